What follows belongs to an exercise in optimizing a design on an open flow for small area, a short achievable clock period and few clock cycles; a production flow would make more cautious choices.
Function was checked by simulation only, so behaviour that the tests miss may differ from the original.
Order is by start time. A run may have started before the one above it ended, and the first run may already hold edits.
The series may have gaps, and a smaller design here may also do less where the tests do not look.
Power and IR drop assume default switching activity.

### flow/run.sh
#!/bin/bash
# synth_recipe.tcl (not shown) runs the flow's synth.tcl, then flattens the netlist and writes it again
# the make line also repeats each setting of config.mk as NAME=value (left out here)
make -C /OpenROAD-flow-scripts/flow DESIGN_CONFIG=/design/flow/config.mk WORK_HOME=/design/flow/orfs CLKGATE_MAP_FILE= SYNTH_SCRIPT=/design/flow/synth_recipe.tcl finish
### flow/config.mk
export PLATFORM = sky130hd
export DESIGN_NAME = wts_core
export DESIGN_NICKNAME = wts_core
export VERILOG_FILES = /design/flow/design.v
export SDC_FILE = /design/flow/constraint.sdc
export NUM_CORES = 4
export LEC_CHECK = 0
export CAP_MARGIN = 20
export CORE_MARGIN = 2
export CORE_UTILIZATION = 40
export SLEW_MARGIN = 20
### flow/constraint.sdc
create_clock -name core_clock -period 10.0 [get_ports {clk}]
set_input_delay 2.0000 -clock core_clock [delete_from_list [all_inputs] [get_ports {clk}]]
set_output_delay 2.0000 -clock core_clock [all_outputs]
set_load 0.01 [all_outputs]
### flow/design.v
module wts_mulaw (
    input  wire [15:0] x,
    output reg  [7:0]  code
);
    reg [16:0] magb;
    reg [2:0]  tier;
    reg [3:0]  mant;
    always @* begin
        magb = x[15] ? ({1'b0, ~x} + 17'd129) : ({1'b0, x} + 17'd128);
        if (magb[16] || magb[15])
            magb = 17'h07FFF;
        if      (magb[14]) begin tier = 3'd7; mant = magb[13:10]; end
        else if (magb[13]) begin tier = 3'd6; mant = magb[12:9];  end
        else if (magb[12]) begin tier = 3'd5; mant = magb[11:8];  end
        else if (magb[11]) begin tier = 3'd4; mant = magb[10:7];  end
        else if (magb[10]) begin tier = 3'd3; mant = magb[9:6];   end
        else if (magb[9])  begin tier = 3'd2; mant = magb[8:5];   end
        else if (magb[8])  begin tier = 3'd1; mant = magb[7:4];   end
        else               begin tier = 3'd0; mant = magb[6:3];   end
        code = {x[15], tier, mant};
    end
endmodule
module wts_core (
    input  wire        clk,
    input  wire        rst,
    input  wire        cmd_valid,
    output wire        cmd_ready,
    input  wire [31:0] cmd,
    input  wire [31:0] dat,
    output reg         rsp_valid,
    output reg  [31:0] rsp_data,
    output reg         rsp_err,
    output reg  [3:0]  rsp_code,
    output wire        out_valid,
    input  wire        out_ready,
    output reg         out_kind,
    output reg  [1:0]  out_rg,
    output reg  [31:0] out_word,
    output reg         out_eol,
    output wire        sb_req,
    input  wire        sb_ack,
    output wire [31:0] sb_addr,
    input  wire [7:0]  sb_rdata,
    output wire        busy
);
    localparam OP_NOP = 4'h0, OP_CLR = 4'h1, OP_WREG = 4'h2, OP_RREG = 4'h3,
               OP_SEG = 4'h4, OP_PADQ = 4'h5, OP_WCQ = 4'h6, OP_PCM = 4'h7,
               OP_MULAW = 4'h8, OP_ENCQ = 4'h9, OP_PUSHB = 4'hA, OP_PAD = 4'hB,
               OP_HDR = 4'hC, OP_REGION = 4'hD, OP_EXPORT = 4'hE;
    localparam [4:0] S_IDLE = 5'd0,  S_DEC = 5'd1,
                     S_G1 = 5'd2,  S_G2 = 5'd3,  S_G3 = 5'd4,  S_G4 = 5'd5,
                     S_G5 = 5'd6,  S_G6 = 5'd7,  S_G7 = 5'd8,  S_G8 = 5'd9,
                     S_G9 = 5'd10, S_G10 = 5'd11, S_G11 = 5'd12, S_GF = 5'd13,
                     S_WT1 = 5'd14, S_WT2 = 5'd15,
                     S_D1 = 5'd16, S_D2 = 5'd17, S_D3 = 5'd18, S_D3P = 5'd19,
                     S_D4 = 5'd20, S_D5 = 5'd21,
                     S_P1 = 5'd22, S_P2 = 5'd23,
                     S_R0 = 5'd24, S_R1 = 5'd25, S_R2 = 5'd26,
                     S_STR = 5'd27, S_PAD = 5'd28, S_FIN = 5'd29;
    reg        ctrl_mode, ctrl_force;
    reg [31:0] r_start, r_end, r_sloop, r_eloop, r_dur, r_ldur;
    reg        segv, ok, smode, done, ill, nrdy;
    reg        e_order, e_malf, e_len, e_looplen, e_endloop;
    reg        rvld;                  
    reg [23:0] qa;                    
    reg [24:0] ql;                    
    reg [25:0] qd;                    
    reg [23:0] acc;
    reg [1:0]  bcnt;
    reg [2:0]  lcnt;
    reg [4:0]  st;
    reg        busy_q, crdy_q;
    reg [3:0]  op_q;
    reg [5:0]  sel;
    reg [1:0]  cur_rg;
    reg        bad_q;
    reg        cflag;
    reg [1:0]  dk;                    
    reg [6:0]  pc;                    
    reg        sb_req_q;
    reg [26:0] sb_a;
    reg        rd_v, rd_hi;
    reg [7:0]  rd_q, lo_q;
    reg        out_valid_q;
    assign busy      = busy_q;
    assign cmd_ready = crdy_q;
    assign out_valid = out_valid_q;
    assign sb_req    = sb_req_q;
    assign sb_addr   = {5'd0, sb_a};
    wire [31:0] T = rsp_data;
    wire [3:0] c_op = cmd[31:28];
    wire [7:0] c_ra = cmd[23:16];
    reg        c_radef;
    always @* begin
        case (c_ra)
            8'h00, 8'h01, 8'h02, 8'h03, 8'h04, 8'h05, 8'h06, 8'h07, 8'h08,
            8'h10, 8'h11, 8'h12, 8'h13, 8'h14, 8'h15,
            8'h18, 8'h19, 8'h1A, 8'h1C, 8'h1D, 8'h1E,
            8'h20, 8'h21, 8'h22, 8'h23, 8'h24, 8'h25, 8'h26:
                c_radef = 1'b1;
            default:
                c_radef = 1'b0;
        endcase
    end
    wire c_z27_24 = (cmd[27:24] == 4'd0);
    wire c_z23_16 = (cmd[23:16] == 8'd0);
    wire c_z15_8  = (cmd[15:8] == 8'd0);
    wire c_z7_0   = (cmd[7:0] == 8'd0);
    reg  c_bad;
    always @* begin
        case (c_op)
            OP_NOP, OP_CLR, OP_SEG, OP_PADQ, OP_WCQ, OP_EXPORT:
                c_bad = !(c_z27_24 && c_z23_16 && c_z15_8 && c_z7_0);
            OP_WREG:
                c_bad = !(c_z27_24 && c_z15_8 && c_z7_0 && (c_ra <= 8'h07) && (c_ra != 8'h01));
            OP_RREG:
                c_bad = !(c_z27_24 && c_z15_8 && c_z7_0 && c_radef);
            OP_PCM, OP_MULAW, OP_ENCQ:
                c_bad = !(c_z27_24 && c_z23_16);
            OP_PUSHB:
                c_bad = !(c_z27_24 && c_z23_16 && c_z15_8);
            OP_PAD, OP_HDR, OP_REGION:
                c_bad = !((cmd[27:26] == 2'd0) && (cmd[25:24] != 2'd3) && c_z23_16 &&
                          c_z15_8 && c_z7_0);
            default:
                c_bad = 1'b1;
        endcase
    end
    wire [31:0] status = {7'd0, (bcnt != 2'd0), 1'b0, lcnt, 2'd0, bcnt, 3'd0,
                          e_endloop, e_looplen, e_len, e_malf, e_order,
                          2'd0, nrdy, ill, smode, done, ok, segv};
    wire [1:0]  k = {1'b0, (qa[6:0] != 7'd0)} + {1'b0, (ql[6:0] > qa[6:0])} +
                    {1'b0, (qd[6:0] > ql[6:0])};
    wire [31:0] wct_base = !rvld ? 32'd0 :
                           smode ? {8'd0, qd[25:7], 5'b00011} : {7'd0, qd[25:7], 6'b000011};
    wire [31:0] kterm = smode ? {25'd0, k, 5'd0} : {24'd0, k, 6'd0};
    reg [31:0] rv;
    always @* begin
        case (sel)
            6'h00:        rv = {30'd0, ctrl_force, ctrl_mode};
            6'h01:        rv = status;
            6'h02:        rv = r_start;
            6'h03:        rv = r_end;
            6'h04:        rv = r_sloop;
            6'h05:        rv = r_eloop;
            6'h06:        rv = r_dur;
            6'h07:        rv = r_ldur;
            6'h08:        rv = {8'd0, acc};
            6'h0A:        rv = wct_base;
            6'h0B:        rv = kterm;
            6'h0C:        rv = 32'd127;
            6'h0E:        rv = 32'd1;
            6'h11, 6'h12: rv = {7'd0, qa, 1'b0};
            6'h13, 6'h14: rv = {6'd0, ql, 1'b0};
            6'h15:        rv = {5'd0, qd, 1'b0};
            default:      rv = 32'd0;
        endcase
    end
    wire asub = (st == S_G2) || (st == S_G3) || (st == S_G4) || (st == S_G6) ||
                (st == S_G8) || (st == S_G9) || (st == S_G11) || (st == S_D2) ||
                (st == S_R1);
    wire acin = asub || (st == S_STR) || (st == S_PAD);
    wire [32:0] asum = {1'b0, rv} + {1'b0, (asub ? ~T : T)} + {32'd0, acin};
    wire        bo   = !asum[32];                   
    wire        big  = (asum[31:25] != 7'd0);       
    wire [7:0]  mu;
    wts_mulaw u_mu (.x({rd_q, lo_q}), .code(mu));
    wire [7:0]  tag     = smode ? 8'h01 : 8'h81;
    wire        hdr_vis = segv && ok;
    wire [6:0]  npad2   = 7'd0 - T[7:1];            
    wire [6:0]  npad1   = 7'd0 - T[6:0];            
    wire        wmode   = (op_q == OP_WCQ) ? ctrl_mode : smode;
    wire        wgate   = (op_q == OP_WCQ) || rvld;
    wire [31:0] wcf     = !wgate ? 32'd0 :
                          wmode ? {1'b0, cflag, T[31:7], 5'b00001} : {cflag, T[31:7], 6'b000001};
    wire [3:0]  code    = e_order   ? 4'd3 :
                          e_malf    ? 4'd4 :
                          e_len     ? 4'd5 :
                          e_looplen ? 4'd6 :
                          e_endloop ? 4'd7 : 4'd0;
    wire        fatal   = e_order || e_malf || e_len;
    wire        okc     = !fatal && (!(e_looplen || e_endloop) || ctrl_force);
    wire [5:0]  rb_code = {3'b010, cur_rg, 1'b0};
    wire [5:0]  re_code = {3'b010, cur_rg, 1'b1};
    wire        ofree    = !out_valid_q || out_ready;
    wire [25:0] q_e      = (cur_rg == 2'd0) ? {2'd0, qa} :
                           (cur_rg == 2'd1) ? {1'b0, ql} : qd;
    wire [26:0] end_addr = {q_e, 1'b0};
    wire [26:0] sb_inc   = sb_a + 27'd1;
    wire        in_str   = (st == S_STR);
    wire        push_v   = in_str && rd_v && (!smode || rd_hi);
    wire        blk      = push_v && (bcnt == 2'd3) && !ofree;
    wire        cap      = sb_req_q && sb_ack && !blk;
    wire        cnt_en   = (op_q == OP_REGION);
    reg         do_push;
    reg  [7:0]  pb;
    always @* begin
        do_push = 1'b0;
        pb      = rd_q;
        case (st)
            S_STR: begin
                do_push = push_v && !blk;
                pb      = smode ? mu : rd_q;
            end
            S_P1: begin
                do_push = (bcnt != 2'd3) || ofree;
                pb      = (op_q == OP_MULAW) ? mu : lo_q;
            end
            S_P2: begin
                do_push = (bcnt != 2'd3) || ofree;
                pb      = rd_q;
            end
            default: ;
        endcase
    end
    wire [7:0] psum = {1'b0, pc} + {6'd0, bcnt};
    always @(posedge clk) begin
        if (rst) begin
            ctrl_mode <= 1'b0; ctrl_force <= 1'b0;
            r_start <= 32'd0; r_end <= 32'd0; r_sloop <= 32'd0;
            r_eloop <= 32'd0; r_dur <= 32'd0; r_ldur <= 32'd0;
            segv <= 1'b0; ok <= 1'b0; smode <= 1'b0; done <= 1'b0;
            ill <= 1'b0; nrdy <= 1'b0;
            e_order <= 1'b0; e_malf <= 1'b0; e_len <= 1'b0;
            e_looplen <= 1'b0; e_endloop <= 1'b0;
            rvld <= 1'b0;
            qa <= 24'd0; ql <= 25'd0; qd <= 26'd0;
            acc <= 24'd0; bcnt <= 2'd0; lcnt <= 3'd0;
            st <= S_IDLE;
            busy_q <= 1'b0;
            crdy_q <= 1'b1;
            rsp_valid <= 1'b0;
            out_valid_q <= 1'b0;
            sb_req_q <= 1'b0;
            rd_v <= 1'b0;
        end else begin
            rsp_valid <= 1'b0;
            if (out_ready)
                out_valid_q <= 1'b0;
            if (do_push) begin
                if (bcnt == 2'd3) begin
                    out_word    <= {pb, acc};
                    out_kind    <= 1'b0;
                    out_rg      <= 2'd0;
                    out_eol     <= (lcnt == 3'd7);
                    out_valid_q <= 1'b1;
                    lcnt        <= lcnt + 3'd1;
                    acc         <= 24'd0;
                    bcnt        <= 2'd0;
                    if (in_str && cnt_en)
                        rsp_data <= asum[31:0];
                end else begin
                    case (bcnt)
                        2'd0:    acc[7:0]   <= pb;
                        2'd1:    acc[15:8]  <= pb;
                        default: acc[23:16] <= pb;
                    endcase
                    bcnt <= bcnt + 2'd1;
                end
            end
            if (in_str) begin
                if (cap) begin
                    rd_q  <= sb_rdata;
                    rd_hi <= sb_a[0];
                    sb_a  <= sb_inc;
                end
                rd_v     <= cap || blk;
                sb_req_q <= sb_req_q && (cap ? (sb_inc != end_addr) : (sb_a != end_addr));
                if (rd_v && smode && !rd_hi)
                    lo_q <= rd_q;
            end
            case (st)
            S_IDLE: begin
                op_q     <= c_op;
                sel      <= cmd[21:16];
                cur_rg   <= cmd[25:24];
                bad_q    <= c_bad;
                rsp_data <= dat;
                rd_q     <= cmd[15:8];
                lo_q     <= cmd[7:0];
                if (cmd_valid) begin
                    busy_q <= 1'b1;
                    crdy_q <= 1'b0;
                    st     <= S_DEC;
                end
            end
            S_DEC: begin
                if (bad_q) begin
                    ill <= 1'b1;
                    rsp_data <= 32'd0;
                    rsp_valid <= 1'b1; rsp_err <= 1'b1; rsp_code <= 4'd1;
                    busy_q <= 1'b0; crdy_q <= 1'b1; st <= S_IDLE;
                end else if (((op_q == OP_PAD) || (op_q == OP_HDR) || (op_q == OP_REGION)) &&
                             !(segv && ok)) begin
                    nrdy <= 1'b1;
                    rsp_data <= 32'd0;
                    rsp_valid <= 1'b1; rsp_err <= 1'b1; rsp_code <= 4'd2;
                    busy_q <= 1'b0; crdy_q <= 1'b1; st <= S_IDLE;
                end else begin
                    case (op_q)
                    OP_NOP, OP_CLR, OP_WREG: begin
                        if (op_q == OP_CLR) begin
                            acc <= 24'd0; bcnt <= 2'd0; lcnt <= 3'd0;
                            ill <= 1'b0; nrdy <= 1'b0; done <= 1'b0;
                        end
                        if (op_q == OP_WREG) begin
                            case (sel[2:0])
                                3'd0: begin ctrl_mode <= T[0]; ctrl_force <= T[1]; end
                                3'd2: r_start <= T;
                                3'd3: r_end   <= T;
                                3'd4: r_sloop <= T;
                                3'd5: r_eloop <= T;
                                3'd6: r_dur   <= T;
                                default: r_ldur <= T;
                            endcase
                            segv <= 1'b0;
                            ok   <= 1'b0;
                        end
                        rsp_data <= 32'd0;
                        rsp_valid <= 1'b1; rsp_err <= 1'b0; rsp_code <= 4'd0;
                        busy_q <= 1'b0; crdy_q <= 1'b1; st <= S_IDLE;
                    end
                    OP_RREG: begin
                        if (!sel[5] && (sel[4:3] != 2'b11)) begin
                            rsp_data <= rv;
                            rsp_valid <= 1'b1; rsp_err <= 1'b0; rsp_code <= 4'd0;
                            busy_q <= 1'b0; crdy_q <= 1'b1; st <= S_IDLE;
                        end else if (sel == 6'h23) begin
                            sel <= 6'h0A;
                            st  <= S_WT1;
                        end else begin
                            cur_rg <= sel[1:0];
                            dk     <= {sel[5], sel[2]};
                            sel    <= {3'b010, sel[1:0], 1'b0};
                            st     <= S_D1;
                        end
                    end
                    OP_SEG, OP_EXPORT: begin
                        if (op_q == OP_EXPORT) begin
                            acc <= 24'd0; bcnt <= 2'd0; lcnt <= 3'd0;
                            ill <= 1'b0; nrdy <= 1'b0; done <= 1'b0;
                        end
                        sel <= 6'h02;
                        st  <= S_G1;
                    end
                    OP_PADQ: begin
                        rsp_data <= {25'd0, npad1};
                        rsp_valid <= 1'b1; rsp_err <= 1'b0; rsp_code <= 4'd0;
                        busy_q <= 1'b0; crdy_q <= 1'b1; st <= S_IDLE;
                    end
                    OP_WCQ: begin
                        sel <= 6'h0C;
                        st  <= S_D4;
                    end
                    OP_ENCQ: begin
                        rsp_data <= {24'd0, mu};
                        rsp_valid <= 1'b1; rsp_err <= 1'b0; rsp_code <= 4'd0;
                        busy_q <= 1'b0; crdy_q <= 1'b1; st <= S_IDLE;
                    end
                    OP_PCM, OP_MULAW, OP_PUSHB: begin
                        rsp_data <= 32'd0;
                        st <= S_P1;
                    end
                    default: begin  
                        sel <= rb_code;
                        st  <= S_R0;
                    end
                    endcase
                end
            end
            S_G1: begin rsp_data <= rv; sel <= 6'h04; st <= S_G2; end           
            S_G2: begin                                                          
                qa <= asum[24:1];
                e_order <= bo; e_malf <= asum[0]; e_len <= big;
                sel <= 6'h05; st <= S_G3;
            end
            S_G3: begin ql <= asum[25:1]; sel <= 6'h03; st <= S_G4; end        
            S_G4: begin qd <= asum[26:1]; sel <= 6'h04; st <= S_G5; end        
            S_G5: begin rsp_data <= rv; sel <= 6'h05; st <= S_G6; end           
            S_G6: begin                                                          
                e_order <= e_order | bo; e_malf <= e_malf | asum[0]; e_len <= e_len | big;
                sel <= 6'h05; st <= S_G7;
            end
            S_G7: begin rsp_data <= rv; sel <= 6'h03; st <= S_G8; end           
            S_G8: begin                                                          
                e_order <= e_order | bo; e_malf <= e_malf | asum[0]; e_len <= e_len | big;
                sel <= 6'h06; st <= S_G9;
            end
            S_G9: begin e_endloop <= bo; sel <= 6'h06; st <= S_G10; end        
            S_G10: begin rsp_data <= rv; sel <= 6'h07; st <= S_G11; end         
            S_G11: begin e_looplen <= !bo; st <= S_GF; end                      
            S_GF: begin
                e_malf <= e_malf && !e_order;
                e_len  <= e_len && !e_order;
                ok     <= okc;
                segv   <= 1'b1;
                smode  <= ctrl_mode;
                done   <= 1'b0;
                rvld   <= !fatal;
                if (fatal) begin
                    qa <= 24'd0; ql <= 25'd0; qd <= 26'd0;
                end
                if (fatal || (op_q == OP_EXPORT && !okc)) begin
                    rsp_data <= 32'd0;
                    rsp_valid <= 1'b1; rsp_err <= 1'b1; rsp_code <= code;
                    busy_q <= 1'b0; crdy_q <= 1'b1; st <= S_IDLE;
                end else if (op_q == OP_SEG) begin
                    sel <= 6'h0A;
                    st  <= S_WT1;
                end else begin
                    cur_rg <= 2'd0;
                    sel    <= 6'h10;
                    st     <= S_R0;
                end
            end
            S_WT1: begin rsp_data <= rv; sel <= 6'h0B; st <= S_WT2; end
            S_WT2: begin
                rsp_data <= asum[31:0];
                if (op_q == OP_EXPORT) begin
                    st <= S_FIN;
                end else begin
                    rsp_valid <= 1'b1;
                    rsp_err   <= (op_q == OP_SEG) ? !ok : 1'b0;
                    rsp_code  <= (op_q == OP_SEG) ? code : 4'd0;
                    busy_q <= 1'b0; crdy_q <= 1'b1; st <= S_IDLE;
                end
            end
            S_D1: begin rsp_data <= rv; sel <= re_code; st <= S_D2; end
            S_D2: begin rsp_data <= asum[31:0]; st <= S_D3; end
            S_D3: begin
                case (dk)
                    2'b00: begin  
                        rsp_data <= {1'b0, T[31:1]};
                        rsp_valid <= 1'b1; rsp_err <= 1'b0; rsp_code <= 4'd0;
                        busy_q <= 1'b0; crdy_q <= 1'b1; st <= S_IDLE;
                    end
                    2'b01: begin  
                        rsp_data <= {25'd0, npad2};
                        rsp_valid <= 1'b1; rsp_err <= 1'b0; rsp_code <= 4'd0;
                        busy_q <= 1'b0; crdy_q <= 1'b1; st <= S_IDLE;
                    end
                    2'b11: begin  
                        rsp_data <= hdr_vis ? {tag, T[24:1]} : 32'd0;
                        rsp_valid <= 1'b1; rsp_err <= 1'b0; rsp_code <= 4'd0;
                        busy_q <= 1'b0; crdy_q <= 1'b1; st <= S_IDLE;
                    end
                    default: begin  
                        rsp_data <= {1'b0, T[31:1]};
                        sel <= 6'h0C;
                        st  <= S_D4;
                    end
                endcase
            end
            S_D4: begin rsp_data <= asum[31:0]; cflag <= asum[32]; st <= S_D5; end
            S_D5: begin
                rsp_data <= wcf;
                rsp_valid <= 1'b1; rsp_err <= 1'b0; rsp_code <= 4'd0;
                busy_q <= 1'b0; crdy_q <= 1'b1; st <= S_IDLE;
            end
            S_P1: if (do_push) st <= (op_q == OP_PCM) ? S_P2 : S_FIN;
            S_P2: if (do_push) st <= S_FIN;
            S_R0: begin
                rsp_data <= rv;
                sb_a     <= rv[26:0];
                sel      <= re_code;
                st       <= S_R1;
            end
            S_R1: begin rsp_data <= asum[31:0]; sel <= 6'h0E; st <= S_R2; end
            S_R2: begin
                if (op_q == OP_PAD) begin
                    pc       <= npad2;
                    rsp_data <= 32'd0;
                    sel      <= 6'h09;
                    st       <= S_PAD;
                end else if (ofree) begin
                    out_word    <= {tag, T[24:1]};
                    out_kind    <= 1'b1;
                    out_rg      <= cur_rg;
                    out_eol     <= 1'b0;
                    out_valid_q <= 1'b1;
                    if (op_q == OP_HDR) begin
                        rsp_data <= 32'd0;
                        st       <= S_FIN;
                    end else begin
                        pc       <= npad2;
                        sb_req_q <= (T[24:1] != 24'd0);
                        rsp_data <= rv;        
                        sel      <= 6'h09;
                        st       <= S_STR;
                    end
                end
            end
            S_STR: begin
                if (!sb_req_q && !rd_v)
                    st <= S_PAD;
            end
            S_PAD: begin
                if (pc != 7'd0) begin
                    if (psum[7:2] != 6'd0) begin
                        if (ofree) begin
                            out_word    <= {8'h00, acc};
                            out_kind    <= 1'b0;
                            out_rg      <= 2'd0;
                            out_eol     <= (lcnt == 3'd7);
                            out_valid_q <= 1'b1;
                            lcnt        <= lcnt + 3'd1;
                            acc         <= 24'd0;
                            bcnt        <= 2'd0;
                            pc          <= psum[6:0] - 7'd4;
                            if (cnt_en)
                                rsp_data <= asum[31:0];
                        end
                    end else begin
                        bcnt <= psum[1:0];
                        pc   <= 7'd0;
                    end
                end else if (op_q == OP_EXPORT) begin
                    if (cur_rg != 2'd2) begin
                        cur_rg <= cur_rg + 2'd1;
                        sel    <= {3'b010, cur_rg + 2'd1, 1'b0};
                        st     <= S_R0;
                    end else begin
                        done <= 1'b1;
                        sel  <= 6'h0A;
                        st   <= S_WT1;
                    end
                end else begin
                    st <= S_FIN;
                end
            end
            default: begin  
                if (ofree) begin
                    rsp_valid <= 1'b1;
                    rsp_err   <= 1'b0;
                    rsp_code  <= (op_q == OP_EXPORT) ? code : 4'd0;
                    busy_q <= 1'b0; crdy_q <= 1'b1; st <= S_IDLE;
                end
            end
            endcase
        end
    end
endmodule
==> results of run 1 <==
-- logic make-up (layout without fill, tap and decap cells) --
kind of cell | count (synthesis) | in the layout | share of synthesized area, %
muxes | 81 | 81 | 2.96
xor gates and xnor gates | 140 | 140 | 4.24
and+or+nand+nor | 1470 | 1470 | 22.2
AOI/OAI and AO/OA | 1151 | 1151 | 26.1
buffers and inverters | 377 | 461 | 5.03
other | 1 | 9 | 0.0129
DFF | 460 | 460 | 36.5
adders and majority gates | 67 | 67 | 2.98
-- stage by stage --
stage	worst slack (ns)	hold WS [ns]	power [W]	cell area, sq um
floorplan	3.84	0.432	0.00522	29100
global placement	3.94	0.442	0.00686	31800
detailed placement	3.80	0.446	0.00682	31800
CTS	3.78	0.454	0.00879	33500
global route	3.11	0.468	0.00932	33500
finish	3.62	0.453	0.00897	33500
-- power groups by stage --
stage	Combinational, W	Clock (W)	Sequential, W
global placement	0.00418	0	0.00268
detailed placement	0.00414	0	0.00267
global route	0.00459	0.00205	0.00269
floorplan	0.00280	0	0.00242
CTS	0.00417	0.00198	0.00264
finish	0.00434	0.00196	0.00267
-- final cells by class --
class                           count  share of cell area, %
Clock buffer                       82                   4.65
Timing Repair Buffer              271                   7.47
Inverter                           93                   1.05
Sequential cell                   460                   31.6
Antenna cell                        3                 0.0224
Tap cell                          950                   3.55
Clock inverter                     15                  0.482
Multi-Input combinational cell   2915                   51.2
-- registers in the layout (all words and copies together), names as in the netlist, 27 cells and up --
name      count
r_dur        32
r_sloop      32
rsp_data     32
r_start      32
sb_a         27
r_eloop      32
out_word     32
r_ldur       32
r_end        32
-- layout by cell type, fill, tap and decap left out, drive strengths merged, types with 35 or more instances in the layout --
cell           instances
a21o                  40
a21oi                376
a222oi                48
a22oi                194
buf                   92
clkbuf                82
clkdlybuf4s50        179
dfxtp                321
edfxtp               139
ha                    62
inv                   96
mux2i                 49
nand2                761
nand3                104
nor2                 309
nor2b                 35
nor3                  61
o21ai                204
xnor2                 90
xor2                  50
-- worst max-delay path by stage --
stage	startpoint	to	slack, ns	depth (start not counted)
after global routing	sel[2]	e_len	3.11	22
final	sel[2]	rsp_data[18]	3.62	22
after CTS	sel[2]	rsp_data[18]	3.78	22
after floorplan	rst	sb_a[0]	3.84	5
after global placement	sel[2]	rsp_data[18]	3.94	22
after detailed placement	sel[2]	rsp_data[18]	3.80	22
-- routing by layer --
| metal | vias up | routed length (um) | track usage, % |
|---|---|---|---|
| met5 | - | 0 | 0 |
| met4 | 0 | 4330 | 10.6 |
| met3 | 244 | 16000 | 8.49 |
| met2 | 1938 | 51600 | 46.2 |
| met1 | 14644 | 55700 | 48.5 |
| li1 | 13686 | - | - |
-- cell usage after synthesis, types with 14 or more instances --
| cell | number |
|---|---|
| a21o_1 | 40 |
| clkbuf_1 | 245 |
| o22ai_1 | 19 |
| nor2b_1 | 35 |
| nor3_1 | 58 |
| or3_1 | 15 |
| ha_1 | 62 |
| dfxtp_1 | 321 |
| a222oi_1 | 48 |
| xnor2_1 | 90 |
| a221o_1 | 16 |
| nor4_1 | 25 |
| and3_1 | 33 |
| nand3_1 | 103 |
| nand4_1 | 33 |
| mux2_2 | 31 |
| a21oi_1 | 375 |
| nand2_1 | 761 |
| o21ai_0 | 195 |
| a31oi_1 | 26 |
| xor2_1 | 49 |
| a22o_1 | 17 |
| buf_1 | 20 |
| nor2_1 | 308 |
| a22oi_1 | 194 |
| o221ai_1 | 14 |
| edfxtp_1 | 139 |
| mux2i_1 | 49 |
| o211ai_1 | 16 |
| inv_1 | 90 |
| nand2b_1 | 30 |
| a221oi_1 | 33 |
| a211oi_1 | 23 |
-- tightest hold or removal path, stage by stage, from the launching register on --
cell and delay [ns]:
dfxtp_1 0.31, nand2_1 0.05, a21oi_1 0.05
==> results.toml, run 1 <==
[run_status]
status = "complete, no violations"

[synth]
synth_enable_flop_cells = 139
synthFlopType = "dfxtp_1"
syn_inst = 3747
synth_seq_cells = 460
avgSynthCellArea_sq_um = 7.76
synth-async-reset-ratio_pct = 0
synthDistinctLibCells = 103
syn-cell-area_sq_um = 29100
ys_seq_area_share_pct = 36.5
synth_top_area_cell = "dfxtp_1"
synth.area.top_cells = "dfxtp_1, edfxtp_1, nand2_1"
ys_warn_count = 2
synth_top_cell_area_share_pct = 22.1

[hold_path]
min_path_type = "reg -> reg"
whs_path_depth = 2
min_to = "r_sloop[3]"
min_from = "r_sloop[3]"

[die]
ios = 187
die_w_um = 274
design.die.area_sq_um = 74900
design.core.area_sq_um = 71700
floorplan.initialDensity_pct = 40.5
rows = 98
die_h_um = 274

[grt]
track_usage_pct = 32.9
antenna_found_initial = 2
grt_pass1_wl_um = 186000
grt_max_degree = 212
grt_pass1_vias = 27299
grt_overflow = 0

[sta]
period_share_pct = 63.8
finClkSkew_ns = 0.0188
drv_slew = 0
worst_slew_pin_slew_ns = 1.17
rsz0062_at_grt = "no"
fin_setup_tns_ns = 0
finalHoldViolations = 0
final.min_clock_period_ns = 6.38
setup_viol = 0
fmax_ghz = 0.157
slew_headroom_pct = 20.7

[cts]
clk_pin_slew_ns = 0.06
ctsLongestPathBuffers = 3
cts_htree_levels = 2
cts_setup_buffers = 0
clk_latency_ns = 0.63
cts_tree = "done"
hold_buffers = 0
cts_root_buffer = "clkbuf_16"
cts_sinks = 460
cts_buffers = 52
postCtsResizedCells = 0

[critical_path]
rrSetupSlack_ns = 3.62
worstPathCellList = "nor2_1 -> nand2_1 -> nor2_2 -> buf_4 -> a22o_1 -> a221oi_1 -> nand3_1 -> a31oi_1 -> inv_1 -> fa_1 -> fa_1 -> a211oi_1 -> o21ai_0 -> nor2b_1 -> o32ai_1 -> nand2_1 -> a211oi_2 -> o21ai_0 -> xor2_1 -> nand2_1 -> nand2_1 -> a221o_1"
slowest_delay_ns = 0.91
critPathCaptureType = "flop"
crit_arrival_ns = 6.76
critical_path_class = "reg -> reg"
startpoint_type = "flop"
rr_worst_depth = 22
r2r-start = "sel[2]"
cp.required_ns = 10.37
path_buf_inv = 2
worst_path_max_delay_cell = "edfxtp_1"
crit_path_max_fanout = 31
crit_family = "compound AO/OA/AOI/OAI gates"
r2r_end = "rsp_data[18]"
worst_path_most_repeated_cell = "nand2_1"

[final_layout]
fill_cells = 7180
nets = 3936
seq_area_sq_um = 10600
fin_cells = 4789
area_growth_pct = 15.3
multiInputGateArea_sq_um = 17100
fin_util_pct = 46.7
layout-drive-gt1-share_pct = 6.99

[pwr]
p_comb_share_pct = 48.3
p_switching_w = 0.00423
p_int_w = 0.00474
power.leakage_nw = 12.0
ir_drop_uv = 130
p_seq_share_pct = 29.8
cellPowerDensity_nw_per_um2 = 268
swShare_pct = 47.2
clkPwrFrac_pct = 21.9

[placement]
placed_cells = 4689
io_buffers = 180
place_hpwl_um = 91900
finalWeightedCongestion = 0.999

[route]
dr_total_vias = 30512
vias_per_cell = 6.37
wirelength_um = 128000
drc = 0
firstDrtPassIters = 8
ant_nets = 0
drtIter0Drc = 4727
wire_per_inst_um = 26.6

[job]
drv_cap = 0
Testbench counts, summed over its fixed seeds: cycles 100,293.
==> inputs of run 2 (changes only) <==
==> flow/design.v (replaced) <==
module wts_mulaw (
    input  wire [15:0] x,
    output wire [7:0]  code
);
    wire        s = x[15];
    wire [15:0] y = x ^ {16{s}};
    wire [15:0] yall;                     
    wts_pand #(.W(16)) u_py (.a(y), .y(yall));
    wire [15:0] ya = {yall[14:0], 1'b1} & {16{s}};
    wire [16:0] ab = {s & yall[15], y ^ ya};
    wire [9:0]  h  = ab[16:7];
    wire [9:0]  hall;
    wts_pand #(.W(10)) u_ph (.a(h), .y(hall));
    wire [9:0]  ha = {hall[8:0], 1'b1};
    wire [9:0]  hm = h ^ ha;               
    wire [16:0] magr = {hm, ab[6:0]};
    wire        sat = magr[16] | magr[15];
    wire [14:0] m = sat ? 15'h7FFF : magr[14:0];
    reg [2:0] tier;
    reg [3:0] mant;
    always @* begin
        if      (m[14]) begin tier = 3'd7; mant = m[13:10]; end
        else if (m[13]) begin tier = 3'd6; mant = m[12:9];  end
        else if (m[12]) begin tier = 3'd5; mant = m[11:8];  end
        else if (m[11]) begin tier = 3'd4; mant = m[10:7];  end
        else if (m[10]) begin tier = 3'd3; mant = m[9:6];   end
        else if (m[9])  begin tier = 3'd2; mant = m[8:5];   end
        else if (m[8])  begin tier = 3'd1; mant = m[7:4];   end
        else            begin tier = 3'd0; mant = m[6:3];   end
    end
    assign code = {s, tier, mant};
endmodule
module wts_core (
    input  wire        clk,
    input  wire        rst,
    input  wire        cmd_valid,
    output wire        cmd_ready,
    input  wire [31:0] cmd,
    input  wire [31:0] dat,
    output reg         rsp_valid,
    output reg  [31:0] rsp_data,
    output reg         rsp_err,
    output reg  [3:0]  rsp_code,
    output wire        out_valid,
    input  wire        out_ready,
    output reg         out_kind,
    output reg  [1:0]  out_rg,
    output wire [31:0] out_word,
    output reg         out_eol,
    output wire        sb_req,
    input  wire        sb_ack,
    output wire [31:0] sb_addr,
    input  wire [7:0]  sb_rdata,
    output wire        busy
);
    localparam OP_NOP = 4'h0, OP_CLR = 4'h1, OP_WREG = 4'h2, OP_RREG = 4'h3,
               OP_SEG = 4'h4, OP_PADQ = 4'h5, OP_WCQ = 4'h6, OP_PCM = 4'h7,
               OP_MULAW = 4'h8, OP_ENCQ = 4'h9, OP_PUSHB = 4'hA, OP_PAD = 4'hB,
               OP_HDR = 4'hC, OP_REGION = 4'hD, OP_EXPORT = 4'hE;
    localparam [5:0] S_IDLE = 6'd0,  S_DEC = 6'd1,
                     S_G1 = 6'd2,  S_G2 = 6'd3,  S_G3 = 6'd4,  S_G4 = 6'd5,
                     S_G5 = 6'd6,  S_G6 = 6'd7,  S_G7 = 6'd8,  S_G8 = 6'd9,
                     S_G9 = 6'd10, S_G10 = 6'd11, S_G11 = 6'd12, S_GF = 6'd13,
                     S_WT1 = 6'd14, S_WT2 = 6'd15,
                     S_D1 = 6'd16, S_D2 = 6'd17, S_D3 = 6'd18, S_D3P = 6'd19,
                     S_D4 = 6'd20, S_D5 = 6'd21,
                     S_P1 = 6'd22, S_P2 = 6'd23,
                     S_R0 = 6'd24, S_R1 = 6'd25, S_R2 = 6'd26,
                     S_STR = 6'd27, S_PAD = 6'd28, S_FIN = 6'd29,
                     S_C0 = 6'd30, S_C1 = 6'd31, S_C2 = 6'd32, S_C3 = 6'd33,
                     S_C4 = 6'd34, S_C5 = 6'd35, S_GW = 6'd36;
    reg        ctrl_mode, ctrl_force;
    reg [31:0] r_start, r_end, r_sloop, r_eloop, r_dur, r_ldur;    
    reg [7:2]  wv;                    
    reg        segv, ok, smode, done, ill, nrdy;
    reg        e_order, e_malf, e_len, e_looplen, e_endloop;
    reg        rvld;                  
    reg [23:0] qa;                    
    reg [24:0] ql;                    
    reg [25:0] qd;                    
    reg [23:0] acc;
    reg [1:0]  bcnt;
    reg [2:0]  lcnt;
    reg [5:0]  st;
    reg        busy_q, crdy_q;
    reg [3:0]  op_q;
    reg [5:0]  sel;
    reg [5:0]  sel_n;                 
    reg [31:0] opa;                   
    reg [1:0]  cur_rg;
    reg        bad_q;
    reg        der_q, wct_q;
    reg        cflag;
    reg [1:0]  dk;                    
    reg [6:0]  pc;                    
    reg        sb_req_q;
    reg [26:0] sb_a;
    reg        rd_v;
    wire       rd_hi = !sb_a[0];      
    reg [7:0]  rd_q, lo_q;
    reg        out_valid_q;
    assign busy      = busy_q;
    assign cmd_ready = crdy_q;
    assign out_valid = out_valid_q;
    assign sb_req    = sb_req_q;
    assign sb_addr   = {5'd0, sb_a};
    assign out_word  = rsp_data;
    wire [31:0] T = rsp_data;
    wire [3:0] c_op = cmd[31:28];
    wire [7:0] c_ra = cmd[23:16];
    reg        c_radef;
    always @* begin
        case (c_ra)
            8'h00, 8'h01, 8'h02, 8'h03, 8'h04, 8'h05, 8'h06, 8'h07, 8'h08,
            8'h10, 8'h11, 8'h12, 8'h13, 8'h14, 8'h15,
            8'h18, 8'h19, 8'h1A, 8'h1C, 8'h1D, 8'h1E,
            8'h20, 8'h21, 8'h22, 8'h23, 8'h24, 8'h25, 8'h26:
                c_radef = 1'b1;
            default:
                c_radef = 1'b0;
        endcase
    end
    wire c_z27_24 = (cmd[27:24] == 4'd0);
    wire c_z23_16 = (cmd[23:16] == 8'd0);
    wire c_z15_8  = (cmd[15:8] == 8'd0);
    wire c_z7_0   = (cmd[7:0] == 8'd0);
    wire c_fastw = cmd_valid && (cmd[31:24] == 8'h20) && c_z15_8 && c_z7_0 &&
                   (cmd[23:19] == 5'd0) && (cmd[18:16] != 3'd1);
    wire c_der = cmd[21] || (cmd[20:19] == 2'b11);
    wire c_wct = (cmd[21:16] == 6'h23);
    reg  c_bad;
    always @* begin
        case (c_op)
            OP_NOP, OP_CLR, OP_SEG, OP_PADQ, OP_WCQ, OP_EXPORT:
                c_bad = !(c_z27_24 && c_z23_16 && c_z15_8 && c_z7_0);
            OP_WREG:
                c_bad = !(c_z27_24 && c_z15_8 && c_z7_0 && (c_ra <= 8'h07) && (c_ra != 8'h01));
            OP_RREG:
                c_bad = !(c_z27_24 && c_z15_8 && c_z7_0 && c_radef);
            OP_PCM, OP_MULAW, OP_ENCQ:
                c_bad = !(c_z27_24 && c_z23_16);
            OP_PUSHB:
                c_bad = !(c_z27_24 && c_z23_16 && c_z15_8);
            OP_PAD, OP_HDR, OP_REGION:
                c_bad = !((cmd[27:26] == 2'd0) && (cmd[25:24] != 2'd3) && c_z23_16 &&
                          c_z15_8 && c_z7_0);
            default:
                c_bad = 1'b1;
        endcase
    end
    wire [31:0] status = {7'd0, (bcnt != 2'd0), 1'b0, lcnt, 2'd0, bcnt, 3'd0,
                          e_endloop, e_looplen, e_len, e_malf, e_order,
                          2'd0, nrdy, ill, smode, done, ok, segv};
    wire [1:0]  k = {1'b0, (qa[6:0] != 7'd0)} + {1'b0, (ql[6:0] > qa[6:0])} +
                    {1'b0, (qd[6:0] > ql[6:0])};
    wire [31:0] wct_base = !rvld ? 32'd0 :
                           smode ? {8'd0, qd[25:7], 5'b00011} : {7'd0, qd[25:7], 6'b000011};
    wire [31:0] kterm = !rvld ? 32'd0 : smode ? {25'd0, k, 5'd0} : {24'd0, k, 6'd0};
    wire [6:0]  npad2   = 7'd0 - T[7:1];            
    reg [31:0] rv;
    always @* begin
        case (sel_n)
            6'h00:        rv = {30'd0, ctrl_force, ctrl_mode};
            6'h01:        rv = status;
            6'h02:        rv = wv[2] ? r_start : 32'd0;
            6'h03:        rv = wv[3] ? r_end : 32'd0;
            6'h04:        rv = wv[4] ? r_sloop : 32'd0;
            6'h05:        rv = wv[5] ? r_eloop : 32'd0;
            6'h06:        rv = wv[6] ? r_dur : 32'd0;
            6'h07:        rv = wv[7] ? r_ldur : 32'd0;
            6'h08:        rv = {8'd0, acc};
            6'h0A:        rv = wct_base;
            6'h0B:        rv = kterm;
            6'h0C:        rv = 32'd127;
            6'h0D:        rv = {24'd0, {1'b0, npad2} + {6'd0, dk} + 8'd4};
            6'h11, 6'h12: rv = rvld ? {7'd0, qa, 1'b0} : 32'd0;
            6'h13, 6'h14: rv = rvld ? {6'd0, ql, 1'b0} : 32'd0;
            6'h15:        rv = rvld ? {5'd0, qd, 1'b0} : 32'd0;
            default:      rv = 32'd0;
        endcase
    end
    reg         asub_q;               
    wire [32:0] asum;
    wts_add32 u_add (.a(opa), .b(asub_q ? ~T : T), .ci(asub_q), .s(asum));
    wire        bo   = !asum[32];                   
    wire        big  = (asum[31:25] != 7'd0);       
    wire [7:0]  mu;
    wts_mulaw u_mu (.x({rd_q, lo_q}), .code(mu));
    wire [7:0]  tag     = smode ? 8'h01 : 8'h81;
    wire        hdr_vis = segv && ok;
    wire [6:0]  npad1   = 7'd0 - T[6:0];            
    wire        wmode   = (op_q == OP_WCQ) ? ctrl_mode : smode;
    wire        wgate   = (op_q == OP_WCQ) || rvld;
    wire [31:0] wcf     = wmode ? {1'b0, cflag, T[31:7], 5'b00001} : {cflag, T[31:7], 6'b000001};
    wire [3:0]  code    = e_order   ? 4'd3 :
                          e_malf    ? 4'd4 :
                          e_len     ? 4'd5 :
                          e_looplen ? 4'd6 :
                          e_endloop ? 4'd7 : 4'd0;
    wire        fatal   = e_order || e_malf || e_len;
    wire        okc     = !fatal && (!(e_looplen || e_endloop) || ctrl_force);
    wire [5:0]  rb_code = {3'b010, cur_rg, 1'b0};
    wire [5:0]  re_code = {3'b010, cur_rg, 1'b1};
    wire [1:0]  nxt_rg  = cur_rg + 2'd1;
    wire        ofree    = !out_valid_q || out_ready;
    wire [25:0] q_e      = (cur_rg == 2'd0) ? {2'd0, qa} :
                           (cur_rg == 2'd1) ? {1'b0, ql} : qd;
    wire [26:0] end_addr = {q_e, 1'b0};
    wire [26:0] sb_all;                     
    wts_pand #(.W(27)) u_inc (.a(sb_a), .y(sb_all));
    wire [26:0] sb_inc   = sb_a ^ {sb_all[25:0], 1'b1};
    wire        in_str   = (st == S_STR);
    wire        push_v   = in_str && rd_v && (!smode || rd_hi);
    wire        blk      = push_v && (bcnt == 2'd3) && !ofree;
    wire        cap      = sb_req_q && sb_ack && !blk;
    wire        cnt_en   = (op_q == OP_REGION);
    wire        can_push = (bcnt != 2'd3) || ofree;
    wire [7:0]  psum     = {1'b0, pc} + {6'd0, bcnt};
    reg  [5:0]  st_n;
    reg         t_en, t_dat, t_rv, t_sum, t_hs, t_hstag, t_wcf, t_np, t_mu, t_wd;
    reg         rsp_go, rsp_e;
    reg  [3:0]  rsp_c;
    reg         psh;                  
    reg  [1:0]  pbs;                  
    reg         hdr_emit, pad_close, pad_fit;
    reg         wreg_en, clr_en;
    reg         g_first, g_acc, g_endl, g_lool, g_fin;
    reg         qa_ld, ql_ld, qd_ld;
    reg         ill_set, nrdy_set, done_set;
    reg         sba_ld, str_go, pc_ld;
    reg         cur_ld, dk_ld, cf_ld;
    reg  [1:0]  cur_n;
    reg         pnext;
    always @* begin
        st_n = st;       sel_n = sel;
        t_en = 1'b0;     t_dat = 1'b0;   t_rv = 1'b0;   t_sum = 1'b0;
        t_hs = 1'b0;     t_hstag = 1'b0; t_wcf = 1'b0;  t_np = 1'b0;  t_mu = 1'b0;  t_wd = 1'b0;
        rsp_go = 1'b0;   rsp_e = 1'b0;   rsp_c = 4'd0;
        psh = 1'b0;      pbs = 2'd0;
        hdr_emit = 1'b0; pad_close = 1'b0; pad_fit = 1'b0;
        wreg_en = 1'b0;  clr_en = 1'b0;
        g_first = 1'b0;  g_acc = 1'b0;   g_endl = 1'b0; g_lool = 1'b0; g_fin = 1'b0;
        qa_ld = 1'b0;    ql_ld = 1'b0;   qd_ld = 1'b0;
        ill_set = 1'b0;  nrdy_set = 1'b0; done_set = 1'b0;
        sba_ld = 1'b0;   str_go = 1'b0;  pc_ld = 1'b0;
        cur_ld = 1'b0;   cur_n = cur_rg; dk_ld = 1'b0;  cf_ld = 1'b0;  pnext = 1'b0;
        case (st)
        S_IDLE: begin
            wreg_en = c_fastw;
            t_en = 1'b1; t_dat = !c_fastw;
            sel_n = c_wct ? 6'h0B : c_der ? {3'b010, cmd[17:16], 1'b0} : cmd[21:16];
            cur_ld = 1'b1; cur_n = (c_op == OP_RREG) ? cmd[17:16] : cmd[25:24];
            if (cmd_valid && !c_fastw) st_n = S_DEC;
        end
        S_DEC: begin
            if (bad_q) begin
                ill_set = 1'b1;
                t_en = 1'b1;
                rsp_go = 1'b1; rsp_e = 1'b1; rsp_c = 4'd1;
            end else if (((op_q == OP_PAD) || (op_q == OP_HDR) || (op_q == OP_REGION)) &&
                         !(segv && ok)) begin
                nrdy_set = 1'b1;
                t_en = 1'b1;
                rsp_go = 1'b1; rsp_e = 1'b1; rsp_c = 4'd2;
            end else begin
                case (op_q)
                OP_NOP: begin
                    t_en = 1'b1; rsp_go = 1'b1;
                end
                OP_CLR: begin
                    clr_en = 1'b1; t_en = 1'b1; rsp_go = 1'b1;
                end
                OP_RREG: begin
                    t_en = 1'b1; t_rv = 1'b1;
                    if (wct_q) begin
                        sel_n = 6'h0A; st_n = S_WT2;
                    end else if (der_q) begin
                        sel_n = re_code; st_n = S_D2;
                    end else begin
                        rsp_go = 1'b1;
                    end
                end
                OP_SEG, OP_EXPORT: begin
                    clr_en = (op_q == OP_EXPORT);
                    sel_n = 6'h02; st_n = S_G1;
                end
                OP_PADQ: begin
                    t_en = 1'b1; t_np = 1'b1; rsp_go = 1'b1;
                end
                OP_WCQ: begin
                    sel_n = 6'h0C; st_n = S_D4;
                end
                OP_ENCQ: begin
                    t_en = 1'b1; t_mu = 1'b1; rsp_go = 1'b1;
                end
                OP_PCM, OP_MULAW, OP_PUSHB: begin
                    st_n = S_P1;
                end
                default: begin  
                    dk_ld = 1'b1;
                    sel_n = rb_code; st_n = S_R0;
                end
                endcase
            end
        end
        S_G1:  begin t_en = 1'b1; t_rv = 1'b1; sel_n = 6'h04; st_n = S_G2; end
        S_G2:  begin qa_ld = 1'b1; g_first = 1'b1; sel_n = 6'h05; st_n = S_G3; end
        S_G3:  begin ql_ld = 1'b1; sel_n = 6'h03; st_n = S_G4; end
        S_G4:  begin qd_ld = 1'b1; sel_n = 6'h04; st_n = S_G5; end
        S_G5:  begin t_en = 1'b1; t_rv = 1'b1; sel_n = 6'h05; st_n = S_G6; end
        S_G6:  begin g_acc = 1'b1; st_n = S_G7; end
        S_G7:  begin t_en = 1'b1; t_rv = 1'b1; sel_n = 6'h03; st_n = S_G8; end
        S_G8:  begin g_acc = 1'b1; sel_n = 6'h06; st_n = S_G9; end
        S_G9:  begin g_endl = 1'b1; st_n = S_G10; end
        S_G10: begin t_en = 1'b1; t_rv = 1'b1; sel_n = 6'h07; st_n = S_G11; end
        S_G11: begin g_lool = 1'b1; st_n = S_GF; end
        S_GF: begin
            g_fin = 1'b1;
            if (fatal || ((op_q == OP_EXPORT) && !okc)) begin
                t_en = 1'b1;
                rsp_go = 1'b1; rsp_e = 1'b1; rsp_c = code;
            end else if (op_q == OP_SEG) begin
                sel_n = 6'h0B; st_n = S_GW;
            end else begin
                cur_ld = 1'b1; cur_n = 2'd0;
                sel_n = 6'h10; st_n = S_R0;
            end
        end
        S_GW:  st_n = S_WT1;
        S_WT1: if (ofree) begin t_en = 1'b1; t_rv = 1'b1; sel_n = 6'h0A; st_n = S_WT2; end
        S_WT2: begin
            t_en = 1'b1; t_sum = 1'b1;
            rsp_go = 1'b1;
            rsp_e  = (op_q == OP_SEG) && !ok;
            rsp_c  = (op_q == OP_RREG) ? 4'd0 : code;
        end
        S_D1: begin t_en = 1'b1; t_rv = 1'b1; sel_n = re_code; st_n = S_D2; end
        S_D2: begin t_en = 1'b1; t_sum = 1'b1; st_n = S_D3; end
        S_D3: begin
            t_en = 1'b1;
            case (dk)
                2'b00: begin t_hs = 1'b1; rsp_go = 1'b1; end                   
                2'b01: begin t_hs = 1'b1; st_n = S_D3P; end                    
                2'b11: begin t_hs = hdr_vis; t_hstag = 1'b1; rsp_go = 1'b1; end  
                default: begin t_hs = 1'b1; sel_n = 6'h0C; st_n = S_D4; end     
            endcase
        end
        S_D3P: begin t_en = 1'b1; t_np = 1'b1; rsp_go = 1'b1; end
        S_D4:  begin t_en = 1'b1; t_sum = 1'b1; cf_ld = 1'b1; st_n = S_D5; end
        S_D5:  begin t_en = 1'b1; t_wcf = wgate; rsp_go = 1'b1; end
        S_P1: begin
            pbs = (op_q == OP_MULAW) ? 2'd2 : 2'd1;
            if (can_push) begin
                psh = 1'b1;
                if (bcnt == 2'd3) begin t_en = 1'b1; t_wd = 1'b1; end
                st_n = (op_q == OP_PCM) ? S_P2 : S_FIN;
            end
        end
        S_P2: begin
            pbs = 2'd0;
            if (can_push) begin
                psh = 1'b1;
                if (bcnt == 2'd3) begin t_en = 1'b1; t_wd = 1'b1; end
                st_n = S_FIN;
            end
        end
        S_R0: if (ofree) begin t_en = 1'b1; t_rv = 1'b1; sba_ld = 1'b1; sel_n = re_code; st_n = S_R1; end
        S_R1: begin t_en = 1'b1; t_sum = 1'b1; st_n = S_R2; end
        S_R2: begin
            if (op_q == OP_PAD) begin
                pc_ld = 1'b1; sel_n = 6'h09; st_n = S_PAD;
            end else if (ofree) begin
                hdr_emit = 1'b1;
                t_en = 1'b1; t_hs = 1'b1; t_hstag = 1'b1;
                if (op_q == OP_HDR) begin
                    st_n = S_FIN;
                end else begin
                    pc_ld = 1'b1; str_go = 1'b1;
                    sel_n = 6'h09; st_n = S_STR;
                end
            end
        end
        S_STR: begin
            pbs  = smode ? 2'd2 : 2'd0;
            psh  = push_v && !blk;
            if (psh && (bcnt == 2'd3)) begin
                t_en = 1'b1; t_wd = 1'b1;
            end
            if (!sb_req_q && !(rd_v && blk)) st_n = S_PAD;
        end
        S_PAD: begin
            pnext = 1'b0;
            if (pc == 7'd0) begin
                pnext = 1'b1;
            end else if (psum[7:2] != 6'd0) begin
                if (ofree) begin
                    pad_close = 1'b1;
                    t_en = 1'b1; t_wd = 1'b1;
                    pnext = (psum == 8'd4);
                end
            end else begin
                pad_fit = 1'b1;
                pnext = 1'b1;
            end
            if (!pnext) begin
            end else if (op_q == OP_EXPORT) begin
                if (cur_rg != 2'd2) begin
                    cur_ld = 1'b1; cur_n = nxt_rg;
                    sel_n = {3'b010, nxt_rg, 1'b0}; st_n = S_R0;
                end else begin
                    done_set = 1'b1;
                    sel_n = 6'h0B; st_n = S_WT1;
                end
            end else if (cnt_en) begin
                sel_n = rb_code; st_n = S_C0;
            end else begin
                st_n = S_FIN;
            end
        end
        S_C0: if (ofree) begin t_en = 1'b1; t_rv = 1'b1; sel_n = re_code; st_n = S_C1; end
        S_C1: begin t_en = 1'b1; t_sum = 1'b1; st_n = S_C2; end
        S_C2: begin                        
            if (smode) begin t_en = 1'b1; t_hs = 1'b1; end
            sel_n = 6'h0D; st_n = S_C3;
        end
        S_C3: begin t_en = 1'b1; t_sum = 1'b1; st_n = S_C4; end
        S_C4: begin t_en = 1'b1; t_hs = 1'b1; st_n = S_C5; end
        S_C5: begin t_en = 1'b1; t_hs = 1'b1; rsp_go = 1'b1; end
        default: begin  
            if (ofree) begin
                t_en = 1'b1;
                rsp_go = 1'b1;
            end
        end
        endcase
        if (rsp_go) st_n = S_IDLE;
    end
    reg  [7:0]  pb;
    always @* begin
        case (pbs)
            2'd0:    pb = rd_q;
            2'd1:    pb = lo_q;
            default: pb = mu;
        endcase
    end
    wire        close = (psh && (bcnt == 2'd3)) || pad_close;
    wire [7:0]  pbz   = pad_close ? 8'h00 : pb;
    wire [31:0] t_next = ({32{t_dat}} & dat) |
                         ({32{t_rv}}  & opa) |
                         ({32{t_sum}} & asum[31:0]) |
                         ({32{t_hs}}  & {(t_hstag ? tag : {7'd0, T[25]}), T[24:1]}) |
                         ({32{t_wd}}  & {pbz, acc}) |
                         ({32{t_wcf}} & wcf) |
                         ({32{t_np}}  & {25'd0, npad1}) |
                         ({32{t_mu}}  & {24'd0, mu});
    always @(posedge clk) begin
        if (t_en) rsp_data <= t_next;
        if (rsp_go || wreg_en) begin
            rsp_err  <= rsp_e;
            rsp_code <= rsp_c;
        end
        if (cf_ld) cflag <= asum[32];
        if (qa_ld) qa <= asum[24:1];
        if (ql_ld) ql <= asum[25:1];
        if (qd_ld) qd <= asum[26:1];
        if (st == S_IDLE) begin
            op_q  <= c_op;
            bad_q <= c_bad;
            der_q <= c_der;
            wct_q <= c_wct;
        end
        sel <= sel_n;
        opa <= rv;
        if (cur_ld) cur_rg <= cur_n;
        if (st == S_IDLE) dk <= {cmd[21], cmd[18]};
        else if (dk_ld)   dk <= bcnt;
        if (hdr_emit) begin
            out_kind <= 1'b1;
            out_rg   <= cur_rg;
            out_eol  <= 1'b0;
        end else if (close) begin
            out_kind <= 1'b0;
            out_rg   <= 2'd0;
            out_eol  <= (lcnt == 3'd7);
        end
        if (pc_ld)
            pc <= npad2;
        else if (pad_close)
            pc <= psum[6:0] - 7'd4;
        else if (pad_fit)
            pc <= 7'd0;
        if (sba_ld)
            sb_a <= opa[26:0];
        else if (in_str && cap)
            sb_a <= sb_inc;
        if (st == S_IDLE) begin
            rd_q <= cmd[15:8];
            lo_q <= cmd[7:0];
        end else if (in_str) begin
            if (cap) begin
                rd_q  <= sb_rdata;
            end
            if (rd_v && smode && !rd_hi)
                lo_q <= rd_q;
        end
        if (rst) begin
            ctrl_mode <= 1'b0; ctrl_force <= 1'b0;
            wv <= 6'd0;
            segv <= 1'b0; ok <= 1'b0; smode <= 1'b0; done <= 1'b0;
            ill <= 1'b0; nrdy <= 1'b0;
            e_order <= 1'b0; e_malf <= 1'b0; e_len <= 1'b0;
            e_looplen <= 1'b0; e_endloop <= 1'b0;
            rvld <= 1'b0;
            acc <= 24'd0; bcnt <= 2'd0; lcnt <= 3'd0;
            st <= S_IDLE;
            asub_q <= 1'b0;
            busy_q <= 1'b0;
            crdy_q <= 1'b1;
            rsp_valid <= 1'b0;
            out_valid_q <= 1'b0;
            sb_req_q <= 1'b0;
            rd_v <= 1'b0;
        end else begin
            st <= st_n;
            asub_q <= (st_n == S_G2) || (st_n == S_G3) || (st_n == S_G4) || (st_n == S_G6) ||
                      (st_n == S_G8) || (st_n == S_G9) || (st_n == S_G11) || (st_n == S_D2) ||
                      (st_n == S_R1) || (st_n == S_C1);
            rsp_valid <= rsp_go || ((st == S_IDLE) && c_fastw);
            if ((st == S_IDLE) && cmd_valid && !c_fastw) begin
                busy_q <= 1'b1;
                crdy_q <= 1'b0;
            end else if (rsp_go) begin
                busy_q <= 1'b0;
                crdy_q <= 1'b1;
            end
            if (wreg_en && (cmd[18:17] != 2'd0))
                wv[cmd[18:16]] <= 1'b1;
            if (wreg_en) begin
                case (cmd[18:16])
                    3'd0: begin ctrl_mode <= dat[0]; ctrl_force <= dat[1]; end
                    3'd2: r_start <= dat;
                    3'd3: r_end   <= dat;
                    3'd4: r_sloop <= dat;
                    3'd5: r_eloop <= dat;
                    3'd6: r_dur   <= dat;
                    default: r_ldur <= dat;
                endcase
            end
            if (ill_set) ill <= 1'b1;
            else if (clr_en) ill <= 1'b0;
            if (nrdy_set) nrdy <= 1'b1;
            else if (clr_en) nrdy <= 1'b0;
            if (done_set) done <= 1'b1;
            else if (clr_en || g_fin) done <= 1'b0;
            if (wreg_en) begin
                segv <= 1'b0;
                ok   <= 1'b0;
            end else if (g_fin) begin
                segv <= 1'b1;
                ok   <= okc;
            end
            if (g_fin) begin
                smode <= ctrl_mode;
                rvld  <= !fatal;
            end
            if (g_first) begin
                e_order <= bo; e_malf <= asum[0]; e_len <= big;
            end else if (g_acc) begin
                e_order <= e_order | bo; e_malf <= e_malf | asum[0]; e_len <= e_len | big;
            end else if (g_fin) begin
                e_malf <= e_malf && !e_order;
                e_len  <= e_len && !e_order;
            end
            if (g_endl) e_endloop <= bo;
            if (g_lool) e_looplen <= !bo;
            if (clr_en || close) begin
                acc  <= 24'd0;
                bcnt <= 2'd0;
            end else if (psh) begin
                case (bcnt)
                    2'd0:    acc[7:0]   <= pb;
                    2'd1:    acc[15:8]  <= pb;
                    default: acc[23:16] <= pb;
                endcase
                bcnt <= bcnt + 2'd1;
            end else if (pad_fit) begin
                bcnt <= psum[1:0];
            end
            if (clr_en)
                lcnt <= 3'd0;
            else if (close)
                lcnt <= lcnt + 3'd1;
            if (hdr_emit || close)
                out_valid_q <= 1'b1;
            else if (out_ready)
                out_valid_q <= 1'b0;
            if (str_go)
                sb_req_q <= (T[24:1] != 24'd0);
            else if (in_str)
                sb_req_q <= sb_req_q && !(cap && (sb_inc == end_addr));
            if (in_str)
                rd_v <= cap || blk;
        end
    end
endmodule
module wts_add32 (
    input  wire [31:0] a,
    input  wire [31:0] b,
    input  wire        ci,
    output wire [32:0] s
);
    localparam N = 33;                    
    wire [N*7-1:0] G, P;
    assign G[N-1:0] = {a & b, ci};
    assign P[N-1:0] = {a ^ b, 1'b0};
    genvar l, i;
    generate
        for (l = 0; l < 6; l = l + 1) begin : g_lv
            for (i = 0; i < N; i = i + 1) begin : g_bt
                if ((i >> l) & 1) begin : g_op
                    localparam integer J = ((i >> l) << l) - 1;
                    assign G[(l+1)*N+i] = G[l*N+i] | (P[l*N+i] & G[l*N+J]);
                    assign P[(l+1)*N+i] = P[l*N+i] & P[l*N+J];
                end else begin : g_pass
                    assign G[(l+1)*N+i] = G[l*N+i];
                    assign P[(l+1)*N+i] = P[l*N+i];
                end
            end
        end
    endgenerate
    wire [N-1:0] C = G[6*N +: N];         
    assign s = {C[32], (a ^ b) ^ C[31:0]};
endmodule
module wts_pand #(parameter W = 8) (
    input  wire [W-1:0] a,
    output wire [W-1:0] y
);
    localparam L = (W <= 2) ? 1 : (W <= 4) ? 2 : (W <= 8) ? 3 : (W <= 16) ? 4 : (W <= 32) ? 5 : 6;
    wire [W*(L+1)-1:0] n;
    assign n[W-1:0] = a;
    genvar l, i;
    generate
        for (l = 0; l < L; l = l + 1) begin : g_lv
            for (i = 0; i < W; i = i + 1) begin : g_bt
                if ((i >> l) & 1) begin : g_op
                    localparam integer J = ((i >> l) << l) - 1;
                    assign n[(l+1)*W+i] = n[l*W+i] & n[l*W+J];
                end else begin : g_pass
                    assign n[(l+1)*W+i] = n[l*W+i];
                end
            end
        end
    endgenerate
    assign y = n[L*W +: W];
endmodule
--- a/flow/config.mk
+++ b/flow/config.mk
@@ -8,4 +8,5 @@
 export CAP_MARGIN = 20
 export CORE_MARGIN = 2
-export CORE_UTILIZATION = 40
+export CORE_UTILIZATION = 60
+export PLACE_DENSITY = 0.7
 export SLEW_MARGIN = 20
==> run 2 against run 1 <==
Still clean on timing, DRC and antenna; clock skew up 0.014 ns; critical path depth down 8; worst setup slack worse by 0.082 ns; hold slack gained 0.0065 ns; die area is 37% lower; sequential cell count up 9; sequential share of layout area grew 11 points; area after synthesis is 6.9% lower; critical path type is now in -> reg.
==> results.toml, run 2 <==
[route]
drc = 0
ant_nets = 0
wire_per_inst_um = 31.0
firstDrtPassIters = 8
wirelength_um = 104000
vias_per_cell = 7.33
drtIter0Drc = 4523
dr_total_vias = 24679

[die]
die_h_um = 216
ios = 187
design.die.area_sq_um = 46800
design.core.area_sq_um = 44400
rows = 77
floorplan.initialDensity_pct = 61.0
die_w_um = 216

[final_layout]
seq_area_sq_um = 13100
mostFrequentLayoutCell = "edfxtp_1"
area_growth_pct = 13.5
nets = 2904
layout_common_cells = "edfxtp_1, nand2_1, nor2_1"
multiInputGateArea_sq_um = 12800
layout-drive-gt1-share_pct = 7.72
fill_cells = 3247

[cts]
cts_sinks = 469
clk_pin_slew_ns = 0.06
cts_htree_levels = 2
clk_latency_ns = 0.62
hold_buffers = 0
cts_tree = "done"
postCtsResizedCells = 0
cts_buffers = 49
ctsLongestPathBuffers = 3
cts_root_buffer = "clkbuf_16"
cts_setup_buffers = 0

[pwr]
p_int_w = 0.00469
p_seq_share_pct = 35.0
cellPowerDensity_nw_per_um2 = 264
p_switching_w = 0.00342
p_comb_share_pct = 42.1
power.leakage_nw = 11.1
clkPwrFrac_pct = 22.9
ir_drop_uv = 280
power_w = 0.00811
swShare_pct = 42.1

[synth]
ys_seq_area_share_pct = 48.3
synth-async-reset-ratio_pct = 0
synth_seq_cells = 469
ys_warn_count = 2
synth_comb_area_leader = "compound AO/OA/AOI/OAI gates"
synth_mux_area_share_pct = 2.81
synth_compound_area_share_pct = 19.2
syn_inst = 2648
synth_enable_flop_cells = 367
synth.area.top_cells = "edfxtp_1, dfxtp_1, ha_1"
yosys.area_share.simple_pct = 15.9
synthFlopType = "edfxtp_1"
synth_xor_area_share_pct = 4.30
synth_top_area_cell = "edfxtp_1"
synthAdderAreaFrac_pct = 4.64
synth_top_cell_area_share_pct = 40.7
synth_common_cells = "edfxtp_1, nand2_1, nor2_1"
syn-cell-area_sq_um = 27100
synth_most_common_cell = "edfxtp_1"
synthDistinctLibCells = 101
avgSynthCellArea_sq_um = 10.2

[sta]
setup_viol = 0
fmax_ghz = 0.155
drv_slew = 0
slew_headroom_pct = 11.4
fin_setup_tns_ns = 0
worst_slew_pin_slew_ns = 1.29
final.min_clock_period_ns = 6.47
period_share_pct = 64.7
finalHoldViolations = 0
rsz0062_at_grt = "no"
finClkSkew_ns = 0.0332

[job]
drv_cap = 0

[placement]
place_hpwl_um = 71200
finalWeightedCongestion = 0.994
io_buffers = 180

[grt]
grt_pass1_wl_um = 152000
track_usage_pct = 43.7
grt_overflow = 0
antenna_found_initial = 2
grt_max_degree = 52
grt_pass1_vias = 23717

[critical_path]
cp.required_ns = 10.55
critPathCaptureType = "flop"
startpoint_type = "input port"
crit_path_max_fanout = 19
worst_path_max_delay_cell = "and3_1"
crit_arrival_ns = 7.01
critical_path_class = "in -> reg"
worstPathCellList = "clkdlybuf4s50_1 -> nand2b_1 -> buf_4 -> a41oi_1 -> a211oi_1 -> o21ai_1 -> o221ai_1 -> or4_4 -> nor3_1 -> and3_1 -> buf_4 -> a222oi_1 -> and3_1 -> nand3_1"
slowest_delay_ns = 1.00

[hold_path]
min_path_type = "reg -> reg"

[run_status]
status = "complete, no violations"
run 2: final cells by class:
| type | instances | area share [%] |
|---|---|---|
| Timing Repair Buffer | 228 | 7.08 |
| Clock inverter | 26 | 0.949 |
| Multi-Input combinational cell | 1900 | 41.7 |
| Sequential cell | 469 | 42.5 |
| Tap cell | 592 | 2.41 |
| Antenna cell | 3 | 0.0244 |
| Inverter | 84 | 1.03 |
| Clock buffer | 65 | 4.29 |
run 2: power groups by stage:
| stage | Combinational, W | Sequential [W] | Clock [W] |
|---|---|---|---|
| 6_report | 0.00341 | 0.00284 | 0.00186 |
| 3_3_place_gp | 0.00318 | 0.00284 | 0 |
| 5_1_grt | 0.00360 | 0.00284 | 0.00192 |
| 3_5_place_dp | 0.00325 | 0.00285 | 0 |
| 4_1_cts | 0.00329 | 0.00281 | 0.00185 |
| 2_1_floorplan | 0.00222 | 0.00265 | 0 |
run 2: cells by family after synthesis:
| kind of cell | count (synthesis) |
|---|---|
| DFF | 469 |
| and+or+nand+nor | 865 |
| adders and majority gates | 95 |
| xor gates and xnor gates | 133 |
| other | 1 |
| buffers and inverters | 284 |
| muxes | 73 |
| AOI/OAI and AO/OA | 728 |
run 2: metrics by stage:
stage               util (%)  worst slack (ns)  instance area (sq um)  std cells  hold WS [ns]
global placement        65.4              3.29                  29000       3272         0.436
detailed placement      65.4              3.21                  29100       3272         0.446
floorplan                  -              4.60                  27100       2653         0.421
CTS                     69.0              3.76                  30700       3363         0.460
global route            69.1              3.41                  30700       3365         0.486
finish                  69.2              3.53                  30700       3367         0.460
run 2: final timing paths:
path / start / to / slack (ns) / cells after the start
hold / removal: r_start[29] / opa[29] / 0.46 / 2
hold reg to reg: r_start[29] / opa[29] / 0.46 / 2
setup reg to reg: rd_q[7] / rsp_data[27] / 3.61 / 15
setup / recovery: out_ready / opa[19] / 3.53 / 14
run 2: routing by layer:
layer	share of wire, %	vias to the layer above	global-route usage [%]
met5	0.012	-	0
met4	5.3	2	20.7
met3	14	396	11.5
met2	43	2137	65.0
met1	37	11888	59.9
li1	-	10256	-
run 2: worst max-delay path: cells and delay by family:
kind                   cells  cell delay, ns
AND/OR/NAND/NOR            6            2.36
AO/OA/AOI/OAI              5            1.54
buffers and inverters      3            1.08
Testbench counts for the RTL of run 2, summed over its fixed seeds: cycles 99,460.
==> inputs of run 3 (changes only) <==
--- a/flow/design.v
+++ b/flow/design.v
@@ -69,5 +69,6 @@
                      S_STR = 6'd27, S_PAD = 6'd28, S_FIN = 6'd29,
                      S_C0 = 6'd30, S_C1 = 6'd31, S_C2 = 6'd32, S_C3 = 6'd33,
-                     S_C4 = 6'd34, S_C5 = 6'd35, S_GW = 6'd36;
+                     S_C4 = 6'd34, S_C5 = 6'd35, S_GW = 6'd36,
+                     S_EQ = 6'd37, S_RR = 6'd38;
     reg        ctrl_mode, ctrl_force;
     reg [31:0] r_start, r_end, r_sloop, r_eloop, r_dur, r_ldur;    
@@ -99,4 +100,6 @@
     wire       rd_hi = !sb_a[0];      
     reg [7:0]  rd_q, lo_q;
+    reg [7:0]  mu_q;                  
+    reg        mu_v;
     reg        out_valid_q;
     assign busy      = busy_q;
@@ -211,7 +214,10 @@
     wire [26:0] sb_inc   = sb_a ^ {sb_all[25:0], 1'b1};
     wire        in_str   = (st == S_STR);
-    wire        push_v   = in_str && rd_v && (!smode || rd_hi);
+    wire        push_v   = in_str && (smode ? mu_v : rd_v);
     wire        blk      = push_v && (bcnt == 2'd3) && !ofree;
-    wire        cap      = sb_req_q && sb_ack && !blk;
+    wire        mu_free  = !mu_v || !blk;
+    wire        rd_keep  = in_str && rd_v && (smode ? (rd_hi && !mu_free) : blk);
+    wire        mu_load  = in_str && smode && rd_v && rd_hi && mu_free;
+    wire        cap      = sb_req_q && sb_ack && !rd_keep;
     wire        cnt_en   = (op_q == OP_REGION);
     wire        can_push = (bcnt != 2'd3) || ofree;
@@ -249,5 +255,4 @@
             wreg_en = c_fastw;
             t_en = 1'b1; t_dat = !c_fastw;
-            sel_n = c_wct ? 6'h0B : c_der ? {3'b010, cmd[17:16], 1'b0} : cmd[21:16];
             cur_ld = 1'b1; cur_n = (c_op == OP_RREG) ? cmd[17:16] : cmd[25:24];
             if (cmd_valid && !c_fastw) st_n = S_DEC;
@@ -272,12 +277,5 @@
                 end
                 OP_RREG: begin
-                    t_en = 1'b1; t_rv = 1'b1;
-                    if (wct_q) begin
-                        sel_n = 6'h0A; st_n = S_WT2;
-                    end else if (der_q) begin
-                        sel_n = re_code; st_n = S_D2;
-                    end else begin
-                        rsp_go = 1'b1;
-                    end
+                    st_n = S_RR;
                 end
                 OP_SEG, OP_EXPORT: begin
@@ -292,5 +290,5 @@
                 end
                 OP_ENCQ: begin
-                    t_en = 1'b1; t_mu = 1'b1; rsp_go = 1'b1;
+                    st_n = S_EQ;
                 end
                 OP_PCM, OP_MULAW, OP_PUSHB: begin
@@ -328,4 +326,15 @@
         end
         S_GW:  st_n = S_WT1;
+        S_RR: begin
+            t_en = 1'b1; t_rv = 1'b1;
+            if (wct_q) begin
+                sel_n = 6'h0A; st_n = S_WT2;
+            end else if (der_q) begin
+                sel_n = re_code; st_n = S_D2;
+            end else begin
+                rsp_go = 1'b1;
+            end
+        end
+        S_EQ:  begin t_en = 1'b1; t_mu = 1'b1; rsp_go = 1'b1; end
         S_WT1: if (ofree) begin t_en = 1'b1; t_rv = 1'b1; sel_n = 6'h0A; st_n = S_WT2; end
         S_WT2: begin
@@ -387,5 +396,5 @@
                 t_en = 1'b1; t_wd = 1'b1;
             end
-            if (!sb_req_q && !(rd_v && blk)) st_n = S_PAD;
+            if (!sb_req_q && !rd_keep && !mu_load && !(mu_v && blk)) st_n = S_PAD;
         end
         S_PAD: begin
@@ -441,5 +450,5 @@
             2'd0:    pb = rd_q;
             2'd1:    pb = lo_q;
-            default: pb = mu;
+            default: pb = mu_q;
         endcase
     end
@@ -453,5 +462,5 @@
                          ({32{t_wcf}} & wcf) |
                          ({32{t_np}}  & {25'd0, npad1}) |
-                         ({32{t_mu}}  & {24'd0, mu});
+                         ({32{t_mu}}  & {24'd0, mu_q});
     always @(posedge clk) begin
         if (t_en) rsp_data <= t_next;
@@ -461,4 +470,10 @@
         end
         if (cf_ld) cflag <= asum[32];
+        if (wreg_en && (cmd[18:16] == 3'd2)) r_start <= dat;
+        if (wreg_en && (cmd[18:16] == 3'd3)) r_end   <= dat;
+        if (wreg_en && (cmd[18:16] == 3'd4)) r_sloop <= dat;
+        if (wreg_en && (cmd[18:16] == 3'd5)) r_eloop <= dat;
+        if (wreg_en && (cmd[18:16] == 3'd6)) r_dur   <= dat;
+        if (wreg_en && (cmd[18:16] == 3'd7)) r_ldur  <= dat;
         if (qa_ld) qa <= asum[24:1];
         if (ql_ld) ql <= asum[25:1];
@@ -470,5 +485,6 @@
             wct_q <= c_wct;
         end
-        sel <= sel_n;
+        sel <= (st == S_IDLE) ? (c_wct ? 6'h0B : c_der ? {3'b010, cmd[17:16], 1'b0} : cmd[21:16])
+                              : sel_n;
         opa <= rv;
         if (cur_ld) cur_rg <= cur_n;
@@ -504,4 +520,6 @@
                 lo_q <= rd_q;
         end
+        if (mu_load || (st == S_DEC))
+            mu_q <= mu;
         if (rst) begin
             ctrl_mode <= 1'b0; ctrl_force <= 1'b0;
@@ -521,4 +539,5 @@
             sb_req_q <= 1'b0;
             rd_v <= 1'b0;
+            mu_v <= 1'b0;
         end else begin
             st <= st_n;
@@ -536,15 +555,5 @@
             if (wreg_en && (cmd[18:17] != 2'd0))
                 wv[cmd[18:16]] <= 1'b1;
-            if (wreg_en) begin
-                case (cmd[18:16])
-                    3'd0: begin ctrl_mode <= dat[0]; ctrl_force <= dat[1]; end
-                    3'd2: r_start <= dat;
-                    3'd3: r_end   <= dat;
-                    3'd4: r_sloop <= dat;
-                    3'd5: r_eloop <= dat;
-                    3'd6: r_dur   <= dat;
-                    default: r_ldur <= dat;
-                endcase
-            end
+            if (wreg_en && (cmd[18:16] == 3'd0)) begin ctrl_mode <= dat[0]; ctrl_force <= dat[1]; end
             if (ill_set) ill <= 1'b1;
             else if (clr_en) ill <= 1'b0;
@@ -600,5 +609,7 @@
                 sb_req_q <= sb_req_q && !(cap && (sb_inc == end_addr));
             if (in_str)
-                rd_v <= cap || blk;
+                rd_v <= cap || rd_keep;
+            if (in_str)
+                mu_v <= mu_load || (mu_v && blk);
         end
     end
--- a/flow/config.mk
+++ b/flow/config.mk
@@ -10,3 +10,4 @@
 export CORE_UTILIZATION = 60
 export PLACE_DENSITY = 0.7
+export SETUP_SLACK_MARGIN = 5
 export SLEW_MARGIN = 20
==> run 3 against run 2 <==
Critical path depth is 2 higher; critical path type is now reg -> reg; cell count increased by 2.4%; highest routed layer unchanged; utilization rose by 1.0 points; register-to-register slack improved by 1.4 ns.
==> results.toml, run 3 <==
[grt]
grt_max_degree = 51
grt_overflow = 0
track_usage_pct = 44.0
antenna_found_initial = 2
grt_pass1_vias = 23514
grt_pass1_wl_um = 154000

[route]
wirelength_um = 107000
drc = 0
wire_per_inst_um = 30.9
firstDrtPassIters = 13
vias_per_cell = 7.25
drtIter0Drc = 4914
dr_total_vias = 25004
ant_nets = 0

[final_layout]
layout_common_cells = "edfxtp_1, nand2_1, nor2_1"
layout-drive-gt1-share_pct = 9.73
fill_cells = 3333
mostFrequentLayoutCell = "edfxtp_1"
area_growth_pct = 15.7
nets = 2976

[synth]
syn-cell-area_sq_um = 27500
synth_seq_cells = 478
synth-async-reset-ratio_pct = 0
synth_common_cells = "edfxtp_1, nand2_1, nor2_1"
synthFlopType = "edfxtp_1"
avgSynthCellArea_sq_um = 10.2
syn_inst = 2692
synth_top_area_cell = "edfxtp_1"
synth_most_common_cell = "edfxtp_1"
synthDistinctLibCells = 103
ys_seq_area_share_pct = 48.5
ys_warn_count = 2
synth_enable_flop_cells = 375
synth.area.top_cells = "edfxtp_1, dfxtp_1, ha_1"
synth_top_cell_area_share_pct = 41.0

[sta]
setup_viol = 0
final.min_clock_period_ns = 5.03
finClkSkew_ns = 0.0529
drv_slew = 0
worst_slew_pin_slew_ns = 1.22
rsz0062_at_grt = "yes"
finalHoldViolations = 0
fmax_ghz = 0.199
fin_setup_tns_ns = 0
slew_headroom_pct = 17.6
period_share_pct = 50.3

[die]
rows = 78
design.core.area_sq_um = 45300
design.die.area_sq_um = 47500
ios = 187
floorplan.initialDensity_pct = 60.7
die_h_um = 218
die_w_um = 218

[cts]
clk_pin_slew_ns = 0.06
clk_latency_ns = 0.64
ctsLongestPathBuffers = 3
cts_tree = "done"
cts_root_buffer = "clkbuf_16"
cts_htree_levels = 2
cts_sinks = 478
cts_buffers = 50

[placement]
io_buffers = 180
place_hpwl_um = 73600
finalWeightedCongestion = 1.04

[hold_path]
min_path_type = "reg -> reg"
whs_path_depth = 2
min_from = "r_sloop[16]"
min_to = "opa[16]"

[critical_path]
rr_worst_depth = 16
r2r-start = "bcnt[1]"
r2r_end = "opa[5]"
rrSetupSlack_ns = 4.97
startpoint_type = "flop"
critical_path_class = "reg -> reg"
critPathCaptureType = "flop"
crit_arrival_ns = 5.54
cp.required_ns = 10.51
crit_path_max_fanout = 32

[pwr]
p_int_w = 0.00509
clkPwrFrac_pct = 20.9
p_switching_w = 0.00395
p_comb_share_pct = 45.4
power.leakage_nw = 11.6
p_seq_share_pct = 33.7
cellPowerDensity_nw_per_um2 = 284
power_w = 0.00904
ir_drop_uv = 223
swShare_pct = 43.7

[run_status]
status = "complete, no violations"

[job]
drv_cap = 0
## run 3: worst max-delay path: stages (launching register included)
cell and delay (ns):
dfxtp_1 0.58, inv_1 0.27, fa_1 0.59, xnor2_1 0.31
ha_1 0.21, nand2_1 0.09, nor3_4 0.22, o221a_4 0.24
nor2_4 0.08, or2_4 0.28, o41a_1 0.45, o211ai_4 0.26
nor4_4 0.07, buf_6 0.22, a222oi_1 0.41, nand2_1 0.09
or4_1 0.49
## run 3: logic make-up (layout without fill, tap and decap cells)
group                      after synthesis  after routing  synth area share (%)
AOI/OAI and AO/OA                      699            699                  18.3
xor gates and xnor gates               141            141                  4.49
other                                    1              9                0.0136
buffers and inverters                  279            428                  4.67
and+or+nand+nor                        921            921                  16.5
DFF                                    478            478                  48.5
muxes                                   78             78                  2.97
adders and majority gates               95             95                  4.57
## run 3: timing repair
item	CTS	global route
setup buffers	9	15
gates resized for setup	31	48
hold buffers	0	0
cloned	0	1
endpoints found under the setup margin	238	84
pin swaps	8	15
## run 3: stage by stage
stage	worst slack [ns]	utilization (%)	hold WS, ns	cells	cell area (sq um)
floorplan	5.03	-	0.434	2697	27500
global placement	3.83	65.2	0.441	3327	29500
detailed placement	3.65	65.2	0.450	3327	29500
CTS	5.01	69.4	0.466	3430	31400
global route	4.96	70.2	0.487	3447	31800
finish	4.97	70.2	0.467	3449	31800
## run 3: worst max-delay path by stage
stage,start,endpoint,depth (start not counted)
final,bcnt[1],opa[5],16
after global placement,out_ready,opa[24],14
after global routing,cmd[12],asub_q,13
after CTS,out_ready,opa[5],14
after floorplan,cmd[21],r_eloop[0],6
after detailed placement,out_ready,opa[18],13
## run 3: final cells by class
cell class | instances | area, sq um | share of cell area (%)
Sequential cell | 478 | 13300 | 41.9
Clock inverter | 16 | 173 | 0.543
Antenna cell | 3 | 7.51 | 0.0236
Clock buffer | 78 | 1480 | 4.65
Inverter | 82 | 308 | 0.968
Multi-Input combinational cell | 1940 | 13300 | 41.9
Timing Repair Buffer | 252 | 2420 | 7.63
Tap cell | 600 | 751 | 2.36
## run 3: power groups by stage
| stage | sequential [W] | combinational (W) | clock, W |
|---|---|---|---|
| 4_1_cts | 0.00299 | 0.00384 | 0.00187 |
| 3_5_place_dp | 0.00304 | 0.00373 | 0 |
| 2_1_floorplan | 0.00278 | 0.00262 | 0 |
| 5_1_grt | 0.00305 | 0.00435 | 0.00195 |
| 3_3_place_gp | 0.00303 | 0.00365 | 0 |
| 6_report | 0.00304 | 0.00410 | 0.00189 |
## run 3: layer usage
layer	global-route usage, %	vias to the layer above	share of wire (%)
li1	-	10433	-
met1	59.1	11978	36
met2	64.1	2237	42
met3	17.7	352	17
met4	16.3	4	4.3
met5	0	-	0.023
Testbench counts for the RTL of run 3, summed over its fixed seeds: cycles 99,877.
==> inputs of run 4 (changes only) <==
--- a/flow/design.v
+++ b/flow/design.v
@@ -70,5 +70,5 @@
                      S_C0 = 6'd30, S_C1 = 6'd31, S_C2 = 6'd32, S_C3 = 6'd33,
                      S_C4 = 6'd34, S_C5 = 6'd35, S_GW = 6'd36,
-                     S_EQ = 6'd37, S_RR = 6'd38;
+                     S_EQ = 6'd37, S_RR = 6'd38, S_GX = 6'd39;
     reg        ctrl_mode, ctrl_force;
     reg [31:0] r_start, r_end, r_sloop, r_eloop, r_dur, r_ldur;    
@@ -188,4 +188,5 @@
     wire        bo   = !asum[32];                   
     wire        big  = (asum[31:25] != 7'd0);       
+    reg         bo_q, big_q;                        
     wire [7:0]  mu;
     wts_mulaw u_mu (.x({rd_q, lo_q}), .code(mu));
@@ -231,5 +232,5 @@
     reg         hdr_emit, pad_close, pad_fit;
     reg         wreg_en, clr_en;
-    reg         g_first, g_acc, g_endl, g_lool, g_fin;
+    reg         g_m0, g_m1, g_o0, g_o1, g_endl, g_lool, g_fin;
     reg         qa_ld, ql_ld, qd_ld;
     reg         ill_set, nrdy_set, done_set;
@@ -246,5 +247,5 @@
         hdr_emit = 1'b0; pad_close = 1'b0; pad_fit = 1'b0;
         wreg_en = 1'b0;  clr_en = 1'b0;
-        g_first = 1'b0;  g_acc = 1'b0;   g_endl = 1'b0; g_lool = 1'b0; g_fin = 1'b0;
+        g_m0 = 1'b0; g_m1 = 1'b0; g_o0 = 1'b0; g_o1 = 1'b0; g_endl = 1'b0; g_lool = 1'b0; g_fin = 1'b0;
         qa_ld = 1'b0;    ql_ld = 1'b0;   qd_ld = 1'b0;
         ill_set = 1'b0;  nrdy_set = 1'b0; done_set = 1'b0;
@@ -303,14 +304,15 @@
         end
         S_G1:  begin t_en = 1'b1; t_rv = 1'b1; sel_n = 6'h04; st_n = S_G2; end
-        S_G2:  begin qa_ld = 1'b1; g_first = 1'b1; sel_n = 6'h05; st_n = S_G3; end
-        S_G3:  begin ql_ld = 1'b1; sel_n = 6'h03; st_n = S_G4; end
+        S_G2:  begin qa_ld = 1'b1; g_m0 = 1'b1; sel_n = 6'h05; st_n = S_G3; end
+        S_G3:  begin ql_ld = 1'b1; g_o0 = 1'b1; sel_n = 6'h03; st_n = S_G4; end
         S_G4:  begin qd_ld = 1'b1; sel_n = 6'h04; st_n = S_G5; end
         S_G5:  begin t_en = 1'b1; t_rv = 1'b1; sel_n = 6'h05; st_n = S_G6; end
-        S_G6:  begin g_acc = 1'b1; st_n = S_G7; end
-        S_G7:  begin t_en = 1'b1; t_rv = 1'b1; sel_n = 6'h03; st_n = S_G8; end
-        S_G8:  begin g_acc = 1'b1; sel_n = 6'h06; st_n = S_G9; end
-        S_G9:  begin g_endl = 1'b1; st_n = S_G10; end
-        S_G10: begin t_en = 1'b1; t_rv = 1'b1; sel_n = 6'h07; st_n = S_G11; end
-        S_G11: begin g_lool = 1'b1; st_n = S_GF; end
+        S_G6:  begin g_m1 = 1'b1; st_n = S_G7; end
+        S_G7:  begin t_en = 1'b1; t_rv = 1'b1; g_o1 = 1'b1; sel_n = 6'h03; st_n = S_G8; end
+        S_G8:  begin g_m1 = 1'b1; sel_n = 6'h06; st_n = S_G9; end
+        S_G9:  begin g_o1 = 1'b1; st_n = S_G10; end
+        S_G10: begin t_en = 1'b1; t_rv = 1'b1; g_endl = 1'b1; sel_n = 6'h07; st_n = S_G11; end
+        S_G11: begin st_n = S_GX; end
+        S_GX:  begin g_lool = 1'b1; st_n = S_GF; end
         S_GF: begin
             g_fin = 1'b1;
@@ -337,5 +339,5 @@
         end
         S_EQ:  begin t_en = 1'b1; t_mu = 1'b1; rsp_go = 1'b1; end
-        S_WT1: if (ofree) begin t_en = 1'b1; t_rv = 1'b1; sel_n = 6'h0A; st_n = S_WT2; end
+        S_WT1: begin sel_n = 6'h0A; if (ofree) begin t_en = 1'b1; t_rv = 1'b1; st_n = S_WT2; end end
         S_WT2: begin
             t_en = 1'b1; t_sum = 1'b1;
@@ -374,9 +376,10 @@
             end
         end
-        S_R0: if (ofree) begin t_en = 1'b1; t_rv = 1'b1; sba_ld = 1'b1; sel_n = re_code; st_n = S_R1; end
+        S_R0: begin sel_n = re_code; if (ofree) begin t_en = 1'b1; t_rv = 1'b1; sba_ld = 1'b1; st_n = S_R1; end end
         S_R1: begin t_en = 1'b1; t_sum = 1'b1; st_n = S_R2; end
         S_R2: begin
+            sel_n = 6'h09;
             if (op_q == OP_PAD) begin
-                pc_ld = 1'b1; sel_n = 6'h09; st_n = S_PAD;
+                pc_ld = 1'b1; st_n = S_PAD;
             end else if (ofree) begin
                 hdr_emit = 1'b1;
@@ -386,5 +389,5 @@
                 end else begin
                     pc_ld = 1'b1; str_go = 1'b1;
-                    sel_n = 6'h09; st_n = S_STR;
+                    st_n = S_STR;
                 end
             end
@@ -400,4 +403,8 @@
         S_PAD: begin
             pnext = 1'b0;
+            if (op_q == OP_EXPORT)
+                sel_n = (cur_rg != 2'd2) ? {3'b010, nxt_rg, 1'b0} : 6'h0B;
+            else
+                sel_n = rb_code;
             if (pc == 7'd0) begin
                 pnext = 1'b1;
@@ -416,16 +423,16 @@
                 if (cur_rg != 2'd2) begin
                     cur_ld = 1'b1; cur_n = nxt_rg;
-                    sel_n = {3'b010, nxt_rg, 1'b0}; st_n = S_R0;
+                    st_n = S_R0;
                 end else begin
                     done_set = 1'b1;
-                    sel_n = 6'h0B; st_n = S_WT1;
+                    st_n = S_WT1;
                 end
             end else if (cnt_en) begin
-                sel_n = rb_code; st_n = S_C0;
+                st_n = S_C0;
             end else begin
                 st_n = S_FIN;
             end
         end
-        S_C0: if (ofree) begin t_en = 1'b1; t_rv = 1'b1; sel_n = re_code; st_n = S_C1; end
+        S_C0: begin sel_n = re_code; if (ofree) begin t_en = 1'b1; t_rv = 1'b1; st_n = S_C1; end end
         S_C1: begin t_en = 1'b1; t_sum = 1'b1; st_n = S_C2; end
         S_C2: begin                        
@@ -487,5 +494,8 @@
         sel <= (st == S_IDLE) ? (c_wct ? 6'h0B : c_der ? {3'b010, cmd[17:16], 1'b0} : cmd[21:16])
                               : sel_n;
-        opa <= rv;
+        if (!((st == S_R0) || (st == S_C0) || (st == S_WT1)) || ofree)
+            opa <= rv;
+        bo_q  <= bo;
+        big_q <= big;
         if (cur_ld) cur_rg <= cur_n;
         if (st == S_IDLE) dk <= {cmd[21], cmd[18]};
@@ -542,7 +552,8 @@
         end else begin
             st <= st_n;
-            asub_q <= (st_n == S_G2) || (st_n == S_G3) || (st_n == S_G4) || (st_n == S_G6) ||
-                      (st_n == S_G8) || (st_n == S_G9) || (st_n == S_G11) || (st_n == S_D2) ||
-                      (st_n == S_R1) || (st_n == S_C1);
+            asub_q <= (st == S_G1) || (st == S_G2) || (st == S_G3) || (st == S_G5) ||
+                      (st == S_G7) || (st == S_G8) || (st == S_G10) ||
+                      ((st == S_RR) && der_q && !wct_q) ||
+                      (((st == S_R0) || (st == S_C0)) && ofree);
             rsp_valid <= rsp_go || ((st == S_IDLE) && c_fastw);
             if ((st == S_IDLE) && cmd_valid && !c_fastw) begin
@@ -573,14 +584,19 @@
                 rvld  <= !fatal;
             end
-            if (g_first) begin
-                e_order <= bo; e_malf <= asum[0]; e_len <= big;
-            end else if (g_acc) begin
-                e_order <= e_order | bo; e_malf <= e_malf | asum[0]; e_len <= e_len | big;
-            end else if (g_fin) begin
+            if (g_m0)
+                e_malf <= asum[0];
+            else if (g_m1)
+                e_malf <= e_malf | asum[0];
+            else if (g_fin)
                 e_malf <= e_malf && !e_order;
+            if (g_o0) begin
+                e_order <= bo_q; e_len <= big_q;
+            end else if (g_o1) begin
+                e_order <= e_order | bo_q; e_len <= e_len | big_q;
+            end else if (g_fin) begin
                 e_len  <= e_len && !e_order;
             end
-            if (g_endl) e_endloop <= bo;
-            if (g_lool) e_looplen <= !bo;
+            if (g_endl) e_endloop <= bo_q;
+            if (g_lool) e_looplen <= !bo_q;
             if (clr_en || close) begin
                 acc  <= 24'd0;
==> flow/flow/run.sh (new file) <==
#!/bin/bash
set -euo pipefail
sed -i '/SETUP_SLACK_MARGIN/d' config.mk
echo 'export SETUP_SLACK_MARGIN = 6' >> config.mk
bash standard.sh > standard.log 2>&1
==> flow/standard.sh (new file) <==
#!/bin/bash
# synth_recipe.tcl (not shown) runs the flow's synth.tcl, then flattens the netlist and writes it again
# the make line also repeats each setting of config.mk as NAME=value (left out here)
make -C /OpenROAD-flow-scripts/flow DESIGN_CONFIG=/design/flow/config.mk WORK_HOME=/design/flow/orfs CLKGATE_MAP_FILE= SYNTH_SCRIPT=/design/flow/synth_recipe.tcl "${@:-finish}"
--- a/flow/config.mk
+++ b/flow/config.mk
@@ -10,4 +10,4 @@
 export CORE_UTILIZATION = 60
 export PLACE_DENSITY = 0.7
-export SETUP_SLACK_MARGIN = 5
 export SLEW_MARGIN = 20
+export SETUP_SLACK_MARGIN = 6
removed: flow/run.sh
==> run 4 against run 3 <==
Combinational power is 19% higher; first-iteration DRC count is 2.9% lower; clock power is 4% higher; routed wire length is 1.0% higher; register-to-register slack better by 0.81 ns.
==> results.toml, run 4 <==
[hold_path]
min_path_type = "reg -> reg"

[route]
drtIter0Drc = 4773
drc = 0
vias_per_cell = 7.22
dr_total_vias = 25448
wire_per_inst_um = 30.5
wirelength_um = 108000
firstDrtPassIters = 10
ant_nets = 0

[sta]
worst_slew_pin_slew_ns = 1.28
drv_slew = 0
rsz0062_at_grt = "yes"
finalHoldViolations = 0
fmax_ghz = 0.237
setup_viol = 0
finClkSkew_ns = 0.0228
final.min_clock_period_ns = 4.22
fin_setup_tns_ns = 0
slew_headroom_pct = 13.7
period_share_pct = 42.2

[pwr]
cellPowerDensity_nw_per_um2 = 294
ir_drop_uv = 433
power.leakage_nw = 12.3

[run_status]
status = "complete, no violations"

[synth]
synth_common_cells = "edfxtp_1, nand2_1, nor2_1"
syn_inst = 2661
ys_seq_area_share_pct = 49.7
synthFlopType = "edfxtp_1"
synth_top_area_cell = "edfxtp_1"
synth_enable_flop_cells = 407
synth-async-reset-ratio_pct = 0
avgSynthCellArea_sq_um = 10.4
synthDistinctLibCells = 95
synth_most_common_cell = "edfxtp_1"
ys_warn_count = 2
synth_seq_cells = 480
synth_top_cell_area_share_pct = 44.4
syn-cell-area_sq_um = 27600
synth.area.top_cells = "edfxtp_1, dfxtp_1, nand2_1"

[grt]
grt_pass1_vias = 23947
grt_overflow = 0
track_usage_pct = 44.5
grt_use_met2_pct = 63.5
use_met3_pct = 16.0
grt_pass1_wl_um = 156000
gr-usage-met1_pct = 59.5
grt_max_degree = 52
grt.busiest_layer = "met2"
antenna_found_initial = 2

[cts]
clk_pin_slew_ns = 0.07
cts_tree = "done"
cts_buffers = 50
clk_latency_ns = 0.62
cts_htree_levels = 2
cts_sinks = 480
cts_root_buffer = "clkbuf_16"
hold_buffers = 0
ctsLongestPathBuffers = 3

[critical_path]
critical_path_class = "reg -> reg"
crit_family = "compound AO/OA/AOI/OAI gates"
startpoint_type = "flop"
worst_path_most_repeated_cell = "a21oi_2"
slowest_delay_ns = 0.47
worst_path_max_delay_cell = "dfxtp_4"
worstPathCellList = "buf_16 -> xor2_1 -> ha_1 -> and4_1 -> buf_4 -> a21oi_1 -> o21ai_2 -> nand3_1 -> a21oi_2 -> nor3_4 -> o211ai_1 -> a21oi_2 -> o21bai_1 -> fa_1 -> a221o_1 -> a21oi_2 -> o21ai_1"
path_buf_inv = 2
critPathCaptureType = "flop"
crit_arrival_ns = 4.56
crit_path_max_fanout = 16
cp.required_ns = 10.34

[die]
floorplan.initialDensity_pct = 60.7
die_h_um = 218
rows = 78
ios = 187
design.core.area_sq_um = 45400
design.die.area_sq_um = 47700
die_w_um = 218

[final_layout]
nets = 3055
mostFrequentLayoutCell = "edfxtp_1"
fill_cells = 3126
layout_common_cells = "edfxtp_1, nand2_1, nor2_1"
area_growth_pct = 21.0
layout-drive-gt1-share_pct = 15.5
fin_area_sq_um = 33400

[placement]
finalWeightedCongestion = 1.01
placed_cell_area_sq_um = 29700
place_hpwl_um = 70900
io_buffers = 180

[job]
drv_cap = 0
-- run 4: where the power goes --
| group | leakage [nW] | internal (W) | switching [W] |
|---|---|---|---|
| Clock | 0.827 | 0.00113 | 0.000829 |
| Sequential | 4.45 | 0.00260 | 0.000375 |
| Combinational | 6.99 | 0.00186 | 0.00301 |
-- run 4: repair_timing --
action	4_1_cts	5_1_grt
setup buffers	80	36
gates cloned	10	0
resized for setup	166	93
pin swaps	59	45
setup endpoints to repair	312	346
-- run 4: stage by stage --
step / hold WS [ns] / instances / util, % / total power [W] / worst slack (ns)
3_3_place_gp: 0.434 / 3304 / 65.4 / 0.00680 / 4.53
4_1_cts: 0.461 / 3489 / 72.0 / 0.00929 / 5.84
5_1_grt: 0.474 / 3525 / 73.5 / 0.0101 / 5.74
2_1_floorplan: 0.436 / 2666 / - / 0.00555 / 5.61
6_report: 0.456 / 3527 / 73.5 / 0.00981 / 5.78
3_5_place_dp: 0.448 / 3305 / 65.4 / 0.00689 / 4.42
-- run 4: cell type report --
type	instances	area (sq um)	share of cell area (%)
clock buffer	69	1430	4.28
clock inverter	25	288	0.863
inverter	84	322	0.964
sequential	480	13700	41.1
multi-input combinational	1922	13500	40.6
antenna	2	5.00	0.0150
tap	600	751	2.25
timing repair buffer	345	3340	10.0
-- run 4: layer usage --
| metal | vias up | part of all wire [%] |
|---|---|---|
| met5 | - | 0.012 |
| met4 | 2 | 5.8 |
| met3 | 462 | 17 |
| met2 | 2317 | 42 |
| met1 | 12079 | 35 |
| li1 | 10588 | - |
-- run 4: path summary, 6_finish.rpt --
check / start / to / slack (ns) / depth (start not counted)
worst max-delay path: asub_q / rsp_data[31] / 5.78 / 17
worst min register to register: out_kind / out_kind / 0.46 / 1
worst min-delay path: out_kind / out_kind / 0.46 / 1
worst max register to register: asub_q / rsp_data[31] / 5.78 / 17
-- run 4: cell families (layout without fill, tap and decap cells) --
logic type               Yosys count  after routing  share of synthesized area [%]
AND/OR/NAND/NOR                  892            900                           15.9
AO/OA/AOI/OAI                    727            727                           18.7
flip-flops                       480            480                           49.7
buffers and inverters            272            523                           4.56
XOR/XNOR                         131            131                           4.16
adder cells (fa/ha/maj)           97             97                           4.63
multiplexers                      61             61                           2.37
other                              1              8                         0.0136
-- run 4: worst reg2reg max path: stages (launching register included) --
cell	delay [ns]
dfxtp_4	0.47
buf_16	0.25
xor2_1	0.21
ha_1	0.28
and4_1	0.23
buf_4	0.14
a21oi_1	0.20
o21ai_2	0.15
nand3_1	0.22
a21oi_2	0.11
nor3_4	0.27
o211ai_1	0.19
a21oi_2	0.17
o21bai_1	0.09
fa_1	0.46
a221o_1	0.32
a21oi_2	0.12
o21ai_1	0.10
Testbench counts for the RTL of run 4, summed over its fixed seeds: cycles 99,941.
==> inputs of run 5 (changes only) <==
--- a/flow/design.v
+++ b/flow/design.v
@@ -70,5 +70,6 @@
                      S_C0 = 6'd30, S_C1 = 6'd31, S_C2 = 6'd32, S_C3 = 6'd33,
                      S_C4 = 6'd34, S_C5 = 6'd35, S_GW = 6'd36,
-                     S_EQ = 6'd37, S_RR = 6'd38, S_GX = 6'd39;
+                     S_EQ = 6'd37, S_RR = 6'd38, S_GX = 6'd39,
+                     S_R0W = 6'd40, S_C0W = 6'd41, S_WT1W = 6'd42;
     reg        ctrl_mode, ctrl_force;
     reg [31:0] r_start, r_end, r_sloop, r_eloop, r_dur, r_ldur;    
@@ -339,5 +340,6 @@
         end
         S_EQ:  begin t_en = 1'b1; t_mu = 1'b1; rsp_go = 1'b1; end
-        S_WT1: begin sel_n = 6'h0A; if (ofree) begin t_en = 1'b1; t_rv = 1'b1; st_n = S_WT2; end end
+        S_WT1: begin sel_n = 6'h0A; if (ofree) begin t_en = 1'b1; t_rv = 1'b1; st_n = S_WT2; end else st_n = S_WT1W; end
+        S_WT1W: begin sel_n = 6'h0B; st_n = S_WT1; end
         S_WT2: begin
             t_en = 1'b1; t_sum = 1'b1;
@@ -376,5 +378,6 @@
             end
         end
-        S_R0: begin sel_n = re_code; if (ofree) begin t_en = 1'b1; t_rv = 1'b1; sba_ld = 1'b1; st_n = S_R1; end end
+        S_R0: begin sel_n = re_code; if (ofree) begin t_en = 1'b1; t_rv = 1'b1; sba_ld = 1'b1; st_n = S_R1; end else st_n = S_R0W; end
+        S_R0W: begin sel_n = rb_code; st_n = S_R0; end
         S_R1: begin t_en = 1'b1; t_sum = 1'b1; st_n = S_R2; end
         S_R2: begin
@@ -434,5 +437,6 @@
             end
         end
-        S_C0: begin sel_n = re_code; if (ofree) begin t_en = 1'b1; t_rv = 1'b1; st_n = S_C1; end end
+        S_C0: begin sel_n = re_code; if (ofree) begin t_en = 1'b1; t_rv = 1'b1; st_n = S_C1; end else st_n = S_C0W; end
+        S_C0W: begin sel_n = rb_code; st_n = S_C0; end
         S_C1: begin t_en = 1'b1; t_sum = 1'b1; st_n = S_C2; end
         S_C2: begin                        
@@ -494,6 +498,5 @@
         sel <= (st == S_IDLE) ? (c_wct ? 6'h0B : c_der ? {3'b010, cmd[17:16], 1'b0} : cmd[21:16])
                               : sel_n;
-        if (!((st == S_R0) || (st == S_C0) || (st == S_WT1)) || ofree)
-            opa <= rv;
+        opa <= rv;
         bo_q  <= bo;
         big_q <= big;
--- a/flow/config.mk
+++ b/flow/config.mk
@@ -9,4 +9,6 @@
 export CORE_MARGIN = 2
 export CORE_UTILIZATION = 60
+export CTS_CLUSTER_DIAMETER = 80
+export CTS_CLUSTER_SIZE = 30
 export PLACE_DENSITY = 0.7
 export SLEW_MARGIN = 20
==> run 5 against run 4 <==
Critical path type unchanged; combinational power decreased by 8.2%; critical endpoint unchanged; sequential power rose by 1%; cell count down 1.2%; die area decreased by 0.86%; hold slack better by 0.027 ns; maximum frequency fell by 4.4%; synthesized cell count rose by 0.75%.
==> results.toml, run 5 <==
[critical_path]
worst_path_most_repeated_cell = "a21o_1"
slowest_delay_ns = 0.47
crit_path_max_fanout = 4
critical_path_class = "reg -> reg"
cp.required_ns = 10.38
path_buf_inv = 2
startpoint_type = "flop"
worst_path_max_delay_cell = "or4_4"
crit_arrival_ns = 4.80
critPathCaptureType = "flop"
crit_family = "compound AO/OA/AOI/OAI gates"
worstPathCellList = "buf_12 -> buf_16 -> xor2_1 -> ha_1 -> a21o_1 -> a21o_1 -> a21oi_2 -> o221ai_4 -> or4_4 -> o21ai_4 -> o221ai_2 -> and2_4 -> o21a_1 -> or2_4 -> fa_2 -> a222oi_1 -> nand2_1"

[grt]
grt.busiest_layer = "met2"
grt_pass1_vias = 23753
track_usage_pct = 43.9
use_met3_pct = 18.1
gr-usage-met1_pct = 57.2
grt_max_degree = 51
antenna_found_initial = 5
grt_pass1_wl_um = 153000
grt_overflow = 0
grt_use_met2_pct = 63.5

[sta]
rsz0062_at_grt = "yes"
fmax_ghz = 0.226
fin_setup_tns_ns = 0
finClkSkew_ns = 0.0463
setup_viol = 0
finalHoldViolations = 0
slew_headroom_pct = 21.6
fin_ws_ns = 5.58
drv_slew = 0
worst_slew_pin_slew_ns = 1.18
final.min_clock_period_ns = 4.42
period_share_pct = 44.2

[synth]
syn-cell-area_sq_um = 27300
synth-async-reset-ratio_pct = 0
synthDistinctLibCells = 99
ys_seq_area_share_pct = 48.9
synth_most_common_cell = "edfxtp_1"
synthFlopType = "edfxtp_1"
synth_seq_cells = 480
synth_top_cell_area_share_pct = 41.2
synth_enable_flop_cells = 375
synth.area.top_cells = "edfxtp_1, dfxtp_1, ha_1"
ys_warn_count = 2
synth_common_cells = "edfxtp_1, nand2_1, nor2_1"
avgSynthCellArea_sq_um = 10.2
syn_inst = 2681
synth_top_area_cell = "edfxtp_1"

[die]
design.core.area_sq_um = 45200
design.die.area_sq_um = 47200
die_h_um = 217
die_w_um = 217
rows = 78
floorplan.initialDensity_pct = 60.4
ios = 187

[final_layout]
layout-drive-gt1-share_pct = 14.8
area_growth_pct = 17.9
layout_common_cells = "edfxtp_1, nand2_1, nor2_1"
nets = 3033
mostFrequentLayoutCell = "edfxtp_1"
fin_cells = 3485

[hold_path]
min_path_type = "reg -> reg"

[cts]
ctsLongestPathBuffers = 3
cts_root_buffer = "clkbuf_16"
clk_latency_ns = 0.65
hold_buffers = 0
cts_buffers = 26
cts_htree_levels = 1
clk_pin_slew_ns = 0.11
cts_tree = "done"
cts_sinks = 480

[pwr]
cellPowerDensity_nw_per_um2 = 273
ir_drop_uv = 323
power.leakage_nw = 11.6

[run_status]
status = "complete, no violations"

[route]
firstDrtPassIters = 15
drtIter0Drc = 4864
ant_nets = 0
vias_per_cell = 7.25
dr_total_vias = 25282
wirelength_um = 107000
wire_per_inst_um = 30.6
drc = 0

[placement]
io_buffers = 180
finalWeightedCongestion = 1.01
placed_cells = 3313
place_hpwl_um = 69500
pre_cts_ws_ns = 4.58

[job]
drv_cap = 0
-- run 5: per-layer routing --
metal	wire (um)	share of wire, %	up-vias
met1	37600	35	12045
li1	-	-	10509
met5	280	0.26	-
met2	44400	42	2248
met3	18400	17	468
met4	6040	5.7	12
-- run 5: report_power, final --
group / switching [W] / internal [W] / leakage (nW)
Clock: 0.000770 / 0.000538 / 0.444
Combinational: 0.00275 / 0.00172 / 6.82
Sequential: 0.000418 / 0.00260 / 4.32
-- run 5: cell type report --
type	instances	area, sq um
antenna	4	10.0
clock buffer	32	674
clock inverter	16	270
fill	3257	13000
inverter	84	327
multi-input combinational	1929	13500
sequential	480	13400
tap	600	751
timing repair buffer	340	3260
-- run 5: worst paths after layout --
check	slack [ns]	end	cells past startpoint	startpoint
max	5.58	rsp_data[31]	17	asub_q
min	0.48	busy_q	2	busy_q
max reg2reg	5.58	rsp_data[31]	17	asub_q
min reg2reg	0.48	busy_q	2	busy_q
-- run 5: cell families after synthesis --
group | after synthesis | share of synthesized area (%)
xor gates and xnor gates | 133 | 4.27
adders and majority gates | 96 | 4.64
buffers and inverters | 282 | 4.79
DFF | 480 | 48.9
AOI/OAI and AO/OA | 718 | 18.5
muxes | 63 | 2.41
and+or+nand+nor | 908 | 16.5
other | 1 | 0.0137
-- run 5: per-stage QoR --
| step | utilization [%] | area [sq um] | hold slack (ns) | power [W] |
|---|---|---|---|---|
| floorplan | - | 27600 | 0.418 | 0.00546 |
| global placement | 65.2 | 29500 | 0.434 | 0.00667 |
| detailed placement | 65.2 | 29500 | 0.455 | 0.00677 |
| CTS | 69.4 | 31400 | 0.470 | 0.00833 |
| global route | 71.2 | 32200 | 0.504 | 0.00908 |
| finish | 71.2 | 32200 | 0.483 | 0.00879 |
-- run 5: what timing repair did --
action                                  4_1_cts  5_1_grt
cloned                                       10        1
pin swaps                                    36       50
gates resized for setup                     119      122
setup buffers                                60       49
endpoints found under the setup margin      359      357
-- run 5: worst reg2reg max path, cell delays in order, from the launching register on --
cell      delay (ns)
dfxtp_4         0.38
buf_12          0.13
buf_16          0.13
xor2_1          0.16
ha_1            0.34
a21o_1          0.20
a21o_1          0.20
a21oi_2         0.23
o221ai_4        0.21
or4_4           0.47
o21ai_4         0.19
o221ai_2        0.12
and2_4          0.15
o21a_1          0.17
or2_4           0.23
fa_2            0.43
a222oi_1        0.35
nand2_1         0.10
Testbench counts for the RTL of run 5, summed over its fixed seeds: cycles 99,941.
==> inputs of run 6 (changes only) <==
--- a/flow/design.v
+++ b/flow/design.v
@@ -186,5 +186,5 @@
     reg         asub_q;               
     wire [32:0] asum;
-    wts_add32 u_add (.a(opa), .b(asub_q ? ~T : T), .ci(asub_q), .s(asum));
+    wts_add32 u_add (.a(opa), .b(T), .ci(asub_q), .s(asum));
     wire        bo   = !asum[32];                   
     wire        big  = (asum[31:25] != 7'd0);       
@@ -226,4 +226,5 @@
     wire [7:0]  psum     = {1'b0, pc} + {6'd0, bcnt};
     reg  [5:0]  st_n;
+    reg         t_inv;                
     reg         t_en, t_dat, t_rv, t_sum, t_hs, t_hstag, t_wcf, t_np, t_mu, t_wd;
     reg         rsp_go, rsp_e;
@@ -242,5 +243,5 @@
     always @* begin
         st_n = st;       sel_n = sel;
-        t_en = 1'b0;     t_dat = 1'b0;   t_rv = 1'b0;   t_sum = 1'b0;
+        t_en = 1'b0;     t_dat = 1'b0;   t_rv = 1'b0;   t_sum = 1'b0;  t_inv = 1'b0;
         t_hs = 1'b0;     t_hstag = 1'b0; t_wcf = 1'b0;  t_np = 1'b0;  t_mu = 1'b0;  t_wd = 1'b0;
         rsp_go = 1'b0;   rsp_e = 1'b0;   rsp_c = 4'd0;
@@ -304,14 +305,14 @@
             end
         end
-        S_G1:  begin t_en = 1'b1; t_rv = 1'b1; sel_n = 6'h04; st_n = S_G2; end
+        S_G1:  begin t_en = 1'b1; t_rv = 1'b1; t_inv = 1'b1; sel_n = 6'h04; st_n = S_G2; end
         S_G2:  begin qa_ld = 1'b1; g_m0 = 1'b1; sel_n = 6'h05; st_n = S_G3; end
         S_G3:  begin ql_ld = 1'b1; g_o0 = 1'b1; sel_n = 6'h03; st_n = S_G4; end
         S_G4:  begin qd_ld = 1'b1; sel_n = 6'h04; st_n = S_G5; end
-        S_G5:  begin t_en = 1'b1; t_rv = 1'b1; sel_n = 6'h05; st_n = S_G6; end
+        S_G5:  begin t_en = 1'b1; t_rv = 1'b1; t_inv = 1'b1; sel_n = 6'h05; st_n = S_G6; end
         S_G6:  begin g_m1 = 1'b1; st_n = S_G7; end
-        S_G7:  begin t_en = 1'b1; t_rv = 1'b1; g_o1 = 1'b1; sel_n = 6'h03; st_n = S_G8; end
+        S_G7:  begin t_en = 1'b1; t_rv = 1'b1; t_inv = 1'b1; g_o1 = 1'b1; sel_n = 6'h03; st_n = S_G8; end
         S_G8:  begin g_m1 = 1'b1; sel_n = 6'h06; st_n = S_G9; end
         S_G9:  begin g_o1 = 1'b1; st_n = S_G10; end
-        S_G10: begin t_en = 1'b1; t_rv = 1'b1; g_endl = 1'b1; sel_n = 6'h07; st_n = S_G11; end
+        S_G10: begin t_en = 1'b1; t_rv = 1'b1; t_inv = 1'b1; g_endl = 1'b1; sel_n = 6'h07; st_n = S_G11; end
         S_G11: begin st_n = S_GX; end
         S_GX:  begin g_lool = 1'b1; st_n = S_GF; end
@@ -330,5 +331,5 @@
         S_GW:  st_n = S_WT1;
         S_RR: begin
-            t_en = 1'b1; t_rv = 1'b1;
+            t_en = 1'b1; t_rv = 1'b1; t_inv = der_q && !wct_q;
             if (wct_q) begin
                 sel_n = 6'h0A; st_n = S_WT2;
@@ -348,5 +349,4 @@
             rsp_c  = (op_q == OP_RREG) ? 4'd0 : code;
         end
-        S_D1: begin t_en = 1'b1; t_rv = 1'b1; sel_n = re_code; st_n = S_D2; end
         S_D2: begin t_en = 1'b1; t_sum = 1'b1; st_n = S_D3; end
         S_D3: begin
@@ -378,5 +378,5 @@
             end
         end
-        S_R0: begin sel_n = re_code; if (ofree) begin t_en = 1'b1; t_rv = 1'b1; sba_ld = 1'b1; st_n = S_R1; end else st_n = S_R0W; end
+        S_R0: begin sel_n = re_code; if (ofree) begin t_en = 1'b1; t_rv = 1'b1; t_inv = 1'b1; sba_ld = 1'b1; st_n = S_R1; end else st_n = S_R0W; end
         S_R0W: begin sel_n = rb_code; st_n = S_R0; end
         S_R1: begin t_en = 1'b1; t_sum = 1'b1; st_n = S_R2; end
@@ -437,5 +437,5 @@
             end
         end
-        S_C0: begin sel_n = re_code; if (ofree) begin t_en = 1'b1; t_rv = 1'b1; st_n = S_C1; end else st_n = S_C0W; end
+        S_C0: begin sel_n = re_code; if (ofree) begin t_en = 1'b1; t_rv = 1'b1; t_inv = 1'b1; st_n = S_C1; end else st_n = S_C0W; end
         S_C0W: begin sel_n = rb_code; st_n = S_C0; end
         S_C1: begin t_en = 1'b1; t_sum = 1'b1; st_n = S_C2; end
@@ -467,5 +467,5 @@
     wire [7:0]  pbz   = pad_close ? 8'h00 : pb;
     wire [31:0] t_next = ({32{t_dat}} & dat) |
-                         ({32{t_rv}}  & opa) |
+                         ({32{t_rv}}  & (opa ^ {32{t_inv}})) |
                          ({32{t_sum}} & asum[31:0]) |
                          ({32{t_hs}}  & {(t_hstag ? tag : {7'd0, T[25]}), T[24:1]}) |
--- a/flow/config.mk
+++ b/flow/config.mk
@@ -9,6 +9,4 @@
 export CORE_MARGIN = 2
 export CORE_UTILIZATION = 60
-export CTS_CLUSTER_DIAMETER = 80
-export CTS_CLUSTER_SIZE = 30
 export PLACE_DENSITY = 0.7
 export SLEW_MARGIN = 20
==> run 6 against run 5 <==
Clock power grew 54%; clock skew shrank 0.020 ns; first-iteration DRC count grew 2.5%; sequential power shrank 3%; hold slack lost 0.026 ns; still clean on timing, DRC and antenna; worst setup slack gained 0.31 ns; die area shrank 0.38%; critical path depth grew 4; via count grew 0.30%; total power grew 7.6%; utilization grew 2.4 points.
==> results.toml, run 6 <==
[cts]
hold_buffers = 0
ctsLongestPathBuffers = 3
cts_tree = "done"
clk_pin_slew_ns = 0.07
cts_root_buffer = "clkbuf_16"
cts_htree_levels = 2
cts_buffers = 50
cts_sinks = 480
clk_latency_ns = 0.63

[sta]
rsz0062_at_grt = "yes"
worst_slew_pin_slew_ns = 1.23
fin_setup_tns_ns = 0
setup_viol = 0
drv_slew = 0
finClkSkew_ns = 0.0262
finalHoldViolations = 0
final.min_clock_period_ns = 4.11
slew_headroom_pct = 17.2
fmax_ghz = 0.243
period_share_pct = 41.1

[placement]
finalWeightedCongestion = 1.02
place_hpwl_um = 70800
placed_cell_area_sq_um = 29200
placed_cells = 3277
io_buffers = 180

[final_layout]
fin_area_sq_um = 33200
fill_cells = 3109
layout_common_cells = "edfxtp_1, nand2_1, nor2_1"
nets = 3046
layout-drive-gt1-share_pct = 15.6
mostFrequentLayoutCell = "edfxtp_1"
fin_cells = 3517
area_growth_pct = 22.0

[hold_path]
min_path_type = "reg -> reg"
min_to = "opa[29]"
whs_path_depth = 2
min_from = "r_sloop[29]"

[synth]
synthDistinctLibCells = 96
synth_most_common_cell = "edfxtp_1"
syn_inst = 2647
avgSynthCellArea_sq_um = 10.3
synth_enable_flop_cells = 375
syn-cell-area_sq_um = 27200
ys_warn_count = 2
ys_seq_area_share_pct = 49.1
synth_top_cell_area_share_pct = 41.4
synth_top_area_cell = "edfxtp_1"
synth_common_cells = "edfxtp_1, nand2_1, nor2_1"
synth-async-reset-ratio_pct = 0
synth_seq_cells = 480
synth.area.top_cells = "edfxtp_1, dfxtp_1, ha_1"
synthFlopType = "edfxtp_1"

[critical_path]
crit_arrival_ns = 4.46
startpoint_type = "input port"
critical_path_class = "in -> reg"
rrSetupSlack_ns = 5.91
r2r-start = "op_q[1]"
rr_worst_depth = 11
crit_path_max_fanout = 2
critPathCaptureType = "flop"
cp.required_ns = 10.35
r2r_end = "opa[17]"

[grt]
grt_max_degree = 52
grt_pass1_vias = 23289
grt_overflow = 0
track_usage_pct = 44.9
antenna_found_initial = 3
grt_pass1_wl_um = 155000

[job]
drv_cap = 0

[die]
ios = 187
floorplan.initialDensity_pct = 60.3
die_h_um = 217
design.die.area_sq_um = 47100
die_w_um = 217
design.core.area_sq_um = 45100
rows = 78

[route]
drc = 0
ant_nets = 0
dr_total_vias = 25358
vias_per_cell = 7.21
wire_per_inst_um = 31.2
firstDrtPassIters = 21
wirelength_um = 110000
drtIter0Drc = 4984

[pwr]
cellPowerDensity_nw_per_um2 = 285
ir_drop_uv = 335
power.leakage_nw = 12.3

[run_status]
status = "complete, no violations"
## run 6: changes by cell type in the layout (fill, tap and decap cells not counted), sizes merged, moves of 13 or more
cell,before,now
a222oi,67,51
a221oi,30,49
nand2,276,259
nor3,54,67
clkbuf,46,68
nand3,78,91
a22oi,82,59
and2,16,31
buf,158,180
and3,43,27
## run 6: cells by family after synthesis
kind of cell,synth area share [%]
adder cells (fa/ha/maj),4.69
buffers and inverters,4.69
multiplexers,2.38
other,0.0138
flip-flops,49.1
AO/OA/AOI/OAI,18.3
AND/OR/NAND/NOR,16.2
XOR/XNOR,4.64
## run 6: repair_timing
| action | CTS | global route |
|---|---|---|
| resized for setup | 175 | 73 |
| cloned | 11 | 2 |
| setup buffers | 74 | 57 |
| pin swaps | 38 | 35 |
| hold endpoints to repair | 0 | 0 |
| setup endpoints to repair | 350 | 325 |
## run 6: worst max path at each step
stage | from | to
2_1_floorplan | cmd[8] | rsp_data[23]
3_3_place_gp | out_ready | rsp_data[6]
3_5_place_dp | out_ready | rsp_data[6]
4_1_cts | st[0] | opa[17]
5_1_grt | cmd[10] | rsp_data[27]
6_report | cmd[10] | bad_q
## run 6: through the flow
| step | setup slack [ns] | util, % | total power (W) | hold slack, ns |
|---|---|---|---|---|
| global route | 5.79 | 73.6 | 0.00971 | 0.481 |
| detailed placement | 4.34 | 64.8 | 0.00656 | 0.448 |
| CTS | 5.94 | 71.7 | 0.00895 | 0.462 |
| global placement | 4.47 | 64.8 | 0.00648 | 0.430 |
| finish | 5.89 | 73.6 | 0.00946 | 0.457 |
| floorplan | 5.76 | - | 0.00529 | 0.421 |
## run 6: final cells by class
class | instances | area [sq um] | share of cell area [%]
timing repair buffer | 355 | 3520 | 10.6
clock inverter | 29 | 355 | 1.07
antenna | 3 | 7.51 | 0.0226
tap | 600 | 751 | 2.26
inverter | 76 | 285 | 0.860
sequential | 480 | 13400 | 40.3
clock buffer | 64 | 1400 | 4.20
multi-input combinational | 1910 | 13500 | 40.7
## run 6: metal layers
layer	track usage (%)	vias up	routed length (um)
met1	61.9	11996	39500
met3	17.6	458	19500
li1	-	10484	-
met2	62.6	2418	44900
met4	19.4	2	5790
met5	0	-	11
## run 6: worst max-delay path, stage by stage
cell       delay [ns]
buf_6            0.09
or4_4            0.54
nor2_4           0.14
buf_4            0.12
buf_6            0.08
buf_6            0.08
buf_6            0.09
buf_6            0.09
buf_4            0.10
buf_6            0.08
buf_6            0.08
buf_6            0.08
buf_6            0.08
buf_6            0.08
buf_6            0.08
buf_4            0.09
buf_4            0.09
buf_4            0.09
a31oi_1          0.07
a22oi_1          0.16
o2111ai_1        0.16
## run 6: where the power goes
part           internal (W)  switching, W
logic               0.00172       0.00278
registers           0.00256      0.000379
clock network       0.00115      0.000868
Testbench counts for the RTL of run 6, summed over its fixed seeds: cycles 99,941.
==> inputs of run 7 (changes only) <==
==> flow/flow/run.sh (replaced) <==
#!/bin/bash
set -euo pipefail
sed -i '/SETUP_SLACK_MARGIN/d' config.mk
echo 'export SETUP_SLACK_MARGIN = 6' >> config.mk
bash standard.sh MATCH_CELL_FOOTPRINT=0 finish > standard.log 2>&1
==> run 7 against run 6 <==
Routed wire length down 1.4%; clock power down 6%; utilization up 0.21 points; via count down 0.28%; sequential cell count unchanged; area after synthesis unchanged; critical endpoint is now rsp_data[25].
==> results.toml, run 7 <==
[synth]
synth_most_common_cell = "edfxtp_1"
ys_seq_area_share_pct = 49.1
synthFlopType = "edfxtp_1"
synth.area.top_cells = "edfxtp_1, dfxtp_1, ha_1"
synthDistinctLibCells = 96
synth_seq_cells = 480
synth_enable_flop_cells = 375
synth_top_cell_area_share_pct = 41.4
synth_common_cells = "edfxtp_1, nand2_1, nor2_1"
synth_top_area_cell = "edfxtp_1"
syn_inst = 2647
syn-cell-area_sq_um = 27200
avgSynthCellArea_sq_um = 10.3
ys_warn_count = 2
synth-async-reset-ratio_pct = 0

[route]
wirelength_um = 108000
dr_total_vias = 25286
drtIter0Drc = 5136
firstDrtPassIters = 14
ant_nets = 0
vias_per_cell = 7.20
drc = 0
wire_per_inst_um = 30.8

[critical_path]
r2r-start = "rsp_data[0]"
cp.required_ns = 10.34
crit_path_max_fanout = 6
crit_arrival_ns = 4.53
cp-startpoint = "cmd[10]"
startpoint_type = "input port"
critPathCaptureType = "flop"
critical_path_class = "in -> reg"
rr_worst_depth = 14

[sta]
worst_slew_pin_slew_ns = 1.16
setup_viol = 0
rsz0062_at_grt = "yes"
finalHoldViolations = 0
slew_headroom_pct = 21.9
drv_slew = 0
final.min_clock_period_ns = 4.19
finClkSkew_ns = 0.0280
fmax_ghz = 0.239
period_share_pct = 41.9
fin_setup_tns_ns = 0
hold_slack_ns = 0.456
fin_ws_ns = 5.81

[die]
floorplan.initialDensity_pct = 60.3
rows = 78
ios = 187
design.core.area_sq_um = 45100
die_w_um = 217
design.die.area_sq_um = 47100
die_h_um = 217

[final_layout]
layout_common_cells = "edfxtp_1, nand2_1, nor2_1"
nets = 3045
layout-drive-gt1-share_pct = 15.3
area_growth_pct = 22.4
fin_area_sq_um = 33300
mostFrequentLayoutCell = "edfxtp_1"

[cts]
cts_sinks = 480
cts_root_buffer = "clkbuf_16"
cts_tree = "done"
ctsLongestPathBuffers = 3
clk_pin_slew_ns = 0.07
hold_buffers = 0
clk_latency_ns = 0.63
cts_buffers = 49
cts_htree_levels = 2

[placement]
pre_cts_ws_ns = 4.49
io_buffers = 180
finalWeightedCongestion = 0.993
placed_cell_area_sq_um = 29200
place_hpwl_um = 70300

[run_status]
status = "complete, no violations"

[pwr]
power_w = 0.00933
ir_drop_uv = 355
cellPowerDensity_nw_per_um2 = 280
power.leakage_nw = 12.4

[hold_path]
min_path_type = "reg -> reg"
min_from = "out_eol"
whs_path_depth = 2

[grt]
track_usage_pct = 44.1
antenna_found_initial = 3
grt_max_degree = 52
grt_overflow = 0
grt_pass1_wl_um = 152000
grt_pass1_vias = 23325

[job]
drv_cap = 0
## run 7: cell counts after synthesis
Identical to the previous run, type by type.
## run 7: kinds of logic after synthesis
logic type	after synthesis	synth area share [%]
xor gates and xnor gates	144	4.64
muxes	63	2.38
and+or+nand+nor	891	16.2
DFF	480	49.1
buffers and inverters	272	4.69
other	1	0.0138
adders and majority gates	96	4.69
AOI/OAI and AO/OA	700	18.3
## run 7: report_power, final
| part | total [W] | internal, W | switching (W) |
|---|---|---|---|
| clock | 0.00189 | 0.00104 | 0.000850 |
| combinational | 0.00451 | 0.00172 | 0.00279 |
| sequential | 0.00293 | 0.00255 | 0.000372 |
| total | 0.00933 | 0.00532 | 0.00401 |
## run 7: critical path, cell delays in order
cell       delay (ns)
buf_6            0.09
or4_4            0.54
nor2_4           0.13
and3_4           0.19
and4_4           0.24
a31oi_4          0.22
clkbuf_16        0.26
a222oi_1         0.46
o21ai_1          0.14
a21oi_1          0.16
o21ai_1          0.09
## run 7: per-stage QoR
stage,std cells,utilization [%]
after CTS,3448,71.4
final,3513,73.8
after global placement,3277,64.8
after floorplan,2652,-
after global routing,3512,73.8
after detailed placement,3277,64.8
## run 7: cell type report
cell class | count | area [sq um]
Multi-Input combinational cell | 1909 | 13600
Sequential cell | 480 | 13400
Fill cell | 3078 | 11800
Timing Repair Buffer | 356 | 3690
Clock buffer | 58 | 1300
Tap cell | 600 | 751
Clock inverter | 32 | 324
Inverter | 76 | 289
Antenna cell | 2 | 5.00
## run 7: path summary, 6_finish.rpt
| kind | to | slack (ns) |
|---|---|---|
| hold reg to reg | out_eol | 0.46 |
| setup / recovery | rsp_data[25] | 5.81 |
| setup reg to reg | rsp_data[31] | 5.90 |
| hold / removal | out_eol | 0.46 |
## run 7: routing by layer
layer | track usage [%] | up-vias | routed length, um
met3 | 17.5 | 414 | 19000
met5 | 0.417 | - | 98
met2 | 62.0 | 2402 | 43700
li1 | - | 10492 | -
met4 | 19.3 | 8 | 5910
met1 | 60.3 | 11970 | 39300
## run 7: repair_timing
item,CTS,global route
gates cloned,12,0
resized for setup,138,78
setup buffers,69,63
pin swaps,35,38
hold endpoints to repair,0,0
setup endpoints to repair,345,249
==> inputs of run 8 (changes only) <==
==> flow/flow/run.sh (replaced) <==
#!/bin/bash
set -euo pipefail
sed -i '/SETUP_SLACK_MARGIN/d; /BUFFER_PORTS_ARGS/d' config.mk
echo 'export SETUP_SLACK_MARGIN = 6' >> config.mk
echo 'export BUFFER_PORTS_ARGS = -buffer_cell sky130_fd_sc_hd__buf_2' >> config.mk
bash standard.sh > standard.log 2>&1
--- a/flow/config.mk
+++ b/flow/config.mk
@@ -12,2 +12,3 @@
 export SLEW_MARGIN = 20
 export SETUP_SLACK_MARGIN = 6
+export BUFFER_PORTS_ARGS = -buffer_cell sky130_fd_sc_hd__buf_2
==> run 8 against run 7 <==
Still clean on timing, DRC and antenna; combinational power down 5.3%; worst setup slack worse by 0.0091 ns; routed wire length down 1.6%.
==> results.toml, run 8 <==
[grt]
grt_overflow = 0
grt_max_degree = 52
track_usage_pct = 43.3
grt_pass1_wl_um = 149000
antenna_found_initial = 6
use_met3_pct = 15.0
gr-usage-met1_pct = 60.2
grt_use_met2_pct = 61.5
grt.busiest_layer = "met2"
grt_pass1_vias = 22788

[synth]
syn-cell-area_sq_um = 27200
avgSynthCellArea_sq_um = 10.3
synth_most_common_cell = "edfxtp_1"
synthFlopType = "edfxtp_1"
synthDistinctLibCells = 96
synth.area.top_cells = "edfxtp_1, dfxtp_1, ha_1"
synth_compound_area_share_pct = 18.3
synth_top_cell_area_share_pct = 41.4
synth_enable_flop_cells = 375
syn_inst = 2647
synth_comb_area_leader = "compound AO/OA/AOI/OAI gates"
synth_xor_area_share_pct = 4.64
synthAdderAreaFrac_pct = 4.69
synth_top_area_cell = "edfxtp_1"
ys_warn_count = 2
yosys.area_share.simple_pct = 16.2
ys_seq_area_share_pct = 49.1
synth-async-reset-ratio_pct = 0
synth_common_cells = "edfxtp_1, nand2_1, nor2_1"
synth_mux_area_share_pct = 2.38
synth_seq_cells = 480

[sta]
period_share_pct = 42.0
slew_headroom_pct = 20.6
worst_slew_pin_slew_ns = 1.18
final.min_clock_period_ns = 4.20
fin_setup_tns_ns = 0
finClkSkew_ns = 0.0311
fmax_ghz = 0.238
finalHoldViolations = 0
setup_viol = 0
hold_slack_ns = 0.446
rsz0062_at_grt = "yes"
drv_slew = 0

[die]
design.core.area_sq_um = 45100
floorplan.initialDensity_pct = 60.3
ios = 187
die_h_um = 217
die_w_um = 217
rows = 78
design.die.area_sq_um = 47100

[hold_path]
min_path_type = "reg -> reg"
min_from = "out_eol"

[critical_path]
cp-startpoint = "rsp_data[2]"
crit_family = "compound AO/OA/AOI/OAI gates"
rrSetupSlack_ns = 5.80
slowest_delay_ns = 0.54
crit_arrival_ns = 4.69
startpoint_type = "flop"
worstPathCellList = "ha_1 -> o21ai_0 -> o21bai_2 -> o2111ai_2 -> o31ai_2 -> buf_4 -> a31oi_4 -> o21ai_4 -> a21oi_4 -> o21bai_4 -> and3_1 -> a211oi_2 -> fa_1 -> nand2_1 -> a211oi_1 -> o21ai_0"
worst_path_most_repeated_cell = "o21ai_0"
crit_path_max_fanout = 5
r2r-start = "rsp_data[2]"
critical_path_class = "reg -> reg"
critPathCaptureType = "flop"
cp.required_ns = 10.49
worst_path_max_delay_cell = "fa_1"
path_buf_inv = 1

[route]
drtIter0Drc = 4958
dr_total_vias = 24872
wirelength_um = 106000
vias_per_cell = 7.13
wire_per_inst_um = 30.5
drc = 0
ant_nets = 0
firstDrtPassIters = 10

[cts]
clk_latency_ns = 0.63
cts_buffers = 51
hold_buffers = 0
ctsLongestPathBuffers = 3
clk_pin_slew_ns = 0.07
cts_tree = "done"
cts_root_buffer = "clkbuf_16"
cts_sinks = 480
cts_htree_levels = 2

[job]
drv_cap = 0

[pwr]
cellPowerDensity_nw_per_um2 = 287
power.leakage_nw = 12.0
ir_drop_uv = 363

[placement]
place_hpwl_um = 70600
placed_cells = 3276
io_buffers = 180
finalWeightedCongestion = 0.985

[final_layout]
fill_cells = 3352
fin_util_pct = 70.4
area_growth_pct = 16.6
layout-drive-gt1-share_pct = 19.4
fin_cells = 3486
nets = 3015
mostFrequentLayoutCell = "edfxtp_1"
layout_common_cells = "edfxtp_1, nand2_1, nor2_1"

[run_status]
status = "complete, no violations"
## run 8: changes by cell type in the layout (fill, tap and decap cells not counted), moves of 4 or more
| cell | previous run | this run |
|---|---|---|
| buf_2 | 0 | 179 |
| buf_4 | 117 | 110 |
| buf_12 | 31 | 17 |
| a221oi_1 | 35 | 39 |
| buf_6 | 19 | 8 |
| clkdlybuf4s50_1 | 159 | 0 |
| clkbuf_1 | 5 | 11 |
| dlymetal6s2s_1 | 15 | 0 |
| nor4_1 | 17 | 21 |
## run 8: final timing paths
| check | cells past startpoint | to |
|---|---|---|
| min | 2 | out_eol |
| min reg2reg | 2 | out_eol |
| max reg2reg | 16 | big_q |
| max | 16 | big_q |
## run 8: cell type report
cell class	count	area (sq um)	area share [%]
antenna	3	7.51	0.0237
clock buffer	67	1390	4.37
clock inverter	27	270	0.852
inverter	76	285	0.899
multi-input combinational	1909	13300	42.1
sequential	480	13400	42.1
tap	600	751	2.37
timing repair buffer	324	2310	7.30
## run 8: metal layers
layer,wire (um),part of all wire (%)
met5,12,0.011
met4,5530,5.2
met2,43700,41
met3,18100,17
met1,38900,37
## run 8: repair_timing
item                                    4_1_cts  5_1_grt
endpoints found under the setup margin      332      301
resized for setup                            76       75
pin swaps                                    14       29
cloned                                        9        3
setup buffers                                50       51
## run 8: cells by family (layout without fill, tap and decap cells)
family / Yosys count / after routing
adder cells (fa/ha/maj): 96 / 96
buffers and inverters: 272 / 494
AND/OR/NAND/NOR: 891 / 900
flip-flops: 480 / 480
AO/OA/AOI/OAI: 700 / 700
multiplexers: 63 / 63
XOR/XNOR: 144 / 144
other: 1 / 9
## run 8: worst register-to-register path: stages, from the launching register on
cell,delay [ns]
edfxtp_1,0.49
ha_1,0.38
o21ai_0,0.12
o21bai_2,0.29
o2111ai_2,0.22
o31ai_2,0.40
buf_4,0.24
a31oi_4,0.14
o21ai_4,0.22
a21oi_4,0.10
o21bai_4,0.17
and3_1,0.22
a211oi_2,0.06
fa_1,0.54
nand2_1,0.06
a211oi_1,0.26
o21ai_0,0.17
## run 8: through the flow
step | setup slack, ns | instance area (sq um) | power [W]
2_1_floorplan | 5.76 | 27400 | 0.00529
5_1_grt | 5.67 | 31700 | 0.00940
3_5_place_dp | 4.79 | 28300 | 0.00641
3_3_place_gp | 4.77 | 28300 | 0.00631
4_1_cts | 5.69 | 30800 | 0.00856
6_report | 5.80 | 31700 | 0.00909
## run 8: power by group
part | internal (W) | total, W | switching (W)
sequential | 0.00255 | 0.00293 | 0.000375
clock | 0.00106 | 0.00189 | 0.000832
combinational | 0.00156 | 0.00427 | 0.00271
==> inputs of run 9 (changes only) <==
--- a/flow/design.v
+++ b/flow/design.v
@@ -189,5 +189,7 @@
     wire        bo   = !asum[32];                   
     wire        big  = (asum[31:25] != 7'd0);       
-    reg         bo_q, big_q;                        
+    reg         bo_q;                               
+    reg  [6:0]  hi_q;                               
+    wire        big_q = (hi_q != 7'd0);
     wire [7:0]  mu;
     wts_mulaw u_mu (.x({rd_q, lo_q}), .code(mu));
@@ -466,7 +468,6 @@
     wire        close = (psh && (bcnt == 2'd3)) || pad_close;
     wire [7:0]  pbz   = pad_close ? 8'h00 : pb;
-    wire [31:0] t_next = ({32{t_dat}} & dat) |
+    wire [31:0] t_oth  = ({32{t_dat}} & dat) |
                          ({32{t_rv}}  & (opa ^ {32{t_inv}})) |
-                         ({32{t_sum}} & asum[31:0]) |
                          ({32{t_hs}}  & {(t_hstag ? tag : {7'd0, T[25]}), T[24:1]}) |
                          ({32{t_wd}}  & {pbz, acc}) |
@@ -474,4 +475,5 @@
                          ({32{t_np}}  & {25'd0, npad1}) |
                          ({32{t_mu}}  & {24'd0, mu_q});
+    wire [31:0] t_next = t_sum ? asum[31:0] : t_oth;
     always @(posedge clk) begin
         if (t_en) rsp_data <= t_next;
@@ -500,5 +502,5 @@
         opa <= rv;
         bo_q  <= bo;
-        big_q <= big;
+        hi_q  <= asum[31:25];
         if (cur_ld) cur_rg <= cur_n;
         if (st == S_IDLE) dk <= {cmd[21], cmd[18]};
==> run 9 against run 8 <==
Critical path type unchanged; area after synthesis is 0.71% higher; utilization increased by 2.2 points; sequential power increased by 2%; clock skew up 0.018 ns; worst setup slack better by 0.12 ns; still clean; global-route usage down 0.66 points; maximum frequency increased by 3.1%; non-clock buffer count rose by 24.
==> results.toml, run 9 <==
[final_layout]
fill_cells = 3194
fin_cells = 3511
fin_area_sq_um = 32800
area_growth_pct = 19.6
multiInputGateArea_sq_um = 13800
nets = 3034
layout_common_cells = "edfxtp_1, nand2_1, nor2_1"
layout-drive-gt1-share_pct = 22.4
mostFrequentLayoutCell = "edfxtp_1"
seq_area_sq_um = 13500

[route]
drc = 0
drtIter0Drc = 4349
ant_nets = 0
wire_per_inst_um = 30.5
vias_per_cell = 7.13
wirelength_um = 107000
dr_total_vias = 25035
firstDrtPassIters = 10

[pwr]
cellPowerDensity_nw_per_um2 = 288
power.leakage_nw = 12.5
ir_drop_uv = 553

[critical_path]
cp-startpoint = "op_q[0]"
critical_path_class = "reg -> reg"
cp.required_ns = 10.50
r2r-start = "op_q[0]"
crit_path_max_fanout = 25
crit_arrival_ns = 4.57
cp-endpoint = "opa[13]"
rr_worst_depth = 11
rrSetupSlack_ns = 5.93
startpoint_type = "flop"
critPathCaptureType = "flop"
r2r_end = "opa[13]"

[synth]
synth-async-reset-ratio_pct = 0
synth_enable_flop_cells = 375
avgSynthCellArea_sq_um = 10.4
ys_warn_count = 2
syn_inst = 2631
synth_top_cell_area_share_pct = 41.1
synth.area.top_cells = "edfxtp_1, dfxtp_1, ha_1"
synth_top_area_cell = "edfxtp_1"
synth_most_common_cell = "edfxtp_1"
ys_seq_area_share_pct = 49.2
synth_seq_cells = 486
synth_common_cells = "edfxtp_1, nand2_1, nor2_1"
synthFlopType = "edfxtp_1"
synthDistinctLibCells = 100
syn-cell-area_sq_um = 27400

[cts]
cts_sinks = 486
cts_tree = "done"
clk_latency_ns = 0.65
cts_htree_levels = 2
cts_buffers = 52
clk_pin_slew_ns = 0.06
cts_root_buffer = "clkbuf_16"
ctsLongestPathBuffers = 3

[sta]
rsz0062_at_grt = "yes"
finClkSkew_ns = 0.0491
period_share_pct = 40.7
drv_slew = 0
fin_setup_tns_ns = 0
finalHoldViolations = 0
final.min_clock_period_ns = 4.07
worst_slew_pin_slew_ns = 1.35
slew_headroom_pct = 9.16
hold_slack_ns = 0.451
fin_ws_ns = 5.93
setup_viol = 0
fmax_ghz = 0.245

[grt]
grt_pass1_wl_um = 148000
use_met3_pct = 15.0
gr-usage-met1_pct = 59.4
grt_pass1_vias = 22411
grt_max_degree = 53
antenna_found_initial = 9
grt_overflow = 0
track_usage_pct = 42.6
grt_use_met2_pct = 60.7
grt.busiest_layer = "met2"

[placement]
io_buffers = 180
place_hpwl_um = 70200
finalWeightedCongestion = 0.988
pre_cts_ws_ns = 4.71
placed_cell_area_sq_um = 28900
placed_cells = 3280

[die]
design.core.area_sq_um = 45200
rows = 78
die_h_um = 218
ios = 187
design.die.area_sq_um = 47400
floorplan.initialDensity_pct = 60.6
die_w_um = 218

[run_status]
status = "complete, no violations"

[job]
drv_cap = 0

[hold_path]
min_path_type = "reg -> reg"
==> run 9: cell types whose count changed in the layout (fill, tap and decap cells not counted), moves of 8 or more <==
| cell | before | now |
|---|---|---|
| nand2_1 | 251 | 236 |
| and3_4 | 2 | 15 |
| a221oi_1 | 39 | 25 |
| and2_4 | 12 | 1 |
| a21oi_1 | 155 | 164 |
| nand4_1 | 21 | 35 |
| buf_4 | 110 | 128 |
| nand2b_1 | 33 | 25 |
| nand3_1 | 88 | 75 |
| a22o_1 | 34 | 16 |
| a221oi_2 | 10 | 25 |
| o22a_1 | 2 | 12 |
| xnor2_1 | 74 | 60 |
==> run 9: layer usage <==
metal	part of all wire [%]	vias up	wire length, um
met4	5.3	10	5640
met3	16	363	16700
met1	37	12105	40200
met5	0.13	-	141
met2	42	2053	44600
li1	-	10504	-
==> run 9: cells by family after synthesis <==
| group | share of synthesized area [%] |
|---|---|
| AND/OR/NAND/NOR | 15.5 |
| other | 0.0137 |
| flip-flops | 49.2 |
| adder cells (fa/ha/maj) | 4.66 |
| AO/OA/AOI/OAI | 18.9 |
| buffers and inverters | 4.56 |
| multiplexers | 2.51 |
| XOR/XNOR | 4.56 |
==> run 9: layout make-up <==
type / count / share of cell area (%)
antenna: 6 / 0.0458
clock buffer: 69 / 4.38
clock inverter: 29 / 1.19
inverter: 82 / 0.951
multi-input combinational: 1891 / 42.0
sequential: 486 / 41.2
tap: 600 / 2.29
timing repair buffer: 348 / 7.95
==> run 9: worst min path at each step <==
stage | cells past startpoint | to | from | slack, ns
2_1_floorplan | 2 | opa[27] | r_end[27] | 0.42
3_3_place_gp | 2 | opa[27] | r_end[27] | 0.43
3_5_place_dp | 2 | opa[28] | r_end[28] | 0.44
4_1_cts | 2 | busy_q | busy_q | 0.45
5_1_grt | 2 | busy_q | busy_q | 0.47
6_report | 2 | busy_q | busy_q | 0.45
==> run 9: timing repair <==
| item | in CTS | in global routing |
|---|---|---|
| hold buffers | 0 | 0 |
| pin swaps | 17 | 43 |
| setup endpoints to repair | 294 | 270 |
| setup buffers | 42 | 68 |
| gates cloned | 6 | 10 |
| resized for setup | 64 | 123 |
==> run 9: through the flow <==
| stage | power, W | utilization, % |
|---|---|---|
| after CTS | 0.00868 | 69.5 |
| after detailed placement | 0.00643 | 63.9 |
| after global routing | 0.00972 | 72.5 |
| final | 0.00945 | 72.5 |
| after global placement | 0.00636 | 63.8 |
| after floorplan | 0.00537 | - |
==> run 9: worst max-delay path, cell delays in order, from the launching register on <==
cell      delay [ns]
edfxtp_1        0.53
nand3b_1        0.23
a221oi_4        0.13
o41ai_4         0.53
nand3_2         0.23
a211oi_4        0.51
or3_4           0.22
a21oi_2         0.06
buf_8           0.21
a222oi_1        0.89
and3_1          0.28
nand3_1         0.11
==> run 9: power by group <==
group	switching, W	leakage, nW	total, W	internal (W)
clock network	0.000862	0.892	0.00206	0.00120
registers	0.000417	4.39	0.00299	0.00258
logic	0.00273	7.24	0.00440	0.00167
total	0.00401	12.5	0.00945	0.00544
Testbench counts for the RTL of run 9, summed over its fixed seeds: cycles 99,941.
==> inputs of run 10 (changes only) <==
--- a/flow/design.v
+++ b/flow/design.v
@@ -189,7 +189,5 @@
     wire        bo   = !asum[32];                   
     wire        big  = (asum[31:25] != 7'd0);       
-    reg         bo_q;                               
-    reg  [6:0]  hi_q;                               
-    wire        big_q = (hi_q != 7'd0);
+    reg         bo_q, big_q;                        
     wire [7:0]  mu;
     wts_mulaw u_mu (.x({rd_q, lo_q}), .code(mu));
@@ -468,6 +466,7 @@
     wire        close = (psh && (bcnt == 2'd3)) || pad_close;
     wire [7:0]  pbz   = pad_close ? 8'h00 : pb;
-    wire [31:0] t_oth  = ({32{t_dat}} & dat) |
+    wire [31:0] t_next = ({32{t_dat}} & dat) |
                          ({32{t_rv}}  & (opa ^ {32{t_inv}})) |
+                         ({32{t_sum}} & asum[31:0]) |
                          ({32{t_hs}}  & {(t_hstag ? tag : {7'd0, T[25]}), T[24:1]}) |
                          ({32{t_wd}}  & {pbz, acc}) |
@@ -475,5 +474,4 @@
                          ({32{t_np}}  & {25'd0, npad1}) |
                          ({32{t_mu}}  & {24'd0, mu_q});
-    wire [31:0] t_next = t_sum ? asum[31:0] : t_oth;
     always @(posedge clk) begin
         if (t_en) rsp_data <= t_next;
@@ -502,5 +500,5 @@
         opa <= rv;
         bo_q  <= bo;
-        hi_q  <= asum[31:25];
+        big_q <= big;
         if (cur_ld) cur_rg <= cur_n;
         if (st == S_IDLE) dk <= {cmd[21], cmd[18]};
==> flow/flow/run.sh (replaced) <==
#!/bin/bash
set -euo pipefail
sed -i '/SETUP_SLACK_MARGIN/d; /BUFFER_PORTS_ARGS/d' config.mk
echo 'export SETUP_SLACK_MARGIN = 6' >> config.mk
echo 'export BUFFER_PORTS_ARGS = -buffer_cell sky130_fd_sc_hd__buf_1' >> config.mk
bash standard.sh > standard.log 2>&1
--- a/flow/config.mk
+++ b/flow/config.mk
@@ -12,3 +12,3 @@
 export SLEW_MARGIN = 20
 export SETUP_SLACK_MARGIN = 6
-export BUFFER_PORTS_ARGS = -buffer_cell sky130_fd_sc_hd__buf_2
+export BUFFER_PORTS_ARGS = -buffer_cell sky130_fd_sc_hd__buf_1
==> run 10 against run 9 <==
Die area decreased by 0.69%; critical path depth is 1 lower; global-route usage is 0.85 points higher; synthesized cell count is 0.61% higher; sequential power is 3% lower; cell count down 0.77%; combinational power shrank 3%; clock skew shrank 0.019 ns; routed wire length decreased by 1.1%; first-iteration DRC count grew 9.1%; hold slack improved by 0.0010 ns; sequential share of layout area rose by 1.2 points; highest routed layer unchanged.
==> results.toml, run 10 <==
[synth]
synth_enable_flop_cells = 375
avgSynthCellArea_sq_um = 10.3
synth_most_common_cell = "edfxtp_1"
synth_seq_cells = 480
ys_warn_count = 2
synth_top_cell_area_share_pct = 41.4
synth-async-reset-ratio_pct = 0
syn_inst = 2647
synth.area.top_cells = "edfxtp_1, dfxtp_1, ha_1"
synth_top_area_cell = "edfxtp_1"
syn-cell-area_sq_um = 27200
synthFlopType = "edfxtp_1"
synthDistinctLibCells = 96
synth_common_cells = "edfxtp_1, nand2_1, nor2_1"
ys_seq_area_share_pct = 49.1

[pwr]
p_seq_share_pct = 32.1
power.leakage_nw = 11.5
p_switching_w = 0.00392
swShare_pct = 43.3
clkPwrFrac_pct = 20.7
ir_drop_uv = 249
p_int_w = 0.00513
p_comb_share_pct = 47.2
cellPowerDensity_nw_per_um2 = 287

[sta]
setup_viol = 0
rsz0062_at_grt = "yes"
fin_setup_tns_ns = 0
fmax_ghz = 0.245
slew_headroom_pct = 16.2
finalHoldViolations = 0
fin_ws_ns = 5.92
final.min_clock_period_ns = 4.08
finClkSkew_ns = 0.0299
drv_slew = 0
worst_slew_pin_slew_ns = 1.26
period_share_pct = 40.8

[route]
wire_per_inst_um = 30.5
vias_per_cell = 7.11
drc = 0
wirelength_um = 106000
dr_total_vias = 24756
ant_nets = 0
drtIter0Drc = 4746
firstDrtPassIters = 10

[final_layout]
nets = 3014
multiInputGateArea_sq_um = 13400
mostFrequentLayoutCell = "edfxtp_1"
layout_common_cells = "edfxtp_1, nand2_1, nor2_1"
fill_cells = 3333
area_growth_pct = 16.1
seq_area_sq_um = 13400
layout-drive-gt1-share_pct = 13.7

[cts]
ctsLongestPathBuffers = 3
clk_latency_ns = 0.63
cts_tree = "done"
clk_pin_slew_ns = 0.08
cts_root_buffer = "clkbuf_16"
cts_buffers = 49
cts_sinks = 480
cts_htree_levels = 2

[grt]
grt_pass1_vias = 22758
track_usage_pct = 43.5
grt_overflow = 0
antenna_found_initial = 4
grt_max_degree = 53
grt_pass1_wl_um = 150000

[hold_path]
min_path_type = "reg -> reg"
whs_path_depth = 2

[critical_path]
critPathCaptureType = "flop"
rr_worst_depth = 12
rrSetupSlack_ns = 5.99
cp.required_ns = 10.37
crit_arrival_ns = 4.45
startpoint_type = "input port"
critical_path_class = "in -> reg"
crit_path_max_fanout = 5

[placement]
pre_cts_ws_ns = 4.36
io_buffers = 180
place_hpwl_um = 70000
finalWeightedCongestion = 1.02

[die]
ios = 187
die_w_um = 217
die_h_um = 217
design.core.area_sq_um = 45100
floorplan.initialDensity_pct = 60.3
design.die.area_sq_um = 47100
rows = 78

[job]
drv_cap = 0

[run_status]
status = "complete, no violations"
-- run 10: changes by cell type in the layout (fill, tap and decap cells not counted), sizes merged, moves of 10 or more --
cell    change
a21oi      -11
a22o       +17
and2       +16
buf        -23
nand2      +11
nand2b     +10
nand4      -14
o22a       -10
xnor2      +12
-- run 10: logic make-up (layout without fill, tap and decap cells) --
family                   count (synthesis)  count (layout)  synth area share [%]
flip-flops                             480             480                  49.1
AND/OR/NAND/NOR                        891             899                  16.2
AO/OA/AOI/OAI                          700             700                  18.3
XOR/XNOR                               144             144                  4.64
multiplexers                            63              63                  2.38
adder cells (fa/ha/maj)                 96              96                  4.69
buffers and inverters                  272             493                  4.69
other                                    1               9                0.0138
-- run 10: through the flow --
stage | utilization [%] | instances | instance area (sq um) | hold slack [ns] | power [W]
detailed placement | 62.4 | 3277 | 28100 | 0.446 | 0.00638
floorplan | - | 2652 | 27400 | 0.421 | 0.00529
global placement | 62.3 | 3276 | 28100 | 0.426 | 0.00631
finish | 70.0 | 3484 | 31600 | 0.452 | 0.00906
global route | 70.0 | 3481 | 31600 | 0.489 | 0.00937
CTS | 67.9 | 3422 | 30600 | 0.454 | 0.00851
-- run 10: power by group through the flow --
| stage | Clock (W) | Sequential (W) | Combinational, W |
|---|---|---|---|
| global route | 0.00193 | 0.00292 | 0.00453 |
| detailed placement | 0 | 0.00304 | 0.00334 |
| floorplan | 0 | 0.00281 | 0.00248 |
| global placement | 0 | 0.00303 | 0.00328 |
| finish | 0.00187 | 0.00291 | 0.00428 |
| CTS | 0.00186 | 0.00289 | 0.00376 |
-- run 10: what timing repair did --
action	4_1_cts	5_1_grt
setup buffers	47	54
resized for setup	101	77
pin swaps	21	40
endpoints found under the setup margin	331	303
gates cloned	7	5
hold buffers	0	0
-- run 10: cell type report --
cell class | instances | area share, %
clock inverter | 26 | 0.884
multi-input combinational | 1908 | 42.5
clock buffer | 65 | 4.20
inverter | 76 | 0.903
timing repair buffer | 326 | 6.82
sequential | 480 | 42.3
antenna | 3 | 0.0238
tap | 600 | 2.38
-- run 10: final timing paths --
kind / startpoint / to
max reg2reg: st[2] / opa[0]
max: cmd[11] / rsp_data[17]
min: out_eol / out_eol
min reg2reg: out_eol / out_eol
-- run 10: layer usage --
layer	wire length [um]	up-vias	GRT usage, %
li1	-	10441	-
met1	39000	11784	60.4
met2	43900	2143	61.9
met3	18100	382	16.3
met4	5040	6	16.5
met5	58	-	0
-- run 10: worst max-delay path, stage by stage --
cell	delay, ns
buf_1	0.08
or4_4	0.54
nor2_4	0.14
and3_4	0.21
and4_4	0.25
a31oi_4	0.20
buf_12	0.25
a222oi_1	0.40
nand2_1	0.10
a221o_1	0.27
Testbench counts for the RTL of run 10, summed over its fixed seeds: cycles 99,941.
==> inputs of run 11 (changes only) <==
--- a/flow/design.v
+++ b/flow/design.v
@@ -189,5 +189,7 @@
     wire        bo   = !asum[32];                   
     wire        big  = (asum[31:25] != 7'd0);       
-    reg         bo_q, big_q;                        
+    reg         bo_q;                               
+    reg  [6:0]  hi_q;                               
+    wire        big_q = (hi_q != 7'd0);
     wire [7:0]  mu;
     wts_mulaw u_mu (.x({rd_q, lo_q}), .code(mu));
@@ -466,7 +468,6 @@
     wire        close = (psh && (bcnt == 2'd3)) || pad_close;
     wire [7:0]  pbz   = pad_close ? 8'h00 : pb;
-    wire [31:0] t_next = ({32{t_dat}} & dat) |
+    wire [31:0] t_oth  = ({32{t_dat}} & dat) |
                          ({32{t_rv}}  & (opa ^ {32{t_inv}})) |
-                         ({32{t_sum}} & asum[31:0]) |
                          ({32{t_hs}}  & {(t_hstag ? tag : {7'd0, T[25]}), T[24:1]}) |
                          ({32{t_wd}}  & {pbz, acc}) |
@@ -474,4 +475,5 @@
                          ({32{t_np}}  & {25'd0, npad1}) |
                          ({32{t_mu}}  & {24'd0, mu_q});
+    wire [31:0] t_next = t_sum ? asum[31:0] : t_oth;
     always @(posedge clk) begin
         if (t_en) rsp_data <= t_next;
@@ -500,5 +502,5 @@
         opa <= rv;
         bo_q  <= bo;
-        big_q <= big;
+        hi_q  <= asum[31:25];
         if (cur_ld) cur_rg <= cur_n;
         if (st == S_IDLE) dk <= {cmd[21], cmd[18]};
==> run 11 against run 10 <==
Still clean on timing, DRC and antenna; routed wire length rose by 2.4%; cell count up 0.17%; sequential share of layout area shrank 0.36 points; sequential power increased by 3%; clock skew increased by 0.0073 ns; largest power group unchanged; hold slack worse by 0.0073 ns; global-route usage is essentially flat; first-iteration DRC count shrank 1.9%.
==> results.toml, run 11 <==
[cts]
cts_buffers = 50
cts_root_buffer = "clkbuf_16"
hold_buffers = 0
ctsLongestPathBuffers = 3
cts_htree_levels = 2
clk_latency_ns = 0.64
cts_sinks = 486
clk_pin_slew_ns = 0.07
cts_tree = "done"

[placement]
io_buffers = 180
place_hpwl_um = 71800
placed_cell_area_sq_um = 28600
finalWeightedCongestion = 1.04

[critical_path]
cp.required_ns = 10.52
critPathCaptureType = "flop"
crit_path_max_fanout = 32
critical_path_class = "reg -> reg"
worst_path_max_delay_cell = "a222oi_1"
startpoint_type = "flop"
slowest_delay_ns = 0.68
worstPathCellList = "buf_4 -> or2_4 -> or4_4 -> or2_4 -> o2111ai_4 -> a211oi_4 -> buf_4 -> nand2_2 -> nor4b_4 -> buf_8 -> a222oi_1 -> nand4_1 -> a211o_1"
crit_arrival_ns = 4.62
rrSetupSlack_ns = 5.90

[synth]
avgSynthCellArea_sq_um = 10.4
synth_enable_flop_cells = 375
synth.area.top_cells = "edfxtp_1, dfxtp_1, ha_1"
ys_warn_count = 2
synth_top_area_cell = "edfxtp_1"
synth_seq_cells = 486
syn-cell-area_sq_um = 27400
synth_common_cells = "edfxtp_1, nand2_1, nor2_1"
synth_most_common_cell = "edfxtp_1"
synthDistinctLibCells = 100
ys_seq_area_share_pct = 49.2
synth_top_cell_area_share_pct = 41.1
synthFlopType = "edfxtp_1"
synth-async-reset-ratio_pct = 0
syn_inst = 2631

[pwr]
cellPowerDensity_nw_per_um2 = 285
ir_drop_uv = 459
power.leakage_nw = 11.8

[route]
dr_total_vias = 25160
firstDrtPassIters = 7
met2WireLength_um = 45200
wirelength_um = 109000
drtIter0Drc = 4656
wl_met1_um = 40000
wl_met3_um = 18100
vias_per_cell = 7.21
topRoutingLayerUsed = "met5"
wire_per_inst_um = 31.1
drc = 0
ant_nets = 0

[sta]
drv_slew = 0
finalHoldViolations = 0
setup_viol = 0
rsz0062_at_grt = "yes"
fin_setup_tns_ns = 0
final.min_clock_period_ns = 4.10
fmax_ghz = 0.244
finClkSkew_ns = 0.0372
period_share_pct = 41.0
worst_slew_pin_slew_ns = 1.28
slew_headroom_pct = 13.9

[die]
rows = 78
design.core.area_sq_um = 45200
floorplan.initialDensity_pct = 60.6
design.die.area_sq_um = 47400
die_h_um = 218
die_w_um = 218
ios = 187

[grt]
antenna_found_initial = 10
track_usage_pct = 43.5
grt_pass1_vias = 22610
grt_max_degree = 54
grt_overflow = 0
grt_pass1_wl_um = 151000

[final_layout]
fin_area_sq_um = 32100
area_growth_pct = 17.3
mostFrequentLayoutCell = "edfxtp_1"
layout-drive-gt1-share_pct = 15.2
layout_common_cells = "edfxtp_1, nand2_1, nor2_1"
nets = 3014

[run_status]
status = "complete, no violations"

[hold_path]
min_path_type = "reg -> reg"

[job]
drv_cap = 0
[run 11: cell count changes in the layout (fill, tap and decap cells not counted), moves of 13 or more]
cell / before / now
a221oi_1: 39 / 24
a221oi_2: 9 / 25
a22o_1: 34 / 16
and2_4: 13 / 0
nand2_1: 251 / 238
nand4_1: 21 / 35
xnor2_1: 73 / 60
[run 11: power by group]
group          internal (W)  switching (W)  leakage (nW)  total, W
combinational       0.00153        0.00273          6.60   0.00426
clock               0.00104       0.000861         0.807   0.00190
sequential          0.00258       0.000412          4.38   0.00299
[run 11: kinds of logic after synthesis]
group | share of synthesized area (%)
buffers and inverters | 4.56
other | 0.0137
AO/OA/AOI/OAI | 18.9
adder cells (fa/ha/maj) | 4.66
flip-flops | 49.2
AND/OR/NAND/NOR | 15.5
multiplexers | 2.51
XOR/XNOR | 4.56
[run 11: stage by stage]
step	hold slack [ns]	power, W	util [%]	instances	setup slack (ns)
finish	0.444	0.00915	71.1	3490	5.90
floorplan	0.418	0.00537	-	2636	5.70
detailed placement	0.438	0.00642	63.3	3276	4.70
global placement	0.426	0.00633	63.3	3275	4.65
CTS	0.444	0.00850	68.5	3414	5.92
global route	0.474	0.00941	71.1	3485	5.90
[run 11: final cells by class]
cell class	count	area [sq um]
timing repair buffer	332	2230
clock buffer	60	1330
clock inverter	33	317
antenna	8	20.0
tap	600	751
sequential	486	13500
fill	3223	13100
multi-input combinational	1889	13700
inverter	82	315
[run 11: path summary, 6_finish.rpt]
kind | cells past startpoint | endpoint | start
worst max-delay path | 13 | opa[21] | st[4]
worst min register to register | 2 | opa[28] | r_end[28]
worst min-delay path | 2 | opa[28] | r_end[28]
worst max register to register | 13 | opa[21] | st[4]
[run 11: what timing repair did]
item | in CTS | in global routing
resized for setup | 68 | 91
pin swaps | 19 | 26
gates cloned | 6 | 5
setup endpoints to repair | 305 | 271
setup buffers | 39 | 63
[run 11: worst max-delay path, delay by kind of cell, from the launching register on]
kind / cells / cell delay (ns)
flops: 1 / 0.30
compound gates: 4 / 1.28
buf+inv: 3 / 0.62
simple gates: 6 / 1.74
[run 11: layer usage]
metal	up-vias	GRT usage (%)
met4	2	16.0
li1	10452	-
met3	366	16.8
met5	-	0
met2	2199	62.1
met1	12141	60.1
Testbench counts for the RTL of run 11, summed over its fixed seeds: cycles 99,941.

## what the ideal ports hide
How much do the figures lean on ideal ports? The routed layouts below were timed once more, with nothing changed but the port constraints. Step 1 (the two cells are an assumption about what drives the block):
set clk [get_ports {clk}]
set_driving_cell -lib_cell sky130_fd_sc_hd__clkbuf_16 $clk
set_driving_cell -lib_cell sky130_fd_sc_hd__buf_2 [delete_from_list [all_inputs] $clk]
Step 2, shift: input delay + t, output delay - t, t = (earliest + latest rising clock arrival at the registers) / 2. This alone moves slack from input paths to output paths. Slacks: ideal / step 1 / step 2; pairs: ideal / step 1.
run	shift t [ns]	setup slack, ns	worst register clock-pin slew, ns	cell pins on the clock port's net
run 1	0.693	3.616 / 3.616 / 3.616	0.07 / 0.07	1
run 2	0.667	3.533 / 3.575 / 2.908	0.07 / 0.07	1
run 3	0.677	4.966 / 4.966 / 4.373	0.07 / 0.07	1
run 4	0.675	5.778 / 5.778 / 5.292	0.07 / 0.07	1
run 5	0.688	5.584 / 5.584 / 5.290	0.12 / 0.12	1
run 6	0.684	5.891 / 5.908 / 5.236	0.08 / 0.08	1
run 7	0.679	5.810 / 5.839 / 5.160	0.07 / 0.07	1
run 8	0.679	5.801 / 5.801 / 5.290	0.07 / 0.07	1
run 9	0.693	5.925 / 5.925 / 5.314	0.07 / 0.07	1
run 10	0.679	5.919 / 5.955 / 5.276	0.08 / 0.08	1
run 11	0.686	5.899 / 5.899 / 5.378	0.07 / 0.07	1
After both steps every run listed still meets setup and hold. The setup slack of run 6, which loses most, moves by +0.017 ns with the drivers and by -0.655 ns with both steps.
